What follows belongs to an exercise in optimizing a design on an open flow for small area; a production flow would make more cautious choices. RTL that was checked went through simulation tests only; none was proved equivalent to the original. Runs are listed by start time; runs that overlapped did not see each other's results, and the first one shown may already differ from the original design. Some runs may be left out. An edit can pass the tests and still lose a function that they never use. No functional check of the RTL was part of runs 3 to 5.

==> flow/run.sh <==
#!/bin/bash
# synth_recipe.tcl (not shown) runs the flow's synth.tcl, then flattens the netlist and writes it again
# the make line also repeats each setting of config.mk as NAME=value (left out here)
make -C /OpenROAD-flow-scripts/flow DESIGN_CONFIG=/design/flow/config.mk WORK_HOME=/design/flow/orfs CLKGATE_MAP_FILE= SYNTH_SCRIPT=/design/flow/synth_recipe.tcl finish
==> flow/config.mk <==
export PLATFORM = sky130hd
export DESIGN_NAME = led_can_node
export DESIGN_NICKNAME = led_can_node
export VERILOG_FILES = /design/flow/design.v
export SDC_FILE = /design/flow/constraint.sdc
export NUM_CORES = 4
export LEC_CHECK = 0
export CAP_MARGIN = 20
export CORE_MARGIN = 2
export CORE_UTILIZATION = 40
export SLEW_MARGIN = 20
==> flow/constraint.sdc <==
create_clock -name core_clock -period 10.0 [get_ports {clk}]
set_input_delay 2.0000 -clock core_clock [delete_from_list [all_inputs] [get_ports {clk}]]
set_output_delay 2.0000 -clock core_clock [all_outputs]
set_load 0.01 [all_outputs]
==> flow/design.v <==
module led_channel #(
    parameter NUM_LEDS = 16
) (
    input  wire        clk,
    input  wire        rst,
    input  wire        halted,
    input  wire [15:0] period_ticks,
    input  wire [15:0] one_duty,
    input  wire [15:0] zero_duty,
    input  wire [15:0] reset_periods,
    input  wire        refill,        
    input  wire [7:0]  fill_r,
    input  wire [7:0]  fill_g,
    input  wire [7:0]  fill_b,
    input  wire        start,         
    output wire        idle,          
    output wire        led_out
);
    localparam PIX_BYTES = 3 * NUM_LEDS;
    localparam PH_IDLE     = 2'd0;
    localparam PH_LEADING  = 2'd1;
    localparam PH_STREAM   = 2'd2;
    localparam PH_TRAILING = 2'd3;
    localparam FM_STOPPED = 2'd0;
    localparam FM_GAP     = 2'd1;
    localparam FM_STREAM  = 2'd2;
    reg [8*PIX_BYTES-1:0] pixels;
    reg [16*48-1:0]       scan;
    reg [1:0]  phase;
    reg [7:0]  next_pixel_index;
    reg [1:0]  feed_mode;
    reg [5:0]  feed_pos;
    reg [15:0] gap_left;
    reg        pend_gap;
    reg        pend_half_a;
    reg        pend_half_b;
    reg [15:0] ccr;
    reg [15:0] tick_cnt;
    reg        slot_on;
    assign idle    = (phase == PH_IDLE);
    assign led_out = !halted && slot_on && (tick_cnt < ccr);
    wire       ev_any  = pend_gap | pend_half_a | pend_half_b;
    wire       ev_gap  = pend_gap;
    wire       ev_half = !pend_gap && (pend_half_a || pend_half_b);
    wire       ev_h    = !pend_half_a;           
    wire [8:0] n_next  = {1'b0, next_pixel_index} + 9'd1;
    wire do_lead_done  = !halted && ev_gap  && phase == PH_LEADING;
    wire do_trail_done = !halted && ev_gap  && phase == PH_TRAILING;
    wire do_half       = !halted && ev_half && phase == PH_STREAM;
    wire do_last       = do_half && (n_next >= NUM_LEDS);
    wire do_reload     = do_half && !(n_next >= NUM_LEDS);
    wire do_other      = !halted && ev_any && !do_lead_done && !do_trail_done && !do_half;
    wire [8:0] reload_idx = n_next + 9'd1;
    function [23:0] pixel_at;
        input [8:0] idx;
        integer a;
        begin
            pixel_at = 24'd0;
            for (a = 0; a < NUM_LEDS; a = a + 1)
                if (idx == a)
                    pixel_at = pixels[24*a +: 24];
        end
    endfunction
    function [16*24-1:0] encode_pixel;
        input [8:0]  idx;
        input [23:0] pix;         
        integer k, j;
        begin
            encode_pixel = {16*24{1'b0}};
            if (idx < NUM_LEDS)
                for (k = 0; k < 3; k = k + 1)
                    for (j = 0; j < 8; j = j + 1)
                        encode_pixel[16*(8*k+j) +: 16] =
                            pix[8*k + 7 - j] ? one_duty : zero_duty;
        end
    endfunction
    wire [23:0]      pix0      = pixel_at(9'd0);
    wire [23:0]      pix1      = pixel_at(9'd1);
    wire [23:0]      pixr      = pixel_at(reload_idx);
    wire [16*24-1:0] enc0      = encode_pixel(9'd0, pix0);
    wire [16*24-1:0] enc1      = encode_pixel(9'd1, pix1);
    wire [16*24-1:0] encr      = encode_pixel(reload_idx, pixr);
    wire scan_clear = start || do_last;
    wire slot_end   = !slot_on || (tick_cnt == period_ticks - 16'd1);
    wire feed_en    = (feed_mode == FM_STREAM) || (feed_mode == FM_GAP && gap_left != 16'd0);
    wire do_fetch   = !halted && slot_end && feed_en;
    wire [5:0] feed_pos_inc = (feed_pos == 6'd47) ? 6'd0 : feed_pos + 6'd1;
    always @(posedge clk) begin
        if (rst)
            pixels <= {8*PIX_BYTES{1'b0}};
        else if (!halted && refill)
            pixels <= {NUM_LEDS{fill_b, fill_r, fill_g}};
    end
    always @(posedge clk) begin
        if (rst)
            scan <= {16*48{1'b0}};
        else if (scan_clear)
            scan <= {16*48{1'b0}};
        else if (do_lead_done)
            scan <= {enc1, enc0};
        else if (do_reload) begin
            if (ev_h)
                scan[16*24 +: 16*24] <= encr;
            else
                scan[0 +: 16*24] <= encr;
        end
    end
    always @(posedge clk) begin
        if (rst) begin
            phase            <= PH_IDLE;
            next_pixel_index <= 8'd0;
            feed_mode        <= FM_STOPPED;
            feed_pos         <= 6'd0;
            gap_left         <= 16'd0;
            pend_gap         <= 1'b0;
            pend_half_a      <= 1'b0;
            pend_half_b      <= 1'b0;
            ccr              <= 16'd0;
            tick_cnt         <= 16'd0;
            slot_on          <= 1'b0;
        end else if (!halted) begin
            if (do_fetch) begin
                tick_cnt <= 16'd0;
                slot_on  <= 1'b1;
            end else if (slot_end) begin
                slot_on  <= 1'b0;
                ccr      <= 16'd0;
            end else begin
                tick_cnt <= tick_cnt + 16'd1;
            end
            if (start) begin
                phase       <= PH_LEADING;
                gap_left    <= reset_periods;
                feed_pos    <= 6'd0;
                feed_mode   <= FM_GAP;
                pend_gap    <= 1'b0;
                pend_half_a <= 1'b0;
                pend_half_b <= 1'b0;
            end else if (do_lead_done) begin
                pend_gap         <= 1'b0;
                next_pixel_index <= 8'd0;
                feed_pos         <= 6'd0;
                feed_mode        <= FM_STREAM;
                phase            <= PH_STREAM;
            end else if (do_trail_done) begin
                feed_mode   <= FM_STOPPED;
                pend_gap    <= 1'b0;
                pend_half_a <= 1'b0;
                pend_half_b <= 1'b0;
                phase       <= PH_IDLE;
            end else if (do_half) begin
                next_pixel_index <= n_next[7:0];
                if (do_last) begin
                    pend_gap    <= 1'b0;
                    pend_half_a <= 1'b0;
                    pend_half_b <= 1'b0;
                    gap_left    <= reset_periods;
                    feed_pos    <= 6'd0;
                    feed_mode   <= FM_GAP;
                    phase       <= PH_TRAILING;
                end else if (ev_h) begin
                    pend_half_b <= 1'b0;
                end else begin
                    pend_half_a <= 1'b0;
                end
            end else if (do_other) begin
                if (ev_gap)
                    pend_gap <= 1'b0;
                else if (!ev_h)
                    pend_half_a <= 1'b0;
                else
                    pend_half_b <= 1'b0;
            end else if (do_fetch) begin
                ccr      <= scan[16*feed_pos +: 16];
                feed_pos <= feed_pos_inc;
                if (feed_mode == FM_GAP) begin
                    gap_left <= gap_left - 16'd1;
                    if (gap_left == 16'd1)
                        pend_gap <= 1'b1;
                end else begin
                    if (feed_pos == 6'd23)
                        pend_half_a <= 1'b1;
                    if (feed_pos == 6'd47)
                        pend_half_b <= 1'b1;
                end
            end
        end
    end
endmodule
module led_can_node #(
    parameter NUM_LEDS = 16
) (
    input  wire        clk,
    input  wire        rst,
    input  wire        init,
    input  wire [15:0] cfg_period_ticks,
    input  wire [15:0] cfg_one_duty,
    input  wire [15:0] cfg_zero_duty,
    input  wire [15:0] cfg_reset_periods,
    input  wire [7:0]  cfg_node_id,
    input  wire [31:0] now,
    input  wire        periodic,
    input  wire        rx_valid,
    output wire        rx_ready,
    input  wire        rx_ide,
    input  wire        rx_rtr,
    input  wire [28:0] rx_id,
    input  wire [3:0]  rx_dlc,
    input  wire [63:0] rx_data,       
    output reg         tx_valid,
    input  wire        tx_ready,
    output reg  [28:0] tx_id,
    output reg  [15:0] tx_data,       
    input  wire [3:0]  gpio_in,
    output reg  [3:0]  gpio_out,
    output wire [1:0]  led_out,
    output wire        fatal
);
    localparam MODE_DISABLED = 2'd0;
    localparam MODE_SOLID    = 2'd1;
    localparam MODE_RAINBOW  = 2'd2;
    localparam T_IDLE  = 3'd0;
    localparam T_FRAME = 3'd1;
    localparam T_PER   = 3'd2;
    localparam T_WAIT  = 3'd3;
    localparam T_SEND  = 3'd4;
    reg        inited;
    reg        halted;
    reg [15:0] period_ticks, one_duty, zero_duty, reset_periods;
    reg [7:0]  node_id;
    wire cfg_ok = (cfg_zero_duty != 16'd0) && (cfg_zero_duty < cfg_one_duty) &&
                  (cfg_one_duty < cfg_period_ticks) && (cfg_reset_periods != 16'd0);
    always @(posedge clk) begin
        if (rst) begin
            inited        <= 1'b0;
            halted        <= 1'b0;
            period_ticks  <= 16'd0;
            one_duty      <= 16'd0;
            zero_duty     <= 16'd0;
            reset_periods <= 16'd0;
            node_id       <= 8'd0;
        end else if (init && !inited && !halted) begin
            if (cfg_ok) begin
                inited        <= 1'b1;
                period_ticks  <= cfg_period_ticks;
                one_duty      <= cfg_one_duty;
                zero_duty     <= cfg_zero_duty;
                reset_periods <= cfg_reset_periods;
                node_id       <= cfg_node_id;
            end else begin
                halted        <= 1'b1;    
            end
        end
    end
    assign fatal = halted;
    function [23:0] wheel;        
        input [7:0] w;
        reg [7:0] p, q, up;
        begin
            p = 8'd255 - w;
            if (p < 8'd85) begin
                up    = p + p + p;
                wheel = {up, 8'd0, 8'd255 - up};
            end else if (p < 8'd170) begin
                q     = p - 8'd85;
                up    = q + q + q;
                wheel = {8'd255 - up, up, 8'd0};
            end else begin
                q     = p - 8'd170;
                up    = q + q + q;
                wheel = {8'd0, 8'd255 - up, up};
            end
        end
    endfunction
    reg [1:0]  mode        [0:1];
    reg [23:0] color       [0:1];     
    reg [7:0]  wheel_phase [0:1];
    reg [31:0] last_update [0:1];
    reg [2:0]  tstate;
    reg        per_pend;        
    reg        per_ch;          
    reg        wait_ch;         
    reg        wait_per;        
    reg        f_ide, f_rtr;
    reg [28:0] f_id;
    reg [3:0]  f_dlc;
    reg [63:0] f_data;
    wire [1:0] ch_idle;
    assign rx_ready = inited && !halted && tstate == T_IDLE && !per_pend;
    wire [7:0] f_cmd    = f_id[15:8];
    wire       f_accept = f_ide && !f_rtr && f_id[7:0] == node_id;
    reg  [3:0] f_expect;
    always @(*) begin
        case (f_cmd)
            8'd0: f_expect = 4'd1;
            8'd1: f_expect = 4'd1;
            8'd2: f_expect = 4'd2;
            8'd3: f_expect = 4'd4;
            8'd4: f_expect = 4'd3;
            8'd5: f_expect = 4'd4;
            8'd6: f_expect = 4'd4;
            default: f_expect = 4'd0;
        endcase
    end
    wire       f_len_ok = f_cmd <= 8'd6 && f_dlc == f_expect;
    wire       f_run    = f_accept && f_len_ok;
    wire [7:0] f_mode   = f_data[7:0];
    wire       f_rgb    = f_run && (f_cmd == 8'd5 || f_cmd == 8'd6) && f_mode <= 8'd2;
    wire       f_ch     = (f_cmd == 8'd6);
    wire [1:0]  p_mode     = mode[per_ch];
    wire [31:0] p_elapsed  = now - last_update[per_ch];
    wire [31:0] p_interval = (p_mode == MODE_RAINBOW) ? 32'd100 : 32'd1000;
    wire        p_refresh  = p_elapsed > p_interval;
    wire [7:0]  p_wheel    = wheel_phase[per_ch] + 8'd1;
    reg         refill;
    reg         refill_ch;
    reg  [23:0] refill_rgb;     
    always @(*) begin
        refill     = 1'b0;
        refill_ch  = 1'b0;
        refill_rgb = 24'd0;
        if (!halted && tstate == T_FRAME && f_rgb) begin
            refill    = 1'b1;
            refill_ch = f_ch;
            case (f_mode[1:0])
                2'd0:    refill_rgb = 24'd0;
                2'd1:    refill_rgb = {f_data[31:24], f_data[23:16], f_data[15:8]};
                default: refill_rgb = wheel(8'd0);
            endcase
        end else if (!halted && tstate == T_PER && p_refresh) begin
            refill    = 1'b1;
            refill_ch = per_ch;
            case (p_mode)
                MODE_SOLID:   refill_rgb = color[per_ch];
                MODE_RAINBOW: refill_rgb = wheel(p_wheel);
                default:      refill_rgb = 24'd0;
            endcase
        end
    end
    wire       start_now = !halted && tstate == T_WAIT && ch_idle[wait_ch];
    wire [1:0] start     = {start_now && wait_ch, start_now && !wait_ch};
    always @(posedge clk) begin
        if (rst) begin
            tstate         <= T_IDLE;
            per_pend       <= 1'b0;
            per_ch         <= 1'b0;
            wait_ch        <= 1'b0;
            wait_per       <= 1'b0;
            f_ide          <= 1'b0;
            f_rtr          <= 1'b0;
            f_id           <= 29'd0;
            f_dlc          <= 4'd0;
            f_data         <= 64'd0;
            tx_valid       <= 1'b0;
            tx_id          <= 29'd0;
            tx_data        <= 16'd0;
            gpio_out       <= 4'd0;
            mode[0]        <= MODE_DISABLED;
            mode[1]        <= MODE_DISABLED;
            color[0]       <= 24'd0;
            color[1]       <= 24'd0;
            wheel_phase[0] <= 8'd0;
            wheel_phase[1] <= 8'd0;
            last_update[0] <= 32'd0;
            last_update[1] <= 32'd0;
        end else if (!halted) begin
            case (tstate)
                T_IDLE: begin
                    if (per_pend) begin
                        per_pend <= 1'b0;
                        per_ch <= 1'b0;
                        tstate <= T_PER;
                    end else if (rx_valid && rx_ready) begin
                        f_ide  <= rx_ide;
                        f_rtr  <= rx_rtr;
                        f_id   <= rx_id;
                        f_dlc  <= rx_dlc;
                        f_data <= rx_data;
                        tstate <= T_FRAME;
                    end
                end
                T_FRAME: begin
                    tstate <= T_IDLE;
                    if (f_run) begin
                        case (f_cmd)
                            8'd0: begin       
                                tx_valid <= 1'b1;
                                tx_id    <= {13'd0, 8'd0, f_data[7:0]};
                                tx_data  <= {4'd0, gpio_out, 4'd0, gpio_in};
                                tstate   <= T_SEND;
                            end
                            8'd1: gpio_out <= f_data[3:0];       
                            8'd2: begin       
                                if (f_data[7:0] >= 8'd1 && f_data[7:0] <= 8'd4 && f_data[15:8] <= 8'd1)
                                    gpio_out[f_data[1:0] - 2'd1] <= f_data[8];
                            end
                            8'd5, 8'd6: begin   
                                if (f_rgb) begin
                                    mode[f_ch] <= f_mode[1:0];
                                    if (f_mode[1:0] == MODE_SOLID)
                                        color[f_ch] <= {f_data[31:24], f_data[23:16], f_data[15:8]};
                                    if (f_mode[1:0] == MODE_RAINBOW)
                                        wheel_phase[f_ch] <= 8'd0;
                                    wait_ch  <= f_ch;
                                    wait_per <= 1'b0;
                                    tstate   <= T_WAIT;
                                end
                            end
                            default: ;          
                        endcase
                    end
                end
                T_PER: begin
                    if (p_refresh) begin
                        if (p_mode == MODE_RAINBOW)
                            wheel_phase[per_ch] <= p_wheel;
                        last_update[per_ch] <= now;
                        wait_ch  <= per_ch;
                        wait_per <= 1'b1;
                        tstate   <= T_WAIT;
                    end else if (!per_ch) begin
                        per_ch <= 1'b1;
                    end else begin
                        tstate <= T_IDLE;
                    end
                end
                T_WAIT: begin
                    if (ch_idle[wait_ch]) begin
                        if (wait_per && !per_ch) begin
                            per_ch <= 1'b1;
                            tstate <= T_PER;
                        end else begin
                            tstate <= T_IDLE;
                        end
                    end
                end
                T_SEND: begin
                    if (tx_ready) begin
                        tx_valid <= 1'b0;
                        tstate   <= T_IDLE;
                    end
                end
                default: tstate <= T_IDLE;
            endcase
            if (periodic && inited)
                per_pend <= 1'b1;
        end
    end
    genvar c;
    generate
        for (c = 0; c < 2; c = c + 1) begin : g_ch
            led_channel #(.NUM_LEDS(NUM_LEDS)) u_ch (
                .clk           (clk),
                .rst           (rst),
                .halted        (halted),
                .period_ticks  (period_ticks),
                .one_duty      (one_duty),
                .zero_duty     (zero_duty),
                .reset_periods (reset_periods),
                .refill        (refill && refill_ch == c),
                .fill_r        (refill_rgb[7:0]),
                .fill_g        (refill_rgb[15:8]),
                .fill_b        (refill_rgb[23:16]),
                .start         (start[c]),
                .idle          (ch_idle[c]),
                .led_out       (led_out[c])
            );
        end
    endgenerate
endmodule
==> summary.md, run 1 <==
| Metric | Value |
|---|---|
| Status | complete, no violations |
| Routability cong. | around 0.9 |
| Starting DRT DRC Count | 9296 |
| Hold Path Class | register to register |
| First-pass GRT wire length | 496000 um |
| Fill cells | approximately 23000 |
| Final worst path period share | 0.689 |
| Max Root-Sink Buffers | 3 |
| Adder-cell share of the synthesized area | 0.0206 |
| Hold Path End | f_ide |
| Via density | 6.24 |
| Mux cell area share after synthesis | 0.124 |
| Area leader, netlist | dfxtp_1 |
| Largest family of logic cells by synthesized area | compound AO/OA/AOI/OAI gates |
| Mapped Cells | a little over 10000 |
| Finished Layout Cells | roughly 13000 |
| Max-cap check violation count | 0 |
| Remaining global-route overflow | 0 |
| CTS clk-pin slew, worst paths | 0.06 ns |
| Netlist cell types | 107 |
| Post-CTS sizing | 0 |
| Number of synthesized register bits | ~2000 |
| Hold Buf Count CTS | 0 |
| Initial Util | 0.402 |
| Crit path largest cell delay | ~0.50 ns |
| DRC | 0 |
| Placed Cells | roughly 13000 |
| Global router's overall resource usage | 0.257 |
| Setup violators final | 0 |
| Post-DRT Antenna Nets | 0 |
| Vias in the first global route | between 70000 and 80000 |
| Root Driver | clkbuf_16 |
| Required @ worst endpoint | between 10 and 15 ns |
| Worst-Margin Slew | between 1 and 1.5 ns |
| Share of the yosys chip area belonging to registers | 0.425 |
| Asr flop ratio synth | 0 |
| R2R Setup Slk | between 3 and 4 ns |
| Max Freq | 145 MHz |
| Crit path DAT | between 7 and 8 ns |
| Port-buffer cells | between 150 and 200 |
| CP max stage cell | nand4_4 |
| Reg2reg end | wheel_phase[1][6] |
| Die Span Y | approximately 500 um |
| Synth top cells by count | 1879 x dfxtp_1, 1848 x nor2_1, 1612 x a211oi_1 |
| R2R depth | 20 |
| Wire length per cell | roughly 25 um |
| Worst hold start | f_ide |
| Io pins | 267 |
| Worst skew pair latency | between 0.8 and 0.9 ns |
| Setup CP Type | input pin to register |
| Hpwl dp | 202000 um |
| Post-synthesis simple-gate area fraction | 0.120 |
| Horiz. Die Dim | about 500 um |
| Post-layout nets | around 10000 |
| Clock period minus worst slack | 6.89 ns |
| Area Growth Syn to Fin | 11.2% |
| Slew margin rel. | 0.172 |
| Yosys top cell area share | 0.385 |
| Final Hold Slack | ~0.45 ns |
| Post-synthesis xor/xnor area fraction | 0.0132 |
| Compound-Gate Fraction of Synth Area | 0.242 |
| Avg Cell Area, Syn | between 9 and 10 um2 |
| Crit. End Element | register |
| Via count | a little over 80000 |
| Initial DRT Pass Iterations | 6 |
| Hold path depth | 2 |
| Synth top area cells | dfxtp_1 38%, a211oi_1 12%, mux4_2 11%, nor2_1 7.1%, a22oi_1 6.0% |
| Core area | roughly 240000 um2 |
| RSZ-0062 raised after global routing | no |
| Yosys warns | 2 |
| Synthesized area | 97800 um2 |
| Worst clock skew | ~0.047 ns |
| Fin area | between 100000 and 150000 um2 |
| Final hold violation count | 0 |
| Die ar. | ~250000 um2 |
| Clock Sinks | between 2000 and 2500 |
| Setup TNS | 0 ns |
| H-tree Lvls | 4 |
| EDFF count, synth | roughly 130 |
| Sequential cell area | ~42000 um2 |
| Ys flop type | dfxtp_1 |
| Pin count of the biggest net entering global routing | 267 |
| Maximum fanout along the worst path | 41 |
| # rows | 181 |
| Initial antenna violation count | 20 |
| Multi-input gate area | just over 50000 um2 |
| TritonCTS clock tree | done |
| Startpoint Class | input pin |
| Drt total wl | 332000 um |
| Post-DP Area | around 100000 um2 |
| Critical path cell sequence | clkdlybuf4s50_1 -> inv_1 -> ha_1 -> fa_1 -> nand2b_1 -> a21o_1 -> a211oi_1 -> nor2b_1 -> xnor2_1 -> ha_1 -> a211oi_1 -> nand2_1 -> a21oi_1 -> o21bai_1 -> nor2_1 -> nor4_4 -> nand4_4 -> nand4_1 -> buf_4 -> o21ai_1 |
| Most common cell in the synthesized netlist | dfxtp_1 |
| Post-CTS Setup Bufs | 0 |
| Fraction of layout cells with a size suffix above 1 | 0.125 |
| CTS Buf Count | roughly 210 |
| Slew Viols, Final | 0 |
-- worst max-delay path: cells and delay by family --
family | cells | cell delay [ns]
AOI/OAI and AO/OA | 6 | 1.67
and+or+nand+nor | 7 | 1.62
buffers and inverters | 3 | 0.99
adders and majority gates | 3 | 0.88
xor gates and xnor gates | 1 | 0.17
-- final cells by class --
class,instances,share of cell area
clock inverter,88,0.0109
antenna,12,0.000276
sequential,2011,0.383
inverter,183,0.00632
tap,3202,0.0368
timing repair buffer,364,0.0328
clock buffer,294,0.0561
multi-input combinational,6981,0.474
-- state kept, by name, indices dropped and copies added (netlist names), 16 cells and up, named ones only --
| signal | flops |
|---|---|
| color | 48 |
| f_data | 32 |
| f_id | 16 |
| g_ch.u_ch.ccr | 32 |
| g_ch.u_ch.gap_left | 32 |
| g_ch.u_ch.next_pixel_index | 16 |
| g_ch.u_ch.pixels | 48 |
| g_ch.u_ch.scan | 1536 |
| g_ch.u_ch.tick_cnt | 32 |
| last_update | 64 |
| one_duty | 16 |
| period_ticks | 16 |
| reset_periods | 16 |
| wheel_phase | 16 |
| zero_duty | 16 |
-- per-stage QoR --
stage          utilization  setup WS, ns
2_1_floorplan            -          2.06
4_1_cts              0.447          2.97
5_1_grt              0.447          2.73
3_5_place_dp         0.417          2.08
6_report             0.447          3.11
3_3_place_gp         0.416          2.08
-- metal layers --
metal | track usage | part of all wire | vias up
li1 | - | - | 37500
met1 | 0.342 | 0.41 | 40200
met2 | 0.402 | 0.45 | 3487
met3 | 0.0481 | 0.085 | 755
met4 | 0.126 | 0.050 | 4
met5 | 0 | 0.000048 | -
-- how the worst max path moves through the flow --
stage / startpoint / end / slack [ns] / cells after the start
2_1_floorplan: now[0] / last_update[0][0] / 2.06 / 18
3_3_place_gp: now[0] / wheel_phase[0][5] / 2.08 / 20
3_5_place_dp: now[0] / wheel_phase[1][6] / 2.08 / 20
4_1_cts: now[0] / wheel_phase[1][6] / 2.97 / 20
5_1_grt: now[0] / wheel_phase[0][7] / 2.73 / 20
6_report: now[0] / wheel_phase[1][6] / 3.11 / 20
-- cells by family (layout without fill, tap and decap cells) --
group | Yosys count | after routing
other | 1 | 41
multiplexers | 622 | 622
buffers and inverters | 1371 | 929
flip-flops | 2011 | 2011
XOR/XNOR | 122 | 122
AND/OR/NAND/NOR | 2744 | 2744
AO/OA/AOI/OAI | 3304 | 3304
adder cells (fa/ha/maj) | 160 | 160
-- placed cells by master, fill, tap and decap left out, drive strengths merged, types with 73 or more instances in the layout --
master | Yosys | routed
nor3 | 80 | 80
clkdlybuf4s50 | 0 | 191
inv | 182 | 190
mux4 | 465 | 465
a22oi | 781 | 781
edfxtp | 132 | 132
o21ai | 258 | 258
xnor2 | 73 | 73
dfxtp | 1879 | 1879
nand3 | 135 | 135
ha | 158 | 158
nand2 | 312 | 312
a211oi | 1638 | 1638
buf | 175 | 173
nor2 | 1849 | 1849
a21oi | 333 | 333
clkbuf | 1013 | 294
and3 | 77 | 77
mux2i | 126 | 126
Power of run 1 is not shown: the default activity estimate is doubtful for this run.
==> run 2: changes to the inputs <==
==> flow/design.v (replaced) <==
module led_channel (
    input  wire        clk,
    input  wire        rst,
    input  wire [15:0] period_ticks,
    input  wire [15:0] one_duty,
    input  wire [15:0] zero_duty,
    input  wire [15:0] reset_periods,
    input  wire        refill,        
    input  wire [23:0] fill,          
    input  wire        start,         
    output wire        idle,
    output wire        led_out
);
    localparam PH_IDLE   = 2'd0;
    localparam PH_LEAD   = 2'd1;
    localparam PH_STREAM = 2'd2;
    localparam PH_TRAIL  = 2'd3;
    reg [1:0]  ph;
    reg [23:0] pix;         
    reg [23:0] nxt;         
    reg [24:0] act;         
    reg        ld;          
    reg        ev;          
    reg        slot_on;
    reg        hi;
    reg        cb;          
    reg [15:0] tick;
    reg [15:0] cnt;         
    assign idle    = (ph == PH_IDLE);
    assign led_out = hi;
    wire [15:0] tick_inc = tick + 16'd1;
    wire        slot_end = !slot_on || (tick_inc == period_ticks);
    wire        fetch    = slot_end && (ph != PH_IDLE);
    wire        stream   = (ph == PH_STREAM);
    wire        a_last   = act[23] && (act[22:0] == 23'd0);
    wire        c_one    = (cnt == 16'd1);
    wire [15:0] duty     = cb ? one_duty : zero_duty;
    always @(posedge clk)
        if (refill)
            pix <= fill;
    always @(posedge clk) begin
        if (ld || (fetch && stream && a_last))
            act <= {nxt, 1'b1};
        else if (fetch && stream)
            act <= {act[23:0], 1'b0};
        if (ev)
            nxt <= pix;
        if (fetch)
            cb <= act[24];
    end
    always @(posedge clk)
        tick <= slot_end ? 16'd0 : tick_inc;
    always @(posedge clk) begin
        if (start || (ev && stream && c_one))
            cnt <= reset_periods;
        else if (ev && ph == PH_LEAD)
            cnt <= 16'd16;
        else if ((ev && stream) || (fetch && !stream))
            cnt <= cnt - 16'd1;
    end
    always @(posedge clk) begin
        if (rst) begin
            ph      <= PH_IDLE;
            ld      <= 1'b0;
            ev      <= 1'b0;
            slot_on <= 1'b0;
            hi      <= 1'b0;
        end else begin
            slot_on <= !slot_end || (ph != PH_IDLE);
            hi      <= fetch ? stream : (hi && (tick_inc != duty));
            ev      <= fetch && (stream ? a_last : c_one);
            ld      <= ev && (ph == PH_LEAD);
            if (start)
                ph <= PH_LEAD;
            else if (ev) begin
                case (ph)
                    PH_LEAD:   ph <= PH_STREAM;
                    PH_STREAM: if (c_one) ph <= PH_TRAIL;
                    default:   ph <= PH_IDLE;
                endcase
            end
        end
    end
endmodule
module led_can_node #(
    parameter NUM_LEDS = 16
) (
    input  wire        clk,
    input  wire        rst,
    input  wire        init,
    input  wire [15:0] cfg_period_ticks,
    input  wire [15:0] cfg_one_duty,
    input  wire [15:0] cfg_zero_duty,
    input  wire [15:0] cfg_reset_periods,
    input  wire [7:0]  cfg_node_id,
    input  wire [31:0] now,
    input  wire        periodic,
    input  wire        rx_valid,
    output wire        rx_ready,
    input  wire        rx_ide,
    input  wire        rx_rtr,
    input  wire [28:0] rx_id,
    input  wire [3:0]  rx_dlc,
    input  wire [63:0] rx_data,
    output wire        tx_valid,
    input  wire        tx_ready,
    output wire [28:0] tx_id,
    output wire [15:0] tx_data,
    input  wire [3:0]  gpio_in,
    output reg  [3:0]  gpio_out,
    output wire [1:0]  led_out,
    output wire        fatal
);
    localparam MODE_DISABLED = 2'd0;
    localparam MODE_SOLID    = 2'd1;
    localparam MODE_RAINBOW  = 2'd2;
    localparam S_IDLE   = 4'd0;
    localparam S_FNONE  = 4'd1;
    localparam S_FREAD  = 4'd2;
    localparam S_FPINS  = 4'd3;
    localparam S_FPIN   = 4'd4;
    localparam S_FRGB0  = 4'd5;
    localparam S_FRGB1  = 4'd6;
    localparam S_PER0   = 4'd7;
    localparam S_PER1   = 4'd8;
    localparam S_W0I    = 4'd9;     
    localparam S_W0P    = 4'd10;    
    localparam S_W1     = 4'd11;    
    localparam S_SEND   = 4'd12;
    reg        inited;
    reg        halted;
    reg [15:0] period_ticks, one_duty, zero_duty, reset_periods;
    reg [7:0]  node_id;
    wire cfg_ok = (cfg_zero_duty != 16'd0) && (cfg_zero_duty < cfg_one_duty) &&
                  (cfg_one_duty < cfg_period_ticks) && (cfg_reset_periods != 16'd0);
    always @(posedge clk) begin
        if (rst) begin
            inited <= 1'b0;
            halted <= 1'b0;
        end else if (init && !inited && !halted) begin
            if (cfg_ok)
                inited <= 1'b1;
            else
                halted <= 1'b1;
        end
    end
    always @(posedge clk) begin
        if (!inited) begin
            period_ticks  <= cfg_period_ticks;
            one_duty      <= cfg_one_duty;
            zero_duty     <= cfg_zero_duty;
            reset_periods <= cfg_reset_periods;
            node_id       <= cfg_node_id;
        end
    end
    assign fatal = halted;
    function [23:0] wheel;
        input [7:0] w;
        reg [7:0] p, q, up;
        begin
            p = 8'd255 - w;
            if (p < 8'd85) begin
                up    = p + p + p;
                wheel = {8'd0, 8'd255 - up, up};
            end else if (p < 8'd170) begin
                q     = p - 8'd85;
                up    = q + q + q;
                wheel = {up, 8'd0, 8'd255 - up};
            end else begin
                q     = p - 8'd170;
                up    = q + q + q;
                wheel = {8'd255 - up, up, 8'd0};
            end
        end
    endfunction
    reg [3:0]  st;
    reg        per_pend;
    reg [31:0] fd;              
    reg [3:0]  gin;             
    reg [1:0]  mode0, mode1;
    reg [7:0]  wph0, wph1;
    reg [31:0] last0, last1;
    wire [1:0] ch_idle;
    assign rx_ready = inited && (st == S_IDLE) && !per_pend;
    assign tx_valid = (st == S_SEND);
    assign tx_id    = {21'd0, fd[7:0]};
    assign tx_data  = {4'd0, gpio_out, 4'd0, gin};
    wire [7:0] r_cmd    = rx_id[15:8];
    wire       r_accept = rx_ide && !rx_rtr && (rx_id[7:0] == node_id);
    reg  [3:0] r_state;
    always @(*) begin
        r_state = S_FNONE;
        if (r_accept) begin
            case (r_cmd)
                8'd0: if (rx_dlc == 4'd1) r_state = S_FREAD;
                8'd1: if (rx_dlc == 4'd1) r_state = S_FPINS;
                8'd2: if (rx_dlc == 4'd2 && rx_data[7:0] >= 8'd1 && rx_data[7:0] <= 8'd4 &&
                          rx_data[15:8] <= 8'd1)
                          r_state = S_FPIN;
                8'd5: if (rx_dlc == 4'd4 && rx_data[7:0] <= 8'd2) r_state = S_FRGB0;
                8'd6: if (rx_dlc == 4'd4 && rx_data[7:0] <= 8'd2) r_state = S_FRGB1;
                default: ;
            endcase
        end
    end
    wire        p_ch       = (st == S_PER1);
    wire [1:0]  p_mode     = p_ch ? mode1 : mode0;
    wire [31:0] p_elapsed  = now - (p_ch ? last1 : last0);
    wire        p_rainbow  = (p_mode == MODE_RAINBOW);
    wire        p_refresh  = p_rainbow ? (p_elapsed > 32'd100) : (p_elapsed > 32'd1000);
    wire [7:0]  p_wheel    = (p_ch ? wph1 : wph0) + 8'd1;
    wire        in_per     = (st == S_PER0) || (st == S_PER1);
    wire        per_go     = in_per && p_refresh;
    wire        f_rgb      = (st == S_FRGB0) || (st == S_FRGB1);
    wire [1:0]  f_mode     = fd[1:0];
    reg  [23:0] fill;
    always @(*) begin
        if (f_rgb) begin
            case (f_mode)
                2'd0:    fill = 24'd0;
                2'd1:    fill = {fd[23:16], fd[15:8], fd[31:24]};
                default: fill = {8'd0, 8'd255, 8'd0};        
            endcase
        end else begin
            fill = p_rainbow ? wheel(p_wheel) : 24'd0;
        end
    end
    wire refill0 = (st == S_FRGB0) || (st == S_PER0 && p_refresh && p_mode != MODE_SOLID);
    wire refill1 = (st == S_FRGB1) || (st == S_PER1 && p_refresh && p_mode != MODE_SOLID);
    wire start0 = (st == S_W0I || st == S_W0P) && ch_idle[0];
    wire start1 = (st == S_W1) && ch_idle[1];
    always @(posedge clk) begin
        if (st == S_IDLE)
            fd <= rx_data[31:0];
        if (st != S_SEND)
            gin <= gpio_in;
    end
    always @(posedge clk) begin
        if (rst) begin
            st       <= S_IDLE;
            per_pend <= 1'b0;
            gpio_out <= 4'd0;
            mode0    <= MODE_DISABLED;
            mode1    <= MODE_DISABLED;
            last0    <= 32'd0;
            last1    <= 32'd0;
        end else begin
            case (st)
                S_IDLE: begin
                    if (per_pend) begin
                        per_pend <= 1'b0;
                        st       <= S_PER0;
                    end else if (rx_valid && rx_ready) begin
                        st <= r_state;
                    end
                end
                S_FNONE: st <= S_IDLE;
                S_FREAD: st <= S_SEND;
                S_FPINS: begin
                    gpio_out <= fd[3:0];
                    st       <= S_IDLE;
                end
                S_FPIN: begin
                    gpio_out[fd[1:0] - 2'd1] <= fd[8];
                    st <= S_IDLE;
                end
                S_FRGB0: begin
                    mode0 <= f_mode;
                    st    <= S_W0I;
                end
                S_FRGB1: begin
                    mode1 <= f_mode;
                    st    <= S_W1;
                end
                S_PER0: begin
                    if (p_refresh) begin
                        last0 <= now;
                        st    <= S_W0P;
                    end else begin
                        st <= S_PER1;
                    end
                end
                S_PER1: begin
                    if (p_refresh) begin
                        last1 <= now;
                        st    <= S_W1;
                    end else begin
                        st <= S_IDLE;
                    end
                end
                S_W0I: if (ch_idle[0]) st <= S_IDLE;
                S_W0P: if (ch_idle[0]) st <= S_PER1;
                S_W1:  if (ch_idle[1]) st <= S_IDLE;
                S_SEND: if (tx_ready) st <= S_IDLE;
                default: st <= S_IDLE;
            endcase
            if (periodic && inited)
                per_pend <= 1'b1;
        end
    end
    always @(posedge clk) begin
        if (st == S_FRGB0 && f_mode == MODE_RAINBOW)
            wph0 <= 8'd0;
        else if (st == S_PER0 && p_refresh && p_rainbow)
            wph0 <= p_wheel;
        if (st == S_FRGB1 && f_mode == MODE_RAINBOW)
            wph1 <= 8'd0;
        else if (st == S_PER1 && p_refresh && p_rainbow)
            wph1 <= p_wheel;
    end
    led_channel u_ch0 (
        .clk           (clk),
        .rst           (rst),
        .period_ticks  (period_ticks),
        .one_duty      (one_duty),
        .zero_duty     (zero_duty),
        .reset_periods (reset_periods),
        .refill        (refill0),
        .fill          (fill),
        .start         (start0),
        .idle          (ch_idle[0]),
        .led_out       (led_out[0])
    );
    led_channel u_ch1 (
        .clk           (clk),
        .rst           (rst),
        .period_ticks  (period_ticks),
        .one_duty      (one_duty),
        .zero_duty     (zero_duty),
        .reset_periods (reset_periods),
        .refill        (refill1),
        .fill          (fill),
        .start         (start1),
        .idle          (ch_idle[1]),
        .led_out       (led_out[1])
    );
endmodule
==> run 2 against run 1 <==
Via count down 80%. Still clean on timing, DRC and antenna. Clock skew shrank 0.028 ns. Synthesized cell count shrank 79%. Highest routed layer unchanged. Global-route usage down 6.6 points. Setup slack better by 0.45 ns. Final cell count decreased by 76%.
==> summary.md, run 2 <==
| Metric | Value |
|---|---|
| Status | complete, no violations |
| Pin count of the biggest net entering global routing | 65 (-76%) |
| Top cell by count, worst path | ha_1 |
| Post-DRT Antenna Nets | 0 (unchanged) |
| Remaining global-route overflow | 0 (unchanged) |
| Final hold violation count | 0 (unchanged) |
| Root Driver | clkbuf_16 |
| Via count | 16800 (-80%) |
| Maximum fanout along the worst path | 47 (+15%) |
| CP max stage cell | mux2i_1 |
| Global router's overall resource usage | 0.191 (-0.0661) |
| Routability cong. | 0.874 (-1.9%) |
| Hold Buf Count CTS | 0 (unchanged) |
| Synth top cells by count | 286 x edfxtp_1, 165 x nand2_1, 151 x a21oi_1 |
| Yosys warns | 2 (unchanged) |
| Die Span Y | 242 um (-51%) |
| Horiz. Die Dim | 242 um (-51%) |
| Yosys top cell area share | 0.377 (-0.00711) |
| Worst clock skew | 0.0190 ns (-0.0281 ns) |
| DRC | 0 (unchanged) |
| Via density | 5.42 (-13%) |
| Max Root-Sink Buffers | 3 (unchanged) |
| Drt total wl | 57500 um (-83%) |
| Number of synthesized register bits | 427 (-79%) |
| Worst-Margin Slew | 1.04 ns (-0.200 ns) |
| Initial DRT Pass Iterations | 5 (-1) |
| Area Growth Syn to Fin | 17.7% |
| Clock Sinks | 427 (-79%) |
| Commonest non-fill, non-tap cell in the layout | edfxtp_1 |
| Slew Viols, Final | 0 (unchanged) |
| Final worst path period share | 0.645 (-0.0448) |
| H-tree Lvls | 2 (-2) |
| Setup violators final | 0 (unchanged) |
| Io pins | 267 (unchanged) |
| Max Freq | 155 MHz (+6.9%) |
| Mapped Cells | 2141 (-79%) |
| Starting DRT DRC Count | 1003 (-89%) |
| Netlist cell types | 91 (-15%) |
| Worst skew pair latency | 0.59 ns (-0.30 ns) |
| Synth top area cells | edfxtp_1 38%, dfxtp_1 12%, ha_1 6.0%, mux2i_1 4.1%, xnor2_1 3.3% |
| Crit path DAT | 6.76 ns (-0.62 ns) |
| Max-cap check violation count | 0 (unchanged) |
| Initial antenna violation count | 5 (-75%) |
| Post-CTS sizing | 0 (unchanged) |
| Fill cells | 5158 (-78%) |
| Most common cell in the synthesized netlist | edfxtp_1 |
| Asr flop ratio synth | 0 (unchanged) |
| Startpoint Class | register |
| Synthesized area | 22800 um2 (-77%) |
| EDFF count, synth | 286 (+120%) |
| Clock period minus worst slack | 6.45 ns (-0.448 ns) |
| CTS Buf Count | 48 (-77%) |
| Initial Util | 0.404 (+0.00214) |
| Multi-input gate area | 10500 um2 (-80%) |
| Core area | 56300 um2 (-77%) |
| Sequential cell area | 11400 um2 (-73%) |
| CTS clk-pin slew, worst paths | 0.06 ns (about the same) |
| Slew margin rel. | 0.306 (+0.134) |
| First-pass GRT wire length | 90500 um (-82%) |
| Most frequent cells in the layout | 286 x edfxtp_1, 191 x clkdlybuf4s50_1, 165 x nand2_1 |
| TritonCTS clock tree | done |
| Vias in the first global route | 16700 (-79%) |
| Share of the yosys chip area belonging to registers | 0.502 (+0.0764) |
| RSZ-0062 raised after global routing | no |
| Largest registers | fd (32), last0 (32), last1 (32) |
| Area leader, netlist | edfxtp_1 |
| Crit. End Element | register |
| Setup CP Type | register to register |
| Post-CTS Setup Bufs | 0 (unchanged) |
| Avg Cell Area, Syn | 10.6 um2 (+12%) |
| Crit path largest cell delay | 0.75 ns (+0.25 ns) |
| # rows | 87 (-52%) |
| Critical path cell sequence | nor4b_2 -> buf_4 -> mux2i_1 -> inv_1 -> ha_1 -> nand3_1 -> xor2_1 -> inv_1 -> ha_1 -> a21o_1 -> xnor2_1 -> ha_1 -> nor3_1 -> nor2_1 -> o41ai_1 -> xnor2_1 -> nor4_1 -> a211o_1 |
| Fraction of layout cells with a size suffix above 1 | 0.0594 (-0.0657) |
| Post-layout nets | 2625 (-74%) |
| Setup TNS | 0 ns (unchanged) |
| Hpwl dp | 42400 um (-79%) |
| Die ar. | 58800 um2 (-76%) |
| Required @ worst endpoint | 10.31 ns (-0.18 ns) |
| Hold Path Class | register to register |
| Wire length per cell | 18.6 um (-27%) |
| Ys flop type | edfxtp_1 |
| Port-buffer cells | 192 (unchanged) |
## run 2: area by class of cell
type                            count  share of cell area
Antenna cell                        3            0.000280
Clock buffer                       76              0.0527
Clock inverter                     13             0.00472
Inverter                           82              0.0115
Multi-Input combinational cell   1526               0.391
Sequential cell                   427               0.426
Tap cell                          756              0.0353
Timing Repair Buffer              216              0.0785
## run 2: path summary, 6_finish.rpt
check,from,to,slack [ns],depth (start not counted)
min reg2reg,u_ch1.pix[19],u_ch1.nxt[19],0.41,0
max,st[3],u_ch0.pix[7],3.55,18
min,u_ch1.pix[19],u_ch1.nxt[19],0.41,0
max reg2reg,st[3],u_ch0.pix[7],3.55,18
## run 2: metrics by stage
stage               setup slack [ns]  hold slack [ns]  cell area, um2  cells  utilization
floorplan                       3.36            0.400           22900   2169            -
global placement                3.26            0.402           25200   3006        0.448
detailed placement              3.18            0.405           25200   3007        0.448
CTS                             3.55            0.410           26700   3096        0.475
global route                    3.13            0.411           26800   3098        0.476
finish                          3.55            0.408           26800   3099        0.476
## run 2: worst max-delay path: cells and delay by family, from the launching register on
kind / cells / cell delay, ns
compound gates: 3 / 0.65
xor+xnor: 3 / 1.14
fa+ha+maj: 3 / 1.01
buf+inv: 3 / 1.19
flops: 1 / 0.68
mux: 1 / 0.75
simple gates: 5 / 0.74
## run 2: per-layer routing
metal | vias to the layer above | part of all wire | track usage
met1 | 8098 | 0.45 | 0.251
li1 | 8176 | - | -
met5 | - | 0.00043 | 0
met3 | 80 | 0.055 | 0.0380
met4 | 4 | 0.023 | 0.0546
met2 | 427 | 0.47 | 0.320
## run 2: cell families after synthesis
kind of cell,count (synthesis),synth area share
adders and majority gates,111,0.0617
and+or+nand+nor,613,0.134
AOI/OAI and AO/OA,505,0.142
other,1,0.000165
muxes,100,0.0447
DFF,427,0.502
xor gates and xnor gates,168,0.0696
buffers and inverters,216,0.0455
Power of run 2 is not shown: the default activity estimate is doubtful for this run.
==> run 3: changes to the inputs <==
--- a/flow/design.v
+++ b/flow/design.v
@@ -10,5 +10,6 @@
     input  wire        start,         
     output wire        idle,
-    output wire        led_out
+    output wire        led_out,
+    output wire [23:0] color
 );
     localparam PH_IDLE   = 2'd0;
@@ -28,4 +29,5 @@
     reg [15:0] cnt;         
     assign idle    = (ph == PH_IDLE);
+    assign color   = pix;
     assign led_out = hi;
     wire [15:0] tick_inc = tick + 16'd1;
@@ -155,21 +157,20 @@
     end
     assign fatal = halted;
-    function [23:0] wheel;
-        input [7:0] w;
-        reg [7:0] p, q, up;
+    function [23:0] wheel_step;
+        input [23:0] c;
+        input        at0;
+        reg [7:0] g, r, b;
         begin
-            p = 8'd255 - w;
-            if (p < 8'd85) begin
-                up    = p + p + p;
-                wheel = {8'd0, 8'd255 - up, up};
-            end else if (p < 8'd170) begin
-                q     = p - 8'd85;
-                up    = q + q + q;
-                wheel = {up, 8'd0, 8'd255 - up};
-            end else begin
-                q     = p - 8'd170;
-                up    = q + q + q;
-                wheel = {8'd255 - up, up, 8'd0};
-            end
+            g = c[23:16];
+            r = c[15:8];
+            b = c[7:0];
+            if (r == 8'd255 && g == 8'd0 && b == 8'd0 && !at0)
+                wheel_step = c;
+            else if (b == 8'd0 && r != 8'd0)
+                wheel_step = {g + 8'd3, r - 8'd3, b};
+            else if (r == 8'd0 && g != 8'd0)
+                wheel_step = {g - 8'd3, r, b + 8'd3};
+            else
+                wheel_step = {g, r + 8'd3, b - 8'd3};
         end
     endfunction
@@ -179,6 +180,8 @@
     reg [3:0]  gin;             
     reg [1:0]  mode0, mode1;
-    reg [7:0]  wph0, wph1;
+    reg        z0, z1;          
+    wire [23:0] color0, color1;
     reg [31:0] last0, last1;
+    reg        lz0, lz1;        
     wire [1:0] ch_idle;
     assign rx_ready = inited && (st == S_IDLE) && !per_pend;
@@ -206,8 +209,11 @@
     wire        p_ch       = (st == S_PER1);
     wire [1:0]  p_mode     = p_ch ? mode1 : mode0;
-    wire [31:0] p_elapsed  = now - (p_ch ? last1 : last0);
+    wire [31:0] p_last     = ({32{p_ch && !lz1}} & last1) | ({32{!p_ch && !lz0}} & last0);
+    wire [31:0] p_elapsed  = now - p_last;
     wire        p_rainbow  = (p_mode == MODE_RAINBOW);
     wire        p_refresh  = p_rainbow ? (p_elapsed > 32'd100) : (p_elapsed > 32'd1000);
-    wire [7:0]  p_wheel    = (p_ch ? wph1 : wph0) + 8'd1;
+    wire [23:0] p_color    = p_ch ? color1 : color0;
+    wire        p_z        = p_ch ? z1 : z0;
+    wire        p_red      = (p_color == {8'd0, 8'd255, 8'd0});
     wire        in_per     = (st == S_PER0) || (st == S_PER1);
     wire        per_go     = in_per && p_refresh;
@@ -223,5 +229,5 @@
             endcase
         end else begin
-            fill = p_rainbow ? wheel(p_wheel) : 24'd0;
+            fill = p_rainbow ? wheel_step(p_color, p_z) : 24'd0;
         end
     end
@@ -231,6 +237,7 @@
     wire start1 = (st == S_W1) && ch_idle[1];
     always @(posedge clk) begin
+        fd[31:8] <= rx_data[31:8];
         if (st == S_IDLE)
-            fd <= rx_data[31:0];
+            fd[7:0] <= rx_data[7:0];
         if (st != S_SEND)
             gin <= gpio_in;
@@ -243,6 +250,6 @@
             mode0    <= MODE_DISABLED;
             mode1    <= MODE_DISABLED;
-            last0    <= 32'd0;
-            last1    <= 32'd0;
+            lz0      <= 1'b1;
+            lz1      <= 1'b1;
         end else begin
             case (st)
@@ -275,5 +282,5 @@
                 S_PER0: begin
                     if (p_refresh) begin
-                        last0 <= now;
+                        lz0   <= 1'b0;
                         st    <= S_W0P;
                     end else begin
@@ -283,5 +290,5 @@
                 S_PER1: begin
                     if (p_refresh) begin
-                        last1 <= now;
+                        lz1   <= 1'b0;
                         st    <= S_W1;
                     end else begin
@@ -300,12 +307,18 @@
     end
     always @(posedge clk) begin
-        if (st == S_FRGB0 && f_mode == MODE_RAINBOW)
-            wph0 <= 8'd0;
+        if (st == S_PER0 && p_refresh)
+            last0 <= now;
+        if (st == S_PER1 && p_refresh)
+            last1 <= now;
+    end
+    always @(posedge clk) begin
+        if (st == S_FRGB0)
+            z0 <= 1'b1;
         else if (st == S_PER0 && p_refresh && p_rainbow)
-            wph0 <= p_wheel;
-        if (st == S_FRGB1 && f_mode == MODE_RAINBOW)
-            wph1 <= 8'd0;
+            z0 <= p_red && !p_z;
+        if (st == S_FRGB1)
+            z1 <= 1'b1;
         else if (st == S_PER1 && p_refresh && p_rainbow)
-            wph1 <= p_wheel;
+            z1 <= p_red && !p_z;
     end
     led_channel u_ch0 (
@@ -320,5 +333,6 @@
         .start         (start0),
         .idle          (ch_idle[0]),
-        .led_out       (led_out[0])
+        .led_out       (led_out[0]),
+        .color         (color0)
     );
     led_channel u_ch1 (
@@ -333,5 +347,6 @@
         .start         (start1),
         .idle          (ch_idle[1]),
-        .led_out       (led_out[1])
+        .led_out       (led_out[1]),
+        .color         (color1)
     );
 endmodule
--- a/flow/config.mk
+++ b/flow/config.mk
@@ -9,3 +9,5 @@
 export CORE_MARGIN = 2
 export CORE_UTILIZATION = 40
+export CTS_BUF_LIST = sky130_fd_sc_hd__clkbuf_8
+export CTS_CLUSTER_SIZE = 30
 export SLEW_MARGIN = 20
==> run 3 against run 2 <==
Still clean on timing, DRC and antenna. Hold slack better by 0.015 ns. Sequential share of layout area grew 3.7 points. First-iteration DRC count fell by 7.0%. Critical path depth grew 2. Non-clock buffer count fell by 9. Die area down 7.4%.
==> summary.md, run 3 <==
| Metric | Value |
|---|---|
| Status | complete, no violations |
| Horiz. Die Dim | 233 um (-3.8%) |
| Setup TNS | 0 ns (unchanged) |
| Worst skew pair latency | 0.64 ns (+0.05 ns) |
| Drt total wl | 50900 um (-11%) |
| RSZ-0062 raised after global routing | no |
| Setup CP Type | register to register |
| H-tree Lvls | 3 (+1) |
| Worst r2r src | st[3] |
| First-pass GRT wire length | 80000 um (-12%) |
| Fraction of layout cells with a size suffix above 1 | 0.0696 (+0.0102) |
| Reg2reg end | u_ch1.pix[7] |
| Asr flop ratio synth | 0 (unchanged) |
| Remaining global-route overflow | 0 (unchanged) |
| Max-cap check violation count | 0 (unchanged) |
| Final hold violation count | 0 (unchanged) |
| Hold Path End | u_ch0.cb |
| Fill cells | 4730 (-8.3%) |
| Port-buffer cells | 192 (unchanged) |
| Crit. End Element | register |
| Netlist cell types | 87 (-4.4%) |
| # rows | 84 (-3.4%) |
| Setup violators final | 0 (unchanged) |
| Hpwl dp | 37400 um (-12%) |
| Yosys warns | 2 (unchanged) |
| Most common cell in the synthesized netlist | edfxtp_1 |
| Starting DRT DRC Count | 933 (-7.0%) |
| Vias in the first global route | 15000 (-10%) |
| Initial Util | 0.403 (-0.00153) |
| Post-CTS sizing | 0 (unchanged) |
| Pin count of the biggest net entering global routing | 75 (+15%) |
| Die ar. | 54400 um2 (-7.4%) |
| Initial antenna violation count | 1 (-4) |
| Required @ worst endpoint | 10.33 ns (+0.02 ns) |
| Yosys top cell area share | 0.465 (+0.0879) |
| Via density | 5.25 (-3.0%) |
| Max Freq | 153 MHz (-1.1%) |
| Clock period minus worst slack | 6.52 ns (+0.0686 ns) |
| Global router's overall resource usage | 0.187 (-0.00421) |
| Routability cong. | 0.880 (+0.59%) |
| Core area | 52200 um2 (-7.2%) |
| Avg Cell Area, Syn | 11.2 um2 (+5.8%) |
| Worst hold start | u_ch0.act[24] |
| DRC | 0 (unchanged) |
| Post-synthesis xor/xnor area fraction | 0.0711 (+0.00151) |
| TritonCTS clock tree | done |
| Slew Viols, Final | 0 (unchanged) |
| Root Driver | clkbuf_8 |
| Post-DRT Antenna Nets | 0 (unchanged) |
| Max Root-Sink Buffers | 3 (unchanged) |
| Synth top cells by count | 326 x edfxtp_1, 200 x nand2_1, 127 x nor2_1 |
| Die Span Y | 233 um (-3.8%) |
| Slew margin rel. | 0.263 (-0.0425) |
| Post-layout nets | 2384 (-9.2%) |
| Compound-Gate Fraction of Synth Area | 0.120 (-0.0226) |
| Number of synthesized register bits | 415 (-2.8%) |
| Worst-Margin Slew | 1.11 ns (+0.0674 ns) |
| Share of the yosys chip area belonging to registers | 0.550 (+0.0485) |
| Largest registers | fd (32), last0 (32), last1 (32) |
| Crit path largest cell delay | 0.68 ns (-0.07 ns) |
| CP max stage cell | nor2_2 |
| Mapped Cells | 1871 (-13%) |
| Ys flop type | edfxtp_1 |
| Mux cell area share after synthesis | 0.0263 (-0.0183) |
| CTS clk-pin slew, worst paths | 0.06 ns (about the same) |
| Clock Sinks | 415 (-2.8%) |
| R2R Setup Slk | 3.48 ns (-0.07 ns) |
| Commonest non-fill, non-tap cell in the layout | edfxtp_1 |
| Worst clock skew | 0.0293 ns (+0.0103 ns) |
| Critical path cell sequence | nor2b_1 -> nand2_1 -> nor2_2 -> buf_4 -> a22o_1 -> ha_1 -> inv_1 -> fa_1 -> a21oi_1 -> o22ai_1 -> nor3b_2 -> o21ai_1 -> a211o_1 -> a21o_1 -> or3_4 -> a2111oi_4 -> nand4_2 -> nand2_1 -> o22ai_2 -> buf_4 |
| Synth top area cells | edfxtp_1 47%, dfxtp_1 8.5%, ha_1 5.3%, xnor2_1 3.6%, nand2_1 3.6% |
| Startpoint Class | register |
| Post-CTS Setup Bufs | 0 (unchanged) |
| EDFF count, synth | 326 (+14%) |
| Maximum fanout along the worst path | 24 (-49%) |
| Final antenna diode count | 0 (-3) |
| Wire length per cell | 18.0 um (-3.0%) |
| Adder-cell share of the synthesized area | 0.0548 (-0.00687) |
| Io pins | 267 (unchanged) |
| Hold Path Class | register to register |
| Hold path depth | 0 (unchanged) |
| Final worst path period share | 0.652 (+0.00686) |
| Via count | 14900 (-11%) |
| Synthesized area | 21000 um2 (-7.5%) |
| Initial DRT Pass Iterations | 5 (unchanged) |
| R2R depth | 20 (+2) |
| Hold Buf Count CTS | 0 (unchanged) |
| Area leader, netlist | edfxtp_1 |
| Largest family of logic cells by synthesized area | simple AND/OR/NAND/NOR gates |
| CTS Buf Count | 75 (+56%) |
| Post-synthesis simple-gate area fraction | 0.135 (+0.000786) |
| Most frequent cells in the layout | 326 x edfxtp_1, 200 x nand2_1, 192 x clkdlybuf4s50_1 |
| Area Growth Syn to Fin | 18.6% |
| Crit path DAT | 6.85 ns (+0.09 ns) |
[run 3: cell count changes after synthesis, moves of 35 or more]
| cell | change |
|---|---|
| a21oi_1 | -78 |
| nand3_1 | -46 |
| mux2i_1 | -41 |
| dfxtp_1 | -52 |
| o21ai_0 | -77 |
| edfxtp_1 | +40 |
| nand2_1 | +35 |
[run 3: cell type report]
cell class                 instances  area, um2  share of cell area
clock inverter                    57        355              0.0142
sequential                       415      11600               0.464
multi-input combinational       1299       8700               0.349
clock buffer                      82       1130              0.0452
tap                              688        861              0.0345
inverter                          82        308              0.0123
timing repair buffer             207       2030              0.0815
[run 3: layer usage]
metal  vias up  global-route usage  wire, um  share of wire
li1       7303                   -         -              -
met1      7175               0.237     22500           0.44
met2       305               0.322     25200           0.49
met3        80              0.0386      2200          0.043
met4         2              0.0523      1060          0.021
met5         -                   0        11        0.00022
[run 3: how the worst max path moves through the flow]
stage          slack, ns  startpoint  cells after the start       endpoint
2_1_floorplan       4.02      now[0]                     15   u_ch1.pix[0]
3_3_place_gp        3.53       st[3]                     20  u_ch1.pix[21]
3_5_place_dp        3.52       st[3]                     20  u_ch1.pix[21]
4_1_cts             3.48       st[3]                     20   u_ch1.pix[7]
5_1_grt             3.04       st[3]                     18   u_ch1.pix[6]
6_report            3.48       st[3]                     20   u_ch1.pix[7]
[run 3: kinds of logic after synthesis]
logic type,after synthesis
XOR/XNOR,170
AND/OR/NAND/NOR,589
multiplexers,55
buffers and inverters,185
adder cells (fa/ha/maj),91
AO/OA/AOI/OAI,365
flip-flops,415
other,1
[run 3: worst max-delay path, delay by kind of cell (launching register included)]
kind	cells	cell delay (ns)
AO/OA/AOI/OAI	8	1.66
adder cells (fa/ha/maj)	2	0.56
buffers and inverters	3	0.68
flip-flops	1	0.52
AND/OR/NAND/NOR	7	2.74
[run 3: metrics by stage]
step | area (um2) | util | hold slack (ns) | setup WS [ns] | cells
floorplan | 21100 | - | 0.400 | 4.02 | 1899
global placement | 23500 | 0.449 | 0.403 | 3.53 | 2691
detailed placement | 23500 | 0.449 | 0.411 | 3.52 | 2691
CTS | 25000 | 0.478 | 0.425 | 3.48 | 2830
global route | 25000 | 0.478 | 0.429 | 3.04 | 2830
finish | 25000 | 0.478 | 0.423 | 3.48 | 2830
Power of run 3 is not shown: the default activity estimate is doubtful for this run.
==> run 4: changes to the inputs <==
--- a/flow/design.v
+++ b/flow/design.v
@@ -20,5 +20,5 @@
     reg [23:0] pix;         
     reg [23:0] nxt;         
-    reg [24:0] act;         
+    reg [23:0] act;         
     reg        ld;          
     reg        ev;          
@@ -35,5 +35,6 @@
     wire        fetch    = slot_end && (ph != PH_IDLE);
     wire        stream   = (ph == PH_STREAM);
-    wire        a_last   = act[23] && (act[22:0] == 23'd0);
+    wire        a_last   = (cnt[4:0] == 5'd0);
+    wire [15:0] cnt_dec  = cnt - 16'd1;
     wire        c_one    = (cnt == 16'd1);
     wire [15:0] duty     = cb ? one_duty : zero_duty;
@@ -43,21 +44,19 @@
     always @(posedge clk) begin
         if (ld || (fetch && stream && a_last))
-            act <= {nxt, 1'b1};
-        else if (fetch && stream)
-            act <= {act[23:0], 1'b0};
+            act <= nxt;
         if (ev)
             nxt <= pix;
         if (fetch)
-            cb <= act[24];
+            cb <= act[cnt[4:0]];
     end
     always @(posedge clk)
         tick <= slot_end ? 16'd0 : tick_inc;
     always @(posedge clk) begin
-        if (start || (ev && stream && c_one))
+        if (start || (ev && stream && cnt[15]))
             cnt <= reset_periods;
         else if (ev && ph == PH_LEAD)
-            cnt <= 16'd16;
-        else if ((ev && stream) || (fetch && !stream))
-            cnt <= cnt - 16'd1;
+            cnt <= {11'd15, 5'd23};
+        else if (fetch)
+            cnt <= {cnt_dec[15:4], cnt_dec[3] & !(stream && a_last), cnt_dec[2:0]};
     end
     always @(posedge clk) begin
@@ -78,5 +77,5 @@
                 case (ph)
                     PH_LEAD:   ph <= PH_STREAM;
-                    PH_STREAM: if (c_one) ph <= PH_TRAIL;
+                    PH_STREAM: if (cnt[15]) ph <= PH_TRAIL;
                     default:   ph <= PH_IDLE;
                 endcase
@@ -157,22 +156,4 @@
     end
     assign fatal = halted;
-    function [23:0] wheel_step;
-        input [23:0] c;
-        input        at0;
-        reg [7:0] g, r, b;
-        begin
-            g = c[23:16];
-            r = c[15:8];
-            b = c[7:0];
-            if (r == 8'd255 && g == 8'd0 && b == 8'd0 && !at0)
-                wheel_step = c;
-            else if (b == 8'd0 && r != 8'd0)
-                wheel_step = {g + 8'd3, r - 8'd3, b};
-            else if (r == 8'd0 && g != 8'd0)
-                wheel_step = {g - 8'd3, r, b + 8'd3};
-            else
-                wheel_step = {g, r + 8'd3, b - 8'd3};
-        end
-    endfunction
     reg [3:0]  st;
     reg        per_pend;
@@ -210,26 +191,48 @@
     wire [1:0]  p_mode     = p_ch ? mode1 : mode0;
     wire [31:0] p_last     = ({32{p_ch && !lz1}} & last1) | ({32{!p_ch && !lz0}} & last0);
-    wire [31:0] p_elapsed  = now - p_last;
-    wire        p_rainbow  = (p_mode == MODE_RAINBOW);
-    wire        p_refresh  = p_rainbow ? (p_elapsed > 32'd100) : (p_elapsed > 32'd1000);
-    wire [23:0] p_color    = p_ch ? color1 : color0;
-    wire        p_z        = p_ch ? z1 : z0;
-    wire        p_red      = (p_color == {8'd0, 8'd255, 8'd0});
-    wire        in_per     = (st == S_PER0) || (st == S_PER1);
-    wire        per_go     = in_per && p_refresh;
-    wire        f_rgb      = (st == S_FRGB0) || (st == S_FRGB1);
-    wire [1:0]  f_mode     = fd[1:0];
-    reg  [23:0] fill;
-    always @(*) begin
-        if (f_rgb) begin
-            case (f_mode)
-                2'd0:    fill = 24'd0;
-                2'd1:    fill = {fd[23:16], fd[15:8], fd[31:24]};
-                default: fill = {8'd0, 8'd255, 8'd0};        
-            endcase
-        end else begin
-            fill = p_rainbow ? wheel_step(p_color, p_z) : 24'd0;
+    wire [32:0] p_bw;
+    wire [31:0] p_elapsed;
+    assign p_bw[0] = 1'b0;
+    genvar bi;
+    generate
+        for (bi = 0; bi < 32; bi = bi + 1) begin : g_sub
+            assign p_elapsed[bi] = now[bi] ^ p_last[bi] ^ p_bw[bi];
+            assign p_bw[bi+1]    = (!now[bi] && p_last[bi]) || (!(now[bi] ^ p_last[bi]) && p_bw[bi]);
         end
-    end
+    endgenerate
+    wire        p_rainbow  = (p_mode == MODE_RAINBOW);
+    wire        p_gt100    = (|p_elapsed[31:7]) ||
+                             (p_elapsed[6] && p_elapsed[5] && (p_elapsed[4] || p_elapsed[3] ||
+                              (p_elapsed[2] && (p_elapsed[1] || p_elapsed[0]))));
+    wire        p_gt1000   = (|p_elapsed[31:10]) ||
+                             ((&p_elapsed[9:5]) && (p_elapsed[4] ||
+                              (p_elapsed[3] && (p_elapsed[2] || p_elapsed[1] || p_elapsed[0]))));
+    wire        p_refresh  = p_rainbow ? p_gt100 : p_gt1000;
+    wire        r0z0 = (color0[15:8] == 8'd0), g0z0 = (color0[23:16] == 8'd0), b0z0 = (color0[7:0] == 8'd0);
+    wire        r0z1 = (color1[15:8] == 8'd0), g0z1 = (color1[23:16] == 8'd0), b0z1 = (color1[7:0] == 8'd0);
+    wire        p_rz  = p_ch ? r0z1 : r0z0;
+    wire        p_gz  = p_ch ? g0z1 : g0z0;
+    wire        p_bz  = p_ch ? b0z1 : b0z0;
+    wire        p_z   = p_ch ? z1 : z0;
+    wire        p_red = p_gz && p_bz;                
+    wire        p_hold = p_red && !p_z;
+    wire        p_c1  = p_bz && !p_rz;               
+    wire        p_c2  = p_rz && !p_gz;               
+    wire        p_c3  = !p_c1 && !p_c2;              
+    wire [7:0]  p_x   = p_ch ? (p_c1 ? color1[15:8] : p_c2 ? color1[23:16] : color1[7:0])
+                             : (p_c1 ? color0[15:8] : p_c2 ? color0[23:16] : color0[7:0]);
+    wire [7:0]  p_y   = p_x - 8'd3;
+    wire        f_rgb   = (st == S_FRGB0) || (st == S_FRGB1);
+    wire [1:0]  f_mode  = fd[1:0];
+    wire        set_rgb = f_rgb && f_mode == 2'd1;
+    wire        set_red = (f_rgb && f_mode == 2'd2) || (!f_rgb && p_rainbow && p_hold);
+    wire        stp     = !f_rgb && p_rainbow && !p_hold;
+    wire [23:0] fill;
+    assign fill[15:8]  = ({8{set_rgb}} & fd[15:8]) | {8{set_red}} |
+                         ({8{stp && p_c1}} & p_y) | ({8{stp && p_c3}} & ~p_y);
+    assign fill[23:16] = ({8{set_rgb}} & fd[23:16]) |
+                         ({8{stp && p_c2}} & p_y) | ({8{stp && p_c1}} & ~p_y);
+    assign fill[7:0]   = ({8{set_rgb}} & fd[31:24]) |
+                         ({8{stp && p_c3}} & p_y) | ({8{stp && p_c2}} & ~p_y);
     wire refill0 = (st == S_FRGB0) || (st == S_PER0 && p_refresh && p_mode != MODE_SOLID);
     wire refill1 = (st == S_FRGB1) || (st == S_PER1 && p_refresh && p_mode != MODE_SOLID);
--- a/flow/config.mk
+++ b/flow/config.mk
@@ -9,5 +9,6 @@
 export CORE_MARGIN = 2
 export CORE_UTILIZATION = 40
-export CTS_BUF_LIST = sky130_fd_sc_hd__clkbuf_8
-export CTS_CLUSTER_SIZE = 30
+export CTS_BUF_LIST = sky130_fd_sc_hd__clkbuf_16
+export CTS_CLUSTER_DIAMETER = 150
+export CTS_CLUSTER_SIZE = 24
 export SLEW_MARGIN = 20
==> run 4 against run 3 <==
The layout now fails its checks (negative setup slack). Cell area down 6.9%. Clock skew down 0.0025 ns. Sequential share of layout area up 3.3 points. Hold slack better by 0.0035 ns. Via count down 14%. Maximum frequency down 51%. Final cell count down 15%. First-iteration DRC count up 5.8%. Setup slack worse by 6.8 ns. Utilization down 0.12 points. Critical path depth up 23. Critical path type is now input pin to register. Critical endpoint is now u_ch0.pix[4].
==> summary.md, run 4 <==
| Metric | Value |
|---|---|
| Met2 global-route usage | 0.303 (-0.0196) |
| Synth top cells by count | 326 x edfxtp_1, 106 x nor2_1, 91 x nand2_1 |
| TritonCTS clock tree | done |
| Synth top area cells | edfxtp_1 50%, dfxtp_1 8.9%, ha_1 3.2%, xnor2_1 3.1%, fa_1 3.1% |
| Pin count of the biggest net entering global routing | 75 (unchanged) |
| Critical path destination | u_ch0.pix[4] |
| Synthesized area | 19700 um2 (-6.5%) |
| Port-buffer cells | 192 (unchanged) |
| R2R Setup Slk | -2.93 ns (-6.41 ns) |
| Setup WS pre-CTS | -4.49 ns (-8.01 ns) |
| Fraction of layout cells with a size suffix above 1 | 0.0869 (+0.0173) |
| Crit path largest cell delay | 0.54 ns (-0.14 ns) |
| Core area | 48700 um2 (-6.7%) |
| Hold Buf Count CTS | 0 (unchanged) |
| Slew margin rel. | 0.316 (+0.0525) |
| Max-cap check violation count | 0 (unchanged) |
| H-tree Lvls | 1 (-2) |
| Post-layout nets | 2027 (-15%) |
| DRC | 0 (unchanged) |
| Startpoint Class | input pin |
| Area leader, netlist | edfxtp_1 |
| Via density | 5.28 (+0.46%) |
| CTS clk-pin slew, worst paths | 0.09 ns (+0.03 ns) |
| Final worst path period share | 1.33 (+0.676) |
| First-pass GRT wire length | 73000 um (-8.7%) |
| Die Span Y | 226 um (-3.2%) |
| Number of synthesized register bits | 413 (-0.48%) |
| Wire length per cell | 19.7 um (+9.2%) |
| Commonest non-fill, non-tap cell in the layout | edfxtp_1 |
| Most frequent cells in the layout | 326 x edfxtp_1, 190 x clkdlybuf4s50_1, 102 x nor2_1 |
| Area Growth Syn to Fin | 18.1% |
| Slew Viols, Final | 0 (unchanged) |
| Hold Path Class | register to register |
| Crit. Startpoint | now[0] |
| Max Freq | 75.3 MHz (-51%) |
| Worst-Margin Slew | 1.00 ns (-0.105 ns) |
| CP max stage cell | fa_2 |
| Yosys top cell area share | 0.498 (+0.0324) |
| Crit. End Element | register |
| Setup CP Type | input pin to register |
| Ys flop type | edfxtp_1 |
| Via count | 12700 (-14%) |
| Reg2reg end | u_ch0.pix[4] |
| EDFF count, synth | 326 (unchanged) |
| Vias in the first global route | 12600 (-16%) |
| # rows | 81 (-3.6%) |
| Initial DRT Pass Iterations | 5 (unchanged) |
| Most common cell in the synthesized netlist | edfxtp_1 |
| Setup violators final | 119 (+119) |
| Initial Util | 0.404 (+0.000756) |
| Hpwl dp | 35800 um (-4.3%) |
| Share of the yosys chip area belonging to registers | 0.586 (+0.0362) |
| Avg Cell Area, Syn | 12.7 um2 (+13%) |
| Largest registers | fd (32), last0 (32), last1 (32) |
| Status | complete, but fails checks |
| Maximum fanout along the worst path | 24 (unchanged) |
| Worst skew pair latency | 0.57 ns (-0.07 ns) |
| Crit path DAT | 13.53 ns (+6.68 ns) |
| Routability cong. | 0.879 (-0.11%) |
| Top cell by count, worst path | fa_2 |
| Clock period minus worst slack | 13.28 ns (+6.76 ns) |
| Horiz. Die Dim | 226 um (-3.2%) |
| Asr flop ratio synth | 0 (unchanged) |
| Global route hottest layer | met2 |
| Remaining global-route overflow | 0 (unchanged) |
| Root Driver | clkbuf_16 |
| Initial antenna violation count | 1 (unchanged) |
| Max Root-Sink Buffers | 3 (unchanged) |
| Starting DRT DRC Count | 987 (+5.8%) |
| Netlist cell types | 77 (-11%) |
| Final WS setup | -3.28 ns (-6.76 ns) |
| Final hold violation count | 0 (unchanged) |
| Layout check faults | negative setup slack |
| Drt total wl | 47400 um (-6.8%) |
| Yosys warns | 2 (unchanged) |
| Mapped Cells | 1545 (-17%) |
| Worst r2r src | st[1] |
| GR Util met3 | 0.0278 (-0.0107) |
| Die ar. | 51000 um2 (-6.4%) |
| Worst clock skew | 0.0268 ns (-0.00245 ns) |
| Required @ worst endpoint | 10.25 ns (-0.08 ns) |
| Met1 usage in global routing | 0.262 (+0.0244) |
| Post-DRT Antenna Nets | 0 (unchanged) |
| R2R depth | 44 (+120%) |
| RSZ-0062 raised after global routing | yes |
| Io pins | 267 (unchanged) |
| CTS Buf Count | 21 (-72%) |
| Global router's overall resource usage | 0.186 (-0.00140) |
| Clock Sinks | 413 (-0.48%) |
==> run 4: layout make-up <==
class,count,area (um2)
clock inverters,17,85.1
repair buffers,230,2320
clock buffers,21,526
flip-flops and latches,413,11500
multi-input cells,988,7610
fillers,4376,25500
inverters,80,322
diodes,1,2.50
well taps,664,831
==> run 4: layer usage <==
metal | part of all wire | vias to the layer above
met2 | 0.47 | 376
met5 | 0 | -
met1 | 0.46 | 6213
met4 | 0.021 | 0
met3 | 0.052 | 62
li1 | - | 6087
==> run 4: worst min path at each step <==
stage | to | slack [ns] | start | depth (start not counted)
after floorplan | u_ch0.act[0] | 0.40 | u_ch0.nxt[0] | 0
after global placement | u_ch1.act[5] | 0.40 | u_ch1.nxt[5] | 0
after detailed placement | u_ch0.act[11] | 0.40 | u_ch0.nxt[11] | 0
after CTS | u_ch0.act[11] | 0.43 | u_ch0.nxt[11] | 0
after global routing | u_ch1.act[14] | 0.43 | u_ch1.nxt[14] | 0
final | u_ch1.act[14] | 0.43 | u_ch1.nxt[14] | 0
==> run 4: cell families (layout without fill, tap and decap cells) <==
group,Yosys count,count (layout),share of synthesized area
AO/OA/AOI/OAI,256,257,0.0903
XOR/XNOR,132,132,0.0666
adder cells (fa/ha/maj),80,80,0.0623
buffers and inverters,173,348,0.0419
flip-flops,413,413,0.586
multiplexers,63,63,0.0409
other,1,30,0.000191
AND/OR/NAND/NOR,427,427,0.112
==> run 4: critical path, delay by kind of cell <==
| family | cells | cell delay (ns) |
|---|---|---|
| and+or+nand+nor | 5 | 0.77 |
| adders and majority gates | 31 | 10.13 |
| AOI/OAI and AO/OA | 1 | 0.16 |
| buffers and inverters | 6 | 0.47 |
==> run 4: timing repair <==
action                                 4_1_cts  5_1_grt
setup buffers                                6        0
pin swaps                                    5        3
endpoints found under the hold margin        0        0
setup endpoints to repair                  119      119
gates resized for setup                     15       10
cloned                                       2        0
==> run 4: through the flow <==
stage          instances  instance area [um2]  hold slack [ns]  setup TNS, ns  utilization
3_5_place_dp        2368                22500            0.405        -520.22        0.461
2_1_floorplan       1573                19900            0.400        -411.13            -
5_1_grt             2413                23200            0.435        -419.58        0.477
3_3_place_gp        2368                22500            0.403        -504.20        0.461
4_1_cts             2414                23200            0.429        -399.00        0.476
6_report            2414                23200            0.426        -384.65        0.477
Power of run 4 is not shown: the default activity estimate is doubtful for this run.
==> run 5: changes to the inputs <==
==> flow/flow/run.sh (new file) <==
#!/bin/bash
# The standard layout, with the smallest buffer cell on the ports.
set -euo pipefail
export BUFFER_PORTS_ARGS="-buffer_cell sky130_fd_sc_hd__buf_1"
bash standard.sh > standard.log 2>&1
==> flow/standard.sh (new file) <==
#!/bin/bash
# synth_recipe.tcl (not shown) runs the flow's synth.tcl, then flattens the netlist and writes it again
# the make line also repeats each setting of config.mk as NAME=value (left out here)
make -C /OpenROAD-flow-scripts/flow DESIGN_CONFIG=/design/flow/config.mk WORK_HOME=/design/flow/orfs CLKGATE_MAP_FILE= SYNTH_SCRIPT=/design/flow/synth_recipe.tcl "${@:-finish}"
removed: flow/run.sh
==> run 5 against run 4 <==
The layout still fails its checks (negative setup slack). Via count grew 0.67%. Clock-buffer cell count is the same. Global-route usage shrank 0.26 points. Non-clock buffer count shrank 1. Critical path depth is the same. Sequential share of layout area grew 2.6 points. Hold slack lost 0.00053 ns. Clock skew grew 0.0079 ns. Maximum frequency is essentially flat. Utilization shrank 2.4 points.
==> summary.md, run 5 <==
| Metric | Value |
|---|---|
| Status | complete, but fails checks |
| Layout check faults | negative setup slack |
| Starting DRT DRC Count | 951 (-3.6%) |
| Maximum fanout along the worst path | 24 (unchanged) |
| Pin count of the biggest net entering global routing | 75 (unchanged) |
| Drt total wl | 46600 um (-1.7%) |
| CTS clk-pin slew, worst paths | 0.09 ns (about the same) |
| Crit path largest cell delay | 0.54 ns (about the same) |
| Routability cong. | 0.873 (-0.66%) |
| Mapped Cells | 1545 (unchanged) |
| CTS Buf Count | 21 (unchanged) |
| CP top delay family | adder cells |
| Area leader, netlist | edfxtp_1 |
| Final WS setup | -3.27 ns (+0.0114 ns) |
| Final worst path period share | 1.33 (about the same) |
| Multi-input gate area | 7630 um2 (+0.16%) |
| TritonCTS clock tree | done |
| Setup violators final | 119 (unchanged) |
| Clock Sinks | 413 (unchanged) |
| Final Hold Slack | 0.426 ns (-0.000528 ns) |
| Fill cells | 4443 (+1.5%) |
| Remaining global-route overflow | 0 (unchanged) |
| Io pins | 267 (unchanged) |
| Crit path DAT | 13.54 ns (about the same) |
| Area Growth Syn to Fin | 12.2% |
| Wire length per cell | 19.3 um (-1.6%) |
| Number of synthesized register bits | 413 (unchanged) |
| Initial Util | 0.404 (unchanged) |
| Post-DRT Antenna Nets | 0 (unchanged) |
| Hold Buf Count CTS | 0 (unchanged) |
| Buf/Inv on CP | 6 (unchanged) |
| Setup TNS | -379.31 ns (+5.34 ns) |
| Setup CP Type | input pin to register |
| Hold Path Class | register to register |
| Die Span Y | 226 um (unchanged) |
| Vias in the first global route | 12900 (+2.1%) |
| Yosys top cell area share | 0.498 (unchanged) |
| Worst clock skew | 0.0347 ns (+0.00790 ns) |
| Yosys warns | 2 (unchanged) |
| Initial antenna violation count | 3 (+2) |
| Largest registers | fd (32), last0 (32), last1 (32) |
| RSZ-0062 raised after global routing | yes |
| Most frequent cells in the layout | 326 x edfxtp_1, 191 x buf_1, 102 x nor2_1 |
| R2R Setup Slk | -2.94 ns (about the same) |
| Max-cap check violation count | 0 (unchanged) |
| # rows | 81 (unchanged) |
| H-tree Lvls | 1 (unchanged) |
| Synthesized area | 19700 um2 (unchanged) |
| Synth top area cells | edfxtp_1 50%, dfxtp_1 8.9%, ha_1 3.2%, xnor2_1 3.1%, fa_1 3.1% |
| Via count | 12800 (+0.67%) |
| Core area | 48700 um2 (unchanged) |
| First-pass GRT wire length | 72200 um (-1.1%) |
| CP max stage cell | fa_2 |
| Most common cell in the synthesized netlist | edfxtp_1 |
| Max Freq | 75.4 MHz (about the same) |
| Netlist cell types | 77 (unchanged) |
| Final hold violation count | 0 (unchanged) |
| Top cell by count, worst path | fa_2 |
| Crit. End Element | register |
| Root Driver | clkbuf_16 |
| Port-buffer cells | 192 (unchanged) |
| EDFF count, synth | 326 (unchanged) |
| Startpoint Class | input pin |
| Worst skew pair latency | 0.58 ns (about the same) |
| Die ar. | 51000 um2 (unchanged) |
| Max Root-Sink Buffers | 3 (unchanged) |
| Slew margin rel. | 0.325 (+0.00942) |
| Via density | 5.31 (+0.71%) |
| Asr flop ratio synth | 0 (unchanged) |
| Avg Cell Area, Syn | 12.7 um2 (unchanged) |
| Horiz. Die Dim | 226 um (unchanged) |
| Sequential cell area | 11500 um2 (unchanged) |
| Clock period minus worst slack | 13.27 ns (-0.0114 ns) |
| Worst-Margin Slew | 1.01 ns (+0.0117 ns) |
| Required @ worst endpoint | 10.28 ns (+0.03 ns) |
| DRC | 0 (unchanged) |
| Commonest non-fill, non-tap cell in the layout | edfxtp_1 |
| Slew Viols, Final | 0 (unchanged) |
| Global router's overall resource usage | 0.183 (-0.00255) |
| Share of the yosys chip area belonging to registers | 0.586 (unchanged) |
| Hpwl dp | 35200 um (-1.7%) |
| Initial DRT Pass Iterations | 5 (unchanged) |
| Ys flop type | edfxtp_1 |
| Synth top cells by count | 326 x edfxtp_1, 106 x nor2_1, 91 x nand2_1 |
| Fraction of layout cells with a size suffix above 1 | 0.0875 (+0.000622) |
| Post-layout nets | 2026 (-0.049%) |
-- run 5: cell counts after synthesis --
Identical to the previous run, type by type.
-- run 5: layout make-up --
type | instances | share of cell area
Antenna cell | 1 | 0.000113
Clock buffer | 21 | 0.0238
Clock inverter | 17 | 0.00380
Inverter | 80 | 0.0146
Multi-Input combinational cell | 988 | 0.346
Sequential cell | 413 | 0.523
Tap cell | 664 | 0.0377
Timing Repair Buffer | 229 | 0.0518
-- run 5: path summary, 6_finish.rpt --
| kind | from | to | cells after the start |
|---|---|---|---|
| max reg2reg | st[1] | u_ch0.pix[16] | 44 |
| max | now[0] | u_ch0.pix[16] | 43 |
| min | u_ch0.nxt[10] | u_ch0.act[10] | 0 |
| min reg2reg | u_ch0.nxt[10] | u_ch0.act[10] | 0 |
-- run 5: worst register-to-register path: cells and delay by family, from the launching register on --
family / cells / cell delay (ns)
adder cells (fa/ha/maj): 31 / 10.11
AND/OR/NAND/NOR: 7 / 1.49
AO/OA/AOI/OAI: 2 / 0.37
flip-flops: 1 / 0.33
buffers and inverters: 4 / 0.33
-- run 5: routing by layer --
| layer | global-route usage | up-vias | part of all wire |
|---|---|---|---|
| li1 | - | 6077 | - |
| met1 | 0.251 | 6298 | 0.45 |
| met2 | 0.301 | 369 | 0.47 |
| met3 | 0.0281 | 77 | 0.053 |
| met4 | 0.0528 | 2 | 0.028 |
| met5 | 0 | - | 0.00026 |
-- run 5: stage by stage --
step	setup WS [ns]	util	instances	area (um2)
2_1_floorplan	-3.59	-	1573	19900
3_3_place_gp	-3.99	0.435	2364	21200
3_5_place_dp	-4.17	0.435	2364	21200
4_1_cts	-3.27	0.452	2411	22000
5_1_grt	-3.52	0.453	2412	22100
6_report	-3.27	0.453	2413	22100
-- run 5: kinds of logic after synthesis --
kind of cell | after synthesis | synth area share
and+or+nand+nor | 427 | 0.112
xor gates and xnor gates | 132 | 0.0666
other | 1 | 0.000191
buffers and inverters | 173 | 0.0419
muxes | 63 | 0.0409
adders and majority gates | 80 | 0.0623
DFF | 413 | 0.586
AOI/OAI and AO/OA | 256 | 0.0903
-- run 5: repair_timing --
item | in CTS | in global routing
setup endpoints to repair | 119 | 119
gates resized for setup | 18 | 6
setup buffers | 7 | 2
pin swaps | 8 | 2
gates cloned | 2 | 0
Power of run 5 is not shown: the default activity estimate is doubtful for this run.
==> run 6: changes to the inputs <==
--- a/flow/design.v
+++ b/flow/design.v
@@ -8,4 +8,5 @@
     input  wire        refill,        
     input  wire [23:0] fill,          
+    input  wire [23:0] old,           
     input  wire        start,         
     output wire        idle,
@@ -19,7 +20,6 @@
     reg [1:0]  ph;
     reg [23:0] pix;         
-    reg [23:0] nxt;         
-    reg [23:0] act;         
-    reg        ld;          
+    reg        ntag;        
+    reg        atag;        
     reg        ev;          
     reg        slot_on;
@@ -43,10 +43,17 @@
             pix <= fill;
     always @(posedge clk) begin
-        if (ld || (fetch && stream && a_last))
-            act <= nxt;
-        if (ev)
-            nxt <= pix;
+        if (refill) begin
+            ntag <= 1'b0;
+            atag <= 1'b0;
+        end else begin
+            if (ev)
+                ntag <= 1'b1;
+            if (ev && ph == PH_LEAD)
+                atag <= 1'b1;
+            else if (fetch && stream && a_last)
+                atag <= ntag;
+        end
         if (fetch)
-            cb <= act[cnt[4:0]];
+            cb <= atag ? pix[cnt[4:0]] : old[cnt[4:0]];
     end
     always @(posedge clk)
@@ -63,5 +70,4 @@
         if (rst) begin
             ph      <= PH_IDLE;
-            ld      <= 1'b0;
             ev      <= 1'b0;
             slot_on <= 1'b0;
@@ -71,5 +77,4 @@
             hi      <= fetch ? stream : (hi && (tick_inc != duty));
             ev      <= fetch && (stream ? a_last : c_one);
-            ld      <= ev && (ph == PH_LEAD);
             if (start)
                 ph <= PH_LEAD;
@@ -158,5 +163,5 @@
     reg [3:0]  st;
     reg        per_pend;
-    reg [31:0] fd;              
+    reg [7:0]  fd;              
     reg [3:0]  gin;             
     reg [1:0]  mode0, mode1;
@@ -191,21 +196,25 @@
     wire [1:0]  p_mode     = p_ch ? mode1 : mode0;
     wire [31:0] p_last     = ({32{p_ch && !lz1}} & last1) | ({32{!p_ch && !lz0}} & last0);
-    wire [32:0] p_bw;
-    wire [31:0] p_elapsed;
-    assign p_bw[0] = 1'b0;
+    wire        p_rainbow  = (p_mode == MODE_RAINBOW);
+    wire [10:0] p_lo       = {1'b0, now[9:0]} - {1'b0, p_last[9:0]};
+    wire [21:0] p_nh       = now[31:10];
+    wire [21:0] p_lh       = p_last[31:10];
+    wire [21:0] p_ones;                          
+    assign p_ones[0] = 1'b1;
     genvar bi;
     generate
-        for (bi = 0; bi < 32; bi = bi + 1) begin : g_sub
-            assign p_elapsed[bi] = now[bi] ^ p_last[bi] ^ p_bw[bi];
-            assign p_bw[bi+1]    = (!now[bi] && p_last[bi]) || (!(now[bi] ^ p_last[bi]) && p_bw[bi]);
+        for (bi = 1; bi < 22; bi = bi + 1) begin : g_ones
+            assign p_ones[bi] = p_ones[bi-1] & p_lh[bi-1];
         end
     endgenerate
-    wire        p_rainbow  = (p_mode == MODE_RAINBOW);
-    wire        p_gt100    = (|p_elapsed[31:7]) ||
-                             (p_elapsed[6] && p_elapsed[5] && (p_elapsed[4] || p_elapsed[3] ||
-                              (p_elapsed[2] && (p_elapsed[1] || p_elapsed[0]))));
-    wire        p_gt1000   = (|p_elapsed[31:10]) ||
-                             ((&p_elapsed[9:5]) && (p_elapsed[4] ||
-                              (p_elapsed[3] && (p_elapsed[2] || p_elapsed[1] || p_elapsed[0]))));
+    wire        p_heq0     = (p_nh == p_lh);
+    wire        p_heq1     = ((p_nh ^ p_lh) == p_ones);    
+    wire        p_hz       = p_lo[10] ? p_heq1 : p_heq0;   
+    wire        p_gt100    = !p_hz || (|p_lo[9:7]) ||
+                             (p_lo[6] && p_lo[5] && (p_lo[4] || p_lo[3] ||
+                              (p_lo[2] && (p_lo[1] || p_lo[0]))));
+    wire        p_gt1000   = !p_hz ||
+                             ((&p_lo[9:5]) && (p_lo[4] ||
+                              (p_lo[3] && (p_lo[2] || p_lo[1] || p_lo[0]))));
     wire        p_refresh  = p_rainbow ? p_gt100 : p_gt1000;
     wire        r0z0 = (color0[15:8] == 8'd0), g0z0 = (color0[23:16] == 8'd0), b0z0 = (color0[7:0] == 8'd0);
@@ -229,9 +238,9 @@
     wire        stp     = !f_rgb && p_rainbow && !p_hold;
     wire [23:0] fill;
-    assign fill[15:8]  = ({8{set_rgb}} & fd[15:8]) | {8{set_red}} |
+    assign fill[15:8]  = ({8{set_rgb}} & old[15:8]) | {8{set_red}} |
                          ({8{stp && p_c1}} & p_y) | ({8{stp && p_c3}} & ~p_y);
-    assign fill[23:16] = ({8{set_rgb}} & fd[23:16]) |
+    assign fill[23:16] = ({8{set_rgb}} & old[23:16]) |
                          ({8{stp && p_c2}} & p_y) | ({8{stp && p_c1}} & ~p_y);
-    assign fill[7:0]   = ({8{set_rgb}} & fd[31:24]) |
+    assign fill[7:0]   = ({8{set_rgb}} & old[7:0]) |
                          ({8{stp && p_c3}} & p_y) | ({8{stp && p_c2}} & ~p_y);
     wire refill0 = (st == S_FRGB0) || (st == S_PER0 && p_refresh && p_mode != MODE_SOLID);
@@ -239,6 +248,11 @@
     wire start0 = (st == S_W0I || st == S_W0P) && ch_idle[0];
     wire start1 = (st == S_W1) && ch_idle[1];
+    reg [23:0] old;
+    always @(posedge clk)
+        if (refill0 || refill1)
+            old <= refill1 ? color1 : color0;
+        else if (st == S_IDLE)
+            old <= {rx_data[23:16], rx_data[15:8], rx_data[31:24]};
     always @(posedge clk) begin
-        fd[31:8] <= rx_data[31:8];
         if (st == S_IDLE)
             fd[7:0] <= rx_data[7:0];
@@ -272,5 +286,5 @@
                 end
                 S_FPIN: begin
-                    gpio_out[fd[1:0] - 2'd1] <= fd[8];
+                    gpio_out[fd[1:0] - 2'd1] <= old[8];
                     st <= S_IDLE;
                 end
@@ -334,4 +348,5 @@
         .refill        (refill0),
         .fill          (fill),
+        .old           (old),
         .start         (start0),
         .idle          (ch_idle[0]),
@@ -348,4 +363,5 @@
         .refill        (refill1),
         .fill          (fill),
+        .old           (old),
         .start         (start1),
         .idle          (ch_idle[1]),
==> run 6 against run 5 <==
The run now finishes clean. Synthesized cell count grew 4.5%. Sequential cell count shrank 94. Sequential share of layout area shrank 7.9 points. Register-to-register slack gained 6.3 ns. Wire length grew 5.9%. Largest cell class unchanged.
==> summary.md, run 6 <==
| Metric | Value |
|---|---|
| Hpwl dp | 37100 um (+5.5%) |
| Hold Buf Count CTS | 0 (unchanged) |
| Root Driver | clkbuf_16 |
| Post-CTS Setup Bufs | 0 (-7) |
| Crit path largest cell delay | 0.74 ns (+0.20 ns) |
| Avg Cell Area, Syn | 11.4 um2 (-10%) |
| Sequential cell area | 8930 um2 (-23%) |
| Synthesized area | 18500 um2 (-6.0%) |
| Die ar. | 47900 um2 (-5.9%) |
| Via density | 5.65 (+6.3%) |
| Crit. End Element | register |
| Multi-input gate area | 8880 um2 (+17%) |
| Initial antenna violation count | 4 (+1) |
| Final core occ | 0.442 (-0.0104) |
| # rows | 78 (-3.7%) |
| Port-buffer cells | 192 (unchanged) |
| Routability cong. | 0.928 (+6.3%) |
| Slew Viols, Final | 0 (unchanged) |
| Crit path depth | 16 (-63%) |
| Most frequent cells in the layout | 254 x edfxtp_1, 191 x buf_1, 120 x nor2_1 |
| Vias in the first global route | 13200 (+2.4%) |
| Mapped Cells | 1615 (+4.5%) |
| Pin count of the biggest net entering global routing | 75 (unchanged) |
| Top cell by count, worst path | nor2b_1 |
| Via count | 13500 (+5.1%) |
| Worst clock skew | 0.0216 ns (-0.0131 ns) |
| Startpoint Class | register |
| Clock Sinks | 319 (-23%) |
| Synth top area cells | edfxtp_1 41%, dfxtp_1 7.0%, ha_1 4.0%, xor2_1 4.0%, xnor2_1 3.8% |
| Max Freq | 150 MHz (+99%) |
| Yosys top cell area share | 0.413 (-0.0850) |
| H-tree Lvls | 1 (unchanged) |
| Final worst path period share | 0.666 (-0.661) |
| RSZ-0062 raised after global routing | no |
| Core area | 45500 um2 (-6.7%) |
| Clock period minus worst slack | 6.66 ns (-6.61 ns) |
| Worst skew pair latency | 0.53 ns (-0.05 ns) |
| Setup violators final | 0 (-100%) |
| Slew margin rel. | 0.286 (-0.0391) |
| Io pins | 267 (unchanged) |
| Remaining global-route overflow | 0 (unchanged) |
| Synth top cells by count | 254 x edfxtp_1, 121 x nor2_1, 96 x nand2_1 |
| Global router's overall resource usage | 0.203 (+0.0200) |
| Commonest non-fill, non-tap cell in the layout | edfxtp_1 |
| CP top delay family | simple AND/OR/NAND/NOR gates |
| CP max stage cell | nor2b_1 |
| Share of the yosys chip area belonging to registers | 0.483 (-0.103) |
| Max Root-Sink Buffers | 3 (unchanged) |
| Setup TNS | 0 ns (+379.31 ns) |
| Hold path depth | 2 (+2) |
| Critical path cell sequence | nor2b_1 -> and2_1 -> a22oi_1 -> ha_1 -> nor2b_1 -> o31a_1 -> o21a_1 -> o41a_1 -> or4_1 -> nand3_1 -> a41oi_1 -> a211oi_1 -> a21oi_4 -> o31ai_4 -> buf_4 -> or3_2 |
| Post-CTS sizing | 0 (-18) |
| Number of synthesized register bits | 319 (-23%) |
| CTS clk-pin slew, worst paths | 0.10 ns (about the same) |
| Required @ worst endpoint | 10.16 ns (-0.12 ns) |
| Asr flop ratio synth | 0 (unchanged) |
| EDFF count, synth | 254 (-22%) |
| CTS Buf Count | 17 (-19%) |
| Most common cell in the synthesized netlist | edfxtp_1 |
| Worst-Margin Slew | 1.07 ns (+0.0587 ns) |
| Fill cells | 4252 (-4.3%) |
| Yosys warns | 2 (unchanged) |
| Setup CP Type | register to register |
| Initial Util | 0.406 (+0.00293) |
| Ys flop type | edfxtp_1 |
| R2R depth | 16 (-64%) |
| Largest registers | last0 (32), last1 (32) |
| Drt total wl | 49400 um (+5.9%) |
| Crit path DAT | 6.82 ns (-6.72 ns) |
| Starting DRT DRC Count | 1116 (+17%) |
| Status | complete, no violations |
| Setup WS pre-CTS | 3.07 ns (+7.24 ns) |
| TritonCTS clock tree | done |
| Post-layout nets | 2046 (+0.99%) |
| Hold Path Class | register to register |
| Final WS setup | 3.34 ns (+6.61 ns) |
| Horiz. Die Dim | 219 um (-3.0%) |
| Wire length per cell | 20.7 um (+7.1%) |
| Die Span Y | 219 um (-3.0%) |
| Maximum fanout along the worst path | 51 (+110%) |
| Netlist cell types | 98 (+27%) |
| Final hold violation count | 0 (unchanged) |
| Area leader, netlist | edfxtp_1 |
| Area Growth Syn to Fin | 8.80% |
| Fraction of layout cells with a size suffix above 1 | 0.0712 (-0.0163) |
| Initial DRT Pass Iterations | 5 (unchanged) |
| DRC | 0 (unchanged) |
| First-pass GRT wire length | 75600 um (+4.7%) |
| Buf/Inv on CP | 1 (-5) |
| Post-DRT Antenna Nets | 0 (unchanged) |
| Max-cap check violation count | 0 (unchanged) |
==> run 6: cell count changes in the layout (fill, tap and decap cells not counted), sizes merged, moves of 19 or more <==
cell / delta
a21oi: -31
buf: -27
dfxtp: -22
edfxtp: -72
fa: -29
mux2: +53
nand3: +19
xor2: +34
==> run 6: cell type report <==
cell class                 count  share of cell area
sequential                   319               0.444
multi-input combinational   1165               0.442
timing repair buffer         202              0.0396
clock inverter                12             0.00305
clock buffer                  17              0.0212
antenna                        3            0.000373
tap                          600              0.0373
inverter                      68              0.0127
==> run 6: final timing paths <==
kind,slack (ns),from,end
min reg2reg,0.47,u_ch1.hi,u_ch1.hi
max reg2reg,3.34,st[3],old[20]
min,0.47,u_ch1.hi,u_ch1.hi
max,3.34,st[3],old[20]
==> run 6: logic make-up (layout without fill, tap and decap cells) <==
logic type / Yosys count / count (layout) / synth area share
AND/OR/NAND/NOR: 493 / 493 / 0.139
flip-flops: 319 / 319 / 0.483
AO/OA/AOI/OAI: 270 / 270 / 0.107
XOR/XNOR: 167 / 167 / 0.0799
buffers and inverters: 159 / 299 / 0.0428
multiplexers: 146 / 146 / 0.107
adder cells (fa/ha/maj): 60 / 60 / 0.0410
other: 1 / 32 / 0.000203
==> run 6: metrics by stage <==
| step | cells | area, um2 | hold WS (ns) |
|---|---|---|---|
| final | 2386 | 20100 | 0.473 |
| after global routing | 2386 | 20100 | 0.501 |
| after CTS | 2383 | 20100 | 0.468 |
| after detailed placement | 2354 | 19600 | 0.453 |
| after global placement | 2354 | 19600 | 0.451 |
| after floorplan | 1643 | 18600 | 0.440 |
==> run 6: worst reg2reg max path, delay by kind of cell, from the launching register on <==
family | cells | cell delay (ns)
compound gates | 8 | 2.23
fa+ha+maj | 1 | 0.30
buf+inv | 1 | 0.66
flops | 1 | 0.60
simple gates | 6 | 2.50
==> run 6: routing by layer <==
metal / vias to the layer above / wire (um) / global-route usage
li1: 6330 / - / -
met1: 6613 / 22200 / 0.282
met2: 471 / 22700 / 0.325
met3: 64 / 3340 / 0.0399
met4: 0 / 1200 / 0.0536
met5: - / 0 / 0
Power of run 6 is not shown: the default activity estimate is doubtful for this run.
==> run 7: changes to the inputs <==
--- a/flow/design.v
+++ b/flow/design.v
@@ -8,5 +8,6 @@
     input  wire        refill,        
     input  wire [23:0] fill,          
-    input  wire [23:0] old,           
+    input  wire        old_bit,       
+    output wire [4:0]  idx,           
     input  wire        start,         
     output wire        idle,
@@ -30,4 +31,5 @@
     assign idle    = (ph == PH_IDLE);
     assign color   = pix;
+    assign idx     = cnt[4:0];
     assign led_out = hi;
     wire [15:0] tick_inc = tick + 16'd1;
@@ -55,5 +57,5 @@
         end
         if (fetch)
-            cb <= atag ? pix[cnt[4:0]] : old[cnt[4:0]];
+            cb <= atag ? pix[cnt[4:0]] : old_bit;
     end
     always @(posedge clk)
@@ -138,6 +140,17 @@
     reg [15:0] period_ticks, one_duty, zero_duty, reset_periods;
     reg [7:0]  node_id;
-    wire cfg_ok = (cfg_zero_duty != 16'd0) && (cfg_zero_duty < cfg_one_duty) &&
-                  (cfg_one_duty < cfg_period_ticks) && (cfg_reset_periods != 16'd0);
+    wire [16:0] zlo, olp;
+    assign zlo[0] = 1'b0;
+    assign olp[0] = 1'b0;
+    genvar ci;
+    generate
+        for (ci = 0; ci < 16; ci = ci + 1) begin : g_cmp
+            assign zlo[ci+1] = (!cfg_zero_duty[ci] && cfg_one_duty[ci]) ||
+                               ((!cfg_zero_duty[ci] || cfg_one_duty[ci]) && zlo[ci]);
+            assign olp[ci+1] = (!cfg_one_duty[ci] && cfg_period_ticks[ci]) ||
+                               ((!cfg_one_duty[ci] || cfg_period_ticks[ci]) && olp[ci]);
+        end
+    endgenerate
+    wire cfg_ok = (cfg_zero_duty != 16'd0) && zlo[16] && olp[16] && (cfg_reset_periods != 16'd0);
     always @(posedge clk) begin
         if (rst) begin
@@ -164,5 +177,4 @@
     reg        per_pend;
     reg [7:0]  fd;              
-    reg [3:0]  gin;             
     reg [1:0]  mode0, mode1;
     reg        z0, z1;          
@@ -171,8 +183,11 @@
     reg        lz0, lz1;        
     wire [1:0] ch_idle;
+    reg [23:0] old;             
+    reg        oc;
+    wire [4:0] idx0, idx1;
     assign rx_ready = inited && (st == S_IDLE) && !per_pend;
     assign tx_valid = (st == S_SEND);
     assign tx_id    = {21'd0, fd[7:0]};
-    assign tx_data  = {4'd0, gpio_out, 4'd0, gin};
+    assign tx_data  = {4'd0, gpio_out, 4'd0, old[11:8]};
     wire [7:0] r_cmd    = rx_id[15:8];
     wire       r_accept = rx_ide && !rx_rtr && (rx_id[7:0] == node_id);
@@ -248,15 +263,17 @@
     wire start0 = (st == S_W0I || st == S_W0P) && ch_idle[0];
     wire start1 = (st == S_W1) && ch_idle[1];
-    reg [23:0] old;
+    wire       old_bit = old[oc ? idx1 : idx0];
     always @(posedge clk)
-        if (refill0 || refill1)
+        if (refill0 || refill1) begin
             old <= refill1 ? color1 : color0;
-        else if (st == S_IDLE)
+            oc  <= refill1;
+        end else if (st == S_IDLE) begin
             old <= {rx_data[23:16], rx_data[15:8], rx_data[31:24]};
+        end else if (st == S_FREAD) begin
+            old[11:8] <= gpio_in;       
+        end
     always @(posedge clk) begin
         if (st == S_IDLE)
             fd[7:0] <= rx_data[7:0];
-        if (st != S_SEND)
-            gin <= gpio_in;
     end
     always @(posedge clk) begin
@@ -348,5 +365,6 @@
         .refill        (refill0),
         .fill          (fill),
-        .old           (old),
+        .old_bit       (old_bit),
+        .idx           (idx0),
         .start         (start0),
         .idle          (ch_idle[0]),
@@ -363,5 +381,6 @@
         .refill        (refill1),
         .fill          (fill),
-        .old           (old),
+        .old_bit       (old_bit),
+        .idx           (idx1),
         .start         (start1),
         .idle          (ch_idle[1]),
==> flow/flow/run.sh (replaced) <==
#!/bin/bash
# The standard layout, with the smallest buffer cell on the ports and a
# clock tree of large buffers without dummy loads.
set -euo pipefail
export BUFFER_PORTS_ARGS="-buffer_cell sky130_fd_sc_hd__buf_1"
export CTS_ARGS="-sink_clustering_enable -repair_clock_nets -buf_list sky130_fd_sc_hd__clkbuf_16 -sink_clustering_size 30 -sink_clustering_max_diameter 80 -dont_use_dummy_load"
bash standard.sh > standard.log 2>&1
--- a/flow/config.mk
+++ b/flow/config.mk
@@ -8,7 +8,5 @@
 export CAP_MARGIN = 20
 export CORE_MARGIN = 2
-export CORE_UTILIZATION = 40
-export CTS_BUF_LIST = sky130_fd_sc_hd__clkbuf_16
-export CTS_CLUSTER_DIAMETER = 150
-export CTS_CLUSTER_SIZE = 24
+export CORE_UTILIZATION = 55
+export PLACE_DENSITY = 0.75
 export SLEW_MARGIN = 20
==> run 7 against run 6 <==
Clock-buffer cell count is 2 higher. Non-clock buffer count is 1 higher. Sequential cell count is 3 lower. Synthesized cell count is 0.87% higher. Via count hardly changed. Final cell count is 6.6% lower. Critical endpoint is now old[7]. Still clean.
==> summary.md, run 7 <==
| Metric | Value |
|---|---|
| Ys flop type | edfxtp_1 |
| Die Span Y | 185 um (-16%) |
| Initial Util | 0.555 (+0.148) |
| Placed Cells | 2208 (-6.2%) |
| Hold Buf Count CTS | 0 (unchanged) |
| Post-CTS sizing | 0 (unchanged) |
| Post-CTS Setup Bufs | 0 (unchanged) |
| Final hold violation count | 0 (unchanged) |
| Mapped Cells | 1629 (+0.87%) |
| CTS clk-pin slew, worst paths | 0.09 ns (about the same) |
| Drt total wl | 44400 um (-10%) |
| Via density | 6.04 (+7.0%) |
| Number of synthesized register bits | 316 (-0.94%) |
| Wire length per cell | 19.9 um (-3.8%) |
| Most common cell in the synthesized netlist | edfxtp_1 |
| CP top delay family | simple AND/OR/NAND/NOR gates |
| Synthesized area | 18000 um2 (-2.8%) |
| CP max stage cell | or4b_1 |
| Netlist cell types | 94 (-4.1%) |
| Setup TNS | 0 ns (unchanged) |
| Hold Path Class | register to register |
| TritonCTS clock tree | done |
| Required @ worst endpoint | 10.03 ns (-0.13 ns) |
| Starting DRT DRC Count | 1189 (+6.5%) |
| Clock period minus worst slack | 6.84 ns (+0.173 ns) |
| Buf/Inv on CP | 3 (+2) |
| Status | complete, no violations |
| Top cell by count, worst path | buf_4 |
| EDFF count, synth | 251 (-1.2%) |
| Yosys warns | 2 (unchanged) |
| Remaining global-route overflow | 0 (unchanged) |
| Most frequent cells in the layout | 251 x edfxtp_1, 192 x buf_1, 152 x nor2_1 |
| Synth top area cells | edfxtp_1 42%, dfxtp_1 7.2%, mux2i_1 5.5%, xnor2_1 4.2%, xor2_1 3.9% |
| Max Root-Sink Buffers | 3 (unchanged) |
| Post-DRT Antenna Nets | 0 (unchanged) |
| First-pass GRT wire length | 68700 um (-9.1%) |
| Share of the yosys chip area belonging to registers | 0.492 (+0.00908) |
| Met2 wire length | 21600 um (-4.9%) |
| Pin count of the biggest net entering global routing | 74 (-1.3%) |
| Slew margin rel. | 0.233 (-0.0529) |
| Area Growth Syn to Fin | 7.96% |
| Worst clock skew | 0.0703 ns (+0.0486 ns) |
| Synth top cells by count | 251 x edfxtp_1, 152 x nor2_1, 107 x nand2_1 |
| Setup violators final | 0 (unchanged) |
| Horiz. Die Dim | 185 um (-16%) |
| Initial DRT Pass Iterations | 5 (unchanged) |
| Root Driver | clkbuf_16 |
| Setup CP Type | register to register |
| Critical path cell sequence | or4b_1 -> buf_4 -> nor2_8 -> a22o_1 -> ha_1 -> inv_1 -> fa_1 -> a21o_1 -> a21oi_1 -> o211ai_1 -> a41oi_1 -> nand3_1 -> a2bb2oi_1 -> nor4_2 -> o2111ai_2 -> a21o_2 -> a31oi_4 -> buf_4 -> and2b_4 -> nand2_1 |
| Slew Viols, Final | 0 (unchanged) |
| Max Used Layer | met4 |
| Crit path largest cell delay | 0.59 ns (-0.15 ns) |
| Yosys top cell area share | 0.420 (+0.00703) |
| H-tree Lvls | 1 (unchanged) |
| Global router's overall resource usage | 0.256 (+0.0525) |
| Initial antenna violation count | 0 (-4) |
| Clock Sinks | 316 (-0.94%) |
| Vias in the first global route | 12900 (-2.1%) |
| Finished Layout Cells | 2228 (-6.6%) |
| Met1 WL | 18500 um (-16%) |
| Final worst path period share | 0.684 (+0.0173) |
| Worst-Margin Slew | 1.14 ns (+0.0689 ns) |
| RSZ-0062 raised after global routing | no |
| Met3 wire len | 2990 um (-10%) |
| CTS Buf Count | 19 (+2) |
| Worst skew pair latency | 0.55 ns (+0.02 ns) |
| Maximum fanout along the worst path | 45 (-12%) |
| Hpwl dp | 33100 um (-11%) |
| R2R Setup Slk | 3.16 ns (-0.17 ns) |
| # rows | 66 (-15%) |
| Port-buffer cells | 192 (unchanged) |
| Final core occ | 0.599 (+0.157) |
| Crit. End Element | register |
| Fraction of layout cells with a size suffix above 1 | 0.0560 (-0.0152) |
| DRC | 0 (unchanged) |
| Avg Cell Area, Syn | 11.0 um2 (-3.7%) |
| Asr flop ratio synth | 0 (unchanged) |
| Core area | 32400 um2 (-29%) |
| Commonest non-fill, non-tap cell in the layout | edfxtp_1 |
| Max-cap check violation count | 0 (unchanged) |
| Largest registers | last0 (32), last1 (32) |
| Area leader, netlist | edfxtp_1 |
| Max Freq | 146 MHz (-2.5%) |
| Routability cong. | 0.911 (-1.8%) |
| Fill cells | 2712 (-36%) |
| Crit path DAT | 6.87 ns (+0.05 ns) |
| Io pins | 267 (unchanged) |
| Startpoint Class | register |
| Via count | 13500 (-0.096%) |
| Post-layout nets | 2030 (-0.78%) |
| Die ar. | 34100 um2 (-29%) |
==> run 7: metrics by stage <==
step | hold WS [ns] | setup WS [ns] | cell area [um2]
finish | 0.471 | 3.16 | 19400
global route | 0.490 | 2.65 | 19400
CTS | 0.472 | 3.17 | 19400
detailed placement | 0.454 | 3.11 | 18900
global placement | 0.443 | 3.15 | 18900
floorplan | 0.434 | 3.26 | 18100
==> run 7: worst paths after layout <==
kind,from,endpoint,depth (start not counted)
max,st[0],old[7],20
min,u_ch0.ntag,u_ch0.ntag,2
max reg2reg,st[0],old[7],20
min reg2reg,u_ch0.ntag,u_ch0.ntag,2
==> run 7: routing by layer <==
layer | track usage | vias to the layer above
met4 | 0.0784 | 0
met3 | 0.0336 | 78
met5 | 0 | -
met1 | 0.341 | 6499
li1 | - | 6323
met2 | 0.436 | 565
==> run 7: layout make-up <==
| type | instances | area (um2) | area share |
|---|---|---|---|
| diodes | 1 | 2.50 | 0.000129 |
| clock buffers | 19 | 475 | 0.0245 |
| inverters | 58 | 218 | 0.0112 |
| multi-input cells | 1189 | 8500 | 0.438 |
| flip-flops and latches | 316 | 8840 | 0.456 |
| well taps | 442 | 553 | 0.0285 |
| repair buffers | 203 | 803 | 0.0414 |
==> run 7: logic make-up (layout without fill, tap and decap cells) <==
family	Yosys count	count (layout)	synth area share
multiplexers	131	131	0.0880
buffers and inverters	152	280	0.0424
AND/OR/NAND/NOR	544	544	0.158
other	1	30	0.000209
AO/OA/AOI/OAI	280	280	0.110
adder cells (fa/ha/maj)	36	36	0.0247
flip-flops	316	316	0.492
XOR/XNOR	169	169	0.0837
==> run 7: worst register-to-register path, cell delays in order, from the launching register on <==
cell and delay (ns):
dfxtp_1 0.52, or4b_1 0.59, buf_4 0.30, nor2_8 0.44
a22o_1 0.22, ha_1 0.17, inv_1 0.06, fa_1 0.41
a21o_1 0.18, a21oi_1 0.28, o211ai_1 0.17, a41oi_1 0.45
nand3_1 0.12, a2bb2oi_1 0.16, nor4_2 0.33, o2111ai_2 0.18
a21o_2 0.30, a31oi_4 0.16, buf_4 0.42, and2b_4 0.27
nand2_1 0.59
Power of run 7 is not shown: the default activity estimate is doubtful for this run.
==> run 8: changes to the inputs <==
==> flow/flow/run.sh (replaced) <==
#!/bin/bash
# The standard layout, with the smallest buffer cell on the ports and a
# clock tree of large buffers without dummy loads.
set -euo pipefail
export BUFFER_PORTS_ARGS="-buffer_cell sky130_fd_sc_hd__buf_1"
export CTS_ARGS="-sink_clustering_enable -repair_clock_nets -buf_list sky130_fd_sc_hd__clkbuf_16 -sink_clustering_size 24 -sink_clustering_max_diameter 150 -dont_use_dummy_load"
bash standard.sh > standard.log 2>&1
--- a/flow/config.mk
+++ b/flow/config.mk
@@ -8,5 +8,4 @@
 export CAP_MARGIN = 20
 export CORE_MARGIN = 2
-export CORE_UTILIZATION = 55
-export PLACE_DENSITY = 0.75
+export CORE_UTILIZATION = 40
 export SLEW_MARGIN = 20
==> run 8 against run 7 <==
Sequential share of layout area shrank 0.33 points. Global-route usage decreased by 5.8 points. Utilization is 16 points lower. Largest cell class unchanged. Cell area grew 0.72%. Highest routed layer unchanged. Maximum frequency rose by 5.1%. Final cell count is 6.7% higher. Clock skew rose by 0.011 ns. Critical path type unchanged.
==> summary.md, run 8 <==
| Metric | Value |
|---|---|
| Status | complete, no violations |
| Starting DRT DRC Count | 927 (-22%) |
| Netlist cell types | 94 (unchanged) |
| Max Used Layer | met4 |
| Fill cells | 4248 (+57%) |
| Clock Sinks | 316 (unchanged) |
| Yosys top cell area share | 0.420 (unchanged) |
| Pin count of the biggest net entering global routing | 74 (unchanged) |
| Fin area | 19500 um2 (+0.72%) |
| Required @ worst endpoint | 10.05 ns (+0.02 ns) |
| Initial Util | 0.406 (-0.149) |
| CTS Buf Count | 17 (-2) |
| Max Freq | 154 MHz (+5.1%) |
| Via count | 13300 (-1.1%) |
| Number of synthesized register bits | 316 (unchanged) |
| Most frequent cells in the layout | 251 x edfxtp_1, 191 x buf_1, 152 x nor2_1 |
| Met3 wire len | 2770 um (-7.6%) |
| Hold Path Class | register to register |
| Post-CTS sizing | 0 (unchanged) |
| Maximum fanout along the worst path | 45 (unchanged) |
| Slew margin rel. | 0.278 (+0.0447) |
| Die Span Y | 216 um (+17%) |
| Post-CTS Setup Bufs | 0 (unchanged) |
| Wire length per cell | 19.9 um (-0.26%) |
| Synth top area cells | edfxtp_1 42%, dfxtp_1 7.2%, mux2i_1 5.5%, xnor2_1 4.2%, xor2_1 3.9% |
| Global router's overall resource usage | 0.197 (-0.0583) |
| Commonest non-fill, non-tap cell in the layout | edfxtp_1 |
| Fraction of layout cells with a size suffix above 1 | 0.0555 (-0.000560) |
| Die ar. | 46600 um2 (+37%) |
| Worst-Margin Slew | 1.07 ns (-0.0658 ns) |
| Core area | 44200 um2 (+37%) |
| RSZ-0062 raised after global routing | no |
| Yosys warns | 2 (unchanged) |
| Most common cell in the synthesized netlist | edfxtp_1 |
| Mapped Cells | 1629 (unchanged) |
| Area leader, netlist | edfxtp_1 |
| Drt total wl | 47200 um (+6.5%) |
| Avg Cell Area, Syn | 11.0 um2 (unchanged) |
| TritonCTS clock tree | done |
| Hold Buf Count CTS | 0 (unchanged) |
| Horiz. Die Dim | 216 um (+17%) |
| Root Driver | clkbuf_16 |
| Port-buffer cells | 192 (unchanged) |
| Share of the yosys chip area belonging to registers | 0.492 (unchanged) |
| Worst clock skew | 0.0808 ns (+0.0105 ns) |
| Initial antenna violation count | 1 (+1) |
| Hpwl dp | 35200 um (+6.6%) |
| Setup violators final | 0 (unchanged) |
| DRC | 0 (unchanged) |
| Startpoint Class | register |
| Max-cap check violation count | 0 (unchanged) |
| Crit path DAT | 6.56 ns (-0.31 ns) |
| Initial DRT Pass Iterations | 8 (+3) |
| Io pins | 267 (unchanged) |
| Met1 WL | 21200 um (+15%) |
| Max Root-Sink Buffers | 3 (unchanged) |
| Largest registers | last0 (32), last1 (32) |
| CTS clk-pin slew, worst paths | 0.10 ns (about the same) |
| Post-layout nets | 2030 (unchanged) |
| Met2 wire length | 22100 um (+2.3%) |
| Clock period minus worst slack | 6.51 ns (-0.329 ns) |
| # rows | 77 (+17%) |
| Routability cong. | 0.875 (-4.0%) |
| Synthesized area | 18000 um2 (unchanged) |
| Asr flop ratio synth | 0 (unchanged) |
| Via density | 5.60 (-7.3%) |
| Post-DRT Antenna Nets | 0 (unchanged) |
| Remaining global-route overflow | 0 (unchanged) |
| Post-DP Area | 19100 um2 (+1.1%) |
| EDFF count, synth | 251 (unchanged) |
| Synth top cells by count | 251 x edfxtp_1, 152 x nor2_1, 107 x nand2_1 |
| Crit. End Element | register |
| Setup TNS | 0 ns (unchanged) |
| Area Growth Syn to Fin | 8.74% |
| Final worst path period share | 0.651 (-0.0329) |
| Vias in the first global route | 12900 (-0.039%) |
| First-pass GRT wire length | 72300 um (+5.4%) |
| H-tree Lvls | 1 (unchanged) |
| Setup WS pre-CTS | 3.13 ns (+0.0208 ns) |
| Setup CP Type | register to register |
| Ys flop type | edfxtp_1 |
| Worst skew pair latency | 0.54 ns (about the same) |
| Final WS setup | 3.49 ns (+0.329 ns) |
| Slew Viols, Final | 0 (unchanged) |
| Final hold violation count | 0 (unchanged) |
-- run 8: cell counts after synthesis --
Identical to the previous run, type by type.
-- run 8: through the flow --
stage / hold slack [ns] / util / instances
3_5_place_dp: 0.457 / 0.432 / 2360
2_1_floorplan: 0.434 / - / 1657
4_1_cts: 0.481 / 0.442 / 2377
3_3_place_gp: 0.446 / 0.432 / 2360
5_1_grt: 0.506 / 0.442 / 2378
6_report: 0.476 / 0.442 / 2378
-- run 8: logic make-up after synthesis --
family,Yosys count,synth area share
AND/OR/NAND/NOR,544,0.158
flip-flops,316,0.492
AO/OA/AOI/OAI,280,0.110
XOR/XNOR,169,0.0837
buffers and inverters,152,0.0424
multiplexers,131,0.0880
adder cells (fa/ha/maj),36,0.0247
other,1,0.000209
-- run 8: area by class of cell --
cell class	count	area, um2	area share
diodes	1	2.50	0.000128
clock buffers	17	425	0.0218
multi-input cells	1189	8480	0.434
flip-flops and latches	316	8840	0.453
inverters	58	218	0.0111
repair buffers	205	820	0.0420
well taps	592	741	0.0379
-- run 8: final timing paths --
path	from	to	slack, ns	cells after the start
worst max-delay path	st[3]	old[12]	3.49	19
worst min-delay path	u_ch0.ntag	u_ch0.ntag	0.48	2
worst max register to register	st[3]	old[12]	3.49	19
worst min register to register	u_ch0.ntag	u_ch0.ntag	0.48	2
-- run 8: layer usage --
layer  vias up  track usage
met5         -            0
li1       6307            -
met3        78       0.0268
met2       453        0.324
met4         0       0.0575
met1      6483        0.272
-- run 8: critical path, cell delays in order (launching register included) --
cell and delay [ns]:
dfxtp_1 0.64, or4b_1 0.60, nor2_8 0.41, a22o_1 0.20, ha_1 0.15, inv_1 0.05
fa_1 0.39, a21o_1 0.17, a21oi_1 0.28, o211ai_1 0.17, a41oi_1 0.45, nand3_1 0.13
a2bb2oi_1 0.16, nor4_2 0.31, o2111ai_2 0.17, a21o_2 0.30, a31oi_4 0.16, buf_4 0.42
and2b_4 0.25, nand2_1 0.56
Power of run 8 is not shown: the default activity estimate is doubtful for this run.
==> run 9: changes to the inputs <==
==> flow/flow/run.sh (replaced) <==
#!/bin/bash
# The standard layout, with the smallest buffer cell on the ports and a
# clock tree without dummy loads.
set -euo pipefail
export BUFFER_PORTS_ARGS="-buffer_cell sky130_fd_sc_hd__buf_1"
export CTS_ARGS="-sink_clustering_enable -repair_clock_nets -buf_list {sky130_fd_sc_hd__clkbuf_8} -sink_clustering_size 16 -sink_clustering_max_diameter 100 -dont_use_dummy_load"
bash standard.sh > standard.log 2>&1
==> run 9 against run 8 <==
Critical path depth did not move. Sequential cell count did not move. Wire length rose by 0.33%. Synthesized cell count did not move. Clock-buffer cell count rose by 6. Final cell count rose by 0.25%. Clock skew fell by 0.038 ns. Highest routed layer unchanged. Hold slack improved by 0.0014 ns. Maximum frequency fell by 0.71%. Die area did not move. Register-to-register slack got worse by 0.05 ns.
==> summary.md, run 9 <==
| Metric | Value |
|---|---|
| Fin area | 19400 um2 (-0.56%) |
| Die Span Y | 216 um (unchanged) |
| Ys flop type | edfxtp_1 |
| Asr flop ratio synth | 0 (unchanged) |
| Final hold violation count | 0 (unchanged) |
| Final core occ | 0.439 (-0.00246) |
| TritonCTS clock tree | done |
| Initial Util | 0.406 (unchanged) |
| Commonest non-fill, non-tap cell in the layout | edfxtp_1 |
| First-pass GRT wire length | 72500 um (+0.28%) |
| Share of the yosys chip area belonging to registers | 0.492 (unchanged) |
| Global router's overall resource usage | 0.198 (+0.000769) |
| Max Freq | 153 MHz (-0.71%) |
| Met3 wire len | 2670 um (-3.5%) |
| Starting DRT DRC Count | 1091 (+18%) |
| Largest family of logic cells by synthesized area | simple AND/OR/NAND/NOR gates |
| Pin count of the biggest net entering global routing | 74 (unchanged) |
| Horiz. Die Dim | 216 um (unchanged) |
| Post-synthesis xor/xnor area fraction | 0.0837 (unchanged) |
| Critical path cell sequence | or4b_1 -> nor2_8 -> a22o_1 -> ha_1 -> inv_1 -> fa_1 -> a21o_1 -> a21oi_1 -> o211ai_1 -> a41oi_1 -> nand3_1 -> a2bb2oi_1 -> nor4_2 -> o2111ai_2 -> a21o_2 -> a31oi_4 -> buf_4 -> and2b_4 -> nand2_1 |
| Setup CP Type | register to register |
| Synthesized area | 18000 um2 (unchanged) |
| Wire length per cell | 19.9 um (about the same) |
| Hold Path Class | register to register |
| Final worst path period share | 0.655 (+0.00468) |
| Mapped Cells | 1629 (unchanged) |
| Post-layout nets | 2036 (+0.30%) |
| Maximum fanout along the worst path | 45 (unchanged) |
| Synth top area cells | edfxtp_1 42%, dfxtp_1 7.2%, mux2i_1 5.5%, xnor2_1 4.2%, xor2_1 3.9% |
| Buf/Inv on CP | 2 (unchanged) |
| Post-DRT Antenna Nets | 0 (unchanged) |
| Via density | 5.60 (about the same) |
| Setup TNS | 0 ns (unchanged) |
| Most frequent cells in the layout | 251 x edfxtp_1, 191 x buf_1, 152 x nor2_1 |
| Crit path largest cell delay | 0.64 ns (about the same) |
| Root Driver | clkbuf_8 |
| CTS Buf Count | 23 (+6) |
| Fraction of layout cells with a size suffix above 1 | 0.0586 (+0.00316) |
| CTS clk-pin slew, worst paths | 0.10 ns (about the same) |
| CP top delay family | simple AND/OR/NAND/NOR gates |
| Number of synthesized register bits | 316 (unchanged) |
| Post-DP Area | 19100 um2 (unchanged) |
| Compound-Gate Fraction of Synth Area | 0.110 (unchanged) |
| Initial DRT Pass Iterations | 6 (-2) |
| Post-synthesis simple-gate area fraction | 0.158 (unchanged) |
| Post-CTS sizing | 0 (unchanged) |
| Status | complete, no violations |
| Hpwl dp | 35200 um (unchanged) |
| Remaining global-route overflow | 0 (unchanged) |
| Slew Viols, Final | 0 (unchanged) |
| Via count | 13400 (+0.29%) |
| Worst skew pair latency | 0.61 ns (+0.07 ns) |
| Fill cells | 4255 (+0.16%) |
| Hold Buf Count CTS | 0 (unchanged) |
| Slew margin rel. | 0.297 (+0.0194) |
| Crit. End Element | register |
| Synth top cells by count | 251 x edfxtp_1, 152 x nor2_1, 107 x nand2_1 |
| Avg Cell Area, Syn | 11.0 um2 (unchanged) |
| Routability cong. | 0.875 (unchanged) |
| Adder-cell share of the synthesized area | 0.0247 (unchanged) |
| Setup violators final | 0 (unchanged) |
| Yosys top cell area share | 0.420 (unchanged) |
| Largest registers | last0 (32), last1 (32) |
| Required @ worst endpoint | 10.12 ns (+0.07 ns) |
| Worst-Margin Slew | 1.05 ns (-0.0288 ns) |
| Yosys warns | 2 (unchanged) |
| Met2 wire length | 21900 um (-0.68%) |
| Port-buffer cells | 192 (unchanged) |
| Clock Sinks | 316 (unchanged) |
| Clock period minus worst slack | 6.55 ns (+0.0468 ns) |
| Core area | 44200 um2 (unchanged) |
| Die ar. | 46600 um2 (unchanged) |
| Initial antenna violation count | 1 (unchanged) |
| EDFF count, synth | 251 (unchanged) |
| Area leader, netlist | edfxtp_1 |
| DRC | 0 (unchanged) |
| Max-cap check violation count | 0 (unchanged) |
| # rows | 77 (unchanged) |
| Io pins | 267 (unchanged) |
| Netlist cell types | 94 (unchanged) |
| Drt total wl | 47400 um (+0.33%) |
| Final Hold Slack | 0.478 ns (+0.00140 ns) |
| Met1 WL | 21400 um (+0.92%) |
| Startpoint Class | register |
| Post-CTS Setup Bufs | 0 (unchanged) |
| Vias in the first global route | 12900 (+0.17%) |
| Most common cell in the synthesized netlist | edfxtp_1 |
| H-tree Lvls | 1 (unchanged) |
| Max Used Layer | met4 |
| CP max stage cell | dfxtp_1 |
| Mux cell area share after synthesis | 0.0880 (unchanged) |
| Worst clock skew | 0.0431 ns (-0.0378 ns) |
| Area Growth Syn to Fin | 8.13% |
| Max Root-Sink Buffers | 3 (unchanged) |
| Crit path DAT | 6.68 ns (+0.12 ns) |
| RSZ-0062 raised after global routing | no |
## run 9: changes by cell type in the layout (fill, tap and decap cells not counted), sizes merged
cell,before,now
clkbuf,18,24
## run 9: cell type report
type	count	area [um2]	area share
Antenna cell	1	2.50	0.000129
Timing Repair Buffer	205	820	0.0422
Sequential cell	316	8840	0.455
Clock buffer	23	317	0.0163
Inverter	58	218	0.0112
Tap cell	592	741	0.0381
Multi-Input combinational cell	1189	8480	0.437
## run 9: per-layer routing
| layer | vias to the layer above | global-route usage |
|---|---|---|
| met5 | - | 0 |
| met4 | 0 | 0.0566 |
| met3 | 93 | 0.0310 |
| met2 | 449 | 0.323 |
| met1 | 6501 | 0.274 |
| li1 | 6316 | - |
## run 9: path summary, 6_finish.rpt
path              cells past startpoint    endpoint  slack [ns]  startpoint
setup / recovery                     19     old[12]        3.45       st[3]
hold / removal                        2  u_ch0.ntag        0.48  u_ch0.ntag
setup reg to reg                     19     old[12]        3.45       st[3]
hold reg to reg                       2  u_ch0.ntag        0.48  u_ch0.ntag
## run 9: cell families (layout without fill, tap and decap cells)
logic type | count (synthesis) | after routing
flops | 316 | 316
xor+xnor | 169 | 169
buf+inv | 152 | 286
compound gates | 280 | 280
fa+ha+maj | 36 | 36
simple gates | 544 | 544
other cells | 1 | 30
mux | 131 | 131
## run 9: tightest hold or removal path, cell delays in order, from the launching register on
cell and delay (ns):
dfxtp_1 0.34, nor2_1 0.04, nor2_1 0.07
## run 9: per-stage QoR
stage | std cells | worst slack, ns
after global routing | 2384 | 3.04
after global placement | 2360 | 3.17
after CTS | 2383 | 3.37
after floorplan | 1657 | 3.26
after detailed placement | 2360 | 3.13
final | 2384 | 3.45
Power of run 9 is not shown: the default activity estimate is doubtful for this run.
==> run 10: changes to the inputs <==
==> flow/flow/run.sh (replaced) <==
#!/bin/bash
# The standard layout, with the smallest buffer cell on the ports and a
# clock tree without dummy loads.
set -euo pipefail
export BUFFER_PORTS_ARGS="-buffer_cell sky130_fd_sc_hd__buf_1"
export CTS_ARGS="-sink_clustering_enable -repair_clock_nets -buf_list {sky130_fd_sc_hd__clkbuf_4 sky130_fd_sc_hd__clkbuf_8 sky130_fd_sc_hd__clkbuf_16} -sink_clustering_size 24 -sink_clustering_max_diameter 150 -dont_use_dummy_load"
bash standard.sh > standard.log 2>&1
==> run 10 against run 9 <==
First-iteration DRC count decreased by 15%. Area after synthesis unchanged. Utilization increased by 0.25 points. Global-route usage decreased by 0.077 points. Sequential cell count unchanged. Wire length decreased by 0.33%. Final cell count decreased by 0.25%. Maximum frequency increased by 0.72%. Still clean. Clock skew increased by 0.038 ns. Setup slack improved by 0.047 ns. Cell area increased by 0.56%. Register-to-register slack improved by 0.05 ns. Largest cell class unchanged.
==> summary.md, run 10 <==
| Metric | Value |
|---|---|
| Area Growth Syn to Fin | 8.74% |
| EDFF count, synth | 251 (unchanged) |
| CP max stage cell | dfxtp_1 |
| Synthesized area | 18000 um2 (unchanged) |
| Initial DRT Pass Iterations | 8 (+2) |
| Finished Layout Cells | 2378 (-0.25%) |
| Hold Path Class | register to register |
| Worst-Margin Slew | 1.07 ns (+0.0288 ns) |
| Status | complete, no violations |
| Worst hold start | u_ch0.ntag |
| Crit path largest cell delay | 0.64 ns (about the same) |
| Starting DRT DRC Count | 927 (-15%) |
| First-pass GRT wire length | 72300 um (-0.28%) |
| Die ar. | 46600 um2 (unchanged) |
| Most common cell in the synthesized netlist | edfxtp_1 |
| Crit path DAT | 6.56 ns (-0.12 ns) |
| Share of the yosys chip area belonging to registers | 0.492 (unchanged) |
| Pin count of the biggest net entering global routing | 74 (unchanged) |
| Worst r2r src | st[3] |
| Routability cong. | 0.875 (unchanged) |
| Required @ worst endpoint | 10.05 ns (-0.07 ns) |
| Hpwl dp | 35200 um (unchanged) |
| Commonest non-fill, non-tap cell in the layout | edfxtp_1 |
| Synth top area cells | edfxtp_1 42%, dfxtp_1 7.2%, mux2i_1 5.5%, xnor2_1 4.2%, xor2_1 3.9% |
| Post-layout nets | 2030 (-0.29%) |
| Root Driver | clkbuf_16 |
| RSZ-0062 raised after global routing | no |
| Clock Sinks | 316 (unchanged) |
| Critical path cell sequence | or4b_1 -> nor2_8 -> a22o_1 -> ha_1 -> inv_1 -> fa_1 -> a21o_1 -> a21oi_1 -> o211ai_1 -> a41oi_1 -> nand3_1 -> a2bb2oi_1 -> nor4_2 -> o2111ai_2 -> a21o_2 -> a31oi_4 -> buf_4 -> and2b_4 -> nand2_1 |
| Setup TNS | 0 ns (unchanged) |
| CTS Buf Count | 17 (-26%) |
| Most frequent cells in the layout | 251 x edfxtp_1, 191 x buf_1, 152 x nor2_1 |
| Post-CTS Setup Bufs | 0 (unchanged) |
| Max-cap check violation count | 0 (unchanged) |
| Post-DRT Antenna Nets | 0 (unchanged) |
| TritonCTS clock tree | done |
| Remaining global-route overflow | 0 (unchanged) |
| Hold Buf Count CTS | 0 (unchanged) |
| Synth top cells by count | 251 x edfxtp_1, 152 x nor2_1, 107 x nand2_1 |
| Max Freq | 154 MHz (+0.72%) |
| Netlist cell types | 94 (unchanged) |
| Number of synthesized register bits | 316 (unchanged) |
| Asr flop ratio synth | 0 (unchanged) |
| H-tree Lvls | 1 (unchanged) |
| Post-CTS sizing | 0 (unchanged) |
| Initial antenna violation count | 1 (unchanged) |
| Worst skew pair latency | 0.54 ns (-0.07 ns) |
| Crit. End Element | register |
| Global router's overall resource usage | 0.197 (-0.000769) |
| Area leader, netlist | edfxtp_1 |
| CP top delay family | simple AND/OR/NAND/NOR gates |
| Setup CP Type | register to register |
| Maximum fanout along the worst path | 45 (unchanged) |
| Yosys warns | 2 (unchanged) |
| Final hold violation count | 0 (unchanged) |
| Slew Viols, Final | 0 (unchanged) |
| Slew margin rel. | 0.278 (-0.0194) |
| Via count | 13300 (-0.28%) |
| Crit. Startpoint | st[3] |
| Mapped Cells | 1629 (unchanged) |
| Die Span Y | 216 um (unchanged) |
| Final worst path period share | 0.651 (-0.00468) |
| Initial Util | 0.406 (unchanged) |
| DRC | 0 (unchanged) |
| Startpoint Class | register |
| Buf/Inv on CP | 2 (unchanged) |
| Setup violators final | 0 (unchanged) |
| Yosys top cell area share | 0.420 (unchanged) |
| CTS clk-pin slew, worst paths | 0.10 ns (about the same) |
| Wire length per cell | 19.9 um (about the same) |
| Drt total wl | 47200 um (-0.33%) |
| Max Root-Sink Buffers | 3 (unchanged) |
| # rows | 77 (unchanged) |
| Port-buffer cells | 192 (unchanged) |
| Horiz. Die Dim | 216 um (unchanged) |
| Ys flop type | edfxtp_1 |
| Worst clock skew | 0.0808 ns (+0.0378 ns) |
| Vias in the first global route | 12900 (-0.17%) |
| Fraction of layout cells with a size suffix above 1 | 0.0555 (-0.00316) |
| Core area | 44200 um2 (unchanged) |
| Placed Cells | 2360 (unchanged) |
| Via density | 5.60 (about the same) |
| Io pins | 267 (unchanged) |
| Largest registers | last0 (32), last1 (32) |
| Clock period minus worst slack | 6.51 ns (-0.0468 ns) |
| Final Hold Slack | 0.476 ns (-0.00140 ns) |
| Avg Cell Area, Syn | 11.0 um2 (unchanged) |
[run 10: cell counts after synthesis]
Identical to the previous run, type by type.
[run 10: path summary, 6_finish.rpt]
check        cells past startpoint          to  slack, ns
max                             19     old[12]       3.49
min                              2  u_ch0.ntag       0.48
max reg2reg                     19     old[12]       3.49
min reg2reg                      2  u_ch0.ntag       0.48
[run 10: cells by family (layout without fill, tap and decap cells)]
| group | after synthesis | after routing | share of synthesized area |
|---|---|---|---|
| simple gates | 544 | 544 | 0.158 |
| flops | 316 | 316 | 0.492 |
| compound gates | 280 | 280 | 0.110 |
| xor+xnor | 169 | 169 | 0.0837 |
| buf+inv | 152 | 280 | 0.0424 |
| mux | 131 | 131 | 0.0880 |
| fa+ha+maj | 36 | 36 | 0.0247 |
| other cells | 1 | 30 | 0.000209 |
[run 10: per-stage QoR]
stage	worst slack [ns]	instance area (um2)	util
global placement	3.17	19100	0.432
global route	3.08	19500	0.442
floorplan	3.26	18100	-
detailed placement	3.13	19100	0.432
CTS	3.39	19500	0.442
finish	3.49	19500	0.442
[run 10: layer usage]
metal  up-vias  global-route usage  part of all wire
met3        78              0.0268             0.059
met4         0              0.0575             0.025
met1      6483               0.272              0.45
met5         -                   0                 0
li1       6307                   -                 -
met2       453               0.324              0.47
[run 10: final cells by class]
type                            instances  area (um2)
Fill cell                            4248       24700
Sequential cell                       316        8840
Multi-Input combinational cell       1189        8480
Timing Repair Buffer                  205         820
Tap cell                              592         741
Clock buffer                           17         425
Inverter                               58         218
Antenna cell                            1        2.50
[run 10: tightest hold or removal path, delay by kind of cell, from the launching register on]
kind / cells / cell delay, ns
flip-flops: 1 / 0.34
AND/OR/NAND/NOR: 2 / 0.11
Power of run 10 is not shown: the default activity estimate is doubtful for this run.
==> run 11: changes to the inputs <==
--- a/flow/design.v
+++ b/flow/design.v
@@ -233,9 +233,7 @@
                               (p_lo[3] && (p_lo[2] || p_lo[1] || p_lo[0]))));
     wire        p_refresh  = p_rainbow ? p_gt100 : p_gt1000;
-    wire        r0z0 = (color0[15:8] == 8'd0), g0z0 = (color0[23:16] == 8'd0), b0z0 = (color0[7:0] == 8'd0);
-    wire        r0z1 = (color1[15:8] == 8'd0), g0z1 = (color1[23:16] == 8'd0), b0z1 = (color1[7:0] == 8'd0);
-    wire        p_rz  = p_ch ? r0z1 : r0z0;
-    wire        p_gz  = p_ch ? g0z1 : g0z0;
-    wire        p_bz  = p_ch ? b0z1 : b0z0;
+    wire        p_rz  = (old[15:8] == 8'd0);
+    wire        p_gz  = (old[23:16] == 8'd0);
+    wire        p_bz  = (old[7:0] == 8'd0);
     wire        p_z   = p_ch ? z1 : z0;
     wire        p_red = p_gz && p_bz;                
@@ -244,6 +242,5 @@
     wire        p_c2  = p_rz && !p_gz;               
     wire        p_c3  = !p_c1 && !p_c2;              
-    wire [7:0]  p_x   = p_ch ? (p_c1 ? color1[15:8] : p_c2 ? color1[23:16] : color1[7:0])
-                             : (p_c1 ? color0[15:8] : p_c2 ? color0[23:16] : color0[7:0]);
+    wire [7:0]  p_x   = p_c1 ? old[15:8] : p_c2 ? old[23:16] : old[7:0];
     wire [7:0]  p_y   = p_x - 8'd3;
     wire        f_rgb   = (st == S_FRGB0) || (st == S_FRGB1);
@@ -264,8 +261,13 @@
     wire start1 = (st == S_W1) && ch_idle[1];
     wire       old_bit = old[oc ? idx1 : idx0];
+    wire       pre_per = (st == S_IDLE && per_pend) || (st == S_PER0 && !p_refresh) ||
+                         (st == S_W0P && ch_idle[0]);
+    wire       old_ch1 = (st == S_FRGB1) || (st == S_PER0) || (st == S_W0P);
     always @(posedge clk)
-        if (refill0 || refill1) begin
-            old <= refill1 ? color1 : color0;
-            oc  <= refill1;
+        if (refill0 || refill1)
+            oc <= refill1;
+    always @(posedge clk)
+        if (f_rgb || pre_per) begin
+            old <= old_ch1 ? color1 : color0;
         end else if (st == S_IDLE) begin
             old <= {rx_data[23:16], rx_data[15:8], rx_data[31:24]};
==> flow/flow/run.sh (replaced) <==
#!/bin/bash
# The standard layout, with the smallest buffer cell on the ports and a
# clock tree of mid-size buffers without dummy loads.
set -euo pipefail
export BUFFER_PORTS_ARGS="-buffer_cell sky130_fd_sc_hd__buf_1"
export CTS_ARGS="-sink_clustering_enable -repair_clock_nets -buf_list {sky130_fd_sc_hd__clkbuf_8} -sink_clustering_size 14 -sink_clustering_max_diameter 100 -dont_use_dummy_load"

bash standard.sh > standard.log 2>&1
==> run 11 against run 10 <==
Clock-buffer cell count increased by 9. Via count is 3.3% lower. Still clean. Synthesized cell count shrank 2.5%.
==> summary.md, run 11 <==
| Metric | Value |
|---|---|
| Ys flop type | edfxtp_1 |
| Pin count of the biggest net entering global routing | 75 (+1.4%) |
| Root Driver | clkbuf_8 |
| DRC | 0 (unchanged) |
| Area Growth Syn to Fin | 8.66% (about the same) |
| Port-buffer cells | 192 (unchanged) |
| Setup TNS | 0 ns (unchanged) |
| Avg Cell Area, Syn | 11.3 um2 (+2.1%) |
| Max Root-Sink Buffers | 3 (unchanged) |
| Fill cells | 4271 (+0.54%) |
| Drt total wl | 47000 um (-0.57%) |
| Post-CTS Setup Bufs | 0 (unchanged) |
| Clock period minus worst slack | 6.82 ns (+0.314 ns) |
| Initial DRT Pass Iterations | 6 (-2) |
| Synth top cells by count | 251 x edfxtp_1, 129 x nor2_1, 102 x nand2_1 |
| Vias in the first global route | 12800 (-0.82%) |
| Yosys top cell area share | 0.422 (+0.00203) |
| Final hold violation count | 0 (unchanged) |
| Maximum fanout along the worst path | 26 (-42%) |
| Die Span Y | 215 um (-0.24%) |
| Mapped Cells | 1588 (-2.5%) |
| Global router's overall resource usage | 0.198 (+0.000800) |
| Io pins | 267 (unchanged) |
| H-tree Lvls | 1 (unchanged) |
| Area leader, netlist | edfxtp_1 |
| Startpoint Class | register |
| Clock Sinks | 316 (unchanged) |
| Asr flop ratio synth | 0 (unchanged) |
| Commonest non-fill, non-tap cell in the layout | edfxtp_1 |
| Slew Viols, Final | 0 (unchanged) |
| Hold Buf Count CTS | 0 (unchanged) |
| Synth top area cells | edfxtp_1 42%, dfxtp_1 7.3%, mux2i_1 4.8%, xnor2_1 4.2%, xor2_1 3.7% |
| Synthesized area | 17900 um2 (-0.48%) |
| Wire length per cell | 20.0 um (+0.48%) |
| Horiz. Die Dim | 215 um (-0.24%) |
| Netlist cell types | 86 (-8.5%) |
| TritonCTS clock tree | done |
| Via count | 12900 (-3.3%) |
| Max-cap check violation count | 0 (unchanged) |
| # rows | 77 (unchanged) |
| CTS Buf Count | 26 (+9) |
| Initial antenna violation count | 1 (unchanged) |
| Post-CTS sizing | 0 (unchanged) |
| CTS clk-pin slew, worst paths | 0.10 ns (about the same) |
| Most frequent cells in the layout | 251 x edfxtp_1, 191 x buf_1, 129 x nor2_1 |
| Via density | 5.48 (-2.3%) |
| Worst clock skew | 0.0717 ns (-0.00915 ns) |
| CP max stage cell | nand2_1 |
| Crit path largest cell delay | 0.71 ns (+0.07 ns) |
| Top cell by count, worst path | buf_4 |
| Remaining global-route overflow | 0 (unchanged) |
| Post-DRT Antenna Nets | 0 (unchanged) |
| First-pass GRT wire length | 72700 um (+0.54%) |
| Setup CP Type | register to register |
| Post-layout nets | 2006 (-1.2%) |
| Number of synthesized register bits | 316 (unchanged) |
| Slew margin rel. | 0.336 (+0.0580) |
| Crit. End Element | register |
| RSZ-0062 raised after global routing | no |
| Worst-Margin Slew | 0.988 ns (-0.0863 ns) |
| Die ar. | 46400 um2 (-0.47%) |
| Routability cong. | 0.946 (+8.1%) |
| Initial Util | 0.405 (-0.00107) |
| Status | complete, no violations |
| Setup violators final | 0 (unchanged) |
| Critical path cell sequence | or4b_1 -> buf_4 -> nor2_2 -> buf_4 -> a22oi_1 -> ha_1 -> and2_1 -> o21ai_0 -> a31o_2 -> o211ai_1 -> a2111oi_0 -> o2111ai_1 -> or4_1 -> o41ai_2 -> nand2_2 -> o21a_1 -> buf_4 -> nand2_1 |
| Required @ worst endpoint | 10.24 ns (+0.19 ns) |
| EDFF count, synth | 251 (unchanged) |
| Share of the yosys chip area belonging to registers | 0.495 (+0.00238) |
| Setup WS pre-CTS | 3.15 ns (+0.0269 ns) |
| Fraction of layout cells with a size suffix above 1 | 0.0750 (+0.0195) |
| Largest registers | last0 (32), last1 (32) |
| Worst skew pair latency | 0.64 ns (+0.10 ns) |
| Crit path DAT | 7.06 ns (+0.50 ns) |
| Yosys warns | 2 (unchanged) |
| Core area | 44100 um2 (-0.22%) |
| Hold Path Class | register to register |
| Final WS setup | 3.18 ns (-0.314 ns) |
| Final antenna diode count | 0 (-1) |
| Hpwl dp | 35300 um (+0.24%) |
| Final worst path period share | 0.682 (+0.0314) |
| Most common cell in the synthesized netlist | edfxtp_1 |
| Starting DRT DRC Count | 785 (-15%) |
| Max Freq | 147 MHz (-4.6%) |
run 11: cell count changes after synthesis, sizes merged, moves of 8 or more:
| cell | previous run | this run |
|---|---|---|
| nor2 | 154 | 130 |
| nor2b | 31 | 18 |
| mux2 | 12 | 47 |
| o211ai | 4 | 12 |
| a21oi | 69 | 47 |
| mux2i | 99 | 89 |
run 11: logic make-up (layout without fill, tap and decap cells):
group           Yosys count  count (layout)  share of synthesized area
compound gates          261             261                      0.103
xor+xnor                163             163                     0.0806
fa+ha+maj                37              37                     0.0253
buf+inv                 145             290                     0.0410
flops                   316             316                      0.495
mux                     155             155                      0.108
other cells               1              29                   0.000210
simple gates            510             510                      0.147
run 11: metal layers:
layer / wire [um] / GRT usage / vias to the layer above
met5: 8 / 0 / -
met4: 1210 / 0.0552 / 2
met3: 2120 / 0.0278 / 76
met2: 23000 / 0.341 / 321
met1: 20600 / 0.261 / 6288
li1: - / - / 6196
run 11: worst paths after layout:
path	slack (ns)	from	to	cells past startpoint
worst max-delay path	3.18	st[0]	old[12]	18
worst min-delay path	0.47	u_ch0.hi	u_ch0.hi	2
worst min register to register	0.47	u_ch0.hi	u_ch0.hi	2
worst max register to register	3.18	st[0]	old[12]	18
run 11: cell type report:
cell class                 count  area, um2  area share
multi-input combinational   1155       8440       0.435
sequential                   316       8840       0.455
clock buffer                  26        358      0.0184
inverter                      58        218      0.0112
timing repair buffer         206        827      0.0426
tap                          592        741      0.0381
run 11: metrics by stage:
step | area, um2 | utilization | cells | hold WS [ns]
after global placement | 19100 | 0.432 | 2327 | 0.447
final | 19400 | 0.440 | 2353 | 0.471
after CTS | 19400 | 0.440 | 2353 | 0.477
after detailed placement | 19100 | 0.432 | 2327 | 0.458
after global routing | 19400 | 0.440 | 2353 | 0.502
after floorplan | 18000 | - | 1616 | 0.434
run 11: critical path: cells and delay by family, from the launching register on:
kind | cells | cell delay [ns]
adder cells (fa/ha/maj) | 1 | 0.37
AO/OA/AOI/OAI | 8 | 2.12
AND/OR/NAND/NOR | 6 | 2.50
buffers and inverters | 3 | 0.85
flip-flops | 1 | 0.51
Power of run 11 is not shown: the default activity estimate is doubtful for this run.
==> run 12: changes to the inputs <==
--- a/flow/flow/run.sh
+++ b/flow/flow/run.sh
@@ -5,4 +5,4 @@
 export BUFFER_PORTS_ARGS="-buffer_cell sky130_fd_sc_hd__buf_1"
 export CTS_ARGS="-sink_clustering_enable -repair_clock_nets -buf_list {sky130_fd_sc_hd__clkbuf_8} -sink_clustering_size 14 -sink_clustering_max_diameter 100 -dont_use_dummy_load"
-
+export SKIP_REPAIR_TIE_FANOUT=1
 bash standard.sh > standard.log 2>&1
==> run 12 against run 11 <==
Clock-buffer cell count is the same. Highest routed layer is now met4. Critical path depth increased by 2. Via count hardly changed. Die area is the same. Critical endpoint is now old[16]. Register-to-register slack gained 0.08 ns. Maximum frequency is 1.2% higher. Sequential share of layout area rose by 0.24 points. Global-route usage rose by 0.45 points. Wire length is 1.5% higher. Still clean. Setup slack better by 0.083 ns. Largest cell class unchanged.
==> summary.md, run 12 <==
| Metric | Value |
|---|---|
| Hold Path Class | register to register |
| Status | complete, no violations |
| Synth top area cells | edfxtp_1 42%, dfxtp_1 7.3%, mux2i_1 4.8%, xnor2_1 4.2%, xor2_1 3.7% |
| Startpoint Class | register |
| DRC | 0 (unchanged) |
| Synth top cells by count | 251 x edfxtp_1, 129 x nor2_1, 102 x nand2_1 |
| Post-CTS Setup Bufs | 0 (unchanged) |
| Slew Viols, Final | 0 (unchanged) |
| RSZ-0062 raised after global routing | no |
| Crit path DAT | 6.95 ns (-0.11 ns) |
| Max Freq | 148 MHz (+1.2%) |
| Most common cell in the synthesized netlist | edfxtp_1 |
| Most frequent cells in the layout | 251 x edfxtp_1, 191 x buf_1, 129 x nor2_1 |
| Drt total wl | 47600 um (+1.5%) |
| Share of the yosys chip area belonging to registers | 0.495 (unchanged) |
| Fraction of layout cells with a size suffix above 1 | 0.0762 (+0.00126) |
| Fin area | 19300 um2 (-0.53%) |
| TritonCTS clock tree | done |
| Largest registers | last0 (32), last1 (32) |
| Clock Sinks | 316 (unchanged) |
| Hold Buf Count CTS | 0 (unchanged) |
| Post-DRT Antenna Nets | 0 (unchanged) |
| Yosys warns | 2 (unchanged) |
| Worst-Margin Slew | 1.01 ns (+0.0252 ns) |
| Via density | 5.54 (+1.1%) |
| Finished Layout Cells | 2326 (-1.1%) |
| Setup CP Type | register to register |
| Worst skew pair latency | 0.61 ns (-0.03 ns) |
| EDFF count, synth | 251 (unchanged) |
| Initial DRT Pass Iterations | 5 (-1) |
| Area leader, netlist | edfxtp_1 |
| Max Root-Sink Buffers | 3 (unchanged) |
| Root Driver | clkbuf_8 |
| # rows | 77 (unchanged) |
| First-pass GRT wire length | 73800 um (+1.5%) |
| Routability cong. | 0.878 (-7.2%) |
| CTS clk-pin slew, worst paths | 0.11 ns (about the same) |
| Pin count of the biggest net entering global routing | 74 (-1.3%) |
| Yosys top cell area share | 0.422 (unchanged) |
| Slew margin rel. | 0.319 (-0.0169) |
| Die ar. | 46400 um2 (unchanged) |
| Netlist cell types | 86 (unchanged) |
| Wire length per cell | 20.5 um (+2.6%) |
| Mapped Cells | 1588 (unchanged) |
| Asr flop ratio synth | 0 (unchanged) |
| Via count | 12900 (-0.047%) |
| Core area | 44100 um2 (unchanged) |
| Placed Cells | 2298 (-1.2%) |
| Synthesized area | 17900 um2 (unchanged) |
| Initial antenna violation count | 1 (unchanged) |
| Final hold violation count | 0 (unchanged) |
| Starting DRT DRC Count | 1031 (+31%) |
| Horiz. Die Dim | 215 um (unchanged) |
| Global router's overall resource usage | 0.203 (+0.00446) |
| Final worst path period share | 0.674 (-0.00828) |
| H-tree Lvls | 1 (unchanged) |
| Max-cap check violation count | 0 (unchanged) |
| Commonest non-fill, non-tap cell in the layout | edfxtp_1 |
| Ys flop type | edfxtp_1 |
| Post-layout nets | 1977 (-1.4%) |
| Final Hold Slack | 0.480 ns (+0.00819 ns) |
| Setup violators final | 0 (unchanged) |
| Avg Cell Area, Syn | 11.3 um2 (unchanged) |
| Die Span Y | 215 um (unchanged) |
| Worst clock skew | 0.0328 ns (-0.0389 ns) |
| Vias in the first global route | 12800 (-0.13%) |
| Area Growth Syn to Fin | 8.09% |
| Fill cells | 4296 (+0.59%) |
| Number of synthesized register bits | 316 (unchanged) |
| CTS Buf Count | 26 (unchanged) |
| Remaining global-route overflow | 0 (unchanged) |
| Post-CTS sizing | 0 (unchanged) |
| Required @ worst endpoint | 10.21 ns (-0.03 ns) |
| Post-DP Area | 19000 um2 (-0.56%) |
| Setup TNS | 0 ns (unchanged) |
| Io pins | 267 (unchanged) |
| Maximum fanout along the worst path | 26 (unchanged) |
| Initial Util | 0.405 (unchanged) |
| Port-buffer cells | 192 (unchanged) |
| Crit. End Element | register |
| Hpwl dp | 35600 um (+0.76%) |
| Clock period minus worst slack | 6.74 ns (-0.0828 ns) |
run 12: per-stage QoR:
| stage | util | worst slack [ns] |
|---|---|---|
| floorplan | - | 3.32 |
| global placement | 0.429 | 3.19 |
| detailed placement | 0.430 | 3.13 |
| CTS | 0.438 | 3.25 |
| global route | 0.438 | 2.77 |
| finish | 0.438 | 3.26 |
run 12: final timing paths:
| check | start | end | slack [ns] | cells past startpoint |
|---|---|---|---|---|
| min | u_ch0.ntag | u_ch0.ntag | 0.48 | 2 |
| min reg2reg | u_ch0.ntag | u_ch0.ntag | 0.48 | 2 |
| max reg2reg | st[0] | old[16] | 3.26 | 20 |
| max | st[0] | old[16] | 3.26 | 20 |
run 12: layout make-up:
class | instances | area (um2) | share of cell area
Inverter | 58 | 218 | 0.0113
Sequential cell | 316 | 8840 | 0.458
Clock buffer | 26 | 358 | 0.0185
Timing Repair Buffer | 205 | 820 | 0.0424
Tap cell | 592 | 741 | 0.0383
Multi-Input combinational cell | 1127 | 8340 | 0.432
Antenna cell | 2 | 5.00 | 0.000259
run 12: cell families (layout without fill, tap and decap cells):
family / Yosys count / count (layout) / synth area share
XOR/XNOR: 163 / 163 / 0.0806
multiplexers: 155 / 155 / 0.108
flip-flops: 316 / 316 / 0.495
AND/OR/NAND/NOR: 510 / 510 / 0.147
buffers and inverters: 145 / 289 / 0.0410
other: 1 / 3 / 0.000210
AO/OA/AOI/OAI: 261 / 261 / 0.103
adder cells (fa/ha/maj): 37 / 37 / 0.0253
run 12: metal layers:
metal / vias to the layer above / global-route usage / share of wire
li1: 6190 / - / -
met3: 74 / 0.0255 / 0.048
met2: 336 / 0.342 / 0.48
met4: 0 / 0.0605 / 0.025
met5: - / 0 / 0
met1: 6277 / 0.273 / 0.45
run 12: critical path, cell delays in order, from the launching register on:
cell       delay (ns)
dfxtp_1          0.51
or4b_1           0.58
buf_4            0.27
nor2_2           0.12
buf_4            0.31
a22o_1           0.19
ha_1             0.17
inv_1            0.06
fa_1             0.40
a21o_1           0.20
nand4_1          0.12
a31o_2           0.20
o211ai_1         0.09
a2111oi_0        0.40
o2111ai_1        0.16
or4_1            0.43
o41ai_2          0.64
nand2_2          0.19
o21a_1           0.22
buf_4            0.26
nand2_1          0.75
Power of run 12 is not shown: the default activity estimate is doubtful for this run.
==> run 13: changes to the inputs <==
==> flow/flow/run.sh (replaced) <==
#!/bin/bash
# The standard layout (standard.sh), with: the smallest buffer cell on
# the ports, a clock tree of mid-size buffers without dummy loads, and the
# constant outputs tied by one tie cell.
set -euo pipefail
export BUFFER_PORTS_ARGS="-buffer_cell sky130_fd_sc_hd__buf_1"
export CTS_ARGS="-sink_clustering_enable -repair_clock_nets -buf_list {sky130_fd_sc_hd__clkbuf_8} -sink_clustering_size 14 -sink_clustering_max_diameter 100 -dont_use_dummy_load"
export SKIP_REPAIR_TIE_FANOUT=1
export RECOVER_POWER=100
bash standard.sh > standard.log 2>&1
==> run 13 against run 12 <==
Now fails the layout checks on max-capacitance violations, max-slew violations. Area after synthesis unchanged. Synthesized cell count stayed put. Hold slack barely moved. Sequential cell count stayed put. Critical path depth stayed put. Setup slack worse by 1.0 ns. Critical endpoint is now oc. Largest cell class unchanged.
==> summary.md, run 13 <==
| Metric | Value |
|---|---|
| Initial antenna violation count | 1 (unchanged) |
| Crit. End Element | register |
| Vias in the first global route | 12800 (unchanged) |
| Yosys warns | 2 (unchanged) |
| Starting DRT DRC Count | 1021 (-0.97%) |
| Remaining global-route overflow | 0 (unchanged) |
| Die ar. | 46400 um2 (unchanged) |
| Max Freq | 129 MHz (-13%) |
| First-pass GRT wire length | 73800 um (unchanged) |
| Max Root-Sink Buffers | 3 (unchanged) |
| Most common cell in the synthesized netlist | edfxtp_1 |
| Via count | 12900 (-0.17%) |
| Fill cells | 4301 (+0.12%) |
| Maximum fanout along the worst path | 28 (+7.7%) |
| Drt total wl | 47700 um (+0.16%) |
| Most frequent cells in the layout | 251 x edfxtp_1, 171 x buf_1, 129 x nor2_1 |
| Crit path DAT | 8.09 ns (+1.14 ns) |
| Hold Buf Count CTS | 0 (unchanged) |
| Max-cap check violation count | 6 (+6) |
| Status | complete, but fails checks |
| EDFF count, synth | 251 (unchanged) |
| Fraction of layout cells with a size suffix above 1 | 0.0589 (-0.0173) |
| Via density | 5.53 (-0.17%) |
| Post-CTS sizing | 0 (unchanged) |
| Wire length per cell | 20.5 um (+0.16%) |
| Worst clock skew | 0.0317 ns (-0.00111 ns) |
| Global router's overall resource usage | 0.203 (unchanged) |
| Routability cong. | 0.878 (unchanged) |
| CTS clk-pin slew, worst paths | 0.10 ns (about the same) |
| Initial DRT Pass Iterations | 5 (unchanged) |
| TritonCTS clock tree | done |
| Setup TNS | 0 ns (unchanged) |
| Final WS setup | 2.27 ns (-0.997 ns) |
| Synthesized area | 17900 um2 (unchanged) |
| Final worst path period share | 0.773 (+0.0997) |
| Setup CP Type | register to register |
| CTS Buf Count | 26 (unchanged) |
| Core area | 44100 um2 (unchanged) |
| Die Span Y | 215 um (unchanged) |
| # rows | 77 (unchanged) |
| Area leader, netlist | edfxtp_1 |
| Pin count of the biggest net entering global routing | 74 (unchanged) |
| Root Driver | clkbuf_8 |
| Ys flop type | edfxtp_1 |
| Number of synthesized register bits | 316 (unchanged) |
| Slew Viols, Final | 225 (+225) |
| Mapped Cells | 1588 (unchanged) |
| Startpoint Class | register |
| Clock period minus worst slack | 7.73 ns (+0.997 ns) |
| Worst-Margin Slew | 4.11 ns (+3.09 ns) |
| Netlist cell types | 86 (unchanged) |
| Initial Util | 0.405 (unchanged) |
| Post-DRT Antenna Nets | 0 (unchanged) |
| H-tree Lvls | 1 (unchanged) |
| Avg Cell Area, Syn | 11.3 um2 (unchanged) |
| Horiz. Die Dim | 215 um (unchanged) |
| Post-layout nets | 1977 (unchanged) |
| Port-buffer cells | 192 (unchanged) |
| Synth top area cells | edfxtp_1 42%, dfxtp_1 7.3%, mux2i_1 4.8%, xnor2_1 4.2%, xor2_1 3.7% |
| Final hold violation count | 0 (unchanged) |
| DRC | 0 (unchanged) |
| Asr flop ratio synth | 0 (unchanged) |
| Yosys top cell area share | 0.422 (unchanged) |
| Setup violators final | 0 (unchanged) |
| Slew margin rel. | -1.74 (-2.06) |
| Share of the yosys chip area belonging to registers | 0.495 (unchanged) |
| Hpwl dp | 35600 um (unchanged) |
| Commonest non-fill, non-tap cell in the layout | edfxtp_1 |
| RSZ-0062 raised after global routing | no |
| Clock Sinks | 316 (unchanged) |
| Setup WS pre-CTS | 3.13 ns (unchanged) |
| Synth top cells by count | 251 x edfxtp_1, 129 x nor2_1, 102 x nand2_1 |
| Area Growth Syn to Fin | 7.46% |
| Worst skew pair latency | 0.61 ns (about the same) |
| Post-CTS Setup Bufs | 0 (unchanged) |
| Final Hold Slack | 0.479 ns (-0.0000920 ns) |
| Largest registers | last0 (32), last1 (32) |
| Io pins | 267 (unchanged) |
| Hold Path Class | register to register |
| Layout check faults | max-capacitance violations, max-slew violations |
| Required @ worst endpoint | 10.36 ns (+0.15 ns) |
[run 13: path summary, 6_finish.rpt]
| check | from | end | slack, ns | cells past startpoint |
|---|---|---|---|---|
| setup reg to reg | st[0] | oc | 2.27 | 20 |
| hold / removal | u_ch0.ntag | u_ch0.ntag | 0.48 | 2 |
| hold reg to reg | u_ch0.ntag | u_ch0.ntag | 0.48 | 2 |
| setup / recovery | st[0] | oc | 2.27 | 20 |
[run 13: critical path: stages (launching register included)]
cell and delay, ns:
dfxtp_1 0.52, or4b_1 0.58, clkbuf_1 0.66, nor2_2 0.25, buf_4 0.34, a22o_1 0.19
ha_1 0.17, inv_1 0.06, fa_1 0.40, a21o_1 0.20, nand4_1 0.12, a31o_2 0.21
o211ai_1 0.09, a2111oi_0 0.41, o2111ai_1 0.16, or4_1 0.42, o41ai_1 1.05, a21oi_4 0.10
a21o_1 0.23, clkbuf_1 0.71, or2_2 0.59
[run 13: layer usage]
layer  track usage  share of wire
met1         0.273           0.45
met5             0              0
met3        0.0255          0.047
met2         0.342           0.48
met4        0.0605          0.025
[run 13: stage by stage]
step / cell area, um2 / util / std cells
floorplan: 17900 / - / 1588
global placement: 18900 / 0.429 / 2298
detailed placement: 19000 / 0.430 / 2298
CTS: 19300 / 0.438 / 2324
global route: 19200 / 0.435 / 2324
finish: 19200 / 0.435 / 2326
[run 13: logic make-up (layout without fill, tap and decap cells)]
group / Yosys count / count (layout) / share of synthesized area
AND/OR/NAND/NOR: 510 / 510 / 0.147
flip-flops: 316 / 316 / 0.495
AO/OA/AOI/OAI: 261 / 261 / 0.103
XOR/XNOR: 163 / 163 / 0.0806
multiplexers: 155 / 155 / 0.108
buffers and inverters: 145 / 289 / 0.0410
adder cells (fa/ha/maj): 37 / 37 / 0.0253
other: 1 / 3 / 0.000210
[run 13: layout make-up]
class | count | area (um2) | area share
Tap cell | 592 | 741 | 0.0386
Multi-Input combinational cell | 1127 | 8260 | 0.430
Clock buffer | 26 | 358 | 0.0186
Antenna cell | 2 | 5.00 | 0.000261
Inverter | 58 | 218 | 0.0113
Timing Repair Buffer | 205 | 788 | 0.0410
Sequential cell | 316 | 8840 | 0.460
Power of run 13 is not shown: the default activity estimate is doubtful for this run.
==> run 14: changes to the inputs <==
==> flow/flow/run.sh (replaced) <==
#!/bin/bash
# The standard layout (standard.sh), with: the smallest buffer cell on
# the ports, a clock tree of mid-size buffers without dummy loads, and the
# constant outputs tied by one tie cell.
set -euo pipefail
export BUFFER_PORTS_ARGS="-buffer_cell sky130_fd_sc_hd__buf_1"
export CTS_ARGS="-sink_clustering_enable -repair_clock_nets -buf_list {sky130_fd_sc_hd__clkbuf_8} -sink_clustering_size 16 -sink_clustering_max_diameter 100 -dont_use_dummy_load"
export SKIP_REPAIR_TIE_FANOUT=1
bash standard.sh > standard.log 2>&1
==> run 14 against run 13 <==
The run now finishes clean. Cell area is 0.36% higher. Area after synthesis stayed put. Synthesized cell count unchanged. Hold slack got worse by 0.00056 ns. Critical path depth did not move. Global-route usage fell by 0.092 points. Sequential share of layout area shrank 0.16 points. Register-to-register slack gained 1.0 ns. Via count rose by 0.33%. Non-clock buffer count did not move. Maximum frequency rose by 16%. Utilization up 0.16 points. Critical path type unchanged.
==> summary.md, run 14 <==
| Metric | Value |
|---|---|
| Status | complete, no violations |
| Largest registers | last0 (32), last1 (32) |
| First-pass GRT wire length | 73500 um (-0.51%) |
| Synth top cells by count | 251 x edfxtp_1, 129 x nor2_1, 102 x nand2_1 |
| Share of the yosys chip area belonging to registers | 0.495 (unchanged) |
| Crit path DAT | 6.91 ns (-1.18 ns) |
| Setup CP Type | register to register |
| Clock period minus worst slack | 6.69 ns (-1.04 ns) |
| Compound-Gate Fraction of Synth Area | 0.103 (unchanged) |
| Fraction of layout cells with a size suffix above 1 | 0.0746 (+0.0157) |
| R2R depth | 20 (unchanged) |
| Pin count of the biggest net entering global routing | 74 (unchanged) |
| Clock Sinks | 316 (unchanged) |
| Required @ worst endpoint | 10.22 ns (-0.14 ns) |
| Ys flop type | edfxtp_1 |
| Number of synthesized register bits | 316 (unchanged) |
| RSZ-0062 raised after global routing | no |
| Io pins | 267 (unchanged) |
| Worst-Margin Slew | 1.04 ns (-3.07 ns) |
| Post-layout nets | 1974 (-0.15%) |
| Post-CTS sizing | 0 (unchanged) |
| H-tree Lvls | 1 (unchanged) |
| Slew margin rel. | 0.299 (+2.04) |
| Hpwl dp | 35600 um (unchanged) |
| Post-synthesis xor/xnor area fraction | 0.0806 (unchanged) |
| Most common cell in the synthesized netlist | edfxtp_1 |
| Area leader, netlist | edfxtp_1 |
| Final hold violation count | 0 (unchanged) |
| Worst hold start | u_ch0.ntag |
| Asr flop ratio synth | 0 (unchanged) |
| Setup violators final | 0 (unchanged) |
| Yosys top cell area share | 0.422 (unchanged) |
| Synth top area cells | edfxtp_1 42%, dfxtp_1 7.3%, mux2i_1 4.8%, xnor2_1 4.2%, xor2_1 3.7% |
| Initial DRT Pass Iterations | 5 (unchanged) |
| Worst r2r src | st[0] |
| Most frequent cells in the layout | 251 x edfxtp_1, 191 x buf_1, 129 x nor2_1 |
| Worst skew pair latency | 0.60 ns (about the same) |
| Core area | 44100 um2 (unchanged) |
| Startpoint Class | register |
| Drt total wl | 47600 um (-0.34%) |
| Mux cell area share after synthesis | 0.108 (unchanged) |
| Crit. End Element | register |
| Final worst path period share | 0.669 (-0.104) |
| Horiz. Die Dim | 215 um (unchanged) |
| Placed Cells | 2298 (unchanged) |
| Finished Layout Cells | 2322 (-0.17%) |
| CTS Buf Count | 23 (-12%) |
| Post-DRT Antenna Nets | 0 (unchanged) |
| Worst clock skew | 0.0388 ns (+0.00719 ns) |
| # rows | 77 (unchanged) |
| Yosys warns | 2 (unchanged) |
| Via count | 12900 (+0.33%) |
| CTS clk-pin slew, worst paths | 0.11 ns (about the same) |
| Mapped Cells | 1588 (unchanged) |
| Max Freq | 149 MHz (+16%) |
| Netlist cell types | 86 (unchanged) |
| TritonCTS clock tree | done |
| Post-CTS Setup Bufs | 0 (unchanged) |
| Max-cap check violation count | 0 (-6) |
| Starting DRT DRC Count | 993 (-2.7%) |
| Avg Cell Area, Syn | 11.3 um2 (unchanged) |
| Root Driver | clkbuf_8 |
| Global router's overall resource usage | 0.202 (-0.000924) |
| Remaining global-route overflow | 0 (unchanged) |
| Crit. Startpoint | st[0] |
| Area Growth Syn to Fin | 7.84% |
| Hold Path Class | register to register |
| DRC | 0 (unchanged) |
| Vias in the first global route | 12700 (-0.90%) |
| Maximum fanout along the worst path | 26 (-7.1%) |
| Hold path depth | 2 (unchanged) |
| Via density | 5.55 (+0.50%) |
| Port-buffer cells | 192 (unchanged) |
| Post-synthesis simple-gate area fraction | 0.147 (unchanged) |
| Routability cong. | 0.878 (unchanged) |
| Largest family of logic cells by synthesized area | simple AND/OR/NAND/NOR gates |
| Initial antenna violation count | 1 (unchanged) |
| Die ar. | 46400 um2 (unchanged) |
| EDFF count, synth | 251 (unchanged) |
| Slew Viols, Final | 0 (-100%) |
| Adder-cell share of the synthesized area | 0.0253 (unchanged) |
| Die Span Y | 215 um (unchanged) |
| Max Root-Sink Buffers | 3 (unchanged) |
| Setup TNS | 0 ns (unchanged) |
| Wire length per cell | 20.5 um (-0.17%) |
| Hold Buf Count CTS | 0 (unchanged) |
| Synthesized area | 17900 um2 (unchanged) |
| Commonest non-fill, non-tap cell in the layout | edfxtp_1 |
| Initial Util | 0.405 (unchanged) |
## run 14: cell counts after synthesis
Identical to the previous run, type by type.
## run 14: cell type report
| type | count | area, um2 |
|---|---|---|
| well taps | 592 | 741 |
| inverters | 58 | 218 |
| fillers | 4296 | 24900 |
| repair buffers | 205 | 820 |
| clock buffers | 23 | 317 |
| diodes | 1 | 2.50 |
| multi-input cells | 1127 | 8340 |
| flip-flops and latches | 316 | 8840 |
## run 14: routing by layer
metal | GRT usage | part of all wire | vias up
met5 | 0 | 0 | -
met3 | 0.0297 | 0.053 | 54
met1 | 0.273 | 0.45 | 6283
met2 | 0.342 | 0.48 | 368
met4 | 0.0453 | 0.021 | 0
li1 | - | - | 6192
## run 14: logic make-up (layout without fill, tap and decap cells)
family / Yosys count / in the layout
XOR/XNOR: 163 / 163
adder cells (fa/ha/maj): 37 / 37
buffers and inverters: 145 / 286
other: 1 / 2
AO/OA/AOI/OAI: 261 / 261
multiplexers: 155 / 155
AND/OR/NAND/NOR: 510 / 510
flip-flops: 316 / 316
## run 14: per-stage QoR
stage / util / instance area (um2) / hold WS [ns] / setup WS (ns)
2_1_floorplan: - / 17900 / 0.434 / 3.32
3_3_place_gp: 0.429 / 18900 / 0.451 / 3.19
3_5_place_dp: 0.430 / 19000 / 0.457 / 3.13
4_1_cts: 0.437 / 19300 / 0.479 / 3.27
5_1_grt: 0.437 / 19300 / 0.515 / 2.82
6_report: 0.437 / 19300 / 0.479 / 3.31
## run 14: worst max-delay path, cell delays in order (launching register included)
cell       delay [ns]
dfxtp_1          0.52
or4b_1           0.58
buf_4            0.27
nor2_2           0.11
buf_4            0.32
a22o_1           0.19
ha_1             0.18
inv_1            0.06
fa_1             0.40
a21o_1           0.20
nand4_1          0.11
a31o_2           0.20
o211ai_1         0.09
a2111oi_0        0.40
o2111ai_1        0.16
or4_1            0.43
o41ai_2          0.62
nand2_2          0.19
o21a_1           0.22
buf_4            0.26
nand2_1          0.75
## run 14: path summary, 6_finish.rpt
check	to	slack (ns)
worst max-delay path	old[7]	3.31
worst min-delay path	u_ch0.ntag	0.48
worst max register to register	old[7]	3.31
worst min register to register	u_ch0.ntag	0.48
Power of run 14 is not shown: the default activity estimate is doubtful for this run.
==> run 15: changes to the inputs <==
==> flow/flow/run.sh (replaced) <==
#!/bin/bash
# The standard layout (standard.sh), with: the smallest buffer cell on
# the ports, a clock tree of mid-size buffers without dummy loads, and the
# constant outputs tied by one tie cell; gates sized down before routing.
set -euo pipefail
export BUFFER_PORTS_ARGS="-buffer_cell sky130_fd_sc_hd__buf_1"
export CTS_ARGS="-sink_clustering_enable -repair_clock_nets -buf_list {sky130_fd_sc_hd__clkbuf_8} -sink_clustering_size 16 -sink_clustering_max_diameter 100 -dont_use_dummy_load"
export SKIP_REPAIR_TIE_FANOUT=1
export PRE_GLOBAL_ROUTE_TCL="$PWD/flow/pre_grt.tcl"
bash standard.sh > standard.log 2>&1
==> flow/flow/pre_grt.tcl (new file) <==
# Before global routing: size down gates on paths with slack to spare; the
# repair_design that follows fixes any slew or capacitance this breaks.
set_propagated_clock [all_clocks]
estimate_parasitics -placement
repair_timing -recover_power 100 -verbose
detailed_placement
==> run 15 against run 14 <==
Critical path depth grew 1. Sequential cell count unchanged. Still clean. Critical path type unchanged. Sequential share of layout area shrank 0.16 points. Largest cell class unchanged. Critical endpoint unchanged. Cell area increased by 0.36%. Utilization is 0.16 points higher. Via count rose by 0.40%. Wire length increased by 0.13%.
==> summary.md, run 15 <==
| Metric | Value |
|---|---|
| Status | complete, no violations |
| Initial DRT Pass Iterations | 6 (+1) |
| Largest registers | last0 (32), last1 (32) |
| Post-DRT Antenna Nets | 0 (unchanged) |
| Hold Path Class | register to register |
| Clock period minus worst slack | 6.67 ns (-0.0245 ns) |
| Post-CTS Setup Bufs | 0 (unchanged) |
| Netlist cell types | 86 (unchanged) |
| Post-layout nets | 1980 (+0.30%) |
| CTS clk-pin slew, worst paths | 0.11 ns (about the same) |
| Synthesized area | 17900 um2 (unchanged) |
| DRC | 0 (unchanged) |
| Worst skew pair latency | 0.60 ns (about the same) |
| Hold Buf Count CTS | 0 (unchanged) |
| Slew Viols, Final | 0 (unchanged) |
| Setup TNS | 0 ns (unchanged) |
| Worst clock skew | 0.0356 ns (-0.00323 ns) |
| Drt total wl | 47600 um (+0.13%) |
| Maximum fanout along the worst path | 26 (unchanged) |
| Wire length per cell | 20.5 um (-0.12%) |
| CP max stage cell | nand2_1 |
| Core area | 44100 um2 (unchanged) |
| Die Span Y | 215 um (unchanged) |
| Commonest non-fill, non-tap cell in the layout | edfxtp_1 |
| Hpwl dp | 35600 um (unchanged) |
| CTS Buf Count | 23 (unchanged) |
| Via count | 12900 (+0.40%) |
| Asr flop ratio synth | 0 (unchanged) |
| Synth top cells by count | 251 x edfxtp_1, 129 x nor2_1, 102 x nand2_1 |
| Finished Layout Cells | 2328 (+0.26%) |
| Most common cell in the synthesized netlist | edfxtp_1 |
| Fraction of layout cells with a size suffix above 1 | 0.0663 (-0.00833) |
| Max Freq | 150 MHz (+0.37%) |
| Max-cap check violation count | 0 (unchanged) |
| Crit path largest cell delay | 0.74 ns (about the same) |
| Yosys warns | 2 (unchanged) |
| Yosys top cell area share | 0.422 (unchanged) |
| RSZ-0062 raised after global routing | no |
| First-pass GRT wire length | 73600 um (+0.22%) |
| Avg Cell Area, Syn | 11.3 um2 (unchanged) |
| Crit. End Element | register |
| Io pins | 267 (unchanged) |
| Startpoint Class | register |
| CP top delay family | simple AND/OR/NAND/NOR gates |
| Area leader, netlist | edfxtp_1 |
| Placed Cells | 2298 (unchanged) |
| Setup CP Type | register to register |
| Fill cells | 4292 (-0.093%) |
| EDFF count, synth | 251 (unchanged) |
| Crit path DAT | 6.89 ns (-0.02 ns) |
| Global router's overall resource usage | 0.202 (+0.000428) |
| Via density | 5.56 (+0.14%) |
| Ys flop type | edfxtp_1 |
| Vias in the first global route | 12700 (+0.28%) |
| Post-CTS sizing | 0 (unchanged) |
| Top cell by count, worst path | buf_4 |
| Multi-input gate area | 8280 um2 (-0.72%) |
| Share of the yosys chip area belonging to registers | 0.495 (unchanged) |
| Required @ worst endpoint | 10.22 ns (about the same) |
| Root Driver | clkbuf_8 |
| Clock Sinks | 316 (unchanged) |
| Area Growth Syn to Fin | 8.23% |
| Slew margin rel. | 0.300 (+0.00136) |
| Die ar. | 46400 um2 (unchanged) |
| Number of synthesized register bits | 316 (unchanged) |
| Final hold violation count | 0 (unchanged) |
| Sequential cell area | 8840 um2 (unchanged) |
| Remaining global-route overflow | 0 (unchanged) |
| Worst-Margin Slew | 1.04 ns (-0.00202 ns) |
| Final worst path period share | 0.667 (-0.00245) |
| Horiz. Die Dim | 215 um (unchanged) |
| Starting DRT DRC Count | 1053 (+6.0%) |
| TritonCTS clock tree | done |
| Post-DP Area | 19000 um2 (unchanged) |
| Buf/Inv on CP | 5 (+1) |
| Port-buffer cells | 192 (unchanged) |
| Setup violators final | 0 (unchanged) |
| Max Root-Sink Buffers | 3 (unchanged) |
| Mapped Cells | 1588 (unchanged) |
| Initial Util | 0.405 (unchanged) |
| H-tree Lvls | 1 (unchanged) |
| Most frequent cells in the layout | 251 x edfxtp_1, 183 x buf_1, 129 x nor2_1 |
| # rows | 77 (unchanged) |
| Initial antenna violation count | 1 (unchanged) |
| Routability cong. | 0.878 (unchanged) |
| Synth top area cells | edfxtp_1 42%, dfxtp_1 7.3%, mux2i_1 4.8%, xnor2_1 4.2%, xor2_1 3.7% |
| Fin area | 19300 um2 (+0.36%) |
| Pin count of the biggest net entering global routing | 74 (unchanged) |
| Critical path cell sequence | or4b_1 -> clkbuf_2 -> buf_12 -> nor2_2 -> buf_4 -> a22o_1 -> ha_1 -> inv_1 -> fa_1 -> a21o_1 -> nand4_1 -> a31o_2 -> o211ai_1 -> a2111oi_0 -> o2111ai_1 -> or4_1 -> o41ai_2 -> nand2_2 -> o21a_1 -> buf_4 -> nand2_1 |
run 15: path summary, 6_finish.rpt:
kind	startpoint	to	slack, ns	cells after the start
max	st[0]	old[7]	3.33	21
max reg2reg	st[0]	old[7]	3.33	21
min	u_ch0.ntag	u_ch0.ntag	0.48	2
min reg2reg	u_ch0.ntag	u_ch0.ntag	0.48	2
run 15: kinds of logic (layout without fill, tap and decap cells):
logic type      count (synthesis)  after routing  share of synthesized area
flops                         316            316                      0.495
buf+inv                       145            292                     0.0410
mux                           155            155                      0.108
xor+xnor                      163            163                     0.0806
compound gates                261            261                      0.103
other cells                     1              2                   0.000210
fa+ha+maj                      37             37                     0.0253
simple gates                  510            510                      0.147
run 15: per-stage QoR:
step	hold slack [ns]	setup slack, ns	utilization
after floorplan	0.434	3.32	-
after detailed placement	0.457	3.13	0.430
after global placement	0.451	3.19	0.429
after global routing	0.515	2.85	0.438
after CTS	0.479	3.27	0.437
final	0.483	3.33	0.438
run 15: layout make-up:
type,instances,share of cell area
sequential,316,0.457
multi-input combinational,1127,0.428
timing repair buffer,211,0.0490
antenna,1,0.000129
clock buffer,23,0.0164
inverter,58,0.0113
tap,592,0.0383
run 15: worst register-to-register path: cells and delay by family, from the launching register on:
kind	cells	cell delay, ns
AND/OR/NAND/NOR	6	2.18
AO/OA/AOI/OAI	8	2.10
buffers and inverters	5	0.92
adder cells (fa/ha/maj)	2	0.57
flip-flops	1	0.52
run 15: layer usage:
layer | global-route usage | vias up | part of all wire
met5 | 0 | - | 0
met4 | 0.0453 | 0 | 0.021
met3 | 0.0297 | 52 | 0.052
met2 | 0.342 | 361 | 0.48
met1 | 0.275 | 6337 | 0.45
li1 | - | 6198 | -
Power of run 15 is not shown: the default activity estimate is doubtful for this run.
==> run 16: changes to the inputs <==
==> flow/flow/run.sh (replaced) <==
#!/bin/bash
# The standard layout (standard.sh), with: the smallest buffer cell on
# the ports, a clock tree of mid-size buffers without dummy loads, and the
# constant outputs tied by one tie cell.
set -euo pipefail
export BUFFER_PORTS_ARGS="-buffer_cell sky130_fd_sc_hd__buf_1"
export CTS_ARGS="-sink_clustering_enable -repair_clock_nets -buf_list {sky130_fd_sc_hd__clkbuf_4} -sink_clustering_size 10 -sink_clustering_max_diameter 80 -dont_use_dummy_load"
export SKIP_REPAIR_TIE_FANOUT=1
bash standard.sh > standard.log 2>&1
removed: flow/flow/pre_grt.tcl
==> run 16 against run 15 <==
Non-clock buffer count down 6. Clock-buffer cell count up 15. Sequential share of layout area is 0.23 points higher. Global-route usage increased by 0.29 points. Largest cell class unchanged. Via count is essentially flat. Still clean. Clock skew is 0.063 ns higher. Hold slack is essentially flat.
==> summary.md, run 16 <==
| Metric | Value |
|---|---|
| Hold path depth | 2 (unchanged) |
| EDFF count, synth | 251 (unchanged) |
| Post-layout nets | 1989 (+0.45%) |
| Top cell by count, worst path | buf_4 |
| Share of the yosys chip area belonging to registers | 0.495 (unchanged) |
| Largest registers | last0 (32), last1 (32) |
| Met1 usage in global routing | 0.273 (-0.00155) |
| Multi-input gate area | 8340 um2 (+0.73%) |
| Met2 global-route usage | 0.343 (+0.000645) |
| # rows | 77 (unchanged) |
| Crit path DAT | 7.13 ns (+0.24 ns) |
| Port-buffer cells | 192 (unchanged) |
| CP max stage cell | nand2_1 |
| CTS Buf Count | 38 (+65%) |
| Asr flop ratio synth | 0 (unchanged) |
| Status | complete, no violations |
| DRC | 0 (unchanged) |
| TritonCTS clock tree | done |
| Crit. End Element | register |
| Hold Path Class | register to register |
| CTS clk-pin slew, worst paths | 0.13 ns (+0.02 ns) |
| First-pass GRT wire length | 74000 um (+0.47%) |
| Worst r2r src | st[0] |
| Global router's overall resource usage | 0.205 (+0.00291) |
| Startpoint Class | register |
| Max-cap check violation count | 0 (unchanged) |
| Buf/Inv on CP | 4 (-1) |
| Vias in the first global route | 12800 (+0.74%) |
| R2R Setup Slk | 3.15 ns (-0.18 ns) |
| Critical path cell sequence | or4b_1 -> buf_4 -> nor2_2 -> buf_4 -> a22o_1 -> ha_1 -> inv_1 -> fa_1 -> a21o_1 -> nand4_1 -> a31o_2 -> o211ai_1 -> a2111oi_0 -> o2111ai_1 -> or4_1 -> o41ai_2 -> nand2_2 -> o21a_1 -> buf_4 -> nand2_1 |
| Horiz. Die Dim | 215 um (unchanged) |
| Die ar. | 46400 um2 (unchanged) |
| Final worst path period share | 0.685 (+0.0180) |
| CP top delay family | simple AND/OR/NAND/NOR gates |
| Wire length per cell | 20.5 um (+0.17%) |
| Die Span Y | 215 um (unchanged) |
| Most frequent cells in the layout | 251 x edfxtp_1, 191 x buf_1, 129 x nor2_1 |
| Setup CP Type | register to register |
| Setup TNS | 0 ns (unchanged) |
| Worst clock skew | 0.0989 ns (+0.0633 ns) |
| Setup violators final | 0 (unchanged) |
| Root Driver | clkbuf_4 |
| Starting DRT DRC Count | 1043 (-0.95%) |
| Hpwl dp | 35600 um (unchanged) |
| Mapped Cells | 1588 (unchanged) |
| Hold Path End | u_ch0.ntag |
| Slew margin rel. | 0.321 (+0.0201) |
| Via density | 5.54 (-0.37%) |
| Clock period minus worst slack | 6.85 ns (+0.180 ns) |
| Global route hottest layer | met2 |
| Io pins | 267 (unchanged) |
| Number of synthesized register bits | 316 (unchanged) |
| Netlist cell types | 86 (unchanged) |
| Avg Cell Area, Syn | 11.3 um2 (unchanged) |
| GR Util met3 | 0.0296 (-0.000141) |
| Synth top area cells | edfxtp_1 42%, dfxtp_1 7.3%, mux2i_1 4.8%, xnor2_1 4.2%, xor2_1 3.7% |
| Remaining global-route overflow | 0 (unchanged) |
| Via count | 13000 (+0.054%) |
| Initial antenna violation count | 2 (+1) |
| Maximum fanout along the worst path | 26 (unchanged) |
| Worst hold start | u_ch0.ntag |
| Slew Viols, Final | 0 (unchanged) |
| Area Growth Syn to Fin | 7.68% |
| RSZ-0062 raised after global routing | no |
| Initial DRT Pass Iterations | 5 (-1) |
| Fraction of layout cells with a size suffix above 1 | 0.0826 (+0.0163) |
| Setup WS pre-CTS | 3.13 ns (unchanged) |
| Final WS setup | 3.15 ns (-0.180 ns) |
| R2R depth | 20 (-4.8%) |
| Post-CTS Setup Bufs | 0 (unchanged) |
| Core area | 44100 um2 (unchanged) |
| H-tree Lvls | 2 (+1) |
| Yosys warns | 2 (unchanged) |
| Post-CTS sizing | 0 (unchanged) |
| Max Freq | 146 MHz (-2.6%) |
| Final hold violation count | 0 (unchanged) |
| Synth top cells by count | 251 x edfxtp_1, 129 x nor2_1, 102 x nand2_1 |
| Max Root-Sink Buffers | 3 (unchanged) |
| Hold Buf Count CTS | 0 (unchanged) |
| Pin count of the biggest net entering global routing | 74 (unchanged) |
| Routability cong. | 0.878 (unchanged) |
| Drt total wl | 47900 um (+0.60%) |
| Reg2reg end | old[18] |
| Sequential cell area | 8840 um2 (unchanged) |
| Crit path depth | 20 (-4.8%) |
| Yosys top cell area share | 0.422 (unchanged) |
| Post-DRT Antenna Nets | 0 (unchanged) |
| Required @ worst endpoint | 10.28 ns (+0.06 ns) |
| Crit path largest cell delay | 0.75 ns (about the same) |
| Synthesized area | 17900 um2 (unchanged) |
| Clock Sinks | 316 (unchanged) |
| Fill cells | 4305 (+0.30%) |
| Most common cell in the synthesized netlist | edfxtp_1 |
| Ys flop type | edfxtp_1 |
| Worst skew pair latency | 0.76 ns (+0.16 ns) |
| Commonest non-fill, non-tap cell in the layout | edfxtp_1 |
| Area leader, netlist | edfxtp_1 |
| Initial Util | 0.405 (unchanged) |
| Worst-Margin Slew | 1.01 ns (-0.0299 ns) |
==> run 16: changes by cell type in the layout (fill, tap and decap cells not counted), sizes merged <==
cell    change
inv         +1
clkinv      -1
buf        +10
diode       +1
clkbuf      -1
==> run 16: logic make-up (layout without fill, tap and decap cells) <==
group,Yosys count,after routing,synth area share
AO/OA/AOI/OAI,261,261,0.103
other,1,3,0.000210
multiplexers,155,155,0.108
flip-flops,316,316,0.495
buffers and inverters,145,301,0.0410
AND/OR/NAND/NOR,510,510,0.147
XOR/XNOR,163,163,0.0806
adder cells (fa/ha/maj),37,37,0.0253
==> run 16: area by class of cell <==
cell class,count,share of cell area
Antenna cell,2,0.000260
Timing Repair Buffer,205,0.0426
Clock buffer,38,0.0148
Inverter,58,0.0113
Tap cell,592,0.0385
Multi-Input combinational cell,1127,0.433
Sequential cell,316,0.459
==> run 16: routing by layer <==
layer / part of all wire / vias to the layer above
met3: 0.050 / 78
met4: 0.026 / 0
met1: 0.45 / 6287
li1: - / 6235
met2: 0.48 / 355
met5: 0 / -
==> run 16: per-stage QoR <==
| stage | std cells | hold slack, ns | utilization | area, um2 |
|---|---|---|---|---|
| after floorplan | 1588 | 0.434 | - | 17900 |
| after global placement | 2298 | 0.451 | 0.429 | 18900 |
| after detailed placement | 2298 | 0.457 | 0.430 | 19000 |
| after CTS | 2336 | 0.481 | 0.436 | 19200 |
| after global routing | 2337 | 0.516 | 0.436 | 19200 |
| final | 2338 | 0.482 | 0.436 | 19200 |
==> run 16: worst max path at each step <==
stage,startpoint,slack [ns],end
floorplan,now[0],3.32,oc
global placement,now[0],3.19,old[14]
detailed placement,now[0],3.13,old[14]
CTS,st[0],3.15,old[18]
global route,st[0],2.67,old[18]
finish,st[0],3.15,old[18]
==> run 16: worst min-delay path, delay by kind of cell (launching register included) <==
kind / cells / cell delay (ns)
DFF: 1 / 0.34
and+or+nand+nor: 2 / 0.12
Power of run 16 is not shown: the default activity estimate is doubtful for this run.
==> run 17: changes to the inputs <==
==> flow/flow/run.sh (replaced) <==
#!/bin/bash
# The standard layout (standard.sh), with: the smallest buffer cell on
# the ports, a clock tree of mid-size buffers without dummy loads, and the
# constant outputs tied by one tie cell.
set -euo pipefail
export BUFFER_PORTS_ARGS="-buffer_cell sky130_fd_sc_hd__buf_1"
export CTS_ARGS="-sink_clustering_enable -repair_clock_nets -buf_list {sky130_fd_sc_hd__clkbuf_8} -sink_clustering_size 16 -sink_clustering_max_diameter 100 -dont_use_dummy_load"
export SKIP_REPAIR_TIE_FANOUT=1
bash standard.sh > standard.log 2>&1
--- a/flow/config.mk
+++ b/flow/config.mk
@@ -6,6 +6,6 @@
 export NUM_CORES = 4
 export LEC_CHECK = 0
-export CAP_MARGIN = 20
+export CAP_MARGIN = 0
 export CORE_MARGIN = 2
 export CORE_UTILIZATION = 40
-export SLEW_MARGIN = 20
+export SLEW_MARGIN = 0
==> run 17 against run 16 <==
Still clean on timing, DRC and antenna. Clock-buffer cell count down 15. Wire length fell by 0.72%. Synthesized cell count unchanged. Register-to-register slack improved by 0.16 ns. Sequential share of layout area hardly changed. Setup slack improved by 0.16 ns. Non-clock buffer count unchanged. Maximum frequency increased by 2.5%. Critical endpoint is now old[17]. Largest cell class unchanged.
==> summary.md, run 17 <==
| Metric | Value |
|---|---|
| Area Growth Syn to Fin | 7.79% |
| Port-buffer cells | 192 (unchanged) |
| Wire length per cell | 20.5 um (about the same) |
| Most frequent cells in the layout | 251 x edfxtp_1, 191 x buf_1, 129 x nor2_1 |
| Synthesized area | 17900 um2 (unchanged) |
| Vias in the first global route | 12700 (-0.81%) |
| Clock Sinks | 316 (unchanged) |
| Largest registers | last0 (32), last1 (32) |
| Pin count of the biggest net entering global routing | 74 (unchanged) |
| Initial Util | 0.405 (unchanged) |
| Worst-Margin Slew | 1.22 ns (+0.213 ns) |
| Max-cap check violation count | 0 (unchanged) |
| EDFF count, synth | 251 (unchanged) |
| Compound-Gate Fraction of Synth Area | 0.103 (unchanged) |
| First-pass GRT wire length | 73500 um (-0.63%) |
| Post-CTS sizing | 0 (unchanged) |
| Asr flop ratio synth | 0 (unchanged) |
| Avg Cell Area, Syn | 11.3 um2 (unchanged) |
| Hold Buf Count CTS | 0 (unchanged) |
| TritonCTS clock tree | done |
| Final antenna diode count | 0 (-2) |
| DRC | 0 (unchanged) |
| Netlist cell types | 86 (unchanged) |
| R2R Setup Slk | 3.31 ns (+0.16 ns) |
| H-tree Lvls | 1 (-1) |
| CTS clk-pin slew, worst paths | 0.11 ns (-0.02 ns) |
| Max Root-Sink Buffers | 3 (unchanged) |
| Yosys warns | 2 (unchanged) |
| Initial DRT Pass Iterations | 5 (unchanged) |
| Initial antenna violation count | 0 (-2) |
| Hold Path Class | register to register |
| Synth top cells by count | 251 x edfxtp_1, 129 x nor2_1, 102 x nand2_1 |
| Fraction of layout cells with a size suffix above 1 | 0.0740 (-0.00854) |
| Root Driver | clkbuf_8 |
| Synth top area cells | edfxtp_1 42%, dfxtp_1 7.3%, mux2i_1 4.8%, xnor2_1 4.2%, xor2_1 3.7% |
| Adder-cell share of the synthesized area | 0.0253 (unchanged) |
| Commonest non-fill, non-tap cell in the layout | edfxtp_1 |
| Mux cell area share after synthesis | 0.108 (unchanged) |
| Die ar. | 46400 um2 (unchanged) |
| Global router's overall resource usage | 0.201 (-0.00375) |
| Required @ worst endpoint | 10.21 ns (-0.07 ns) |
| Global route hottest layer | met2 |
| Starting DRT DRC Count | 1035 (-0.77%) |
| Max Freq | 150 MHz (+2.5%) |
| Core area | 44100 um2 (unchanged) |
| Worst skew pair latency | 0.61 ns (-0.15 ns) |
| Die Span Y | 215 um (unchanged) |
| Setup violators final | 0 (unchanged) |
| Post-layout nets | 1974 (-0.75%) |
| Via count | 13000 (+0.046%) |
| Startpoint Class | register |
| Ys flop type | edfxtp_1 |
| Most common cell in the synthesized netlist | edfxtp_1 |
| Crit path DAT | 6.90 ns (-0.23 ns) |
| Routability cong. | 0.878 (unchanged) |
| Horiz. Die Dim | 215 um (unchanged) |
| Met2 global-route usage | 0.340 (-0.00312) |
| Yosys top cell area share | 0.422 (unchanged) |
| Remaining global-route overflow | 0 (unchanged) |
| Met1 usage in global routing | 0.274 (+0.00120) |
| Fill cells | 4356 (+1.2%) |
| Maximum fanout along the worst path | 26 (unchanged) |
| GR Util met3 | 0.0269 (-0.00268) |
| Post-synthesis simple-gate area fraction | 0.147 (unchanged) |
| Crit. Startpoint | st[0] |
| Worst r2r src | st[0] |
| Drt total wl | 47600 um (-0.72%) |
| Post-DRT Antenna Nets | 0 (unchanged) |
| Via density | 5.58 (+0.78%) |
| Area leader, netlist | edfxtp_1 |
| Mapped Cells | 1588 (unchanged) |
| Largest family of logic cells by synthesized area | simple AND/OR/NAND/NOR gates |
| Reg2reg end | old[17] |
| Number of synthesized register bits | 316 (unchanged) |
| Slew Viols, Final | 0 (unchanged) |
| Share of the yosys chip area belonging to registers | 0.495 (unchanged) |
| Hpwl dp | 35600 um (about the same) |
| Final hold violation count | 0 (unchanged) |
| Crit. End Element | register |
| Post-synthesis xor/xnor area fraction | 0.0806 (unchanged) |
| Critical path destination | old[17] |
| CTS Buf Count | 23 (-39%) |
| Slew margin rel. | 0.181 (-0.139) |
| Setup TNS | 0 ns (unchanged) |
| Post-CTS Setup Bufs | 0 (unchanged) |
| RSZ-0062 raised after global routing | no |
| Setup CP Type | register to register |
| R2R depth | 20 (unchanged) |
| Worst clock skew | 0.0384 ns (-0.0606 ns) |
| Io pins | 267 (unchanged) |
| Clock period minus worst slack | 6.69 ns (-0.164 ns) |
| Final worst path period share | 0.669 (-0.0164) |
| Status | complete, no violations |
| # rows | 77 (unchanged) |
## run 17: cell counts after synthesis
Identical to the previous run, type by type.
## run 17: worst min path at each step
| stage | from | endpoint | slack, ns | cells past startpoint |
|---|---|---|---|---|
| after CTS | u_ch0.hi | u_ch0.hi | 0.48 | 2 |
| after global routing | u_ch0.ntag | u_ch0.ntag | 0.51 | 2 |
| after floorplan | u_ch0.ntag | u_ch0.ntag | 0.43 | 2 |
| after global placement | u_ch0.ntag | u_ch0.ntag | 0.45 | 2 |
| after detailed placement | u_ch0.ntag | u_ch0.ntag | 0.46 | 2 |
| final | u_ch0.ntag | u_ch0.ntag | 0.48 | 2 |
## run 17: layout make-up
type / count / area (um2) / area share
multi-input cells: 1127 / 8330 / 0.433
repair buffers: 205 / 820 / 0.0425
well taps: 592 / 741 / 0.0384
inverters: 58 / 218 / 0.0113
clock buffers: 23 / 317 / 0.0164
flip-flops and latches: 316 / 8840 / 0.459
## run 17: kinds of logic after synthesis
| logic type | Yosys count |
|---|---|
| AOI/OAI and AO/OA | 261 |
| and+or+nand+nor | 510 |
| xor gates and xnor gates | 163 |
| DFF | 316 |
| buffers and inverters | 145 |
| other | 1 |
| adders and majority gates | 37 |
| muxes | 155 |
## run 17: worst max-delay path, stage by stage, from the launching register on
cell and delay (ns):
dfxtp_1 0.51, or4b_1 0.58, buf_4 0.27, nor2_2 0.11, buf_4 0.32, a22o_1 0.19, ha_1 0.17, inv_1 0.06
fa_1 0.40, a21o_1 0.20, nand4_1 0.11, a31o_2 0.20, o211ai_1 0.09, a2111oi_0 0.41, o2111ai_1 0.17, or4_1 0.44
o41ai_2 0.60, nand2_2 0.19, o21a_1 0.22, buf_4 0.26, nand2_1 0.77
## run 17: routing by layer
layer  vias to the layer above  part of all wire
met5                         -                 0
met4                         0             0.024
met3                        61             0.053
met2                       386              0.48
met1                      6344              0.45
li1                       6170                 -
## run 17: through the flow
step,instance area [um2],hold WS (ns),utilization,setup WS (ns),std cells
6_report,19300,0.482,0.437,3.31,2321
5_1_grt,19300,0.515,0.437,2.73,2321
3_5_place_dp,18900,0.463,0.429,3.09,2298
4_1_cts,19300,0.483,0.437,3.26,2321
3_3_place_gp,18900,0.451,0.429,3.19,2298
2_1_floorplan,17900,0.434,-,3.32,1588
Power of run 17 is not shown: the default activity estimate is doubtful for this run.
==> run 18: changes to the inputs <==
==> flow/flow/run.sh (replaced) <==
#!/bin/bash
# The standard layout (standard.sh), with:
# - synthesis mapped by abc for area (flow/synth.tcl, flow/area.script);
# - the smallest buffer cell on the ports;
# - a clock tree of mid-size buffers without dummy loads;
# - the constant outputs tied by one tie cell.
# make's output goes to standard.log; ORFS keeps each step's log in orfs/logs.
set -euo pipefail
export BUFFER_PORTS_ARGS="-buffer_cell sky130_fd_sc_hd__buf_1"
export CTS_ARGS="-sink_clustering_enable -repair_clock_nets -buf_list {sky130_fd_sc_hd__clkbuf_8} -sink_clustering_size 16 -sink_clustering_max_diameter 100 -dont_use_dummy_load"
export SKIP_REPAIR_TIE_FANOUT=1
bash standard.sh SYNTH_SCRIPT="$PWD/flow/synth.tcl" finish > standard.log 2>&1
==> flow/flow/area.script (new file) <==
&get -n
&st
&dch -f
&nf -R 1000 -a -p -F 8 -A 4
&put
==> flow/flow/synth.tcl (new file) <==
# The standard synthesis (synth_recipe.tcl in the work folder), with one
# change: abc maps the logic with an area-oriented script (flow/area.script)
# instead of ORFS's delay-oriented one. Registers are mapped before abc, so
# they are the standard synthesis's, by name, count and cell type.
set ::area_script [file join [file dirname [file normalize [info script]]] area.script]
proc abc {args} {
  set i [lsearch -exact $args -script]
  if { $i >= 0 } {
    set args [lreplace $args [expr {$i + 1}] [expr {$i + 1}] $::area_script]
  }
  yosys abc {*}$args
}
source [file join [file dirname [file dirname [file normalize [info script]]]] synth_recipe.tcl]
--- a/flow/config.mk
+++ b/flow/config.mk
@@ -6,6 +6,6 @@
 export NUM_CORES = 4
 export LEC_CHECK = 0
-export CAP_MARGIN = 0
+export CAP_MARGIN = 20
 export CORE_MARGIN = 2
 export CORE_UTILIZATION = 40
-export SLEW_MARGIN = 0
+export SLEW_MARGIN = 20
==> run 18 against run 17 <==
Hold slack better by 0.00097 ns. Clock skew up 0.061 ns. Non-clock buffer count unchanged. Critical endpoint is now old[18].
==> summary.md, run 18 <==
| Metric | Value |
|---|---|
| Worst clock skew | 0.0994 ns (+0.0610 ns) |
| Fraction of layout cells with a size suffix above 1 | 0.0351 (-0.0390) |
| Most frequent cells in the layout | 251 x edfxtp_1, 192 x buf_1, 129 x nor2_1 |
| Wire length per cell | 19.4 um (-5.3%) |
| Setup violators final | 0 (unchanged) |
| Synthesized area | 16400 um2 (-8.2%) |
| Hpwl dp | 30800 um (-14%) |
| Hold Buf Count CTS | 0 (unchanged) |
| H-tree Lvls | 1 (unchanged) |
| Die ar. | 42700 um2 (-8.1%) |
| Crit. End Element | register |
| Setup CP Type | register to register |
| Status | complete, no violations |
| Netlist cell types | 59 (-31%) |
| Port-buffer cells | 192 (unchanged) |
| Sequential cell area | 8840 um2 (unchanged) |
| Clock period minus worst slack | 7.95 ns (+1.26 ns) |
| Starting DRT DRC Count | 832 (-20%) |
| Area Growth Syn to Fin | 9.61% |
| Area leader, netlist | edfxtp_1 |
| Max Root-Sink Buffers | 3 (unchanged) |
| Root Driver | clkbuf_8 |
| Ys flop type | edfxtp_1 |
| Mapped Cells | 1436 (-9.6%) |
| Post-DRT Antenna Nets | 0 (unchanged) |
| Horiz. Die Dim | 207 um (-4.1%) |
| Post-layout nets | 1871 (-5.2%) |
| Core area | 40600 um2 (-7.9%) |
| Yosys top cell area share | 0.459 (+0.0377) |
| Fill cells | 3877 (-11%) |
| Io pins | 267 (unchanged) |
| Synth top cells by count | 251 x edfxtp_1, 130 x nor2_1, 111 x nand2_1 |
| Avg Cell Area, Syn | 11.4 um2 (+1.5%) |
| Final worst path period share | 0.795 (+0.126) |
| Hold Path Class | register to register |
| Commonest non-fill, non-tap cell in the layout | edfxtp_1 |
| Max Freq | 126 MHz (-16%) |
| Final antenna diode count | 0 (unchanged) |
| Global router's overall resource usage | 0.195 (-0.00652) |
| Crit path DAT | 8.19 ns (+1.29 ns) |
| TritonCTS clock tree | done |
| Largest registers | last0 (32), last1 (32) |
| Max-cap check violation count | 0 (unchanged) |
| Pin count of the biggest net entering global routing | 76 (+2.7%) |
| Via density | 5.51 (-1.3%) |
| Required @ worst endpoint | 10.25 ns (+0.04 ns) |
| # rows | 74 (-3.9%) |
| Multi-input gate area | 7120 um2 (-15%) |
| CTS Buf Count | 24 (+4.3%) |
| Worst-Margin Slew | 1.08 ns (-0.146 ns) |
| Most common cell in the synthesized netlist | edfxtp_1 |
| Slew margin rel. | 0.277 (+0.0954) |
| Yosys warns | 2 (unchanged) |
| Synth top area cells | edfxtp_1 46%, dfxtp_1 7.9%, xor2_1 4.6%, xnor2_1 4.3%, mux2i_1 4.1% |
| EDFF count, synth | 251 (unchanged) |
| Post-CTS sizing | 0 (unchanged) |
| Initial Util | 0.404 (-0.00144) |
| Die Span Y | 207 um (-4.1%) |
| Maximum fanout along the worst path | 50 (+92%) |
| Post-CTS Setup Bufs | 0 (unchanged) |
| Share of the yosys chip area belonging to registers | 0.539 (+0.0442) |
| Initial antenna violation count | 0 (unchanged) |
| Startpoint Class | register |
| Drt total wl | 41900 um (-12%) |
| Asr flop ratio synth | 0 (unchanged) |
| Worst skew pair latency | 0.63 ns (+0.02 ns) |
| Number of synthesized register bits | 316 (unchanged) |
| RSZ-0062 raised after global routing | no |
| First-pass GRT wire length | 64700 um (-12%) |
| Final hold violation count | 0 (unchanged) |
| CTS clk-pin slew, worst paths | 0.11 ns (about the same) |
| Routability cong. | 0.902 (+2.8%) |
| Setup TNS | 0 ns (unchanged) |
| DRC | 0 (unchanged) |
| Remaining global-route overflow | 0 (unchanged) |
| Via count | 11900 (-8.2%) |
| Slew Viols, Final | 0 (unchanged) |
| Vias in the first global route | 11600 (-8.6%) |
| Initial DRT Pass Iterations | 6 (+1) |
| Clock Sinks | 316 (unchanged) |
-- run 18: changes by cell type after synthesis, moves of 14 or more --
cell      delta
mux2i_1     -18
a21oi_1     +23
maj3_1      +23
o21ai_0     +22
a22oi_1     +22
mux2_4      -14
inv_1       -57
clkbuf_1    -38
mux2_2      -31
clkinv_1    +49
nand2b_1    -26
-- run 18: critical path: stages (launching register included) --
cell and delay, ns:
dfxtp_1 0.40, nand2b_1 0.30, nor3_1 0.21, nor2_2 0.12, buf_4 0.35, a22oi_1 0.22, nor2b_1 0.26, nand2_1 0.12
or3_1 0.37, or3_1 0.38, nor3_1 0.26, nand2b_1 0.14, or3_1 0.39, or3_1 0.37, or3_1 0.38, or3_1 0.38
or3_1 0.37, nor2_1 0.14, xnor2_1 0.08, nor4_1 0.26, a21oi_1 0.13, a311oi_1 0.46, nand4_1 0.13, and3_1 0.21
buf_4 0.27, nand2_1 0.81
-- run 18: path summary, 6_finish.rpt --
check | start | end | slack, ns | cells after the start
setup reg to reg | st[2] | old[18] | 2.05 | 25
hold reg to reg | u_ch1.atag | u_ch1.atag | 0.48 | 2
hold / removal | u_ch1.atag | u_ch1.atag | 0.48 | 2
setup / recovery | st[2] | old[18] | 2.05 | 25
-- run 18: kinds of logic after synthesis --
| logic type | count (synthesis) | synth area share |
|---|---|---|
| AND/OR/NAND/NOR | 442 | 0.130 |
| flip-flops | 316 | 0.539 |
| AO/OA/AOI/OAI | 279 | 0.110 |
| XOR/XNOR | 166 | 0.0886 |
| buffers and inverters | 89 | 0.0293 |
| multiplexers | 83 | 0.0614 |
| adder cells (fa/ha/maj) | 60 | 0.0416 |
| other | 1 | 0.000229 |
-- run 18: metal layers --
layer  part of all wire  track usage  vias to the layer above
li1                   -            -                     5735
met1               0.46        0.265                     5795
met2               0.48        0.333                      312
met3              0.046       0.0238                       54
met4              0.020       0.0423                        0
met5                  0            0                        -
-- run 18: stage by stage --
step,std cells,setup slack [ns],cell area [um2],util,hold slack (ns)
6_report,2158,2.05,18000,0.442,0.482
5_1_grt,2158,1.38,18000,0.442,0.499
4_1_cts,2157,1.92,18000,0.442,0.484
3_5_place_dp,2133,1.54,17600,0.434,0.458
3_3_place_gp,2133,1.55,17600,0.434,0.445
2_1_floorplan,1436,0.0451,16400,-,0.427
-- run 18: cell type report --
| type | instances | area share |
|---|---|---|
| multi-input combinational | 1031 | 0.396 |
| timing repair buffer | 205 | 0.0466 |
| clock buffer | 24 | 0.0184 |
| tap | 532 | 0.0370 |
| inverter | 50 | 0.0104 |
| sequential | 316 | 0.492 |
Power of run 18 is not shown: the default activity estimate is doubtful for this run.
==> run 19: changes to the inputs <==
--- a/flow/design.v
+++ b/flow/design.v
@@ -176,5 +176,5 @@
     reg [3:0]  st;
     reg        per_pend;
-    reg [7:0]  fd;              
+    reg [1:0]  fm;              
     reg [1:0]  mode0, mode1;
     reg        z0, z1;          
@@ -188,8 +188,9 @@
     assign rx_ready = inited && (st == S_IDLE) && !per_pend;
     assign tx_valid = (st == S_SEND);
-    assign tx_id    = {21'd0, fd[7:0]};
+    assign tx_id    = {21'd0, old[7:0]};
     assign tx_data  = {4'd0, gpio_out, 4'd0, old[11:8]};
     wire [7:0] r_cmd    = rx_id[15:8];
     wire       r_accept = rx_ide && !rx_rtr && (rx_id[7:0] == node_id);
+    wire       r_rgbcmd = (r_cmd == 8'd5) || (r_cmd == 8'd6);
     reg  [3:0] r_state;
     always @(*) begin
@@ -245,5 +246,5 @@
     wire [7:0]  p_y   = p_x - 8'd3;
     wire        f_rgb   = (st == S_FRGB0) || (st == S_FRGB1);
-    wire [1:0]  f_mode  = fd[1:0];
+    wire [1:0]  f_mode  = fm;
     wire        set_rgb = f_rgb && f_mode == 2'd1;
     wire        set_red = (f_rgb && f_mode == 2'd2) || (!f_rgb && p_rainbow && p_hold);
@@ -271,5 +272,6 @@
             old <= old_ch1 ? color1 : color0;
         end else if (st == S_IDLE) begin
-            old <= {rx_data[23:16], rx_data[15:8], rx_data[31:24]};
+            old[23:8] <= rx_data[23:8];
+            old[7:0]  <= r_rgbcmd ? rx_data[31:24] : rx_data[7:0];
         end else if (st == S_FREAD) begin
             old[11:8] <= gpio_in;       
@@ -277,5 +279,5 @@
     always @(posedge clk) begin
         if (st == S_IDLE)
-            fd[7:0] <= rx_data[7:0];
+            fm <= rx_data[1:0];
     end
     always @(posedge clk) begin
@@ -301,9 +303,9 @@
                 S_FREAD: st <= S_SEND;
                 S_FPINS: begin
-                    gpio_out <= fd[3:0];
+                    gpio_out <= old[3:0];
                     st       <= S_IDLE;
                 end
                 S_FPIN: begin
-                    gpio_out[fd[1:0] - 2'd1] <= old[8];
+                    gpio_out[old[1:0] - 2'd1] <= old[8];
                     st <= S_IDLE;
                 end
==> run 19 against run 18 <==
Global-route usage rose by 0.85 points. Die area barely moved. Via count rose by 0.35%. Critical path depth rose by 2.
==> summary.md, run 19 <==
| Metric | Value |
|---|---|
| Slew Viols, Final | 0 (unchanged) |
| Final core occ | 0.441 (-0.00148) |
| Commonest non-fill, non-tap cell in the layout | edfxtp_1 |
| Area Growth Syn to Fin | 9.33% |
| Yosys top cell area share | 0.449 (-0.0106) |
| Required @ worst endpoint | 10.28 ns (+0.03 ns) |
| Via density | 5.52 (+0.21%) |
| EDFF count, synth | 245 (-2.4%) |
| Drt total wl | 43400 um (+3.6%) |
| CP max stage cell | o21ai_0 |
| Setup CP Type | register to register |
| Horiz. Die Dim | 206 um (about the same) |
| H-tree Lvls | 1 (unchanged) |
| Asr flop ratio synth | 0 (unchanged) |
| Initial antenna violation count | 0 (unchanged) |
| # rows | 74 (unchanged) |
| Post-layout nets | 1873 (+0.11%) |
| Avg Cell Area, Syn | 11.4 um2 (-0.56%) |
| Pin count of the biggest net entering global routing | 75 (-1.3%) |
| CTS clk-pin slew, worst paths | 0.11 ns (about the same) |
| Post-DRT Antenna Nets | 0 (unchanged) |
| Worst skew pair latency | 0.60 ns (-0.03 ns) |
| Routability cong. | 0.885 (-1.9%) |
| Synthesized area | 16400 um2 (about the same) |
| Most frequent cells in the layout | 245 x edfxtp_1, 192 x buf_1, 129 x nor2_1 |
| Largest registers | last0 (32), last1 (32) |
| Share of the yosys chip area belonging to registers | 0.528 (-0.0106) |
| Setup TNS | 0 ns (unchanged) |
| Setup violators final | 0 (unchanged) |
| Area leader, netlist | edfxtp_1 |
| Die Span Y | 206 um (about the same) |
| Ys flop type | edfxtp_1 |
| Yosys warns | 2 (unchanged) |
| Worst-Margin Slew | 1.08 ns (+0.00242 ns) |
| CTS Buf Count | 23 (-4.2%) |
| Synth top cells by count | 245 x edfxtp_1, 131 x nor2_1, 95 x nand2_1 |
| Final antenna diode count | 0 (unchanged) |
| Fraction of layout cells with a size suffix above 1 | 0.0387 (+0.00362) |
| Via count | 11900 (+0.35%) |
| Startpoint Class | register |
| Final hold violation count | 0 (unchanged) |
| Mapped Cells | 1443 (+0.49%) |
| TritonCTS clock tree | done |
| Clock Sinks | 310 (-1.9%) |
| Crit path DAT | 8.36 ns (+0.17 ns) |
| Global router's overall resource usage | 0.203 (+0.00848) |
| Most common cell in the synthesized netlist | edfxtp_1 |
| Post-CTS Setup Bufs | 0 (unchanged) |
| Core area | 40600 um2 (unchanged) |
| Vias in the first global route | 11800 (+1.8%) |
| Hpwl dp | 31800 um (+3.3%) |
| RSZ-0062 raised after global routing | no |
| First-pass GRT wire length | 67000 um (+3.6%) |
| Clock period minus worst slack | 8.08 ns (+0.134 ns) |
| Buf/Inv on CP | 2 (unchanged) |
| Initial DRT Pass Iterations | 5 (-1) |
| Final worst path period share | 0.808 (+0.0134) |
| Post-CTS sizing | 0 (unchanged) |
| Status | complete, no violations |
| Io pins | 267 (unchanged) |
| Max Root-Sink Buffers | 3 (unchanged) |
| Netlist cell types | 57 (-3.4%) |
| Crit. End Element | register |
| Root Driver | clkbuf_8 |
| Port-buffer cells | 192 (unchanged) |
| Slew margin rel. | 0.281 (+0.00391) |
| Initial Util | 0.403 (about the same) |
| Hold Path Class | register to register |
| Remaining global-route overflow | 0 (unchanged) |
| Crit path largest cell delay | 0.55 ns (-0.26 ns) |
| Number of synthesized register bits | 310 (-1.9%) |
| Max Freq | 124 MHz (-1.7%) |
| Die ar. | 42600 um2 (about the same) |
| Synth top area cells | edfxtp_1 45%, dfxtp_1 7.9%, xor2_1 4.6%, xnor2_1 4.5%, mux2i_1 4.4% |
| Max-cap check violation count | 0 (unchanged) |
| Maximum fanout along the worst path | 49 (-2.0%) |
| Starting DRT DRC Count | 857 (+3.0%) |
| DRC | 0 (unchanged) |
| Worst clock skew | 0.0467 ns (-0.0526 ns) |
| Hold Buf Count CTS | 0 (unchanged) |
| CP top delay family | simple AND/OR/NAND/NOR gates |
| Wire length per cell | 20.1 um (+3.5%) |
## run 19: cell count changes in the layout (fill, tap and decap cells not counted), moves of 7 or more
cell      change
nor3_1        -7
o21ai_0      -10
nand3_1       +7
a22oi_1       -7
nand2_1      -16
a211oi_1     +11
## run 19: stage by stage
| stage | hold slack (ns) | std cells | setup WS, ns | instance area, um2 |
|---|---|---|---|---|
| after floorplan | 0.428 | 1443 | 0.356 | 16400 |
| after global placement | 0.444 | 2138 | 1.61 | 17600 |
| after detailed placement | 0.461 | 2138 | 1.58 | 17600 |
| after CTS | 0.476 | 2161 | 1.75 | 17900 |
| after global routing | 0.488 | 2161 | 1.08 | 17900 |
| final | 0.477 | 2161 | 1.92 | 17900 |
## run 19: worst min-delay path: cells and delay by family (launching register included)
| family | cells | cell delay, ns |
|---|---|---|
| flip-flops | 1 | 0.32 |
| AO/OA/AOI/OAI | 1 | 0.06 |
| AND/OR/NAND/NOR | 1 | 0.06 |
## run 19: metal layers
| metal | GRT usage | part of all wire | up-vias |
|---|---|---|---|
| li1 | - | - | 5732 |
| met1 | 0.273 | 0.45 | 5861 |
| met3 | 0.0259 | 0.046 | 54 |
| met5 | 0 | 0 | - |
| met2 | 0.346 | 0.48 | 291 |
| met4 | 0.0526 | 0.025 | 0 |
## run 19: kinds of logic (layout without fill, tap and decap cells)
family                   count (synthesis)  in the layout  synth area share
buffers and inverters                  100            286            0.0337
AND/OR/NAND/NOR                        448            448             0.135
AO/OA/AOI/OAI                          268            268             0.107
XOR/XNOR                               170            170            0.0908
flip-flops                             310            310             0.528
other                                    1              1          0.000229
multiplexers                            87             87            0.0639
adder cells (fa/ha/maj)                 59             59            0.0409
## run 19: worst paths after layout
kind	startpoint	end	slack (ns)	cells after the start
worst max-delay path	st[2]	old[11]	1.92	27
worst min-delay path	u_ch1.hi	u_ch1.hi	0.48	2
worst max register to register	st[2]	old[11]	1.92	27
worst min register to register	u_ch1.hi	u_ch1.hi	0.48	2
## run 19: final cells by class
type	instances	area, um2
inverters	53	200
well taps	532	666
repair buffers	210	856
flip-flops and latches	310	8660
fillers	3877	22700
clock buffers	23	317
multi-input cells	1033	7230
Power of run 19 is not shown: the default activity estimate is doubtful for this run.
==> run 20: changes to the inputs <==
==> flow/flow/area.script (replaced) <==
&get -n
&st
&dch -f
&nf -R 1000 -a -p -F 8 -A 4 -C 32
&put
--- a/flow/config.mk
+++ b/flow/config.mk
@@ -8,4 +8,4 @@
 export CAP_MARGIN = 20
 export CORE_MARGIN = 2
-export CORE_UTILIZATION = 40
+export CORE_UTILIZATION = 60
 export SLEW_MARGIN = 20
==> run 20 against run 19 <==
First-iteration DRC count rose by 5.7%. Final cell count is 11% lower. Still clean on timing, DRC and antenna. Highest routed layer unchanged. Utilization increased by 22 points.
==> summary.md, run 20 <==
| Metric | Value |
|---|---|
| CP top delay family | simple AND/OR/NAND/NOR gates |
| Initial antenna violation count | 0 (unchanged) |
| DRC | 0 (unchanged) |
| Yosys top cell area share | 0.451 (+0.00172) |
| Global router's overall resource usage | 0.273 (+0.0696) |
| Post-DRT Antenna Nets | 0 (unchanged) |
| Max Root-Sink Buffers | 3 (unchanged) |
| Initial DRT Pass Iterations | 5 (unchanged) |
| Number of synthesized register bits | 310 (unchanged) |
| Hold Buf Count CTS | 0 (unchanged) |
| Fraction of layout cells with a size suffix above 1 | 0.0435 (+0.00483) |
| Startpoint Class | register |
| Horiz. Die Dim | 169 um (-18%) |
| Crit path largest cell delay | 0.63 ns (+0.08 ns) |
| Die ar. | 28600 um2 (-33%) |
| Top cell by count, worst path | or3_1 |
| Routability cong. | 0.944 (+6.7%) |
| RSZ-0062 raised after global routing | no |
| Required @ worst endpoint | 10.29 ns (about the same) |
| Port-buffer cells | 192 (unchanged) |
| Maximum fanout along the worst path | 35 (-29%) |
| Max-cap check violation count | 0 (unchanged) |
| Largest registers | last0 (32), last1 (32) |
| Avg Cell Area, Syn | 11.6 um2 (+2.5%) |
| Share of the yosys chip area belonging to registers | 0.530 (+0.00202) |
| Post-layout nets | 1830 (-2.3%) |
| Hold Path Class | register to register |
| Setup CP Type | register to register |
| Drt total wl | 39300 um (-9.5%) |
| Slew margin rel. | 0.251 (-0.0293) |
| Wire length per cell | 20.4 um (+1.5%) |
| Most common cell in the synthesized netlist | edfxtp_1 |
| Ys flop type | edfxtp_1 |
| Sequential cell area | 8660 um2 (unchanged) |
| Root Driver | clkbuf_8 |
| Synth top area cells | edfxtp_1 45%, dfxtp_1 8.0%, xnor2_1 4.6%, mux2i_1 4.6%, xor2_1 3.8% |
| Via density | 6.07 (+9.8%) |
| Remaining global-route overflow | 0 (unchanged) |
| Worst clock skew | 0.0647 ns (+0.0180 ns) |
| Area Growth Syn to Fin | 8.02% |
| Worst skew pair latency | 0.57 ns (-0.03 ns) |
| CTS clk-pin slew, worst paths | 0.11 ns (about the same) |
| Max Freq | 124 MHz (+0.26%) |
| Synthesized area | 16300 um2 (-0.38%) |
| Multi-input gate area | 7220 um2 (-0.12%) |
| Area leader, netlist | edfxtp_1 |
| Most frequent cells in the layout | 245 x edfxtp_1, 192 x buf_1, 138 x nor2_1 |
| Starting DRT DRC Count | 906 (+5.7%) |
| Pin count of the biggest net entering global routing | 75 (unchanged) |
| Fill cells | 2211 (-43%) |
| TritonCTS clock tree | done |
| EDFF count, synth | 245 (unchanged) |
| Yosys warns | 2 (unchanged) |
| H-tree Lvls | 1 (unchanged) |
| Clock period minus worst slack | 8.06 ns (-0.0209 ns) |
| Die Span Y | 169 um (-18%) |
| Clock Sinks | 310 (unchanged) |
| Slew Viols, Final | 0 (unchanged) |
| Initial Util | 0.608 (+0.204) |
| Synth top cells by count | 245 x edfxtp_1, 139 x nor2_1, 86 x xnor2_1 |
| Final hold violation count | 0 (unchanged) |
| Netlist cell types | 61 (+7.0%) |
| Final worst path period share | 0.806 (-0.00209) |
| Asr flop ratio synth | 0 (unchanged) |
| Commonest non-fill, non-tap cell in the layout | edfxtp_1 |
| Setup TNS | 0 ns (unchanged) |
| Via count | 11700 (-2.1%) |
| Mapped Cells | 1402 (-2.8%) |
| Final antenna diode count | 0 (unchanged) |
| Setup violators final | 0 (unchanged) |
| Core area | 26900 um2 (-34%) |
| Buf/Inv on CP | 0 (-2) |
| Worst-Margin Slew | 1.12 ns (+0.0439 ns) |
| CTS Buf Count | 23 (unchanged) |
| Post-CTS Setup Bufs | 0 (unchanged) |
| Hpwl dp | 29000 um (-8.8%) |
| First-pass GRT wire length | 61300 um (-8.5%) |
| Crit path DAT | 8.35 ns (about the same) |
| CP max stage cell | a211oi_1 |
| Vias in the first global route | 11500 (-2.5%) |
| Post-CTS sizing | 0 (unchanged) |
| Crit. End Element | register |
| # rows | 60 (-19%) |
| Io pins | 267 (unchanged) |
| Status | complete, no violations |
## run 20: worst paths after layout
check,startpoint,endpoint,slack (ns),depth (start not counted)
hold / removal,lz0,lz0,0.47,2
hold reg to reg,lz0,lz0,0.47,2
setup reg to reg,st[2],old[8],1.94,26
setup / recovery,st[2],old[8],1.94,26
## run 20: metal layers
metal  part of all wire  vias up  wire (um)  global-route usage
li1                   -     5642          -                   -
met1               0.44     5640      17200               0.373
met2               0.49      352      19200               0.474
met3              0.054       58       2130              0.0281
met4              0.018        0        722              0.0628
met5                  0        -          0                   0
## run 20: layout make-up
class                      instances  share of cell area
sequential                       310               0.491
multi-input combinational       1002               0.409
timing repair buffer             208              0.0488
tap                              341              0.0242
clock buffer                      23              0.0179
inverter                          43             0.00915
## run 20: worst register-to-register path, cell delays in order (launching register included)
cell,delay (ns)
dfxtp_1,0.43
nand2b_1,0.34
nor3_1,0.22
nor2_2,0.54
a22oi_1,0.29
nor2b_1,0.23
nand2_1,0.13
or3_1,0.37
or3_1,0.38
nor3_1,0.28
nand2b_1,0.15
or3_1,0.37
or2_0,0.29
nor4_1,0.49
nand3_1,0.23
or3_1,0.39
nor2_1,0.13
xnor2_1,0.13
nor3_1,0.09
nand3_1,0.08
o31ai_1,0.09
nand4_1,0.10
o21ai_0,0.23
a222oi_1,0.56
nand2_2,0.51
a211oi_1,0.64
a21oi_1,0.08
## run 20: metrics by stage
step | area, um2 | util | hold WS, ns | setup WS (ns) | cells
floorplan | 16300 | - | 0.428 | 0.279 | 1402
global placement | 17300 | 0.643 | 0.450 | 1.49 | 1903
detailed placement | 17300 | 0.643 | 0.456 | 1.44 | 1903
CTS | 17600 | 0.655 | 0.471 | 1.51 | 1926
global route | 17600 | 0.656 | 0.486 | 1.30 | 1927
finish | 17600 | 0.656 | 0.468 | 1.94 | 1927
## run 20: cells by family (layout without fill, tap and decap cells)
group | after synthesis | count (layout) | share of synthesized area
AOI/OAI and AO/OA | 270 | 270 | 0.110
xor gates and xnor gates | 157 | 157 | 0.0842
adders and majority gates | 59 | 59 | 0.0411
buffers and inverters | 90 | 274 | 0.0315
DFF | 310 | 310 | 0.530
muxes | 98 | 98 | 0.0756
other | 1 | 1 | 0.000230
and+or+nand+nor | 417 | 417 | 0.127
Power of run 20 is not shown: the default activity estimate is doubtful for this run.
==> run 21: changes to the inputs <==
--- a/flow/config.mk
+++ b/flow/config.mk
@@ -8,4 +8,4 @@
 export CAP_MARGIN = 20
 export CORE_MARGIN = 2
-export CORE_UTILIZATION = 60
+export CORE_UTILIZATION = 40
 export SLEW_MARGIN = 20
==> run 21 against run 20 <==
Setup slack worse by 0.48 ns. Area after synthesis did not move. Still clean on timing, DRC and antenna. Final cell count rose by 10%. Via count is 2.0% higher. Clock-buffer cell count unchanged. Hold slack improved by 0.0015 ns. Clock skew about the same.
==> summary.md, run 21 <==
| Metric | Value |
|---|---|
| Status | complete, no violations |
| Netlist cell types | 61 (unchanged) |
| Port-buffer cells | 192 (unchanged) |
| Startpoint Class | register |
| First-pass GRT wire length | 64900 um (+5.9%) |
| Synth top cells by count | 245 x edfxtp_1, 139 x nor2_1, 86 x xnor2_1 |
| Post-CTS sizing | 0 (unchanged) |
| Horiz. Die Dim | 206 um (+22%) |
| Yosys top cell area share | 0.451 (unchanged) |
| Area leader, netlist | edfxtp_1 |
| CTS Buf Count | 23 (unchanged) |
| Worst clock skew | 0.0651 ns (+0.000377 ns) |
| Area Growth Syn to Fin | 9.41% |
| Hold Path Class | register to register |
| Max-cap check violation count | 0 (unchanged) |
| CTS clk-pin slew, worst paths | 0.11 ns (about the same) |
| TritonCTS clock tree | done |
| Most common cell in the synthesized netlist | edfxtp_1 |
| Initial antenna violation count | 0 (unchanged) |
| Number of synthesized register bits | 310 (unchanged) |
| CP top delay family | simple AND/OR/NAND/NOR gates |
| Clock period minus worst slack | 8.54 ns (+0.481 ns) |
| Starting DRT DRC Count | 900 (-0.66%) |
| Setup TNS | 0 ns (unchanged) |
| Slew margin rel. | 0.270 (+0.0187) |
| Drt total wl | 42900 um (+9.2%) |
| Io pins | 267 (unchanged) |
| Crit. End Element | register |
| Top cell by count, worst path | or3_1 |
| Required @ worst endpoint | 10.37 ns (+0.08 ns) |
| Core area | 40600 um2 (+51%) |
| # rows | 74 (+23%) |
| Via density | 5.63 (-7.2%) |
| Final antenna diode count | 0 (unchanged) |
| Largest registers | last0 (32), last1 (32) |
| Most frequent cells in the layout | 245 x edfxtp_1, 192 x buf_1, 138 x nor2_1 |
| Avg Cell Area, Syn | 11.6 um2 (unchanged) |
| Mapped Cells | 1402 (unchanged) |
| Synth top area cells | edfxtp_1 45%, dfxtp_1 8.0%, xnor2_1 4.6%, mux2i_1 4.6%, xor2_1 3.8% |
| Synthesized area | 16300 um2 (unchanged) |
| Asr flop ratio synth | 0 (unchanged) |
| Clock Sinks | 310 (unchanged) |
| H-tree Lvls | 1 (unchanged) |
| Max Root-Sink Buffers | 3 (unchanged) |
| Buf/Inv on CP | 2 (+2) |
| Slew Viols, Final | 0 (unchanged) |
| DRC | 0 (unchanged) |
| Maximum fanout along the worst path | 37 (+5.7%) |
| Remaining global-route overflow | 0 (unchanged) |
| Root Driver | clkbuf_8 |
| Setup CP Type | register to register |
| Crit path largest cell delay | 0.64 ns (about the same) |
| Die Span Y | 206 um (+22%) |
| Hpwl dp | 31900 um (+10%) |
| RSZ-0062 raised after global routing | no |
| Ys flop type | edfxtp_1 |
| Via count | 11900 (+2.0%) |
| Pin count of the biggest net entering global routing | 75 (unchanged) |
| Final hold violation count | 0 (unchanged) |
| CP max stage cell | nor2_2 |
| Routability cong. | 0.931 (-1.4%) |
| Crit path DAT | 8.91 ns (+0.56 ns) |
| Post-CTS Setup Bufs | 0 (unchanged) |
| Max Freq | 117 MHz (-5.6%) |
| Post-layout nets | 1831 (+0.055%) |
| Initial Util | 0.403 (-0.205) |
| Commonest non-fill, non-tap cell in the layout | edfxtp_1 |
| Hold Buf Count CTS | 0 (unchanged) |
| Die ar. | 42500 um2 (+49%) |
| Initial DRT Pass Iterations | 5 (unchanged) |
| Yosys warns | 2 (unchanged) |
| Setup violators final | 0 (unchanged) |
| EDFF count, synth | 245 (unchanged) |
| Post-DRT Antenna Nets | 0 (unchanged) |
| Worst skew pair latency | 0.61 ns (+0.04 ns) |
| Fraction of layout cells with a size suffix above 1 | 0.0435 (about the same) |
| Final worst path period share | 0.854 (+0.0481) |
| Wire length per cell | 20.3 um (-0.65%) |
| Global router's overall resource usage | 0.198 (-0.0750) |
| Share of the yosys chip area belonging to registers | 0.530 (unchanged) |
| Worst-Margin Slew | 1.09 ns (-0.0320 ns) |
| Vias in the first global route | 11400 (-0.87%) |
run 21: changes by cell type in the layout (fill, tap and decap cells not counted):
| cell | before | now |
|---|---|---|
| nor4_2 | 1 | 2 |
| nor3b_2 | 2 | 1 |
| nor4_1 | 36 | 35 |
| clkinv_2 | 0 | 1 |
| buf_16 | 1 | 0 |
| nor3b_1 | 4 | 5 |
| nand2_2 | 1 | 0 |
| buf_4 | 15 | 17 |
| inv_2 | 1 | 0 |
| nand2_1 | 62 | 63 |
run 21: worst paths after layout:
check | start | cells after the start | end | slack (ns)
hold reg to reg | lz0 | 2 | lz0 | 0.47
setup reg to reg | st[2] | 28 | oc | 1.46
setup / recovery | st[2] | 28 | oc | 1.46
hold / removal | lz0 | 2 | lz0 | 0.47
run 21: layout make-up:
cell class | instances | area [um2]
Fill cell | 3862 | 22700
Sequential cell | 310 | 8660
Multi-Input combinational cell | 1002 | 7220
Timing Repair Buffer | 209 | 848
Tap cell | 532 | 666
Clock buffer | 23 | 317
Inverter | 43 | 163
run 21: routing by layer:
layer | vias up | share of wire | GRT usage | routed length (um)
li1 | 5645 | - | - | -
met1 | 5795 | 0.44 | 0.269 | 19100
met2 | 425 | 0.47 | 0.331 | 20100
met3 | 66 | 0.061 | 0.0281 | 2620
met4 | 0 | 0.026 | 0.0526 | 1110
met5 | - | 0 | 0 | 0
run 21: tightest hold or removal path, cell delays in order, from the launching register on:
cell and delay [ns]:
dfxtp_1 0.33, clkinv_1 0.04, o21bai_1 0.06
run 21: cell families (layout without fill, tap and decap cells):
family                   after synthesis  after routing  share of synthesized area
multiplexers                          98             98                     0.0756
adder cells (fa/ha/maj)               59             59                     0.0411
other                                  1              1                   0.000230
XOR/XNOR                             157            157                     0.0842
flip-flops                           310            310                      0.530
buffers and inverters                 90            275                     0.0315
AND/OR/NAND/NOR                      417            417                      0.127
AO/OA/AOI/OAI                        270            270                      0.110
run 21: stage by stage:
step,util,hold WS (ns),setup WS (ns),cell area (um2),std cells
floorplan,-,0.428,0.279,16300,1402
global placement,0.433,0.449,1.44,17500,2096
detailed placement,0.433,0.458,1.41,17500,2096
CTS,0.440,0.474,1.37,17900,2119
global route,0.441,0.490,0.774,17900,2119
finish,0.441,0.470,1.46,17900,2119
Power of run 21 is not shown: the default activity estimate is doubtful for this run.
==> run 22: changes to the inputs <==
--- a/flow/design.v
+++ b/flow/design.v
@@ -213,5 +213,15 @@
     wire [31:0] p_last     = ({32{p_ch && !lz1}} & last1) | ({32{!p_ch && !lz0}} & last0);
     wire        p_rainbow  = (p_mode == MODE_RAINBOW);
-    wire [10:0] p_lo       = {1'b0, now[9:0]} - {1'b0, p_last[9:0]};
+    wire [10:0] p_lo;                            
+    wire [10:0] p_bw;
+    assign p_bw[0] = 1'b0;
+    genvar bj;
+    generate
+        for (bj = 0; bj < 10; bj = bj + 1) begin : g_lo
+            assign p_lo[bj]   = now[bj] ^ p_last[bj] ^ p_bw[bj];
+            assign p_bw[bj+1] = (!now[bj] && p_last[bj]) || ((!now[bj] || p_last[bj]) && p_bw[bj]);
+        end
+    endgenerate
+    assign p_lo[10] = p_bw[10];
     wire [21:0] p_nh       = now[31:10];
     wire [21:0] p_lh       = p_last[31:10];
==> run 22 against run 21 <==
Still clean on timing, DRC and antenna. Sequential cell count stayed put. First-iteration DRC count decreased by 24%. Synthesized cell count is 0.36% lower. Via count down 2.5%. Register-to-register slack better by 0.45 ns. Critical path depth decreased by 7. Sequential share of layout area increased by 0.15 points. Setup slack improved by 0.27 ns. Area after synthesis shrank 0.49%.
==> summary.md, run 22 <==
| Metric | Value |
|---|---|
| Hold Path End | mode0[0] |
| Clock period minus worst slack | 8.27 ns (-0.269 ns) |
| H-tree Lvls | 1 (unchanged) |
| Clock Sinks | 310 (unchanged) |
| Setup violators final | 0 (unchanged) |
| Setup TNS | 0 ns (unchanged) |
| Wire length per cell | 20.2 um (-0.40%) |
| Worst-Margin Slew | 1.12 ns (+0.0267 ns) |
| Most common cell in the synthesized netlist | edfxtp_1 |
| Horiz. Die Dim | 206 um (-0.24%) |
| Commonest non-fill, non-tap cell in the layout | edfxtp_1 |
| R2R Setup Slk | 1.91 ns (+0.45 ns) |
| Die Span Y | 206 um (-0.24%) |
| Hpwl dp | 31900 um (-0.16%) |
| Critical path cell sequence | buf_1 -> nand2b_1 -> maj3_1 -> maj3_1 -> maj3_1 -> maj3_1 -> maj3_1 -> maj3_1 -> maj3_1 -> maj3_1 -> maj3_1 -> maj3_1 -> maj3_1 -> maj3_1 -> maj3_1 -> maj3_1 -> maj3_1 -> a41oi_1 -> nand3_1 -> or4b_1 -> a21oi_1 |
| Final hold violation count | 0 (unchanged) |
| Max Root-Sink Buffers | 3 (unchanged) |
| Worst hold start | mode0[0] |
| Avg Cell Area, Syn | 11.6 um2 (-0.13%) |
| Post-CTS sizing | 0 (unchanged) |
| Crit path largest cell delay | 0.48 ns (-0.16 ns) |
| Fill cells | 3716 (-3.8%) |
| Maximum fanout along the worst path | 3 (-92%) |
| # rows | 73 (-1.4%) |
| Starting DRT DRC Count | 681 (-24%) |
| Slew margin rel. | 0.255 (-0.0151) |
| Hold path depth | 2 (unchanged) |
| Die ar. | 42300 um2 (-0.48%) |
| Status | complete, no violations |
| Core area | 39900 um2 (-1.6%) |
| Yosys warns | 2 (unchanged) |
| Post-CTS Setup Bufs | 0 (unchanged) |
| Area leader, netlist | edfxtp_1 |
| Remaining global-route overflow | 0 (unchanged) |
| Worst skew pair latency | 0.58 ns (-0.03 ns) |
| Vias in the first global route | 11500 (+0.72%) |
| Initial DRT Pass Iterations | 5 (unchanged) |
| Most frequent cells in the layout | 245 x edfxtp_1, 192 x buf_1, 138 x nor2_1 |
| Worst r2r src | st[2] |
| Initial antenna violation count | 3 (+3) |
| Pin count of the biggest net entering global routing | 75 (unchanged) |
| Crit. End Element | register |
| Mapped Cells | 1397 (-0.36%) |
| Yosys top cell area share | 0.453 (+0.00222) |
| R2R depth | 28 (unchanged) |
| Synthesized area | 16300 um2 (-0.49%) |
| Required @ worst endpoint | 10.52 ns (+0.15 ns) |
| Via density | 5.51 (-2.2%) |
| Share of the yosys chip area belonging to registers | 0.533 (+0.00261) |
| Via count | 11600 (-2.5%) |
| Synth top cells by count | 245 x edfxtp_1, 139 x nor2_1, 92 x xnor2_1 |
| Asr flop ratio synth | 0 (unchanged) |
| Post-layout nets | 1827 (-0.22%) |
| CP max stage cell | or4b_1 |
| Port-buffer cells | 192 (unchanged) |
| Largest registers | last0 (32), last1 (32) |
| Multi-input gate area | 7090 um2 (-1.7%) |
| Crit path DAT | 8.79 ns (-0.12 ns) |
| Ys flop type | edfxtp_1 |
| TritonCTS clock tree | done |
| Fraction of layout cells with a size suffix above 1 | 0.0442 (+0.000714) |
| Final worst path period share | 0.827 (-0.0269) |
| EDFF count, synth | 245 (unchanged) |
| RSZ-0062 raised after global routing | no |
| Drt total wl | 42600 um (-0.73%) |
| Root Driver | clkbuf_8 |
| Slew Viols, Final | 0 (unchanged) |
| Worst clock skew | 0.0542 ns (-0.0109 ns) |
| Setup CP Type | input pin to register |
| Post-DRT Antenna Nets | 0 (unchanged) |
| Top cell by count, worst path | maj3_1 |
| Startpoint Class | input pin |
| Sequential cell area | 8660 um2 (unchanged) |
| Netlist cell types | 59 (-3.3%) |
| Routability cong. | 0.878 (-5.6%) |
| Max Freq | 121 MHz (+3.2%) |
| Max-cap check violation count | 0 (unchanged) |
| CTS clk-pin slew, worst paths | 0.10 ns (about the same) |
| CTS Buf Count | 23 (unchanged) |
| Hold Buf Count CTS | 0 (unchanged) |
| First-pass GRT wire length | 65400 um (+0.72%) |
| Initial Util | 0.407 (+0.00444) |
| Io pins | 267 (unchanged) |
| Buf/Inv on CP | 1 (-1) |
| Reg2reg end | old[2] |
| Synth top area cells | edfxtp_1 45%, dfxtp_1 8.0%, xnor2_1 5.0%, mux2i_1 4.1%, nor2_1 3.2% |
| Hold Path Class | register to register |
| DRC | 0 (unchanged) |
| CP top delay family | adder cells |
| Number of synthesized register bits | 310 (unchanged) |
| Global router's overall resource usage | 0.201 (+0.00281) |
| Area Growth Syn to Fin | 9.60% |
## run 22: metrics by stage
stage	instances	setup slack, ns	hold slack (ns)	util	instance area [um2]
final	2112	1.73	0.461	0.446	17800
after global routing	2112	0.967	0.500	0.446	17800
after CTS	2108	1.76	0.462	0.445	17800
after detailed placement	2085	1.15	0.447	0.437	17500
after global placement	2085	1.20	0.446	0.437	17500
after floorplan	1397	0.608	0.426	-	16300
## run 22: area by class of cell
class / count / area share
Multi-Input combinational cell: 988 / 0.398
Tap cell: 525 / 0.0369
Sequential cell: 310 / 0.486
Inverter: 52 / 0.0110
Antenna cell: 3 / 0.000421
Timing Repair Buffer: 211 / 0.0496
Clock buffer: 23 / 0.0178
## run 22: worst min-delay path: stages (launching register included)
cell	delay, ns
dfxtp_1	0.32
nand2_1	0.05
a21oi_1	0.05
## run 22: how the worst max path moves through the flow
stage                      from      to  slack [ns]  depth (start not counted)
2_1_floorplan             st[2]      oc        0.61                         25
3_3_place_gp   cfg_zero_duty[0]  inited        1.20                         21
3_5_place_dp   cfg_zero_duty[0]  inited        1.15                         21
4_1_cts                   st[2]  old[2]        1.76                         28
5_1_grt                   st[2]  old[2]        0.97                         28
6_report       cfg_zero_duty[0]  inited        1.73                         21
## run 22: cell families after synthesis
family / after synthesis / share of synthesized area
AOI/OAI and AO/OA: 260 / 0.107
adders and majority gates: 58 / 0.0442
other: 1 / 0.000231
and+or+nand+nor: 424 / 0.127
muxes: 94 / 0.0739
buffers and inverters: 99 / 0.0337
DFF: 310 / 0.533
xor gates and xnor gates: 151 / 0.0814
## run 22: layer usage
metal  part of all wire  global-route usage  vias to the layer above
met5                  0                   0                        -
met4              0.027              0.0701                        0
met3              0.048              0.0230                       63
met2               0.49               0.340                      334
met1               0.44               0.266                     5639
li1                   -                   -                     5594
Power of run 22 is not shown: the default activity estimate is doubtful for this run.
==> run 23: changes to the inputs <==
--- a/flow/flow/run.sh
+++ b/flow/flow/run.sh
@@ -8,5 +8,5 @@
 set -euo pipefail
 export BUFFER_PORTS_ARGS="-buffer_cell sky130_fd_sc_hd__buf_1"
-export CTS_ARGS="-sink_clustering_enable -repair_clock_nets -buf_list {sky130_fd_sc_hd__clkbuf_8} -sink_clustering_size 16 -sink_clustering_max_diameter 100 -dont_use_dummy_load"
+export CTS_ARGS="-sink_clustering_enable -repair_clock_nets -buf_list {sky130_fd_sc_hd__clkbuf_8} -sink_clustering_size 15 -sink_clustering_max_diameter 100 -dont_use_dummy_load"
 export SKIP_REPAIR_TIE_FANOUT=1
 bash standard.sh SYNTH_SCRIPT="$PWD/flow/synth.tcl" finish > standard.log 2>&1
==> run 23 against run 22 <==
Sequential cell count unchanged. Clock skew is 0.029 ns lower. Setup slack worse by 0.0031 ns. Largest cell class unchanged. Global-route usage rose by 0.054 points. Sequential share of layout area about the same. Still clean. Utilization about the same. Area after synthesis unchanged. Synthesized cell count stayed put. Clock-buffer cell count grew 1.
==> summary.md, run 23 <==
| Metric | Value |
|---|---|
| Status | complete, no violations |
| Slew Viols, Final | 0 (unchanged) |
| Largest registers | last0 (32), last1 (32) |
| Asr flop ratio synth | 0 (unchanged) |
| Root Driver | clkbuf_8 |
| Commonest non-fill, non-tap cell in the layout | edfxtp_1 |
| Initial Util | 0.407 (unchanged) |
| Most common cell in the synthesized netlist | edfxtp_1 |
| Max Freq | 121 MHz (about the same) |
| Avg Cell Area, Syn | 11.6 um2 (unchanged) |
| CTS Buf Count | 24 (+4.3%) |
| Yosys warns | 2 (unchanged) |
| Initial antenna violation count | 3 (unchanged) |
| Starting DRT DRC Count | 661 (-2.9%) |
| Post-CTS Setup Bufs | 0 (unchanged) |
| Pin count of the biggest net entering global routing | 75 (unchanged) |
| Most frequent cells in the layout | 245 x edfxtp_1, 192 x buf_1, 138 x nor2_1 |
| Share of the yosys chip area belonging to registers | 0.533 (unchanged) |
| Die ar. | 42300 um2 (unchanged) |
| Vias in the first global route | 11500 (-0.026%) |
| Horiz. Die Dim | 206 um (unchanged) |
| Mapped Cells | 1397 (unchanged) |
| EDFF count, synth | 245 (unchanged) |
| Worst-Margin Slew | 1.10 ns (-0.0131 ns) |
| Number of synthesized register bits | 310 (unchanged) |
| Post-layout nets | 1828 (+0.055%) |
| First-pass GRT wire length | 65500 um (+0.26%) |
| Post-CTS sizing | 0 (unchanged) |
| Setup violators final | 0 (unchanged) |
| Via count | 11700 (+0.48%) |
| Wire length per cell | 20.2 um (+0.36%) |
| Yosys top cell area share | 0.453 (unchanged) |
| DRC | 0 (unchanged) |
| Setup TNS | 0 ns (unchanged) |
| Core area | 39900 um2 (unchanged) |
| Hpwl dp | 31900 um (unchanged) |
| Required @ worst endpoint | 10.51 ns (about the same) |
| Hold Buf Count CTS | 0 (unchanged) |
| RSZ-0062 raised after global routing | no |
| Slew margin rel. | 0.264 (+0.00872) |
| Hold Path Class | register to register |
| Crit. End Element | register |
| Worst clock skew | 0.0253 ns (-0.0290 ns) |
| Global router's overall resource usage | 0.201 (+0.000543) |
| Die Span Y | 206 um (unchanged) |
| Fraction of layout cells with a size suffix above 1 | 0.0448 (+0.000603) |
| Worst skew pair latency | 0.59 ns (about the same) |
| Max Root-Sink Buffers | 3 (unchanged) |
| H-tree Lvls | 1 (unchanged) |
| Area leader, netlist | edfxtp_1 |
| Ys flop type | edfxtp_1 |
| Final worst path period share | 0.827 (about the same) |
| Final core occ | 0.447 (about the same) |
| Via density | 5.53 (+0.43%) |
| TritonCTS clock tree | done |
| Netlist cell types | 59 (unchanged) |
| Startpoint Class | input pin |
| Io pins | 267 (unchanged) |
| Clock Sinks | 310 (unchanged) |
| Clock period minus worst slack | 8.27 ns (+0.00310 ns) |
| Synth top cells by count | 245 x edfxtp_1, 139 x nor2_1, 92 x xnor2_1 |
| CTS clk-pin slew, worst paths | 0.10 ns (about the same) |
| Crit path DAT | 8.78 ns (about the same) |
| Post-DRT Antenna Nets | 0 (unchanged) |
| Drt total wl | 42800 um (+0.40%) |
| Routability cong. | 0.878 (unchanged) |
| Final hold violation count | 0 (unchanged) |
| Port-buffer cells | 192 (unchanged) |
| Max-cap check violation count | 0 (unchanged) |
| Synth top area cells | edfxtp_1 45%, dfxtp_1 8.0%, xnor2_1 5.0%, mux2i_1 4.1%, nor2_1 3.2% |
| Initial DRT Pass Iterations | 5 (unchanged) |
| Maximum fanout along the worst path | 3 (unchanged) |
| # rows | 73 (unchanged) |
| Final Hold Slack | 0.461 ns (+0.000131 ns) |
| Synthesized area | 16300 um2 (unchanged) |
| Setup CP Type | input pin to register |
| Area Growth Syn to Fin | 9.69% (about the same) |
| Remaining global-route overflow | 0 (unchanged) |
==> run 23: cells by family after synthesis <==
logic type / count (synthesis) / synth area share
AOI/OAI and AO/OA: 260 / 0.107
xor gates and xnor gates: 151 / 0.0814
adders and majority gates: 58 / 0.0442
buffers and inverters: 99 / 0.0337
DFF: 310 / 0.533
muxes: 94 / 0.0739
other: 1 / 0.000231
and+or+nand+nor: 424 / 0.127
==> run 23: area by class of cell <==
class | instances | area, um2
clock buffers | 24 | 330
multi-input cells | 988 | 7090
fillers | 3720 | 22100
well taps | 525 | 657
diodes | 3 | 7.51
repair buffers | 211 | 883
inverters | 52 | 195
flip-flops and latches | 310 | 8660
==> run 23: critical path: stages <==
cell and delay [ns]:
buf_1 0.10, nand2b_1 0.15, maj3_1 0.36, maj3_1 0.37, maj3_1 0.37, maj3_1 0.36, maj3_1 0.36, maj3_1 0.37
maj3_1 0.38, maj3_1 0.37, maj3_1 0.36, maj3_1 0.37, maj3_1 0.42, maj3_1 0.38, maj3_1 0.36, maj3_1 0.41
maj3_1 0.38, a41oi_1 0.17, nand3_1 0.12, or4b_1 0.48, a21oi_1 0.14
==> run 23: worst paths after layout <==
path,startpoint,to,slack (ns),cells after the start
hold reg to reg,mode0[0],mode0[0],0.46,2
hold / removal,mode0[0],mode0[0],0.46,2
setup reg to reg,st[2],old[2],1.88,28
setup / recovery,cfg_zero_duty[0],inited,1.73,21
==> run 23: routing by layer <==
metal | part of all wire | global-route usage | wire (um) | vias to the layer above
li1 | - | - | - | 5600
met1 | 0.43 | 0.266 | 18600 | 5669
met2 | 0.49 | 0.340 | 20800 | 339
met3 | 0.050 | 0.0258 | 2160 | 78
met4 | 0.030 | 0.0694 | 1290 | 0
met5 | 0 | 0 | 0 | -
==> run 23: through the flow <==
step / area [um2] / std cells / worst slack (ns)
after floorplan: 16300 / 1397 / 0.608
after global placement: 17500 / 2085 / 1.20
after detailed placement: 17500 / 2085 / 1.15
after CTS: 17800 / 2109 / 1.74
after global routing: 17800 / 2113 / 0.940
final: 17800 / 2113 / 1.73
Power of run 23 is not shown: the default activity estimate is doubtful for this run.
==> run 24: changes to the inputs <==
--- a/flow/design.v
+++ b/flow/design.v
@@ -122,5 +122,6 @@
     localparam MODE_DISABLED = 2'd0;
     localparam MODE_SOLID    = 2'd1;
-    localparam MODE_RAINBOW  = 2'd2;
+    localparam MODE_RAINBOW  = 2'd2;     
+    localparam MODE_RAINBOW0 = 2'd3;     
     localparam S_IDLE   = 4'd0;
     localparam S_FNONE  = 4'd1;
@@ -178,5 +179,4 @@
     reg [1:0]  fm;              
     reg [1:0]  mode0, mode1;
-    reg        z0, z1;          
     wire [23:0] color0, color1;
     reg [31:0] last0, last1;
@@ -212,5 +212,5 @@
     wire [1:0]  p_mode     = p_ch ? mode1 : mode0;
     wire [31:0] p_last     = ({32{p_ch && !lz1}} & last1) | ({32{!p_ch && !lz0}} & last0);
-    wire        p_rainbow  = (p_mode == MODE_RAINBOW);
+    wire        p_rainbow  = p_mode[1];
     wire [10:0] p_lo;                            
     wire [10:0] p_bw;
@@ -247,5 +247,5 @@
     wire        p_gz  = (old[23:16] == 8'd0);
     wire        p_bz  = (old[7:0] == 8'd0);
-    wire        p_z   = p_ch ? z1 : z0;
+    wire        p_z   = p_mode[0];
     wire        p_red = p_gz && p_bz;                
     wire        p_hold = p_red && !p_z;
@@ -321,12 +321,14 @@
                 end
                 S_FRGB0: begin
-                    mode0 <= f_mode;
+                    mode0 <= {f_mode[1], f_mode[1] | f_mode[0]};
                     st    <= S_W0I;
                 end
                 S_FRGB1: begin
-                    mode1 <= f_mode;
+                    mode1 <= {f_mode[1], f_mode[1] | f_mode[0]};
                     st    <= S_W1;
                 end
                 S_PER0: begin
+                    if (p_refresh && p_rainbow)
+                        mode0[0] <= p_red && !p_z;
                     if (p_refresh) begin
                         lz0   <= 1'b0;
@@ -337,4 +339,6 @@
                 end
                 S_PER1: begin
+                    if (p_refresh && p_rainbow)
+                        mode1[0] <= p_red && !p_z;
                     if (p_refresh) begin
                         lz1   <= 1'b0;
@@ -360,14 +364,4 @@
             last1 <= now;
     end
-    always @(posedge clk) begin
-        if (st == S_FRGB0)
-            z0 <= 1'b1;
-        else if (st == S_PER0 && p_refresh && p_rainbow)
-            z0 <= p_red && !p_z;
-        if (st == S_FRGB1)
-            z1 <= 1'b1;
-        else if (st == S_PER1 && p_refresh && p_rainbow)
-            z1 <= p_red && !p_z;
-    end
     led_channel u_ch0 (
         .clk           (clk),
==> run 24 against run 23 <==
Clock skew is 0.033 ns higher. Critical path type unchanged. Maximum frequency rose by 1.1%. Non-clock buffer count down 2. Critical endpoint unchanged. Global-route usage shrank 0.52 points. Largest cell class unchanged. Die area is 0.42% lower. Setup slack gained 0.091 ns.
==> summary.md, run 24 <==
| Metric | Value |
|---|---|
| Status | complete, no violations |
| Port-buffer cells | 192 (unchanged) |
| Starting DRT DRC Count | 757 (+15%) |
| Crit path DAT | 8.68 ns (-0.10 ns) |
| Max-cap check violation count | 0 (unchanged) |
| Worst r2r src | st[2] |
| Horiz. Die Dim | 205 um (-0.21%) |
| CTS Buf Count | 24 (unchanged) |
| Initial DRT Pass Iterations | 5 (unchanged) |
| First-pass GRT wire length | 64200 um (-2.1%) |
| Clock period minus worst slack | 8.18 ns (-0.0905 ns) |
| Required @ worst endpoint | 10.50 ns (about the same) |
| RSZ-0062 raised after global routing | no |
| Via count | 11700 (+0.17%) |
| Hold Path Class | register to register |
| Post-CTS sizing | 0 (unchanged) |
| Crit. Startpoint | cfg_zero_duty[0] |
| Avg Cell Area, Syn | 11.6 um2 (-0.29%) |
| Die Span Y | 205 um (-0.21%) |
| Worst clock skew | 0.0579 ns (+0.0326 ns) |
| Clock Sinks | 308 (-0.65%) |
| Most frequent cells in the layout | 245 x edfxtp_1, 192 x buf_1, 142 x nor2_1 |
| Initial Util | 0.406 (-0.000826) |
| Vias in the first global route | 11400 (-0.65%) |
| Drt total wl | 41500 um (-3.1%) |
| Share of the yosys chip area belonging to registers | 0.533 (about the same) |
| Post-DRT Antenna Nets | 0 (unchanged) |
| Worst-Margin Slew | 1.22 ns (+0.118 ns) |
| Worst skew pair latency | 0.62 ns (+0.03 ns) |
| Most common cell in the synthesized netlist | edfxtp_1 |
| TritonCTS clock tree | done |
| Final hold violation count | 0 (unchanged) |
| Setup violators final | 0 (unchanged) |
| Commonest non-fill, non-tap cell in the layout | edfxtp_1 |
| Area Growth Syn to Fin | 9.56% |
| Hpwl dp | 30400 um (-4.7%) |
| Crit. End Element | register |
| Fraction of layout cells with a size suffix above 1 | 0.0449 (+0.000113) |
| Startpoint Class | input pin |
| H-tree Lvls | 1 (unchanged) |
| Initial antenna violation count | 2 (-1) |
| Routability cong. | 0.858 (-2.3%) |
| Synth top area cells | edfxtp_1 45%, dfxtp_1 7.8%, xnor2_1 4.4%, mux2i_1 4.3%, xor2_1 3.8% |
| Mapped Cells | 1395 (-0.14%) |
| Final worst path period share | 0.818 (-0.00905) |
| # rows | 73 (unchanged) |
| Number of synthesized register bits | 308 (-0.65%) |
| CTS clk-pin slew, worst paths | 0.11 ns (about the same) |
| Area leader, netlist | edfxtp_1 |
| Asr flop ratio synth | 0 (unchanged) |
| Ys flop type | edfxtp_1 |
| Max Root-Sink Buffers | 3 (unchanged) |
| Final antenna diode count | 0 (-3) |
| Io pins | 267 (unchanged) |
| DRC | 0 (unchanged) |
| Pin count of the biggest net entering global routing | 75 (unchanged) |
| Hold Buf Count CTS | 0 (unchanged) |
| Largest registers | last0 (32), last1 (32) |
| Synthesized area | 16200 um2 (-0.43%) |
| Post-CTS Setup Bufs | 0 (unchanged) |
| Yosys top cell area share | 0.455 (+0.00196) |
| Root Driver | clkbuf_8 |
| Maximum fanout along the worst path | 3 (unchanged) |
| Via density | 5.56 (+0.50%) |
| Core area | 39800 um2 (-0.23%) |
| Setup TNS | 0 ns (unchanged) |
| Post-layout nets | 1824 (-0.22%) |
| Die ar. | 42100 um2 (-0.42%) |
| Slew margin rel. | 0.176 (-0.0873) |
| Yosys warns | 2 (unchanged) |
| Worst hold start | mode0[1] |
| Netlist cell types | 54 (-8.5%) |
| Wire length per cell | 19.7 um (-2.8%) |
| Slew Viols, Final | 0 (unchanged) |
| Global router's overall resource usage | 0.196 (-0.00523) |
| EDFF count, synth | 245 (unchanged) |
| Setup CP Type | input pin to register |
| Synth top cells by count | 245 x edfxtp_1, 145 x nor2_1, 81 x xnor2_1 |
| Remaining global-route overflow | 0 (unchanged) |
| Max Freq | 122 MHz (+1.1%) |
run 24: cell count changes after synthesis, sizes merged, moves of 6 or more:
cell,delta
a221o,+6
nand2,-17
and2,-6
nor3,+6
xnor2,-11
nand2b,-6
nor2,+6
nand3,+6
xor2,+11
o211ai,-8
a21oi,+7
run 24: final cells by class:
class / count / area (um2)
clock buffer: 24 / 330
fill: 3816 / 22100
inverter: 57 / 214
multi-input combinational: 983 / 7040
sequential: 308 / 8620
tap: 525 / 657
timing repair buffer: 209 / 868
run 24: cells by family after synthesis:
group,Yosys count,synth area share
compound gates,260,0.106
xor+xnor,151,0.0817
fa+ha+maj,58,0.0444
buf+inv,104,0.0350
flops,308,0.533
mux,92,0.0726
other cells,1,0.000232
simple gates,421,0.127
run 24: through the flow:
step	utilization	cells	cell area (um2)	worst slack [ns]	hold WS [ns]
5_1_grt	0.445	2106	17700	1.65	0.506
3_5_place_dp	0.436	2081	17400	1.26	0.447
3_3_place_gp	0.436	2081	17400	1.29	0.445
6_report	0.445	2106	17700	1.82	0.467
4_1_cts	0.444	2105	17700	1.85	0.463
2_1_floorplan	-	1395	16200	1.21	0.427
run 24: worst paths after layout:
check,end,slack [ns],cells past startpoint
worst max-delay path,inited,1.82,20
worst min-delay path,mode0[1],0.47,2
worst max register to register,oc,2.15,29
worst min register to register,mode0[1],0.47,2
run 24: layer usage:
metal | wire length [um] | GRT usage
met1 | 18100 | 0.263
met2 | 20200 | 0.336
met3 | 2160 | 0.0272
met4 | 948 | 0.0437
met5 | 23 | 0
run 24: worst max-delay path: stages:
cell and delay, ns:
buf_1 0.10, nand2b_1 0.15, maj3_1 0.36, maj3_1 0.37, maj3_1 0.40, maj3_1 0.41
maj3_1 0.38, maj3_1 0.38, maj3_1 0.37, maj3_1 0.37, maj3_1 0.37, maj3_1 0.37
maj3_1 0.37, maj3_1 0.37, maj3_1 0.37, maj3_1 0.37, maj3_1 0.35, nand4b_1 0.20
or4b_1 0.48, a21oi_1 0.15
Power of run 24 is not shown: the default activity estimate is doubtful for this run.

==> port drivers added, routing unchanged <==
The results above use ideal ports. As a check the final layouts listed here were re-extracted and re-timed, cells and wires unchanged. Step 1 assumes that a clkbuf_16 drives the clock port and a buf_2 every other input. Step 2 adds t to the input delays and takes it off the output delays; t is the mean of the earliest and latest rising clock arrival at the registers after step 1. Input paths then give back, and output paths get back, about the clock's delay inside the block. Slacks: no drivers / after step 1 / after step 2; pairs: no drivers / after step 1.
run | t, ns | setup slack, ns | latest minus earliest clock arrival (ns) | slew at the worst register clock pin (ns) | worst slew at a driven data input, ns
run 1 | 0.963 | 3.105 / 3.171 / 2.208 | 0.069 / 0.069 | 0.07 / 0.07 | 0.09
run 2 | 0.637 | 3.553 / 3.553 / 3.017 | 0.019 / 0.019 | 0.06 / 0.06 | 0.08
run 3 | 0.677 | 3.484 / 3.484 / 3.484 | 0.030 / 0.031 | 0.07 / 0.07 | 0.06
run 4 | 0.603 | -3.279 / -3.294 / -3.897 | 0.027 / 0.027 | 0.11 / 0.11 | 0.11
run 5 | 0.613 | -3.268 / -3.276 / -3.889 | 0.037 / 0.038 | 0.11 / 0.11 | 0.11
run 6 | 0.572 | 3.338 / 3.338 / 3.037 | 0.022 / 0.022 | 0.10 / 0.10 | 0.09
run 7 | 0.567 | 3.164 / 3.164 / 3.092 | 0.077 / 0.077 | 0.11 / 0.11 | 0.07
run 8 | 0.555 | 3.493 / 3.493 / 3.217 | 0.082 / 0.082 | 0.11 / 0.11 | 0.10
run 9 | 0.643 | 3.447 / 3.447 / 3.166 | 0.051 / 0.051 | 0.12 / 0.12 | 0.09
run 10 | 0.555 | 3.493 / 3.493 / 3.217 | 0.082 / 0.082 | 0.11 / 0.11 | 0.10
run 11 | 0.656 | 3.180 / 3.180 / 3.121 | 0.072 / 0.072 | 0.10 / 0.10 | 0.09
run 12 | 0.649 | 3.262 / 3.262 / 3.119 | 0.033 / 0.033 | 0.11 / 0.11 | 0.09
run 13 | 0.649 | 2.265 / 2.265 / 2.265 | 0.031 / 0.032 | 0.10 / 0.10 | 0.09
run 14 | 0.635 | 3.305 / 3.305 / 3.140 | 0.039 / 0.039 | 0.11 / 0.11 | 0.08
run 15 | 0.636 | 3.330 / 3.330 / 3.155 | 0.036 / 0.036 | 0.11 / 0.11 | 0.08
run 16 | 0.755 | 3.149 / 3.149 / 3.037 | 0.099 / 0.098 | 0.13 / 0.13 | 0.08
run 17 | 0.641 | 3.313 / 3.313 / 3.139 | 0.039 / 0.039 | 0.11 / 0.11 | 0.08
run 18 | 0.629 | 2.053 / 2.053 / 1.560 | 0.099 / 0.100 | 0.11 / 0.11 | 0.09
run 19 | 0.625 | 1.919 / 1.919 / 1.576 | 0.046 / 0.046 | 0.11 / 0.11 | 0.08
run 20 | 0.589 | 1.940 / 1.940 / 1.432 | 0.069 / 0.069 | 0.11 / 0.11 | 0.07
run 21 | 0.624 | 1.459 / 1.459 / 1.442 | 0.066 / 0.066 | 0.11 / 0.11 | 0.06
run 22 | 0.608 | 1.728 / 1.754 / 1.146 | 0.054 / 0.054 | 0.12 / 0.12 | 0.09
run 23 | 0.627 | 1.725 / 1.748 / 1.121 | 0.032 / 0.032 | 0.11 / 0.11 | 0.10
run 24 | 0.641 | 1.816 / 1.845 / 1.204 | 0.059 / 0.058 | 0.11 / 0.11 | 0.09
The setup slack of run 1, which loses most, moves by +0.066 ns with the drivers and by -0.897 ns with both steps.
